Background: an optimization exercise with open tools, aiming at small area. Do not read the settings as production practice. At most, simulation tests tie the RTL to the original design; equivalence was not proved. Runs are listed by start time; runs that overlapped did not see each other's results, and the first one shown may already differ from the original design. Not every run is shown, and edits may drop behaviour that the tests do not exercise. Function not checked in runs 2 to 7: the RTL went through the layout flow alone. Power figures rest on the tool's default switching activity, not on a simulated workload.

<file path="flow/config.mk">
export PLATFORM = sky130hd
export DESIGN_NAME = a429_bst
export DESIGN_NICKNAME = a429_bst
export VERILOG_FILES = /design/flow/design.v
export SDC_FILE = /design/flow/constraint.sdc
export NUM_CORES = 4
export LEC_CHECK = 0
export CAP_MARGIN = 20
export CORE_MARGIN = 2
export CORE_UTILIZATION = 40
export PLACE_DENSITY = 0.6
export SLEW_MARGIN = 20
</file>
<file path="flow/constraint.sdc">
create_clock -name core_clock -period 10.0 [get_ports {clk}]
set_input_delay 2.0000 -clock core_clock [delete_from_list [all_inputs] [get_ports {clk}]]
set_output_delay 2.0000 -clock core_clock [all_outputs]
set_load 0.01 [all_outputs]
</file>
<file path="flow/design.v">
module a429_fifo #(
    parameter DEPTH = 4,
    parameter PTR_BITS = 2
) (
    input             clk,
    input             rst,
    input             push,
    input             pop,
    input             flush,
    input      [31:0] din,
    output     [31:0] dout,
    output reg [3:0]  count
);
    reg [31:0]         mem [0:DEPTH-1];
    reg [PTR_BITS-1:0] rd_ptr;
    reg [PTR_BITS-1:0] wr_ptr;
    assign dout = mem[rd_ptr];
    always @(posedge clk) begin
        if (push && !flush)
            mem[wr_ptr] <= din;
    end
    always @(posedge clk) begin
        if (rst) begin
            rd_ptr <= 0;
            wr_ptr <= 0;
            count  <= 4'd0;
        end else if (flush) begin
            rd_ptr <= 0;
            wr_ptr <= 0;
            count  <= 4'd0;
        end else begin
            if (push)
                wr_ptr <= (wr_ptr == DEPTH - 1) ? 0 : wr_ptr + 1'b1;
            if (pop)
                rd_ptr <= (rd_ptr == DEPTH - 1) ? 0 : rd_ptr + 1'b1;
            if (push && !pop)
                count <= count + 4'd1;
            else if (pop && !push)
                count <= count - 4'd1;
        end
    end
endmodule
module a429_bst (
    input         clk,
    input         rst,
    input         bus_en,
    input         bus_we,
    input  [1:0]  bus_size,
    input  [5:0]  bus_addr,
    input  [31:0] bus_wdata,
    output [31:0] bus_rdata,
    output        bus_err,
    input         rx_data_i,
    input         rx_clk_i,
    output        tx_data_o,
    output        tx_clk_o,
    output        dir_en_o
);
    localparam TXQ_DEPTH = 4;
    localparam RXQ_DEPTH = 4;
    localparam [2:0] REG_CTRL      = 3'd0;
    localparam [2:0] REG_TXDATA    = 3'd1;
    localparam [2:0] REG_RXDATA    = 3'd2;
    localparam [2:0] REG_STATUS    = 3'd3;
    localparam [2:0] REG_BAUDDIV   = 3'd4;
    localparam [2:0] REG_RXTIMEOUT = 3'd5;
    localparam [2:0] REG_LINEOUT   = 3'd6;
    localparam [2:0] REG_LINEIN    = 3'd7;   
    localparam [1:0] TX_SET_COUNT   = 2'd0;
    localparam [1:0] TX_SHIFT_BIT   = 2'd1;
    localparam [1:0] TX_PULSE_CLOCK = 2'd2;
    localparam [1:0] TX_RESET       = 2'd3;
    localparam [1:0] RX_WAIT_START  = 2'd0;
    localparam [1:0] RX_SAMPLE_BIT  = 2'd1;
    localparam [1:0] RX_WAIT_LOW    = 2'd2;
    localparam [1:0] RX_PUSH        = 2'd3;
    function [31:0] reverse32;
        input [31:0] x;
        integer i;
        begin
            for (i = 0; i < 32; i = i + 1)
                reverse32[31 - i] = x[i];
        end
    endfunction
    wire       legal  = (bus_size == 2'b10) && (bus_addr[1:0] == 2'b00) && !bus_addr[5];
    wire [2:0] sel    = bus_addr[4:2];
    wire       acc_wr = bus_en && legal && bus_we;
    wire       acc_rd = bus_en && legal && !bus_we;
    assign bus_err = bus_en && !legal;
    wire wr_ctrl    = acc_wr && (sel == REG_CTRL);
    wire wr_txdata  = acc_wr && (sel == REG_TXDATA);
    wire wr_status  = acc_wr && (sel == REG_STATUS);
    wire wr_bauddiv = acc_wr && (sel == REG_BAUDDIV);
    wire wr_rxto    = acc_wr && (sel == REG_RXTIMEOUT);
    wire wr_lineout = acc_wr && (sel == REG_LINEOUT);
    wire rd_rxdata  = acc_rd && (sel == REG_RXDATA);
    reg        ctrl_txen, ctrl_rxen, ctrl_loop, ctrl_swdrv, ctrl_diren;
    reg [23:0] div;
    reg [15:0] limit;
    reg        lo_data, lo_clk, lo_dir;
    always @(posedge clk) begin
        if (rst) begin
            ctrl_txen  <= 1'b0;
            ctrl_rxen  <= 1'b0;
            ctrl_loop  <= 1'b0;
            ctrl_swdrv <= 1'b0;
            ctrl_diren <= 1'b0;
            div        <= 24'd0;
            limit      <= 16'd0;
            lo_data    <= 1'b0;
            lo_clk     <= 1'b0;
            lo_dir     <= 1'b0;
        end else begin
            if (wr_ctrl) begin
                ctrl_txen  <= bus_wdata[0];
                ctrl_rxen  <= bus_wdata[1];
                ctrl_loop  <= bus_wdata[2];
                ctrl_swdrv <= bus_wdata[3];
                ctrl_diren <= bus_wdata[4];
            end
            if (wr_bauddiv)
                div <= bus_wdata[23:0];
            if (wr_rxto)
                limit <= bus_wdata[15:0];
            if (wr_lineout) begin
                lo_data <= bus_wdata[0];
                lo_clk  <= bus_wdata[1];
                lo_dir  <= bus_wdata[2];
            end
        end
    end
    reg [23:0] baudcnt;
    wire       tick = (div != 24'd0) && (baudcnt == 24'd0);
    always @(posedge clk) begin
        if (rst)
            baudcnt <= 24'd0;
        else if (wr_bauddiv)
            baudcnt <= (bus_wdata[23:0] == 24'd0) ? 24'd0 : bus_wdata[23:0] - 24'd1;
        else if (div != 24'd0) begin
            if (baudcnt == 24'd0)
                baudcnt <= div - 24'd1;
            else
                baudcnt <= baudcnt - 24'd1;
        end
    end
    wire [31:0] txq_head, rxq_head;
    wire [3:0]  txq_count, rxq_count;
    wire        txq_full  = (txq_count == TXQ_DEPTH);
    wire        rxq_full  = (rxq_count == RXQ_DEPTH);
    wire        txq_empty = (txq_count == 4'd0);
    wire        rxq_empty = (rxq_count == 4'd0);
    reg [1:0]  txstate;
    reg [31:0] tsr;
    reg [4:0]  tcnt;
    reg        txd, txc;
    reg [1:0]  rxstate;
    reg [31:0] rsr;
    reg [4:0]  rcnt;
    reg [15:0] ridle;
    wire txq_push = wr_txdata && !txq_full;
    wire txq_pop  = tick && (txstate == TX_SET_COUNT) && ctrl_txen && !txq_empty;
    wire rxq_push = tick && ctrl_rxen && (rxstate == RX_PUSH) && !rxq_full;
    wire rxq_pop  = rd_rxdata && !rxq_empty;
    a429_fifo #(.DEPTH(TXQ_DEPTH), .PTR_BITS(2)) u_txq (
        .clk   (clk),
        .rst   (rst),
        .push  (txq_push),
        .pop   (txq_pop),
        .flush (wr_ctrl && bus_wdata[5]),
        .din   (reverse32(bus_wdata)),
        .dout  (txq_head),
        .count (txq_count)
    );
    a429_fifo #(.DEPTH(RXQ_DEPTH), .PTR_BITS(2)) u_rxq (
        .clk   (clk),
        .rst   (rst),
        .push  (rxq_push),
        .pop   (rxq_pop),
        .flush (wr_ctrl && bus_wdata[6]),
        .din   (rsr),
        .dout  (rxq_head),
        .count (rxq_count)
    );
    reg txd_next, txc_next;
    always @(*) begin
        txd_next = txd;
        txc_next = txc;
        if (tick) begin
            case (txstate)
                TX_SHIFT_BIT: begin
                    txd_next = tsr[31];
                    txc_next = 1'b0;
                end
                TX_PULSE_CLOCK: txc_next = 1'b1;
                TX_RESET: begin
                    txd_next = 1'b0;
                    txc_next = 1'b0;
                end
                default: ;
            endcase
        end
    end
    always @(posedge clk) begin
        if (rst) begin
            txstate <= TX_SET_COUNT;
            tsr     <= 32'd0;
            tcnt    <= 5'd0;
            txd     <= 1'b0;
            txc     <= 1'b0;
        end else begin
            txd <= txd_next;
            txc <= txc_next;
            if (tick) begin
                case (txstate)
                    TX_SET_COUNT: begin
                        if (ctrl_txen && !txq_empty) begin
                            tsr     <= txq_head;
                            tcnt    <= 5'd31;
                            txstate <= TX_SHIFT_BIT;
                        end
                    end
                    TX_SHIFT_BIT: begin
                        tsr     <= {tsr[30:0], 1'b0};
                        txstate <= TX_PULSE_CLOCK;
                    end
                    TX_PULSE_CLOCK: begin
                        if (tcnt == 5'd0)
                            txstate <= TX_RESET;
                        else begin
                            tcnt    <= tcnt - 5'd1;
                            txstate <= TX_SHIFT_BIT;
                        end
                    end
                    TX_RESET: txstate <= TX_SET_COUNT;
                endcase
            end
        end
    end
    assign tx_data_o = ctrl_swdrv ? lo_data : txd;
    assign tx_clk_o  = ctrl_swdrv ? lo_clk  : txc;
    assign dir_en_o  = ctrl_swdrv ? lo_dir  : (ctrl_txen && ctrl_diren);
    wire sense_d_now = ctrl_loop ? tx_data_o : rx_data_i;
    wire sense_c_now = ctrl_loop ? tx_clk_o  : rx_clk_i;
    wire pin_d_tick = ctrl_swdrv ? lo_data : txd_next;
    wire pin_c_tick = ctrl_swdrv ? lo_clk  : txc_next;
    wire sd = ctrl_loop ? pin_d_tick : rx_data_i;
    wire sc = ctrl_loop ? pin_c_tick : rx_clk_i;
    wire        partial    = ((rxstate == RX_SAMPLE_BIT) && (rcnt != 5'd31)) ||
                             (rxstate == RX_WAIT_LOW);
    wire [16:0] ridle_inc  = {1'b0, ridle} + 17'd1;
    wire        idle_count = (limit != 16'd0) && partial;
    wire        idle_fire  = idle_count && (ridle_inc >= {1'b0, limit});
    reg rx_timeout_ev;
    reg rx_overrun_ev;
    always @(*) begin
        rx_timeout_ev = 1'b0;
        rx_overrun_ev = 1'b0;
        if (tick && ctrl_rxen) begin
            case (rxstate)
                RX_SAMPLE_BIT: if (!sc) rx_timeout_ev = idle_fire;
                RX_WAIT_LOW:   if (sc)  rx_timeout_ev = idle_fire;
                RX_PUSH:       rx_overrun_ev = rxq_full;
                default: ;
            endcase
        end
    end
    always @(posedge clk) begin
        if (rst) begin
            rxstate <= RX_WAIT_START;
            rsr     <= 32'd0;
            rcnt    <= 5'd0;
            ridle   <= 16'd0;
        end else if (tick) begin
            if (!ctrl_rxen) begin
                rxstate <= RX_WAIT_START;
                rsr     <= 32'd0;
                rcnt    <= 5'd0;
                ridle   <= 16'd0;
            end else begin
                case (rxstate)
                    RX_WAIT_START: begin
                        if (!sc) begin
                            rcnt    <= 5'd31;
                            rsr     <= 32'd0;
                            ridle   <= 16'd0;
                            rxstate <= RX_SAMPLE_BIT;
                        end
                    end
                    RX_SAMPLE_BIT: begin
                        if (sc) begin
                            rsr     <= {rsr[30:0], sd};
                            ridle   <= 16'd0;
                            rxstate <= (rcnt == 5'd0) ? RX_PUSH : RX_WAIT_LOW;
                        end else if (idle_count) begin
                            if (idle_fire) begin
                                rsr     <= 32'd0;
                                rcnt    <= 5'd0;
                                ridle   <= 16'd0;
                                rxstate <= RX_WAIT_START;
                            end else
                                ridle <= ridle_inc[15:0];
                        end
                    end
                    RX_WAIT_LOW: begin
                        if (!sc) begin
                            rcnt    <= rcnt - 5'd1;
                            ridle   <= 16'd0;
                            rxstate <= RX_SAMPLE_BIT;
                        end else if (idle_count) begin
                            if (idle_fire) begin
                                rsr     <= 32'd0;
                                rcnt    <= 5'd0;
                                ridle   <= 16'd0;
                                rxstate <= RX_WAIT_START;
                            end else
                                ridle <= ridle_inc[15:0];
                        end
                    end
                    RX_PUSH: rxstate <= RX_WAIT_START;
                endcase
            end
        end
    end
    reg flag_txovf, flag_rxovr, flag_rxunf, flag_rxto;
    always @(posedge clk) begin
        if (rst) begin
            flag_txovf <= 1'b0;
            flag_rxovr <= 1'b0;
            flag_rxunf <= 1'b0;
            flag_rxto  <= 1'b0;
        end else begin
            flag_txovf <= (flag_txovf && !(wr_status && bus_wdata[8]))  || (wr_txdata && txq_full);
            flag_rxovr <= (flag_rxovr && !(wr_status && bus_wdata[9]))  || rx_overrun_ev;
            flag_rxunf <= (flag_rxunf && !(wr_status && bus_wdata[10])) || (rd_rxdata && rxq_empty);
            flag_rxto  <= (flag_rxto  && !(wr_status && bus_wdata[11])) || rx_timeout_ev;
        end
    end
    wire [31:0] status_val = {4'd0, rxq_count, txq_count, rxstate, txstate,
                              4'd0, flag_rxto, flag_rxunf, flag_rxovr, flag_txovf,
                              2'd0, partial, rxq_full, !rxq_empty,
                              (txstate != TX_SET_COUNT), txq_full, txq_empty};
    reg [31:0] rdata;
    always @(*) begin
        case (sel)
            REG_CTRL:      rdata = {27'd0, ctrl_diren, ctrl_swdrv, ctrl_loop, ctrl_rxen, ctrl_txen};
            REG_TXDATA:    rdata = 32'd0;
            REG_RXDATA:    rdata = rxq_empty ? 32'd0 : reverse32(rxq_head);
            REG_STATUS:    rdata = status_val;
            REG_BAUDDIV:   rdata = {8'd0, div};
            REG_RXTIMEOUT: rdata = {16'd0, limit};
            REG_LINEOUT:   rdata = {29'd0, lo_dir, lo_clk, lo_data};
            default:       rdata = {25'd0, dir_en_o, tx_clk_o, tx_data_o, 2'd0, sense_c_now, sense_d_now};
        endcase
    end
    assign bus_rdata = acc_rd ? rdata : 32'd0;
endmodule
</file>
<file path="flow/run.sh">
#!/bin/bash
# synth_recipe.tcl (not shown) runs the flow's synth.tcl, then flattens the netlist and writes it again
# the make line also repeats each setting of config.mk as NAME=value (left out here)
make -C /OpenROAD-flow-scripts/flow DESIGN_CONFIG=/design/flow/config.mk WORK_HOME=/design/flow/orfs CLKGATE_MAP_FILE= SYNTH_SCRIPT=/design/flow/synth_recipe.tcl finish
</file>
==> results of run 1 <==
[registers in the layout, summed over array words and instances, names as in the netlist, 2 cells and up, named ones only]
name / count
tsr: 32
rcnt: 5
u_rxq.rd_ptr: 2
div: 24
u_txq.rd_ptr: 2
u_rxq.mem: 128
u_txq.mem: 128
u_rxq.wr_ptr: 2
u_rxq.count: 4
u_txq.wr_ptr: 2
limit: 16
u_txq.count: 4
rsr: 32
txstate: 2
rxstate: 2
baudcnt: 24
ridle: 16
tcnt: 5
[worst max path at each step]
stage | from | to | slack [ps] | depth (start not counted)
final | bus_size[0] | bus_rdata[3] | 2760 | 9
after global placement | bus_addr[3] | bus_rdata[8] | 2730 | 6
after floorplan | bus_size[0] | bus_rdata[10] | 4520 | 7
after global routing | bus_size[0] | bus_rdata[3] | 2540 | 9
after detailed placement | bus_size[0] | bus_rdata[3] | 2800 | 9
after CTS | bus_size[0] | bus_rdata[3] | 2780 | 9
[critical path, cell delays in order]
cell	delay, ps
clkdlybuf4s50_1	390
nand2b_1	130
nor4_1	490
nand2_1	150
nor2_1	120
buf_4	200
nand2_1	530
a211oi_1	580
clkdlybuf4s50_1	640
[synthesized netlist by cell type, drive strengths merged, types with 10 or more instances]
master,n,area share [%]
or3,10,0.30
a222oi,12,0.58
nor3,45,1.1
dfxtp,192,19
a221oi,11,0.47
nor2,199,3.7
mux4,64,7.0
nand4,11,0.34
a21o,15,0.55
and3,20,0.61
a21oi,93,2.3
nand3,28,0.68
a211oi,15,0.57
a311oi,33,1.4
xnor2,27,1.2
nor2b,23,0.70
edfxtp,256,37
or4,10,0.38
a22oi,14,0.51
mux2i,30,1.5
clkbuf,78,1.4
nor4,25,0.85
xor2,21,0.90
or2,13,0.40
nand2b,46,1.4
o21ai,47,1.1
nand2,174,3.2
inv,43,0.79
ha,42,2.6
mux2,15,0.82
o22ai,38,1.2
buf,26,0.57
[power groups by stage]
stage               logic [W]  clock network [W]  registers (W)
floorplan           0.0000942                  0        0.00198
global placement     0.000156                  0        0.00198
detailed placement   0.000159                  0        0.00198
CTS                  0.000160            0.00181        0.00194
global route         0.000174            0.00188        0.00194
finish               0.000162            0.00177        0.00194
[layer usage]
layer | vias up | global-route usage [%] | share of wire (%)
li1 | 6853 | - | -
met1 | 7288 | 27.92 | 45
met2 | 376 | 33.45 | 47
met3 | 99 | 3.014 | 4.9
met4 | 0 | 8.246 | 3.4
met5 | - | 0 | 0
[cell families (layout without fill, tap and decap cells)]
group / count (synthesis) / count (layout) / synth area share (%)
xor+xnor: 48 / 48 / 2.047
mux: 109 / 109 / 9.305
buf+inv: 147 / 245 / 2.785
simple gates: 631 / 631 / 14.70
other cells: 0 / 1 / 0
fa+ha+maj: 44 / 44 / 2.754
flops: 448 / 448 / 56.16
compound gates: 359 / 359 / 12.25
[final cells by class]
class                      count  area share (%)
timing repair buffer         114           4.470
antenna                        1         0.01059
clock inverter                26           1.107
multi-input combinational   1191           35.78
sequential                   448           48.82
clock buffer                  62           5.524
inverter                      43          0.6832
tap                          680           3.602
[stage by stage]
| step | setup slack [ps] | utilization, % |
|---|---|---|
| floorplan | 4524 | - |
| global placement | 2726 | 43.25 |
| detailed placement | 2796 | 43.25 |
| CTS | 2777 | 46.33 |
| global route | 2539 | 46.33 |
| finish | 2761 | 46.33 |
==> qor.yml, run 1 <==
status: "finished clean"
regArea_sq_um: 11530
drt_first_pass_iters: 5
ant_nets: 0
wl_per_cell_microns: 21.33
setup_tns_ps: 0
hold_slack_ps: 462.4
hold_start: "flag_rxto$_SDFF_PP0_"
pwr-share-seq_pct: 50.1
start_kind: "input pin"
synthArstFlopShare_pct: 0
post-route-min-period_ps: 7239
period_share_pct: 72.39
ir_drop_mv: 0.1367
total_power_w: 0.003872
drive_above_1_share_pct: 11.89
p_per_area_nw_per_um2: 163.9
gp_congestion: 0.8941
postPlaceCellArea_sq_um: 22050
setup_viol: 0
fin_nets: 1935
vias: 14616
ctsResizeCount: 0
power_leakage_nw: 8.231
ios: 82
synth_fp_nets: 1876
slew-limit-headroom_pct: 29.02
hold_class: "flop to flop"
h-tree-depth: 2
min_path_cells: 2
routed_wl_mm: 54.71
syn_inst: 1786
fp-row-count: 83
pwr-share-comb_pct: 4.2
synth_edf_count: 256
netlist_area_sq_um: 20530
grt_setup_unrepaired: "false"
yosys_warnings: 2
grt_pass1_wl_mm: 85.13
reg2reg_depth: 14
antenna_found_initial: 2
worst_ep_required_time_ps: 8000
fin_skew_ps: 22.46
fin_cells: 2565
initial_core_util_pct: 40.27
port_buffers: 81
tritoncts: "built"
end_kind: "output port"
die_width_microns: 230.6
routed_via_density: 5.698
grt_use_total_pct: 20.64
clk_pin_slew_ps: 60
clkPwrFrac_pct: 45.7
multi_input_area_sq_um: 8453
drc: 0
switching_share_pct: 22.03
worst_pin_slew_ps: 1064
dp.final_hpwl_mm: 36.16
layout_common_cells: "edfxtp_1 (256), nor2_1 (194), dfxtp_1 (190), nand2_1 (173), a21oi_1 (93)"
post_cts_buffers: 0
dieHeight_microns: 230.6
final_hold_viol_count: 0
die_area_sq_um: 53160
hold_end: "flag_rxto$_SDFF_PP0_"
cts_buffers: 47
slew_violations: 0
ys_types: 83
grt_max_degree: 73
synth-seq-cells: 448
internal-power_w: 0.003019
cts_buffer_depth: 3
r2r_end: "u_txq.count[3]$_SDFFE_PP0P_"
reg2reg_slack_ps: 4750
holdBufCountCts: 0
reg2reg_from: "baudcnt[10]$_SDFFE_PP0P_"
switchingPower_w: 0.0008531
stdcell_area_sq_um: 23620
synth_seq_area_share_pct: 56.16
nFillCells: 4627
first_iter_violations: 1135
clock_latency_ps: 590
crit_path_max_fanout: 23
clock_sinks: 448
cap_violations: 0
syn_area_per_cell_sq_um: 11.50
cp.arrival_ps: 5240
worst-setup-path-type: "input pin to output port"
synthFlopType: "edfxtp_1"
overflow: 0
syn2layout_area_growth_pct: 15.05
grt_pass1_vias: 14435
core_area_sq_um: 50990
root_buffer: "clkbuf_16"
place_inst: 2476
mostFrequentLayoutCell: "edfxtp_1"
fmax_mhz: 138.1
==> run 2: changes to the inputs <==
--- a/flow/design.v
+++ b/flow/design.v
@@ -1,6 +1,3 @@
-module a429_fifo #(
-    parameter DEPTH = 4,
-    parameter PTR_BITS = 2
-) (
+module a429_fifo (
     input             clk,
     input             rst,
@@ -10,33 +7,27 @@
     input      [31:0] din,
     output     [31:0] dout,
-    output reg [3:0]  count
+    output reg [2:0]  count
 );
-    reg [31:0]         mem [0:DEPTH-1];
-    reg [PTR_BITS-1:0] rd_ptr;
-    reg [PTR_BITS-1:0] wr_ptr;
+    reg [31:0] mem [0:3];
+    reg [1:0]  rd_ptr;
+    wire [1:0] wr_ptr = rd_ptr + count[1:0];
     assign dout = mem[rd_ptr];
     always @(posedge clk) begin
-        if (push && !flush)
+        if (push)
             mem[wr_ptr] <= din;
     end
     always @(posedge clk) begin
-        if (rst) begin
-            rd_ptr <= 0;
-            wr_ptr <= 0;
-            count  <= 4'd0;
-        end else if (flush) begin
-            rd_ptr <= 0;
-            wr_ptr <= 0;
-            count  <= 4'd0;
-        end else begin
-            if (push)
-                wr_ptr <= (wr_ptr == DEPTH - 1) ? 0 : wr_ptr + 1'b1;
-            if (pop)
-                rd_ptr <= (rd_ptr == DEPTH - 1) ? 0 : rd_ptr + 1'b1;
-            if (push && !pop)
-                count <= count + 4'd1;
-            else if (pop && !push)
-                count <= count - 4'd1;
-        end
+        if (rst)
+            rd_ptr <= 2'd0;
+        else if (pop)
+            rd_ptr <= rd_ptr + 2'd1;
+    end
+    always @(posedge clk) begin
+        if (rst || flush)
+            count <= 3'd0;
+        else if (push && !pop)
+            count <= count + 3'd1;
+        else if (pop && !push)
+            count <= count - 3'd1;
     end
 endmodule
@@ -57,6 +48,4 @@
     output        dir_en_o
 );
-    localparam TXQ_DEPTH = 4;
-    localparam RXQ_DEPTH = 4;
     localparam [2:0] REG_CTRL      = 3'd0;
     localparam [2:0] REG_TXDATA    = 3'd1;
@@ -66,5 +55,5 @@
     localparam [2:0] REG_RXTIMEOUT = 3'd5;
     localparam [2:0] REG_LINEOUT   = 3'd6;
-    localparam [2:0] REG_LINEIN    = 3'd7;   
+    localparam [2:0] REG_LINEIN    = 3'd7;
     localparam [1:0] TX_SET_COUNT   = 2'd0;
     localparam [1:0] TX_SHIFT_BIT   = 2'd1;
@@ -130,24 +119,19 @@
         end
     end
-    reg [23:0] baudcnt;
-    wire       tick = (div != 24'd0) && (baudcnt == 24'd0);
+    reg  [23:0] bcnt;
+    wire [24:0] bcnt_inc = {1'b0, bcnt} + 25'd1;
+    wire        tick     = (bcnt_inc == {1'b0, div});
     always @(posedge clk) begin
-        if (rst)
-            baudcnt <= 24'd0;
-        else if (wr_bauddiv)
-            baudcnt <= (bus_wdata[23:0] == 24'd0) ? 24'd0 : bus_wdata[23:0] - 24'd1;
-        else if (div != 24'd0) begin
-            if (baudcnt == 24'd0)
-                baudcnt <= div - 24'd1;
-            else
-                baudcnt <= baudcnt - 24'd1;
-        end
+        if (wr_bauddiv || tick)
+            bcnt <= 24'd0;
+        else
+            bcnt <= bcnt_inc[23:0];
     end
     wire [31:0] txq_head, rxq_head;
-    wire [3:0]  txq_count, rxq_count;
-    wire        txq_full  = (txq_count == TXQ_DEPTH);
-    wire        rxq_full  = (rxq_count == RXQ_DEPTH);
-    wire        txq_empty = (txq_count == 4'd0);
-    wire        rxq_empty = (rxq_count == 4'd0);
+    wire [2:0]  txq_count, rxq_count;
+    wire        txq_full  = txq_count[2];
+    wire        rxq_full  = rxq_count[2];
+    wire        txq_empty = (txq_count == 3'd0);
+    wire        rxq_empty = (rxq_count == 3'd0);
     reg [1:0]  txstate;
     reg [31:0] tsr;
@@ -162,5 +146,5 @@
     wire rxq_push = tick && ctrl_rxen && (rxstate == RX_PUSH) && !rxq_full;
     wire rxq_pop  = rd_rxdata && !rxq_empty;
-    a429_fifo #(.DEPTH(TXQ_DEPTH), .PTR_BITS(2)) u_txq (
+    a429_fifo u_txq (
         .clk   (clk),
         .rst   (rst),
@@ -168,9 +152,9 @@
         .pop   (txq_pop),
         .flush (wr_ctrl && bus_wdata[5]),
-        .din   (reverse32(bus_wdata)),
+        .din   (bus_wdata),
         .dout  (txq_head),
         .count (txq_count)
     );
-    a429_fifo #(.DEPTH(RXQ_DEPTH), .PTR_BITS(2)) u_rxq (
+    a429_fifo u_rxq (
         .clk   (clk),
         .rst   (rst),
@@ -182,4 +166,5 @@
         .count (rxq_count)
     );
+    wire [4:0] tbit = ~tcnt;
     reg txd_next, txc_next;
     always @(*) begin
@@ -189,5 +174,5 @@
             case (txstate)
                 TX_SHIFT_BIT: begin
-                    txd_next = tsr[31];
+                    txd_next = tsr[tbit];
                     txc_next = 1'b0;
                 end
@@ -202,8 +187,18 @@
     end
     always @(posedge clk) begin
+        if (txq_pop)
+            tsr <= txq_head;
+    end
+    always @(posedge clk) begin
+        if (tick) begin
+            if (txstate == TX_SET_COUNT)
+                tcnt <= 5'd31;
+            else if (txstate == TX_PULSE_CLOCK)
+                tcnt <= tcnt - 5'd1;
+        end
+    end
+    always @(posedge clk) begin
         if (rst) begin
             txstate <= TX_SET_COUNT;
-            tsr     <= 32'd0;
-            tcnt    <= 5'd0;
             txd     <= 1'b0;
             txc     <= 1'b0;
@@ -213,24 +208,8 @@
             if (tick) begin
                 case (txstate)
-                    TX_SET_COUNT: begin
-                        if (ctrl_txen && !txq_empty) begin
-                            tsr     <= txq_head;
-                            tcnt    <= 5'd31;
-                            txstate <= TX_SHIFT_BIT;
-                        end
-                    end
-                    TX_SHIFT_BIT: begin
-                        tsr     <= {tsr[30:0], 1'b0};
-                        txstate <= TX_PULSE_CLOCK;
-                    end
-                    TX_PULSE_CLOCK: begin
-                        if (tcnt == 5'd0)
-                            txstate <= TX_RESET;
-                        else begin
-                            tcnt    <= tcnt - 5'd1;
-                            txstate <= TX_SHIFT_BIT;
-                        end
-                    end
-                    TX_RESET: txstate <= TX_SET_COUNT;
+                    TX_SET_COUNT:   if (ctrl_txen && !txq_empty) txstate <= TX_SHIFT_BIT;
+                    TX_SHIFT_BIT:   txstate <= TX_PULSE_CLOCK;
+                    TX_PULSE_CLOCK: txstate <= (tcnt == 5'd0) ? TX_RESET : TX_SHIFT_BIT;
+                    TX_RESET:       txstate <= TX_SET_COUNT;
                 endcase
             end
@@ -251,69 +230,48 @@
     wire        idle_count = (limit != 16'd0) && partial;
     wire        idle_fire  = idle_count && (ridle_inc >= {1'b0, limit});
-    reg rx_timeout_ev;
-    reg rx_overrun_ev;
-    always @(*) begin
-        rx_timeout_ev = 1'b0;
-        rx_overrun_ev = 1'b0;
-        if (tick && ctrl_rxen) begin
-            case (rxstate)
-                RX_SAMPLE_BIT: if (!sc) rx_timeout_ev = idle_fire;
-                RX_WAIT_LOW:   if (sc)  rx_timeout_ev = idle_fire;
-                RX_PUSH:       rx_overrun_ev = rxq_full;
-                default: ;
-            endcase
-        end
+    wire rx_step   = tick && ctrl_rxen;
+    wire rx_idle   = rx_step && (((rxstate == RX_SAMPLE_BIT) && !sc) ||
+                                 ((rxstate == RX_WAIT_LOW) && sc));
+    wire rx_start  = rx_step && (rxstate == RX_WAIT_START) && !sc;
+    wire rx_sample = rx_step && (rxstate == RX_SAMPLE_BIT) && sc;
+    wire rx_low    = rx_step && (rxstate == RX_WAIT_LOW) && !sc;
+    wire rx_timeout_ev = rx_idle && idle_fire;
+    wire rx_overrun_ev = rx_step && (rxstate == RX_PUSH) && rxq_full;
+    always @(posedge clk) begin
+        if (rx_sample)
+            rsr <= {rsr[30:0], sd};
     end
     always @(posedge clk) begin
-        if (rst) begin
+        if (rx_start)
+            rcnt <= 5'd31;
+        else if (rx_low)
+            rcnt <= rcnt - 5'd1;
+    end
+    always @(posedge clk) begin
+        if (rx_start || rx_sample || rx_low)
+            ridle <= 16'd0;
+        else if (rx_idle && idle_count)
+            ridle <= ridle_inc[15:0];
+    end
+    always @(posedge clk) begin
+        if (rst)
             rxstate <= RX_WAIT_START;
-            rsr     <= 32'd0;
-            rcnt    <= 5'd0;
-            ridle   <= 16'd0;
-        end else if (tick) begin
-            if (!ctrl_rxen) begin
+        else if (tick) begin
+            if (!ctrl_rxen)
                 rxstate <= RX_WAIT_START;
-                rsr     <= 32'd0;
-                rcnt    <= 5'd0;
-                ridle   <= 16'd0;
-            end else begin
+            else begin
                 case (rxstate)
-                    RX_WAIT_START: begin
-                        if (!sc) begin
-                            rcnt    <= 5'd31;
-                            rsr     <= 32'd0;
-                            ridle   <= 16'd0;
-                            rxstate <= RX_SAMPLE_BIT;
-                        end
-                    end
+                    RX_WAIT_START: if (!sc) rxstate <= RX_SAMPLE_BIT;
                     RX_SAMPLE_BIT: begin
-                        if (sc) begin
-                            rsr     <= {rsr[30:0], sd};
-                            ridle   <= 16'd0;
+                        if (sc)
                             rxstate <= (rcnt == 5'd0) ? RX_PUSH : RX_WAIT_LOW;
-                        end else if (idle_count) begin
-                            if (idle_fire) begin
-                                rsr     <= 32'd0;
-                                rcnt    <= 5'd0;
-                                ridle   <= 16'd0;
-                                rxstate <= RX_WAIT_START;
-                            end else
-                                ridle <= ridle_inc[15:0];
-                        end
+                        else if (idle_fire)
+                            rxstate <= RX_WAIT_START;
                     end
                     RX_WAIT_LOW: begin
-                        if (!sc) begin
-                            rcnt    <= rcnt - 5'd1;
-                            ridle   <= 16'd0;
+                        if (!sc)
                             rxstate <= RX_SAMPLE_BIT;
-                        end else if (idle_count) begin
-                            if (idle_fire) begin
-                                rsr     <= 32'd0;
-                                rcnt    <= 5'd0;
-                                ridle   <= 16'd0;
-                                rxstate <= RX_WAIT_START;
-                            end else
-                                ridle <= ridle_inc[15:0];
-                        end
+                        else if (idle_fire)
+                            rxstate <= RX_WAIT_START;
                     end
                     RX_PUSH: rxstate <= RX_WAIT_START;
@@ -336,5 +294,5 @@
         end
     end
-    wire [31:0] status_val = {4'd0, rxq_count, txq_count, rxstate, txstate,
+    wire [31:0] status_val = {4'd0, 1'b0, rxq_count, 1'b0, txq_count, rxstate, txstate,
                               4'd0, flag_rxto, flag_rxunf, flag_rxovr, flag_txovf,
                               2'd0, partial, rxq_full, !rxq_empty,
@@ -353,4 +311,4 @@
         endcase
     end
-    assign bus_rdata = acc_rd ? rdata : 32'd0;
+    assign bus_rdata = rdata;
 endmodule
==> run 2 against run 1 <==
  * Synthesized cell count shrank 21%
  * Via count fell by 19%
  * Count of clock-buffer cells in the layout fell by 5
  * Non-clock buffer count decreased by 11
  * Largest cell class unchanged
  * Clock skew up 5.1 ps
  * Still clean
  * Worst setup slack better by 240 ps
  * Die area shrank 6.8%
  * Core utilization is 0.63 points higher
==> qor.yml, run 2 <==
routed_wl_mm: 45.60  # -17%
post-route-min-period_ps: 7003  # -235.9 ps
fmax_mhz: 142.8  # +3.4%
die_area_sq_um: 49560  # -6.8%
first_iter_violations: 905  # -20%
ir_drop_mv: 0.1569  # +15%
reg_top3: "u_rxq.mem (128), u_txq.mem (128)"
worst_ep_required_time_ps: 8000  # about the same
synthTopCellsByCount: "edfxtp_1 (325), nand2_1 (148), nor2_1 (118)"
wl_per_cell_microns: 21.26  # -0.33%
layout_common_cells: "edfxtp_1 (325), nand2_1 (148), dfxtp_1 (113), nor2_1 (110), clkdlybuf4s50_1 (79)"
grt_setup_unrepaired: "false"
fin_skew_ps: 27.61  # +5.142 ps
clock_latency_ps: 570  # -20 ps
grt_busiest_layer: "met2"
port_buffers: 81  # unchanged
p_per_area_nw_per_um2: 180.6  # +10%
yosys.area.top_type: "edfxtp_1"
end_kind: "output port"
root_buffer: "clkbuf_16"
drive_above_1_share_pct: 13.92  # +2.0 points
ctsResizeCount: 0  # unchanged
switching_share_pct: 21.90  # -0.13 points
switchingPower_w: 0.0008814  # +3.3%
dieHeight_microns: 222.6  # -3.4%
synth_area_leaders: "edfxtp_1 (51%), dfxtp_1 (12%), mux4_2 (8.8%), nand2_1 (2.9%), xnor2_1 (2.5%)"
crit_path_max_fanout: 21  # -8.7%
grt_use_met2_pct: 29.80  # -3.7 points
initial_core_util_pct: 40.30  # about the same
syn2layout_area_growth_pct: 16.53
ios: 82  # unchanged
synthFlopType: "edfxtp_1"
vias: 11806  # -19%
place_inst: 2056  # -17%
worst_pin_slew_ps: 1128  # +64.39 ps
h-tree-depth: 2  # unchanged
setup_tns_ps: 0  # unchanged
drc: 0  # unchanged
drt_first_pass_iters: 5  # unchanged
routed_via_density: 5.504  # -3.4%
cp.arrival_ps: 5000  # -240 ps
grt_use_total_pct: 18.45  # -2.2 points
grt_pass1_vias: 11472  # -21%
synth_top_cell_area_share_pct: 51.04  # +14 points
gp_congestion: 0.8874  # -0.75%
slew_violations: 0  # unchanged
synth-seq-cells: 440  # -1.8%
synth_edf_count: 325  # +27%
pwr-share-comb_pct: 5.6  # +1.4 points
pwr-share-seq_pct: 49.4  # -0.7 points
clock_sinks: 440  # -1.8%
synthArstFlopShare_pct: 0  # unchanged
post_cts_buffers: 0  # unchanged
yosys_warnings: 2  # unchanged
core_area_sq_um: 47450  # -7.0%
grt_pass1_wl_mm: 69.92  # -18%
synth_fp_nets: 1492  # -20%
final_hold_viol_count: 0  # unchanged
mostFrequentLayoutCell: "edfxtp_1"
holdBufCountCts: 0  # unchanged
reg2reg_slack_ps: 4430  # -320 ps
cap_violations: 0  # unchanged
total_power_w: 0.004024  # +3.9%
hold_slack_ps: 472.7  # +10.27 ps
overflow: 0  # unchanged
fin_cells: 2145  # -16%
die_width_microns: 222.6  # -3.4%
antenna_found_initial: 0  # -2
start_kind: "input pin"
nFillCells: 4211  # -9.0%
power_leakage_nw: 7.232  # -12%
hold_class: "flop to flop"
worst-setup-path-type: "input pin to output port"
period_share_pct: 70.03  # -2.4 points
clk_pin_slew_ps: 60  # about the same
ant_nets: 0  # unchanged
grt_max_degree: 64  # -12%
use_met3_pct: 3.438  # +0.42 points
diodes: 0  # -1
dp.final_hpwl_mm: 30.55  # -16%
internal-power_w: 0.003143  # +4.1%
netlist_area_sq_um: 19120  # -6.9%
fin_nets: 1572  # -19%
synth_seq_area_share_pct: 63.08  # +6.9 points
tritoncts: "built"
clkPwrFrac_pct: 45.0  # -0.7 points
status: "finished clean"
grtUsageMet1_pct: 25.56  # -2.4 points
synth_most_common_cell: "edfxtp_1"
syn_area_per_cell_sq_um: 13.53  # +18%
slew-limit-headroom_pct: 24.11  # -4.9 points
fp-row-count: 80  # -3.6%
ys_types: 74  # -11%
cts_buffer_depth: 3  # unchanged
setup_viol: 0  # unchanged
syn_inst: 1413  # -21%
cts_buffers: 47  # unchanged
==> run 2: cells by family after synthesis <==
logic type / share of synthesized area, %
compound gates: 6.053
xor+xnor: 4.267
fa+ha+maj: 2.238
buf+inv: 2.493
flops: 63.08
mux: 10.71
simple gates: 11.16
==> run 2: power by group through the flow <==
stage | clock network, W | logic, W | registers, W
finish | 0.00181 | 0.000226 | 0.00199
global placement | 0 | 0.000218 | 0.00202
global route | 0.00192 | 0.000249 | 0.00199
CTS | 0.00185 | 0.000224 | 0.00199
detailed placement | 0 | 0.000222 | 0.00202
floorplan | 0 | 0.000163 | 0.00201
==> run 2: final timing paths <==
check,cells after the start,end,startpoint
worst max-delay path,6,bus_rdata[5],bus_addr[3]
worst min-delay path,2,flag_rxovr$_SDFF_PP0_,flag_rxovr$_SDFF_PP0_
worst max register to register,14,u_rxq.mem[1][21]$_DFFE_PP_,bcnt[0]$_SDFF_PP0_
worst min register to register,2,flag_rxovr$_SDFF_PP0_,flag_rxovr$_SDFF_PP0_
==> run 2: per-layer routing <==
metal / wire, microns / vias up
li1: - / 5463
met1: 20440 / 5940
met5: 0 / -
met4: 1002 / 0
met2: 21560 / 332
met3: 2595 / 71
==> run 2: cell type report <==
class	count	area (sq um)	share of cell area [%]
Clock buffer	57	1234	5.537
Multi-Input combinational cell	854	6646	29.83
Clock inverter	29	371.6	1.668
Sequential cell	440	12060	54.15
Tap cell	615	769.5	3.454
Inverter	47	176.4	0.7918
Timing Repair Buffer	103	1018	4.571
==> run 2: worst max-delay path: stages <==
cell             delay (ps)
clkdlybuf4s50_1         790
nand2b_1                590
nor2_1                  490
a22oi_1                 170
a22oi_1                 340
clkdlybuf4s50_1         610
==> run 2: per-stage QoR <==
stage	cell area (sq um)	setup WS, ps	utilization, %
2_1_floorplan	19120	4179	-
3_3_place_gp	20600	3062	43.41
3_5_place_dp	20600	3027	43.41
4_1_cts	22200	3031	46.80
5_1_grt	22280	2905	46.96
6_report	22280	2997	46.96
==> run 3: changes to the inputs <==
--- a/flow/config.mk
+++ b/flow/config.mk
@@ -8,5 +8,8 @@
 export CAP_MARGIN = 20
 export CORE_MARGIN = 2
-export CORE_UTILIZATION = 40
-export PLACE_DENSITY = 0.6
+export CORE_UTILIZATION = 60
+export CTS_BUF_LIST = sky130_fd_sc_hd__clkbuf_16
+export CTS_CLUSTER_DIAMETER = 100
+export CTS_CLUSTER_SIZE = 30
+export PLACE_DENSITY = 0.75
 export SLEW_MARGIN = 20
==> run 3 against run 2 <==
  * Total power is 23% lower
  * Maximum frequency is 4.8% lower
  * Clock power is 51% lower
  * Via count is 0.64% lower
  * Cell count is 13% lower
  * Global-route usage is 7.1 points higher
  * Sequential power hardly changed
  * Flip-flop and latch count stayed put
  * Synthesized cell count stayed put
  * Critical path depth stayed put
  * Non-clock buffer count is 4 lower
  * Largest power group unchanged
==> qor.yml, run 3 <==
wl_per_cell_microns: 22.60  # +6.3%
die_width_microns: 182.5  # -18%
start_kind: "input pin"
grt_max_degree: 64  # unchanged
routed_wl_mm: 42.36  # -7.1%
synth_top_cell_area_share_pct: 51.04  # unchanged
yosys_warnings: 2  # unchanged
die_area_sq_um: 33310  # -33%
diodes: 0  # unchanged
hold_class: "flop to flop"
syn2layout_area_growth_pct: 9.554
slew_violations: 0  # unchanged
grt_pass1_vias: 11243  # -2.0%
grt_setup_unrepaired: "false"
reg_top3: "u_rxq.mem (128), u_txq.mem (128)"
worstPathCellList: "clkdlybuf4s50_1, nand2b_1, nor2_1, a22oi_1, a22oi_1, clkdlybuf4s50_1"
routed_via_density: 6.260  # +14%
first_iter_violations: 1140  # +26%
ir_drop_mv: 0.1381  # -12%
cap_violations: 0  # unchanged
grt_pass1_wl_mm: 64.58  # -7.6%
clk_pin_slew_ps: 110  # +50 ps
cts_buffer_depth: 3  # unchanged
fin_skew_ps: 17.46  # -10.15 ps
postPlaceCellArea_sq_um: 20300  # -1.4%
vias: 11731  # -0.64%
synth_area_leaders: "edfxtp_1 (51%), dfxtp_1 (12%), mux4_2 (8.8%), nand2_1 (2.9%), xnor2_1 (2.5%)"
synthTopCellsByCount: "edfxtp_1 (325), nand2_1 (148), nor2_1 (118)"
synth_fp_nets: 1492  # unchanged
cts_buffers: 18  # -62%
synth-seq-cells: 440  # unchanged
fin_cells: 1874  # -13%
final_hold_viol_count: 0  # unchanged
critical-path-max-stage-delay_ps: 1170  # +380 ps
initial_core_util_pct: 60.75  # +20 points
post_cts_buffers: 0  # unchanged
status: "finished clean"
end_kind: "output port"
synth_edf_count: 325  # unchanged
crit_path_max_fanout: 26  # +24%
syn_inst: 1413  # unchanged
clock_latency_ps: 540  # -30 ps
synth_most_common_cell: "edfxtp_1"
layout_setup_ws_ps: 2641  # -356.5 ps
port_buffers: 81  # unchanged
worst-setup-path-type: "input pin to output port"
grt_use_total_pct: 25.51  # +7.1 points
drt_first_pass_iters: 5  # unchanged
worst-path-buf-inv: 2  # unchanged
tritoncts: "built"
worst_ep_required_time_ps: 8000  # about the same
ctsResizeCount: 0  # unchanged
ios: 82  # unchanged
place_inst: 1838  # -11%
synth_seq_area_share_pct: 63.08  # unchanged
p_per_area_nw_per_um2: 148.0  # -18%
gp_congestion: 0.9133  # +2.9%
antenna_found_initial: 0  # unchanged
syn_area_per_cell_sq_um: 13.53  # unchanged
cp.arrival_ps: 5360  # +360 ps
core_area_sq_um: 31470  # -34%
fmax_mhz: 135.9  # -4.8%
drc: 0  # unchanged
dp.final_hpwl_mm: 29.35  # -3.9%
drive_above_1_share_pct: 10.80  # -3.1 points
netlist_area_sq_um: 19120  # unchanged
fin_util_pct: 66.55  # +20 points
mostFrequentLayoutCell: "edfxtp_1"
fin_nets: 1539  # -2.1%
setup_viol: 0  # unchanged
holdBufCountCts: 0  # unchanged
synthFlopType: "edfxtp_1"
stdcell_area_sq_um: 20950  # -6.0%
worst_pin_slew_ps: 1069  # -58.57 ps
power_leakage_nw: 6.738  # -6.8%
layout_common_cells: "edfxtp_1 (325), nand2_1 (148), dfxtp_1 (113), nor2_1 (110), clkdlybuf4s50_1 (80)"
dieHeight_microns: 182.5  # -18%
ant_nets: 0  # unchanged
slew-limit-headroom_pct: 28.49  # +4.4 points
synthArstFlopShare_pct: 0  # unchanged
period_share_pct: 73.59  # +3.6 points
yosys.area.top_type: "edfxtp_1"
post-route-min-period_ps: 7359  # +356.5 ps
post-place-ws_ps: 2697  # -329.9 ps
setup_tns_ps: 0  # unchanged
ys_types: 74  # unchanged
h-tree-depth: 1  # -1
crit_slowest_cell: "clkdlybuf4s50_1"
path_delay_family: "buffers and inverters"
root_buffer: "clkbuf_16"
clock_sinks: 440  # unchanged
fp-row-count: 65  # -19%
overflow: 0  # unchanged
==> run 3: cell counts after synthesis <==
Identical to the previous run, type by type.
==> run 3: stage by stage <==
stage	power (W)	hold WS (ps)
after floorplan	0.002169	432.1
after global placement	0.002243	457.4
after detailed placement	0.002248	465.3
after CTS	0.003116	481.2
after global routing	0.003202	515.8
final	0.003100	485.1
==> run 3: layout make-up <==
cell class	instances	area (sq um)
Tap cell	402	503.0
Fill cell	2222	10530
Clock buffer	19	475.5
Multi-Input combinational cell	854	6653
Clock inverter	13	68.82
Timing Repair Buffer	99	1006
Sequential cell	440	12060
Inverter	47	176.4
==> run 3: per-layer routing <==
metal / global-route usage [%] / part of all wire (%) / up-vias
met4: 9.032 / 3.6 / 0
met5: 0 / 0 / -
met1: 34.96 / 42 / 5884
met2: 42.95 / 49 / 410
li1: - / - / 5367
met3: 2.734 / 5.6 / 70
==> run 3: report_power, final <==
part | switching, W | internal, W | leakage (nW) | total [W]
Clock | 0.000521 | 0.000365 | 0.308 | 0.000886
Combinational | 0.000139 | 0.0000905 | 2.59 | 0.000229
Sequential | 0.0000278 | 0.00196 | 3.84 | 0.00199
==> run 3: worst min-delay path: stages (launching register included) <==
cell and delay [ps]:
dfxtp_1 340, nand2_1 60, a21oi_1 50
==> run 3: worst paths after layout <==
| kind | slack, ps | end | cells after the start | startpoint |
|---|---|---|---|---|
| worst max-delay path | 2640 | bus_rdata[5] | 6 | bus_addr[4] |
| worst min-delay path | 490 | limit[2]$_SDFFE_PP0P_ | 2 | limit[2]$_SDFFE_PP0P_ |
| worst max register to register | 4190 | u_rxq.mem[2][19]$_DFFE_PP_ | 12 | bcnt[0]$_SDFF_PP0_ |
| worst min register to register | 490 | limit[2]$_SDFFE_PP0P_ | 2 | limit[2]$_SDFFE_PP0P_ |
==> run 3: cell families after synthesis <==
family	Yosys count	synth area share [%]
AND/OR/NAND/NOR	449	11.16
buffers and inverters	119	2.493
adder cells (fa/ha/maj)	33	2.238
XOR/XNOR	85	4.267
flip-flops	440	63.08
multiplexers	110	10.71
AO/OA/AOI/OAI	177	6.053
==> run 4: changes to the inputs <==
--- a/flow/config.mk
+++ b/flow/config.mk
@@ -9,7 +9,7 @@
 export CORE_MARGIN = 2
 export CORE_UTILIZATION = 60
-export CTS_BUF_LIST = sky130_fd_sc_hd__clkbuf_16
-export CTS_CLUSTER_DIAMETER = 100
-export CTS_CLUSTER_SIZE = 30
+export CTS_BUF_LIST = sky130_fd_sc_hd__clkbuf_8 sky130_fd_sc_hd__clkbuf_16
+export CTS_CLUSTER_DIAMETER = 80
+export CTS_CLUSTER_SIZE = 25
 export PLACE_DENSITY = 0.75
 export SLEW_MARGIN = 20
==> run 4 against run 3 <==
  * Still clean
  * First-iteration DRC count increased by 2.2%
  * Via count grew 0.12%
  * Wire length is 0.56% higher
  * Sequential share of layout area down 0.43 points
  * Die area did not move
  * Worst setup slack better by 47 ps
  * Sequential power about the same
  * Area after synthesis unchanged
  * Global-route usage up 0.15 points
  * Critical path depth unchanged
  * Core utilization grew 0.50 points
  * Hold slack got worse by 3.4 ps
==> qor.yml, run 4 <==
synth_area_leaders: "edfxtp_1 (51%), dfxtp_1 (12%), mux4_2 (8.8%), nand2_1 (2.9%), xnor2_1 (2.5%)"
dieHeight_microns: 182.5  # unchanged
yosys.area.top_type: "edfxtp_1"
ys_types: 74  # unchanged
post_cts_buffers: 0  # unchanged
antenna_found_initial: 0  # unchanged
layout_common_cells: "edfxtp_1 (325), nand2_1 (148), dfxtp_1 (113), nor2_1 (110), clkdlybuf4s50_1 (80)"
slew-limit-headroom_pct: 28.62  # +0.13 points
cap_violations: 0  # unchanged
overflow: 0  # unchanged
synth_edf_count: 325  # unchanged
reg2reg_slack_ps: 4150  # -40 ps
pwr-share-seq_pct: 61.4  # -2.6 points
diodes: 0  # unchanged
synth-compound-area-share_pct: 6.053  # unchanged
synth_xor_xnor_area_share_pct: 4.267  # unchanged
post-route-min-period_ps: 7313  # -46.65 ps
synth_top_cell_area_share_pct: 51.04  # unchanged
cts_buffer_depth: 3  # unchanged
syn2layout_area_growth_pct: 10.38
yosys_warnings: 2  # unchanged
start_kind: "input pin"
setup_tns_ps: 0  # unchanged
wl_per_cell_microns: 22.62  # about the same
crit_path_max_fanout: 26  # unchanged
regArea_sq_um: 12060  # unchanged
dp.final_hpwl_mm: 29.35  # unchanged
die_area_sq_um: 33310  # unchanged
grt_setup_unrepaired: "false"
ir_drop_mv: 0.1615  # +17%
final_hold_viol_count: 0  # unchanged
drt_first_pass_iters: 5  # unchanged
ios: 82  # unchanged
synth_fa_ha_area_share_pct: 2.238  # unchanged
fin_skew_ps: 24.90  # +7.434 ps
ant_nets: 0  # unchanged
synth_most_common_cell: "edfxtp_1"
tritoncts: "built"
clkPwrFrac_pct: 31.6  # +3.0 points
root_buffer: "clkbuf_16"
grt_pass1_vias: 11300  # +0.51%
netlist_area_sq_um: 19120  # unchanged
synthTopCellsByCount: "edfxtp_1 (325), nand2_1 (148), nor2_1 (118)"
synthFlopType: "edfxtp_1"
nFillCells: 2187  # -1.6%
synthMuxAreaShare_pct: 10.71  # unchanged
worst-setup-path-type: "input pin to output port"
end_kind: "output port"
synth-seq-cells: 440  # unchanged
routed_wl_mm: 42.59  # +0.56%
r2r_end: "u_rxq.mem[2][0]$_DFFE_PP_"
vias: 11745  # +0.12%
initial_core_util_pct: 60.75  # unchanged
port_buffers: 81  # unchanged
hold_start: "limit[2]$_SDFFE_PP0P_"
first_iter_violations: 1165  # +2.2%
mostFrequentLayoutCell: "edfxtp_1"
h-tree-depth: 1  # unchanged
slew_violations: 0  # unchanged
synth_seq_area_share_pct: 63.08  # unchanged
internal-power_w: 0.002499  # +3.6%
hold_class: "flop to flop"
synth_fp_nets: 1492  # unchanged
fin_util_pct: 67.05  # +0.50 points
clk_pin_slew_ps: 100  # about the same
core_area_sq_um: 31470  # unchanged
grt_max_degree: 64  # unchanged
fp-row-count: 65  # unchanged
clock_latency_ps: 550  # about the same
fin_nets: 1544  # +0.32%
switchingPower_w: 0.0007351  # +6.9%
grt_use_total_pct: 25.66  # +0.15 points
cp.arrival_ps: 5310  # -50 ps
reg2reg_from: "bcnt[0]$_SDFF_PP0_"
period_share_pct: 73.13  # -0.47 points
worst_pin_slew_ps: 1068  # -1.184 ps
reg_top3: "u_rxq.mem (128), u_txq.mem (128)"
fmax_mhz: 136.7  # +0.64%
die_width_microns: 182.5  # unchanged
synth_comb_area_leader: "simple AND/OR/NAND/NOR gates"
min_path_cells: 2  # unchanged
worst_ep_required_time_ps: 8000  # about the same
synthArstFlopShare_pct: 0  # unchanged
status: "finished clean"
pwr-share-comb_pct: 7.1  # -0.3 points
reg2reg_depth: 12  # unchanged
holdBufCountCts: 0  # unchanged
p_per_area_nw_per_um2: 153.2  # +3.5%
drive_above_1_share_pct: 11.21  # +0.41 points
cts_buffers: 23  # +5
hold_end: "limit[2]$_SDFFE_PP0P_"
setup_viol: 0  # unchanged
synthSimpleGateAreaFrac_pct: 11.16  # unchanged
power_leakage_nw: 6.817  # +1.2%
ctsResizeCount: 0  # unchanged
grt_pass1_wl_mm: 65.04  # +0.72%
gp_congestion: 0.9133  # unchanged
routed_via_density: 6.237  # -0.36%
drc: 0  # unchanged
clock_sinks: 440  # unchanged
switching_share_pct: 22.73  # +0.55 points
multi_input_area_sq_um: 6653  # unchanged
syn_inst: 1413  # unchanged
syn_area_per_cell_sq_um: 13.53  # unchanged
==> run 4: area by class of cell <==
class | count | share of cell area, %
multi-input cells | 854 | 31.52
well taps | 402 | 2.383
repair buffers | 99 | 4.731
inverters | 47 | 0.8360
clock inverters | 16 | 0.5039
clock buffers | 25 | 2.858
flip-flops and latches | 440 | 57.16
==> run 4: kinds of logic after synthesis <==
kind of cell               Yosys count
DFF                                440
xor gates and xnor gates            85
muxes                              110
AOI/OAI and AO/OA                  177
and+or+nand+nor                    449
buffers and inverters              119
adders and majority gates           33
==> run 4: worst max-delay path, cell delays in order <==
cell             delay [ps]
clkdlybuf4s50_1        1150
nand2b_1                490
nor2_1                  550
a22oi_1                 200
a22oi_1                 300
clkdlybuf4s50_1         600
==> run 4: how the worst max path moves through the flow <==
stage / startpoint / end
CTS: bus_addr[4] / bus_rdata[5]
floorplan: bcnt[0]$_SDFF_PP0_ / u_rxq.mem[0][0]$_DFFE_PP_
detailed placement: bus_addr[4] / bus_rdata[5]
finish: bus_addr[4] / bus_rdata[5]
global placement: bus_addr[4] / bus_rdata[5]
global route: bus_addr[4] / bus_rdata[5]
==> run 4: stage by stage <==
step	hold WS, ps	cell area [sq um]	setup WS, ps	cells	total power (W)
final	481.7	21100	2687	1883	0.003234
after global routing	512.9	21100	2542	1883	0.003337
after detailed placement	465.3	20300	2697	1838	0.002248
after floorplan	432.1	19120	4179	1413	0.002169
after CTS	478.5	21010	2715	1879	0.003246
after global placement	457.4	20300	2770	1838	0.002243
==> run 4: power groups by stage <==
| stage | logic, W | registers, W | clock network, W |
|---|---|---|---|
| 4_1_cts | 0.000224 | 0.00198 | 0.00104 |
| 5_1_grt | 0.000247 | 0.00199 | 0.00110 |
| 2_1_floorplan | 0.000163 | 0.00201 | 0 |
| 3_5_place_dp | 0.000222 | 0.00203 | 0 |
| 6_report | 0.000229 | 0.00198 | 0.00102 |
| 3_3_place_gp | 0.000218 | 0.00202 | 0 |
==> run 4: routing by layer <==
layer / vias up / wire length [microns] / GRT usage [%]
li1: 5383 / - / -
met1: 5864 / 17600 / 34.93
met2: 407 / 20680 / 42.71
met3: 91 / 2500 / 3.113
met4: 0 / 1812 / 10.10
met5: - / 0 / 0
==> run 5: changes to the inputs <==
--- a/flow/design.v
+++ b/flow/design.v
@@ -6,20 +6,23 @@
     input             flush,
     input      [31:0] din,
-    output     [31:0] dout,
+    output reg [31:0] dout,
     output reg [2:0]  count
 );
-    reg [31:0] mem [0:3];
-    reg [1:0]  rd_ptr;
-    wire [1:0] wr_ptr = rd_ptr + count[1:0];
-    assign dout = mem[rd_ptr];
+    reg [31:0] e0, e1, e2, e3;
     always @(posedge clk) begin
-        if (push)
-            mem[wr_ptr] <= din;
+        if (push) begin
+            e0 <= din;
+            e1 <= e0;
+            e2 <= e1;
+            e3 <= e2;
+        end
     end
-    always @(posedge clk) begin
-        if (rst)
-            rd_ptr <= 2'd0;
-        else if (pop)
-            rd_ptr <= rd_ptr + 2'd1;
+    always @(*) begin
+        case (count[1:0])
+            2'd1:    dout = e0;
+            2'd2:    dout = e1;
+            2'd3:    dout = e2;
+            default: dout = e3;
+        endcase
     end
     always @(posedge clk) begin
==> flow/flow/run.sh (new file) <==
#!/bin/bash
# Own layout flow: the standard ORFS flow (standard.sh, unchanged synthesis,
# floorplan, power grid and tap cells), with three layout choices changed:
#  - the port buffers are the smallest buffer, sky130_fd_sc_hd__buf_1;
#  - clock tree synthesis inserts no dummy loads and uses larger sink clusters
#    (every register is still clocked through the buffered tree);
# The full output of the ORFS make run goes to flow_make.log in this folder;
# each ORFS step also keeps its own log under orfs/logs/.
set -euo pipefail
cd "$(dirname "$0")/.."
export BUFFER_PORTS_ARGS="-buffer_cell sky130_fd_sc_hd__buf_1"
export CTS_ARGS="-sink_clustering_enable -repair_clock_nets -dont_use_dummy_load -buf_list sky130_fd_sc_hd__clkbuf_16 -sink_clustering_size 30 -sink_clustering_max_diameter 100"
bash standard.sh > flow_make.log 2>&1
==> flow/standard.sh (new file) <==
#!/bin/bash
# synth_recipe.tcl (not shown) runs the flow's synth.tcl, then flattens the netlist and writes it again
# the make line also repeats each setting of config.mk as NAME=value (left out here)
make -C /OpenROAD-flow-scripts/flow DESIGN_CONFIG=/design/flow/config.mk WORK_HOME=/design/flow/orfs CLKGATE_MAP_FILE= SYNTH_SCRIPT=/design/flow/synth_recipe.tcl "${@:-finish}"
==> flow/config.mk (replaced) <==
export PLATFORM = sky130hd
export DESIGN_NAME = a429_bst
export DESIGN_NICKNAME = a429_bst
export VERILOG_FILES = /design/flow/design.v
export SDC_FILE = /design/flow/constraint.sdc
export NUM_CORES = 4
export LEC_CHECK = 0
export CAP_MARGIN = 20
export CORE_MARGIN = 2
export CORE_UTILIZATION = 75
export PLACE_DENSITY = 0.85
export SLEW_MARGIN = 20
removed: flow/run.sh
==> run 5 against run 4 <==
  * Still clean
  * Die area decreased by 20%
  * Flip-flop and latch count shrank 6
  * Clock skew is 33 ps higher
  * Count of clock-buffer cells in the layout shrank 7
  * Wire length rose by 9.3%
  * Via count grew 6.8%
  * Critical path type unchanged
  * Largest cell class unchanged
==> qor.yml, run 5 <==
root_buffer: "clkbuf_16"
layout_common_cells: "edfxtp_1 (325), nand2_1 (152), dfxtp_1 (105), nor2_1 (87), buf_1 (80)"
die_area_sq_um: 26710  # -20%
clock_sinks: 434  # -1.4%
worst-setup-path-type: "input pin to output port"
use_met3_pct: 5.485  # +2.4 points
routed_via_density: 6.998  # +12%
overflow: 0  # unchanged
drt_first_pass_iters: 8  # +3
synth_area_leaders: "edfxtp_1 (51%), dfxtp_1 (11%), mux4_2 (7.7%), nand2_1 (3.0%), a21oi_1 (2.0%)"
antenna_found_initial: 0  # unchanged
slew_violations: 0  # unchanged
synth_top_cell_area_share_pct: 51.20  # +0.16 points
clock_latency_ps: 530  # -20 ps
setup_viol: 0  # unchanged
grt_pass1_wl_mm: 70.55  # +8.5%
fin_nets: 1541  # -0.19%
grt_busiest_layer: "met2"
grtUsageMet1_pct: 48.66  # +14 points
synth_fp_nets: 1504  # +0.80%
grt_use_total_pct: 35.29  # +9.6 points
mostFrequentLayoutCell: "edfxtp_1"
synthTopCellsByCount: "edfxtp_1 (325), nand2_1 (152), dfxtp_1 (109)"
dieHeight_microns: 163.4  # -10%
power_leakage_nw: 6.412  # -5.9%
ys_types: 87  # +18%
h-tree-depth: 1  # unchanged
end_kind: "output port"
cts_buffers: 18  # -22%
clk_pin_slew_ps: 100  # about the same
die_width_microns: 163.4  # -10%
yosys.area.top_type: "edfxtp_1"
slew-limit-headroom_pct: 16.75  # -12 points
yosys_warnings: 2  # unchanged
worst_pin_slew_ps: 1248  # +179.9 ps
final_hold_viol_count: 0  # unchanged
dp.final_hpwl_mm: 32.02  # +9.1%
hold_slack_ps: 411.7  # -70.00 ps
synth-seq-cells: 434  # -1.4%
syn_area_per_cell_sq_um: 13.36  # -1.3%
initial_core_util_pct: 76.13  # +15 points
post_cts_buffers: 0  # unchanged
syn_inst: 1427  # +0.99%
routed_wl_mm: 46.55  # +9.3%
hold_class: "flop to flop"
fp-row-count: 58  # -11%
drc: 0  # unchanged
holdBufCountCts: 0  # unchanged
ctsResizeCount: 0  # unchanged
wl_per_cell_microns: 25.98  # +15%
synthArstFlopShare_pct: 0  # unchanged
status: "finished clean"
ios: 82  # unchanged
min_path_cells: 0  # -2
nFillCells: 1348  # -38%
fin_skew_ps: 58.32  # +33.43 ps
start_kind: "input pin"
synth_seq_area_share_pct: 62.65  # -0.44 points
grt_setup_unrepaired: "false"
drive_above_1_share_pct: 9.918  # -1.3 points
gp_congestion: 0.9864  # +8.0%
fmax_mhz: 155.5  # +14%
grt_pass1_vias: 11950  # +5.8%
first_iter_violations: 1870  # +61%
syn2layout_area_growth_pct: 5.232
vias: 12540  # +6.8%
setup_tns_ps: 0  # unchanged
p_per_area_nw_per_um2: 148.4  # -3.2%
ir_drop_mv: 0.1694  # +4.9%
cap_violations: 0  # unchanged
cts_buffer_depth: 3  # unchanged
core_area_sq_um: 25040  # -20%
ant_nets: 0  # unchanged
cp.arrival_ps: 4430  # -880 ps
grt_use_met2_pct: 57.94  # +15 points
grt_max_degree: 93  # +45%
worst_ep_required_time_ps: 8000  # about the same
crit_path_max_fanout: 20  # -23%
diodes: 0  # unchanged
post-route-min-period_ps: 6432  # -880.7 ps
tritoncts: "built"
period_share_pct: 64.32  # -8.8 points
reg2reg_slack_ps: 4200  # +50 ps
reg2reg_depth: 18  # +6
port_buffers: 81  # unchanged
synthFlopType: "edfxtp_1"
synth_edf_count: 325  # unchanged
netlist_area_sq_um: 19060  # -0.31%
synth_most_common_cell: "edfxtp_1"
run 5: layout make-up:
cell class	count	area [sq um]	area share, %
well taps	330	412.9	2.059
repair buffers	95	414.1	2.065
inverters	49	183.9	0.9170
clock buffers	18	450.4	2.246
flip-flops and latches	434	11950	59.56
multi-input cells	866	6650	33.15
run 5: cells by family after synthesis:
| family | after synthesis | share of synthesized area (%) |
|---|---|---|
| compound gates | 239 | 8.324 |
| xor+xnor | 58 | 2.974 |
| fa+ha+maj | 31 | 2.114 |
| buf+inv | 127 | 2.737 |
| flops | 434 | 62.65 |
| mux | 103 | 9.787 |
| simple gates | 435 | 11.42 |
run 5: per-stage QoR:
stage | utilization, % | total power, W | setup slack, ps | instance area, sq um | cells
after CTS | 80.05 | 0.002973 | 3407 | 20040 | 1792
after global routing | 80.11 | 0.003051 | 3571 | 20060 | 1792
after detailed placement | 78.26 | 0.002186 | 3440 | 19590 | 1774
final | 80.11 | 0.002976 | 3568 | 20060 | 1792
after global placement | 78.24 | 0.002184 | 3677 | 19590 | 1774
after floorplan | - | 0.002134 | 606.2 | 19070 | 1427
run 5: critical path, cell delays in order:
cell and delay [ps]:
buf_1 710, nand2b_1 380, nor2_2 720, a222oi_1 280, inv_1 160, buf_1 160
run 5: layer usage:
metal	vias up	wire length, microns
met3	138	4430
met2	800	22610
met4	0	1920
met5	-	0
met1	6165	17600
li1	5437	-
run 5: path summary, 6_finish.rpt:
check,to,start
min reg2reg,rsr[17]$_DFFE_PP_,rsr[16]$_DFFE_PP_
max reg2reg,u_rxq.count[2]$_SDFFE_PP0P_,bcnt[0]$_SDFF_PP0_
max,bus_rdata[21],bus_addr[4]
min,rsr[17]$_DFFE_PP_,rsr[16]$_DFFE_PP_
run 5: report_power, final:
group	total (W)	switching, W	leakage [nW]	internal (W)
sequential	0.00195	0.0000260	3.80	0.00193
combinational	0.000201	0.000127	2.39	0.0000740
clock	0.000824	0.000497	0.222	0.000327
total	0.00298	0.000650	6.41	0.00233
==> run 6: changes to the inputs <==
--- a/flow/config.mk
+++ b/flow/config.mk
@@ -8,5 +8,5 @@
 export CAP_MARGIN = 20
 export CORE_MARGIN = 2
-export CORE_UTILIZATION = 75
-export PLACE_DENSITY = 0.85
+export CORE_UTILIZATION = 60
+export PLACE_DENSITY = 0.75
 export SLEW_MARGIN = 20
==> run 6 against run 5 <==
  * Still clean
  * Synthesized cell count did not move
  * Clock power increased by 0.7%
  * Cell count rose by 4.2%
  * Wire length shrank 8.2%
  * Total power grew 0.29%
  * Critical endpoint is now bus_rdata[5]
  * Largest cell class unchanged
  * Largest power group unchanged
  * Highest routed layer unchanged
==> qor.yml, run 6 <==
final_hold_viol_count: 0  # unchanged
grt_pass1_wl_mm: 65.80  # -6.7%
layout_setup_ws_ps: 3445  # -122.8 ps
root_buffer: "clkbuf_16"
setup_tns_ps: 0  # unchanged
start_kind: "input pin"
ios: 82  # unchanged
layout_common_cells: "edfxtp_1 (325), nand2_1 (152), dfxtp_1 (105), nor2_1 (87), buf_1 (80)"
place_inst: 1850  # +4.3%
routed_wl_mm: 42.75  # -8.2%
tritoncts: "built"
fin_cells: 1868  # +4.2%
diodes: 0  # unchanged
fin_skew_ps: 43.38  # -14.94 ps
first_iter_violations: 1336  # -29%
synthArstFlopShare_pct: 0  # unchanged
netlist_area_sq_um: 19060  # unchanged
synth-seq-cells: 434  # unchanged
holdBufCountCts: 0  # unchanged
reg2reg_from: "bcnt[0]$_SDFF_PP0_"
cp_common_cell: "buf_1"
worstPathCellList: "buf_1, nand2_1, nor2_2, buf_4, a22o_1, o21ai_0, a2bb2oi_1, buf_1"
path_delay_family: "buffers and inverters"
clock_sinks: 434  # unchanged
drc: 0  # unchanged
setup_viol: 0  # unchanged
h-tree-depth: 1  # unchanged
synth_top_cell_area_share_pct: 51.20  # unchanged
port_buffers: 81  # unchanged
reg2reg_depth: 18  # unchanged
post_cts_buffers: 0  # unchanged
post-route-min-period_ps: 6555  # +122.8 ps
antenna_found_initial: 0  # unchanged
synth_seq_area_share_pct: 62.65  # unchanged
worst_pin_slew_ps: 1087  # -160.9 ps
slew_violations: 0  # unchanged
cap_violations: 0  # unchanged
slew-limit-headroom_pct: 26.92  # +10 points
hold_end: "u_rxq.e2[3]$_DFFE_PP_"
fin_util_pct: 64.25  # -16 points
crit_path_max_fanout: 24  # +20%
dieHeight_microns: 182.2  # +12%
end_kind: "output port"
ctsResizeCount: 0  # unchanged
worst-path-buf-inv: 3  # unchanged
crit_slowest_cell: "buf_1"
syn_inst: 1427  # unchanged
synthFlopType: "edfxtp_1"
reg2reg_slack_ps: 4350  # +150 ps
die_area_sq_um: 33210  # +24%
ant_nets: 0  # unchanged
hold_slack_ps: 449.8  # +38.12 ps
post-place-ws_ps: 3490  # +50.07 ps
status: "finished clean"
synth_fp_nets: 1504  # unchanged
synth_most_common_cell: "edfxtp_1"
min_path_cells: 0  # unchanged
fin_nets: 1545  # +0.26%
synthTopCellsByCount: "edfxtp_1 (325), nand2_1 (152), dfxtp_1 (109)"
grt_setup_unrepaired: "false"
fp-row-count: 65  # +12%
gp_congestion: 0.9574  # -2.9%
grt_max_degree: 93  # unchanged
wl_per_cell_microns: 22.89  # -12%
grt_use_total_pct: 25.89  # -9.4 points
fmax_mhz: 152.6  # -1.9%
r2r_end: "u_rxq.count[2]$_SDFFE_PP0P_"
yosys_warnings: 2  # unchanged
routed_via_density: 6.405  # -8.5%
clock_latency_ps: 550  # +20 ps
initial_core_util_pct: 60.72  # -15 points
mostFrequentLayoutCell: "edfxtp_1"
syn2layout_area_growth_pct: 5.816
worst-setup-path-type: "input pin to output port"
cts_buffers: 18  # unchanged
cts_buffer_depth: 3  # unchanged
syn_area_per_cell_sq_um: 13.36  # unchanged
synth_area_leaders: "edfxtp_1 (51%), dfxtp_1 (11%), mux4_2 (7.7%), nand2_1 (3.0%), a21oi_1 (2.0%)"
drt_first_pass_iters: 6  # -2
grt_pass1_vias: 11314  # -5.3%
overflow: 0  # unchanged
synth_edf_count: 325  # unchanged
hold_class: "flop to flop"
dp.final_hpwl_mm: 30.11  # -6.0%
critical-path-max-stage-delay_ps: 650  # -70 ps
die_width_microns: 182.2  # +12%
ir_drop_mv: 0.1413  # -17%
hold_start: "u_rxq.e1[3]$_DFFE_PP_"
core_area_sq_um: 31390  # +25%
period_share_pct: 65.55  # +1.2 points
drive_above_1_share_pct: 10.16  # +0.25 points
clk_pin_slew_ps: 100  # about the same
yosys.area.top_type: "edfxtp_1"
power_leakage_nw: 6.430  # +0.28%
worst_ep_required_time_ps: 8000  # about the same
ys_types: 87  # unchanged
vias: 11965  # -4.6%
cp.arrival_ps: 4550  # +120 ps
p_per_area_nw_per_um2: 148.0  # -0.26%
run 6: cell counts after synthesis:
Identical to the previous run, type by type.
run 6: how the worst max path moves through the flow:
stage,from,endpoint,cells after the start
after floorplan,bcnt[0]$_SDFF_PP0_,u_rxq.count[2]$_SDFFE_PP0P_,17
after global placement,bus_addr[3],bus_rdata[5],8
after detailed placement,bus_addr[3],bus_rdata[5],8
after CTS,bus_addr[3],bus_rdata[5],8
after global routing,bus_addr[3],bus_rdata[5],8
final,bus_addr[3],bus_rdata[5],8
run 6: final cells by class:
class                   count  area (sq um)
repair buffers             99         444.2
inverters                  49         183.9
fillers                  2339         11220
multi-input cells         866          6641
clock buffers              18         450.4
flip-flops and latches    434         11950
well taps                 402         503.0
run 6: logic make-up (layout without fill, tap and decap cells):
family	after synthesis	in the layout	synth area share, %
mux	103	103	9.787
simple gates	435	435	11.42
flops	434	434	62.65
buf+inv	127	166	2.737
compound gates	239	239	8.324
fa+ha+maj	31	31	2.114
xor+xnor	58	58	2.974
run 6: per-layer routing:
metal | share of wire [%] | wire, microns | GRT usage [%]
met1 | 44 | 18750 | 38.96
met2 | 45 | 19350 | 39.48
met3 | 7.9 | 3385 | 4.191
met4 | 3.0 | 1271 | 7.516
met5 | 0 | 0 | 0
run 6: stage by stage:
stage               cell area [sq um]  power (W)
floorplan                       19070   0.002134
global placement                19690   0.002189
detailed placement              19710   0.002190
CTS                             20160   0.003003
global route                    20170   0.003079
finish                          20170   0.002985
run 6: worst register-to-register path, cell delays in order, from the launching register on:
cell and delay, ps:
dfxtp_1 420, ha_1 300, nand4_2 300, nor2_1 380, xnor2_1 150, a2111oi_0 590
or3b_2 490, nor4_1 290, and4b_1 310, nand2_1 190, nor3b_4 230, buf_4 680
ha_1 330, inv_1 60, fa_1 370, xor2_1 160, nor2_1 110, xnor2_1 120
nor2_1 50
run 6: power breakdown:
group	internal (W)	total, W	switching [W]
sequential	0.00193	0.00195	0.0000263
clock	0.000327	0.000830	0.000503
combinational	0.0000743	0.000203	0.000129
==> run 7: changes to the inputs <==
--- a/flow/design.v
+++ b/flow/design.v
@@ -75,4 +75,40 @@
         end
     endfunction
+    function ge16;
+        input [15:0] a;
+        input [15:0] b;
+        integer i;
+        reg c;
+        begin
+            c = 1'b1;
+            for (i = 0; i < 16; i = i + 1)
+                c = (a[i] & ~b[i]) | ((a[i] | ~b[i]) & c);
+            ge16 = c;
+        end
+    endfunction
+    function [15:0] inc16;
+        input [15:0] a;
+        integer i;
+        reg c;
+        begin
+            c = 1'b1;
+            for (i = 0; i < 16; i = i + 1) begin
+                inc16[i] = a[i] ^ c;
+                c = c & a[i];
+            end
+        end
+    endfunction
+    function [23:0] dec24;
+        input [23:0] a;
+        integer i;
+        reg b;
+        begin
+            b = 1'b1;
+            for (i = 0; i < 24; i = i + 1) begin
+                dec24[i] = a[i] ^ b;
+                b = b & ~a[i];
+            end
+        end
+    endfunction
     wire       legal  = (bus_size == 2'b10) && (bus_addr[1:0] == 2'b00) && !bus_addr[5];
     wire [2:0] sel    = bus_addr[4:2];
@@ -123,11 +159,12 @@
     end
     reg  [23:0] bcnt;
-    wire [24:0] bcnt_inc = {1'b0, bcnt} + 25'd1;
-    wire        tick     = (bcnt_inc == {1'b0, div});
+    wire        tick = (div != 24'd0) && (bcnt == 24'd1);
     always @(posedge clk) begin
-        if (wr_bauddiv || tick)
-            bcnt <= 24'd0;
+        if (wr_bauddiv)
+            bcnt <= bus_wdata[23:0];
+        else if (tick)
+            bcnt <= div;
         else
-            bcnt <= bcnt_inc[23:0];
+            bcnt <= dec24(bcnt);
     end
     wire [31:0] txq_head, rxq_head;
@@ -230,7 +267,7 @@
     wire        partial    = ((rxstate == RX_SAMPLE_BIT) && (rcnt != 5'd31)) ||
                              (rxstate == RX_WAIT_LOW);
-    wire [16:0] ridle_inc  = {1'b0, ridle} + 17'd1;
+    wire [15:0] ridle_inc  = inc16(ridle);
     wire        idle_count = (limit != 16'd0) && partial;
-    wire        idle_fire  = idle_count && (ridle_inc >= {1'b0, limit});
+    wire        idle_fire  = idle_count && ge16(ridle_inc[15:0], limit);
     wire rx_step   = tick && ctrl_rxen;
     wire rx_idle   = rx_step && (((rxstate == RX_SAMPLE_BIT) && !sc) ||
==> flow/flow/run.sh (replaced) <==
#!/bin/bash
# Own layout flow: the standard ORFS flow (standard.sh: same config, floorplan,
# power grid, tap cells, placement and routing), with these layout choices changed:
#  - synthesis is the standard synthesis script (synth_recipe.tcl) unchanged,
#    except that ABC maps the logic with an area-oriented script (flow/area.abc);
#    the registers, their names and cell types are the standard synthesis's;
#  - the port buffers are the smallest buffer, sky130_fd_sc_hd__buf_1;
#  - clock tree synthesis inserts no dummy loads and uses larger sink clusters
#    of clkbuf_16 leaves (every register is still clocked through the tree).
# The full output of the ORFS make run goes to flow_make.log in this folder;
# each ORFS step also keeps its own log under orfs/logs/.
set -euo pipefail
cd "$(dirname "$0")/.."
sed "s#SYNTH_SCRIPT=[^ ]*synth_recipe.tcl#SYNTH_SCRIPT=$PWD/flow/synth_area.tcl#" standard.sh > flow_standard.sh
grep -q "SYNTH_SCRIPT=$PWD/flow/synth_area.tcl" flow_standard.sh
export BUFFER_PORTS_ARGS="-buffer_cell sky130_fd_sc_hd__buf_1"
export CTS_ARGS="-sink_clustering_enable -repair_clock_nets -dont_use_dummy_load -buf_list sky130_fd_sc_hd__clkbuf_16 -sink_clustering_size 30 -sink_clustering_max_diameter 100"
bash flow_standard.sh > flow_make.log 2>&1
==> flow/flow/area.abc (new file) <==
&get -n
&st
&dch
&nf -a
&put
==> flow/flow/synth_area.tcl (new file) <==
# The standard synthesis (synth_recipe.tcl, sourced unchanged below) with one
# change: every abc call maps with area.abc instead of ORFS's speed script.
set ::area_abc_script [file normalize [file join [file dirname [info script]] area.abc]]
set ::synth_recipe_script [file normalize [file join [file dirname [info script]] .. synth_recipe.tcl]]
proc abc {args} {
  set i [lsearch -exact $args -script]
  if {$i >= 0} { lset args [expr {$i + 1}] $::area_abc_script }
  yosys abc {*}$args
}
source $::synth_recipe_script
==> run 7 against run 6 <==
  * Hold slack got worse by 38 ps
  * Register-to-register slack improved by 600 ps
  * Area after synthesis shrank 11%
  * Core utilization rose by 2.3 points
  * Clock power barely moved
  * Largest cell class unchanged
  * Largest power group unchanged
==> qor.yml, run 7 <==
ir_drop_mv: 0.1510  # +6.9%
antenna_found_initial: 0  # unchanged
synth_edf_count: 325  # unchanged
ios: 82  # unchanged
internal-power_w: 0.002296  # -1.3%
crit_path_max_fanout: 21  # -13%
clk_pin_slew_ps: 110  # about the same
synth_area_leaders: "edfxtp_1 (57%), dfxtp_1 (13%), nand2_1 (4.8%), a222oi_1 (4.3%), ha_1 (3.5%)"
fp-row-count: 61  # -6.2%
power_leakage_nw: 6.272  # -2.5%
post-route-min-period_ps: 6047  # -508.1 ps
cap_violations: 0  # unchanged
cts_buffer_depth: 3  # unchanged
yosys.area.top_type: "edfxtp_1"
post_cts_buffers: 0  # unchanged
clock_latency_ps: 550  # about the same
ant_nets: 0  # unchanged
min_path_cells: 0  # unchanged
drc: 0  # unchanged
worst_pin_slew_ps: 1057  # -30.24 ps
fin_nets: 1500  # -2.9%
fmax_mhz: 165.4  # +8.4%
synth_seq_area_share_pct: 70.00  # +7.4 points
slew_violations: 0  # unchanged
routed_via_density: 6.311  # -1.5%
gp_congestion: 0.8589  # -10%
grt_max_degree: 85  # -8.6%
fin_skew_ps: 49.87  # +6.485 ps
clkPwrFrac_pct: 28.9  # +1.1 points
final_hold_viol_count: 0  # unchanged
drive_above_1_share_pct: 4.351  # -5.8 points
syn_area_per_cell_sq_um: 13.31  # -0.38%
diodes: 0  # unchanged
p_per_area_nw_per_um2: 155.3  # +4.9%
status: "finished clean"
die_width_microns: 172.6  # -5.3%
layout_common_cells: "edfxtp_1 (325), nand2_1 (217), dfxtp_1 (109), nor2_1 (102), buf_1 (80)"
synth-seq-cells: 434  # unchanged
layout_setup_ws_ps: 3953  # +508.1 ps
pwr-share-seq_pct: 67.8  # +2.4 points
cts_buffers: 18  # unchanged
period_share_pct: 60.47  # -5.1 points
worst-setup-path-type: "input pin to output port"
setup_viol: 0  # unchanged
first_iter_violations: 1533  # +15%
drt_first_pass_iters: 9  # +3
post-place-ws_ps: 3987  # +497.4 ps
overflow: 0  # unchanged
slew-limit-headroom_pct: 29.54  # +2.6 points
end_kind: "output port"
setup_tns_ps: 0  # unchanged
hold_start: "rsr[5]$_DFFE_PP_"
reg2reg_slack_ps: 4950  # +600 ps
fin_util_pct: 66.50  # +2.3 points
h-tree-depth: 1  # unchanged
yosys_warnings: 2  # unchanged
syn2layout_area_growth_pct: 8.596
reg2reg_from: "bcnt[0]$_DFF_P_"
synth_most_common_cell: "edfxtp_1"
ctsResizeCount: 0  # unchanged
start_kind: "input pin"
grt_setup_unrepaired: "false"
grt_pass1_wl_mm: 59.28  # -9.9%
syn_inst: 1282  # -10%
worst_ep_required_time_ps: 8000  # about the same
initial_core_util_pct: 61.24  # +0.52 points
switching_share_pct: 20.17  # -1.9 points
tritoncts: "built"
die_area_sq_um: 29800  # -10%
fin_cells: 1780  # -4.7%
mostFrequentLayoutCell: "edfxtp_1"
synth_top_cell_area_share_pct: 57.21  # +6.0 points
ys_types: 49  # -44%
core_area_sq_um: 27860  # -11%
vias: 11233  # -6.1%
hold_class: "flop to flop"
dp.final_hpwl_mm: 25.44  # -15%
netlist_area_sq_um: 17060  # -11%
cp.arrival_ps: 4050  # -500 ps
holdBufCountCts: 0  # unchanged
root_buffer: "clkbuf_16"
hold_end: "u_rxq.e0[5]$_DFFE_PP_"
synthArstFlopShare_pct: 0  # unchanged
place_inst: 1762  # -4.8%
routed_wl_mm: 38.09  # -11%
switchingPower_w: 0.0005803  # -12%
grt_pass1_vias: 10607  # -6.2%
clock_sinks: 434  # unchanged
port_buffers: 81  # unchanged
dieHeight_microns: 172.6  # -5.3%
pwr-share-comb_pct: 3.3  # -3.5 points
r2r_end: "bcnt[23]$_DFF_P_"
synth_fp_nets: 1378  # -8.4%
wl_per_cell_microns: 21.40  # -6.5%
synthFlopType: "edfxtp_1"
synthTopCellsByCount: "edfxtp_1 (325), nand2_1 (217), dfxtp_1 (109)"
reg2reg_depth: 26  # +8
grt_use_total_pct: 25.02  # -0.87 points
==> run 7: cell types whose count changed after synthesis, moves of 20 or more <==
cell / before / now
a222oi_1: 12 / 74
xnor2_1: 42 / 5
clkinv_1: 0 / 53
mux2i_1: 24 / 4
nand2_1: 152 / 217
clkbuf_1: 50 / 0
a211oi_1: 5 / 38
or3_1: 23 / 2
inv_1: 49 / 0
mux4_2: 65 / 8
==> run 7: worst max path at each step <==
stage | endpoint | cells after the start | start | slack (ps)
floorplan | u_txq.count[2]$_SDFFE_PP0P_ | 10 | bus_size[0] | 1640
global placement | bus_rdata[0] | 8 | bus_addr[4] | 4110
detailed placement | bus_rdata[21] | 7 | bus_addr[4] | 3990
CTS | bus_rdata[21] | 7 | bus_addr[4] | 3980
global route | bus_rdata[0] | 8 | bus_addr[4] | 3810
finish | bus_rdata[0] | 8 | bus_addr[4] | 3950
==> run 7: power groups by stage <==
stage / clock, W / sequential, W / combinational (W)
after floorplan: 0 / 0.00199 / 0.0000594
after global placement: 0 / 0.00199 / 0.0000919
after detailed placement: 0 / 0.00199 / 0.0000950
after CTS: 0.000847 / 0.00195 / 0.0000952
after global routing: 0.000903 / 0.00195 / 0.000109
final: 0.000830 / 0.00195 / 0.0000955
==> run 7: cells by family (layout without fill, tap and decap cells) <==
kind of cell    after synthesis  count (layout)  synth area share [%]
compound gates              272             272                 11.74
buf+inv                      53             173                 1.166
flops                       434             434                 70.00
mux                          13              13                 1.357
simple gates                449             449                 11.42
fa+ha+maj                    50              50                 3.755
xor+xnor                     11              11                0.5648
==> run 7: final cells by class <==
cell class,instances,area (sq um)
clock buffers,18,450.4
well taps,378,473.0
repair buffers,102,462.9
multi-input cells,795,4999
inverters,53,198.9
fillers,2061,9333
flip-flops and latches,434,11940
==> run 7: critical path, stage by stage <==
cell	delay, ps
buf_1	320
clkinv_1	260
nand3_1	510
buf_4	410
a211oi_1	90
a21oi_1	150
o211ai_1	110
buf_1	190
==> run 7: layer usage <==
metal	global-route usage (%)	vias up	share of wire [%]
met5	0	-	0
met4	6.944	0	2.6
met3	3.232	70	6.8
met2	40.23	423	48
met1	36.40	5526	43
li1	-	5214	-
==> run 7: per-stage QoR <==
step	power, W	hold slack [ps]	area (sq um)
6_report	0.002877	412.3	18530
5_1_grt	0.002967	417.2	18530
4_1_cts	0.002893	418.6	18530
3_5_place_dp	0.002087	410.9	18070
3_3_place_gp	0.002083	400.4	18070
2_1_floorplan	0.002046	400.3	17090
==> run 8: changes to the inputs <==
--- a/flow/design.v
+++ b/flow/design.v
@@ -134,5 +134,4 @@
             ctrl_swdrv <= 1'b0;
             ctrl_diren <= 1'b0;
-            div        <= 24'd0;
             limit      <= 16'd0;
             lo_data    <= 1'b0;
@@ -147,6 +146,4 @@
                 ctrl_diren <= bus_wdata[4];
             end
-            if (wr_bauddiv)
-                div <= bus_wdata[23:0];
             if (wr_rxto)
                 limit <= bus_wdata[15:0];
@@ -158,11 +155,16 @@
         end
     end
+    wire [23:0] div_d = wr_bauddiv ? bus_wdata[23:0] : div;
+    always @(posedge clk) begin
+        if (rst)
+            div <= 24'd0;
+        else
+            div <= div_d;
+    end
     reg  [23:0] bcnt;
     wire        tick = (div != 24'd0) && (bcnt == 24'd1);
     always @(posedge clk) begin
-        if (wr_bauddiv)
-            bcnt <= bus_wdata[23:0];
-        else if (tick)
-            bcnt <= div;
+        if (wr_bauddiv || tick)
+            bcnt <= div_d;
         else
             bcnt <= dec24(bcnt);
==> run 8 against run 7 <==
  * Via count decreased by 5.2%
  * Critical endpoint is now bus_rdata[1]
  * Sequential share of layout area grew 0.065 points
  * Synthesized cell count down 6.3%
  * Critical path depth unchanged
  * Cell count fell by 4.4%
  * Combinational power is 23% lower
==> qor.yml, run 8 <==
status: "finished clean"
synth_edf_count: 325  # unchanged
internal-power_w: 0.002283  # -0.60%
min_path_cells: 0  # unchanged
cap_violations: 0  # unchanged
synthMuxAreaShare_pct: 4.488  # +3.1 points
h-tree-depth: 1  # unchanged
gp_congestion: 0.8737  # +1.7%
fin_skew_ps: 39.74  # -10.13 ps
hold_end: "u_rxq.e0[31]$_DFFE_PP_"
first_iter_violations: 1224  # -20%
overflow: 0  # unchanged
fmax_mhz: 158.9  # -3.9%
grt_use_total_pct: 24.59  # -0.43 points
root_buffer: "clkbuf_16"
post_cts_buffers: 0  # unchanged
reg2reg_from: "bcnt[0]$_DFF_P_"
cp.arrival_ps: 4290  # +240 ps
synth_fp_nets: 1297  # -5.9%
synth_area_leaders: "edfxtp_1 (57%), dfxtp_1 (13%), a222oi_1 (4.2%), ha_1 (3.5%), nand2_1 (3.4%)"
synth_seq_area_share_pct: 70.21  # +0.21 points
fp-row-count: 61  # unchanged
drt_first_pass_iters: 10  # +1
mostFrequentLayoutCell: "edfxtp_1"
setup_tns_ps: 0  # unchanged
multi_input_area_sq_um: 4945  # -1.1%
switching_share_pct: 19.83  # -0.34 points
grt_pass1_vias: 10134  # -4.5%
end_kind: "output port"
worst_pin_slew_ps: 999.6  # -57.34 ps
die_area_sq_um: 29710  # -0.30%
power_leakage_nw: 6.470  # +3.2%
wl_per_cell_microns: 21.39  # about the same
synth_comb_area_leader: "compound AO/OA/AOI/OAI gates"
clk_pin_slew_ps: 110  # about the same
syn2layout_area_growth_pct: 8.813
hold_start: "rsr[31]$_DFFE_PP_"
p_per_area_nw_per_um2: 153.9  # -0.92%
crit_path_max_fanout: 23  # +9.5%
core_area_sq_um: 27860  # unchanged
synthArstFlopShare_pct: 0  # unchanged
tritoncts: "built"
switchingPower_w: 0.0005647  # -2.7%
synthTopCellsByCount: "edfxtp_1 (325), nand2_1 (156), dfxtp_1 (109)"
dieHeight_microns: 172.4  # -0.15%
antenna_found_initial: 0  # unchanged
start_kind: "input pin"
vias: 10649  # -5.2%
syn_area_per_cell_sq_um: 14.16  # +6.4%
grt_pass1_wl_mm: 56.28  # -5.1%
hold_class: "flop to flop"
ios: 82  # unchanged
reg2reg_slack_ps: 5010  # +60 ps
yosys_warnings: 2  # unchanged
clock_sinks: 434  # unchanged
holdBufCountCts: 0  # unchanged
place_inst: 1684  # -4.4%
grt_max_degree: 90  # +5.9%
worst_ep_required_time_ps: 8000  # about the same
regArea_sq_um: 11940  # unchanged
routed_via_density: 6.257  # -0.85%
routed_wl_mm: 36.40  # -4.4%
pwr-share-seq_pct: 68.2  # +0.4 points
clock_latency_ps: 540  # about the same
synth_fa_ha_area_share_pct: 3.767  # +0.011 points
ctsResizeCount: 0  # unchanged
ir_drop_mv: 0.1274  # -16%
slew_violations: 0  # unchanged
worst-setup-path-type: "input pin to output port"
fin_cells: 1702  # -4.4%
post-route-min-period_ps: 6292  # +244.9 ps
synth-compound-area-share_pct: 9.990  # -1.7 points
grt_setup_unrepaired: "false"
syn_inst: 1201  # -6.3%
layout_common_cells: "edfxtp_1 (325), nand2_1 (156), dfxtp_1 (109), nor2_1 (97), buf_1 (80)"
reg2reg_depth: 26  # unchanged
ys_types: 46  # -6.1%
synth_xor_xnor_area_share_pct: 0.5150  # -0.050 points
synth-seq-cells: 434  # unchanged
initial_core_util_pct: 61.05  # -0.18 points
dp.final_hpwl_mm: 24.38  # -4.2%
cts_buffer_depth: 3  # unchanged
yosys.area.top_type: "edfxtp_1"
nFillCells: 2058  # -0.15%
drive_above_1_share_pct: 4.834  # +0.48 points
cts_buffers: 18  # unchanged
port_buffers: 81  # unchanged
synth_top_cell_area_share_pct: 57.38  # +0.17 points
synth_most_common_cell: "edfxtp_1"
synthFlopType: "edfxtp_1"
pwr-share-comb_pct: 2.6  # -0.7 points
fin_nets: 1422  # -5.2%
final_hold_viol_count: 0  # unchanged
slew-limit-headroom_pct: 33.36  # +3.8 points
setup_viol: 0  # unchanged
diodes: 0  # unchanged
period_share_pct: 62.92  # +2.4 points
total_power_w: 0.002847  # -1.0%
die_width_microns: 172.4  # -0.15%
synthSimpleGateAreaFrac_pct: 9.924  # -1.5 points
clkPwrFrac_pct: 29.3  # +0.4 points
netlist_area_sq_um: 17010  # -0.30%
drc: 0  # unchanged
ant_nets: 0  # unchanged
r2r_end: "bcnt[23]$_DFF_P_"
==> run 8: changes by cell type after synthesis, moves of 3 or more <==
cell	previous run	this run
mux2i_1	4	56
o211a_1	0	3
nor3_1	38	31
nand2_1	217	156
a21oi_1	70	23
o2bb2ai_1	0	3
o21ai_0	41	19
nor2b_1	12	23
nor4_1	23	18
clkinv_1	53	50
==> run 8: final cells by class <==
type	instances	share of cell area, %
repair buffers	105	2.752
multi-input cells	717	26.72
well taps	378	2.556
clock buffers	18	2.434
inverters	50	1.014
flip-flops and latches	434	64.53
==> run 8: stage by stage <==
| stage | utilization, % | setup slack (ps) | hold slack, ps | instance area [sq um] |
|---|---|---|---|---|
| 2_1_floorplan | - | 1076 | 400.3 | 17020 |
| 3_3_place_gp | 64.68 | 3834 | 403.3 | 18020 |
| 3_5_place_dp | 64.78 | 3741 | 407.4 | 18050 |
| 4_1_cts | 66.40 | 3744 | 434.3 | 18500 |
| 5_1_grt | 66.43 | 3544 | 454.5 | 18510 |
| 6_report | 66.43 | 3708 | 436.3 | 18510 |
==> run 8: worst max-delay path: stages <==
cell,delay (ps)
buf_1,320
clkinv_1,230
nand3_1,440
buf_4,420
a211oi_1,80
a2111oi_0,370
o21ai_0,250
buf_1,180
==> run 8: logic make-up after synthesis <==
kind of cell / count (synthesis)
buffers and inverters: 50
AND/OR/NAND/NOR: 382
multiplexers: 66
flip-flops: 434
adder cells (fa/ha/maj): 50
AO/OA/AOI/OAI: 209
XOR/XNOR: 10
==> run 8: metal layers <==
| layer | vias to the layer above | wire, microns | GRT usage (%) |
|---|---|---|---|
| li1 | 4945 | - | - |
| met4 | 0 | 912 | 6.394 |
| met3 | 59 | 2461 | 3.571 |
| met1 | 5252 | 15770 | 34.94 |
| met5 | - | 0 | 0 |
| met2 | 393 | 17260 | 40.21 |
==> run 8: power groups by stage <==
stage / Clock (W) / Combinational (W) / Sequential (W)
4_1_cts: 0.000855 / 0.0000730 / 0.00194
6_report: 0.000834 / 0.0000731 / 0.00194
3_3_place_gp: 0 / 0.0000706 / 0.00198
2_1_floorplan: 0 / 0.0000411 / 0.00198
3_5_place_dp: 0 / 0.0000729 / 0.00198
5_1_grt: 0.000902 / 0.0000846 / 0.00194
==> run 8: worst max path at each step <==
stage / from / end / slack [ps] / cells past startpoint
finish: bus_addr[4] / bus_rdata[1] / 3710 / 8
CTS: bus_addr[4] / bus_rdata[1] / 3740 / 8
detailed placement: bus_addr[4] / bus_rdata[1] / 3740 / 8
global route: bus_addr[4] / bus_rdata[1] / 3540 / 8
floorplan: bcnt[11]$_DFF_P_ / u_rxq.count[2]$_SDFFE_PP0P_ / 1080 / 14
global placement: bus_addr[4] / bus_rdata[1] / 3830 / 8
==> run 9: changes to the inputs <==
--- a/flow/config.mk
+++ b/flow/config.mk
@@ -6,7 +6,7 @@
 export NUM_CORES = 4
 export LEC_CHECK = 0
-export CAP_MARGIN = 20
+export CAP_MARGIN = 0
 export CORE_MARGIN = 2
 export CORE_UTILIZATION = 60
 export PLACE_DENSITY = 0.75
-export SLEW_MARGIN = 20
+export SLEW_MARGIN = 0
==> run 9 against run 8 <==
  * Maximum frequency rose by 0.95%
  * Register-to-register slack got worse by 20 ps
  * Worst setup slack improved by 59 ps
  * Count of clock-buffer cells in the layout did not move
  * First-iteration DRC count rose by 3.7%
  * Non-clock buffer count fell by 1
  * Global-route usage rose by 0.16 points
  * Cell count barely moved
  * Highest routed layer unchanged
==> qor.yml, run 9 <==
syn_inst: 1201  # unchanged
clock_sinks: 434  # unchanged
worst_pin_slew_ps: 1198  # +198.6 ps
period_share_pct: 62.33  # -0.59 points
grtUsageMet1_pct: 35.46  # +0.52 points
crit_path_max_fanout: 23  # unchanged
synth-seq-cells: 434  # unchanged
ir_drop_mv: 0.1193  # -6.3%
synth_seq_area_share_pct: 70.21  # unchanged
ys_types: 46  # unchanged
drt_first_pass_iters: 7  # -3
synth_edf_count: 325  # unchanged
slew-limit-headroom_pct: 19.62  # -14 points
die_area_sq_um: 29710  # unchanged
mostFrequentLayoutCell: "edfxtp_1"
diodes: 0  # unchanged
nFillCells: 2062  # +0.19%
synthTopCellsByCount: "edfxtp_1 (325), nand2_1 (156), dfxtp_1 (109)"
synthArstFlopShare_pct: 0  # unchanged
fmax_mhz: 160.4  # +0.95%
dieHeight_microns: 172.4  # unchanged
routed_wl_mm: 36.28  # -0.34%
yosys.area.top_type: "edfxtp_1"
setup_viol: 0  # unchanged
worst-setup-path-type: "input pin to output port"
vias: 10593  # -0.53%
synth_most_common_cell: "edfxtp_1"
core_area_sq_um: 27860  # unchanged
critical-path-max-stage-delay_ps: 430  # about the same
ios: 82  # unchanged
fin_nets: 1421  # -0.070%
drive_above_1_share_pct: 4.762  # -0.072 points
grt_busiest_layer: "met2"
end_kind: "output port"
synth_top_cell_area_share_pct: 57.38  # unchanged
grt_setup_unrepaired: "false"
fp-row-count: 61  # unchanged
h-tree-depth: 1  # unchanged
yosys_warnings: 2  # unchanged
use_met3_pct: 2.770  # -0.80 points
overflow: 0  # unchanged
synth_area_leaders: "edfxtp_1 (57%), dfxtp_1 (13%), a222oi_1 (4.2%), ha_1 (3.5%), nand2_1 (3.4%)"
final_hold_viol_count: 0  # unchanged
cts_buffers: 18  # unchanged
netlist_area_sq_um: 17010  # unchanged
cts_buffer_depth: 3  # unchanged
grt_use_total_pct: 24.75  # +0.16 points
power_leakage_nw: 6.454  # -0.25%
first_iter_violations: 1269  # +3.7%
holdBufCountCts: 0  # unchanged
grt_pass1_vias: 10051  # -0.82%
postPlaceCellArea_sq_um: 18020  # -0.15%
initial_core_util_pct: 61.05  # unchanged
hold_class: "flop to flop"
synth_fp_nets: 1297  # unchanged
min_path_cells: 0  # unchanged
post_cts_buffers: 0  # unchanged
regArea_sq_um: 11940  # unchanged
fin_skew_ps: 40.96  # +1.224 ps
gp_congestion: 0.8737  # unchanged
die_width_microns: 172.4  # unchanged
routed_via_density: 6.228  # -0.47%
worstPathCellList: "buf_1, clkinv_1, nand3_1, buf_4, a211oi_1, a2111oi_0, o21ai_0, buf_1"
port_buffers: 81  # unchanged
tritoncts: "built"
reg2reg_slack_ps: 4990  # -20 ps
clk_pin_slew_ps: 100  # about the same
worst_ep_required_time_ps: 8000  # about the same
cp_common_cell: "buf_1"
hold_slack_ps: 432.9  # -3.423 ps
cap_violations: 0  # unchanged
dp.final_hpwl_mm: 24.44  # +0.23%
wl_per_cell_microns: 21.33  # -0.28%
syn_area_per_cell_sq_um: 14.16  # unchanged
clock_latency_ps: 540  # about the same
fin_util_pct: 66.30  # -0.13 points
ctsResizeCount: 0  # unchanged
slew_violations: 0  # unchanged
reg2reg_depth: 26  # unchanged
multi_input_area_sq_um: 4938  # -0.13%
layout_common_cells: "edfxtp_1 (325), nand2_1 (156), dfxtp_1 (109), nor2_1 (97), buf_1 (80)"
setup_tns_ps: 0  # unchanged
status: "finished clean"
syn2layout_area_growth_pct: 8.593
grt_max_degree: 90  # unchanged
grt_pass1_wl_mm: 56.44  # +0.27%
crit_slowest_cell: "nand3_1"
total_power_w: 0.002840  # -0.26%
p_per_area_nw_per_um2: 153.8  # about the same
root_buffer: "clkbuf_16"
synthFlopType: "edfxtp_1"
antenna_found_initial: 0  # unchanged
drc: 0  # unchanged
start_kind: "input pin"
ant_nets: 0  # unchanged
post-route-min-period_ps: 6233  # -59.00 ps
cp.arrival_ps: 4230  # -60 ps
grt_use_met2_pct: 40.56  # +0.35 points
stdcell_area_sq_um: 18470  # -0.20%
## run 9: logic make-up after synthesis
kind of cell,count (synthesis),share of synthesized area (%)
buf+inv,50,1.104
mux,66,4.488
xor+xnor,10,0.5150
flops,434,70.21
fa+ha+maj,50,3.767
compound gates,209,9.991
simple gates,382,9.924
## run 9: path summary, 6_finish.rpt
kind | start | endpoint
max | bus_addr[4] | bus_rdata[1]
min | rsr[31]$_DFFE_PP_ | u_rxq.e0[31]$_DFFE_PP_
min reg2reg | rsr[31]$_DFFE_PP_ | u_rxq.e0[31]$_DFFE_PP_
max reg2reg | bcnt[0]$_DFF_P_ | bcnt[23]$_DFF_P_
## run 9: metrics by stage
stage	std cells	worst slack, ps
CTS	1701	3778
finish	1701	3767
global route	1701	3599
floorplan	1201	1076
detailed placement	1683	3778
global placement	1683	3834
## run 9: cell type report
class	instances	area share [%]
Clock buffer	18	2.439
Inverter	50	1.016
Multi-Input combinational cell	717	26.74
Sequential cell	434	64.66
Tap cell	378	2.561
Timing Repair Buffer	104	2.588
## run 9: worst max-delay path: cells and delay by family
kind / cells / cell delay (ps)
buf+inv: 4 / 1150
simple gates: 1 / 430
compound gates: 3 / 650
## run 9: power by group
part / leakage, nW / total [W] / switching [W] / internal [W]
logic: 2.42 / 0.0000729 / 0.0000455 / 0.0000274
clock network: 0.222 / 0.000827 / 0.000500 / 0.000327
registers: 3.82 / 0.00194 / 0.0000122 / 0.00193
total: 6.45 / 0.00284 / 0.000558 / 0.00228
## run 9: per-layer routing
layer  part of all wire, %  vias to the layer above
met5                     0                        -
met4                   2.3                        0
met3                   5.9                       52
met2                    48                      353
met1                    43                     5250
li1                      -                     4938
==> run 10: changes to the inputs <==
==> flow/flow/area.abc (replaced) <==
&get -n
&fraig -x
&st
&dch
&nf -a
&put
--- a/flow/config.mk
+++ b/flow/config.mk
@@ -6,7 +6,7 @@
 export NUM_CORES = 4
 export LEC_CHECK = 0
-export CAP_MARGIN = 0
+export CAP_MARGIN = 20
 export CORE_MARGIN = 2
 export CORE_UTILIZATION = 60
 export PLACE_DENSITY = 0.75
-export SLEW_MARGIN = 0
+export SLEW_MARGIN = 20
==> run 10 against run 9 <==
  * Die area down 0.38%
  * Via count up 0.71%
  * Maximum frequency up 3.2%
  * Critical path depth down 1
  * Area after synthesis down 0.39%
  * Hold slack worse by 44 ps
  * Non-clock buffer count down 6
  * Combinational power about the same
  * Global-route usage about the same
  * Critical path type unchanged
  * Highest routed layer unchanged
==> qor.yml, run 10 <==
slew_violations: 0  # unchanged
setup_tns_ps: 0  # unchanged
fp-row-count: 61  # unchanged
met3_length_mm: 2.499  # +16%
first_iter_violations: 1462  # +15%
initial_core_util_pct: 60.98  # -0.071 points
post-place-ws_ps: 3999  # +220.6 ps
synth_edf_count: 325  # unchanged
synth_fa_ha_area_share_pct: 3.781  # +0.015 points
synth_area_leaders: "edfxtp_1 (58%), dfxtp_1 (13%), a222oi_1 (3.8%), ha_1 (3.5%), mux2i_1 (3.4%)"
worst-path-buf-inv: 3  # -1
synth_top_cell_area_share_pct: 57.61  # +0.22 points
h-tree-depth: 1  # unchanged
drive_above_1_share_pct: 4.179  # -0.58 points
worst-setup-path-type: "input pin to output port"
grt_pass1_wl_mm: 56.44  # unchanged
clk_pin_slew_ps: 110  # about the same
final_hold_viol_count: 0  # unchanged
dp.final_hpwl_mm: 24.28  # -0.65%
fmax_mhz: 165.5  # +3.2%
nFillCells: 2040  # -1.1%
cap_violations: 0  # unchanged
gp_congestion: 0.8785  # +0.55%
antenna_found_initial: 0  # unchanged
worst_ep_required_time_ps: 8000  # about the same
crit_slowest_cell: "and3_1"
yosys_warnings: 2  # unchanged
wl_per_cell_microns: 21.46  # +0.64%
cts_buffer_depth: 3  # unchanged
layout_common_cells: "edfxtp_1 (325), nand2_1 (136), dfxtp_1 (109), nor2_1 (104), buf_1 (80)"
synthArstFlopShare_pct: 0  # unchanged
synth_seq_area_share_pct: 70.49  # +0.27 points
vias: 10668  # +0.71%
routed_via_density: 6.294  # +1.1%
port_buffers: 81  # unchanged
worst_pin_slew_ps: 1061  # -137.0 ps
synth_xor_xnor_area_share_pct: 0.3619  # -0.15 points
core_area_sq_um: 27780  # -0.27%
period_share_pct: 60.42  # -1.9 points
tritoncts: "built"
yosys.area.top_type: "edfxtp_1"
synthFlopType: "edfxtp_1"
fin_skew_ps: 41.94  # +0.9822 ps
grt_setup_unrepaired: "false"
syn_area_per_cell_sq_um: 14.12  # -0.31%
overflow: 0  # unchanged
ios: 82  # unchanged
hold_class: "flop to flop"
worstPathCellList: "buf_1, clkinv_1, and3_1, a221o_1, a211oi_1, o21ai_0, buf_1"
clock_sinks: 434  # unchanged
clock_latency_ps: 530  # about the same
dieHeight_microns: 172.0  # -0.19%
status: "finished clean"
synth-seq-cells: 434  # unchanged
layout_setup_ws_ps: 3958  # +190.5 ps
setup_viol: 0  # unchanged
synthTopCellsByCount: "edfxtp_1 (325), nand2_1 (136), dfxtp_1 (109)"
ant_nets: 0  # unchanged
syn2layout_area_growth_pct: 8.626  # about the same
power_leakage_nw: 6.375  # -1.2%
synth_comb_area_leader: "simple AND/OR/NAND/NOR gates"
fin_nets: 1414  # -0.49%
die_width_microns: 172.0  # -0.19%
critical-path-max-stage-delay_ps: 490  # +60 ps
ir_drop_mv: 0.1183  # -0.87%
syn_inst: 1200  # -0.083%
dr_wl_met2_mm: 17.00  # -3.1%
synthSimpleGateAreaFrac_pct: 10.01  # +0.091 points
cts_buffers: 18  # unchanged
drc: 0  # unchanged
cp_common_cell: "buf_1"
synth-compound-area-share_pct: 9.660  # -0.33 points
drt_first_pass_iters: 8  # +1
met1Wirelength_mm: 15.94  # +1.3%
start_kind: "input pin"
mostFrequentLayoutCell: "edfxtp_1"
crit_path_max_fanout: 17  # -26%
post-route-min-period_ps: 6042  # -190.5 ps
grt_pass1_vias: 10146  # +0.95%
synthMuxAreaShare_pct: 4.564  # +0.077 points
netlist_area_sq_um: 16940  # -0.39%
ys_types: 44  # -4.3%
p_per_area_nw_per_um2: 154.3  # +0.38%
holdBufCountCts: 0  # unchanged
synth_most_common_cell: "edfxtp_1"
post_cts_buffers: 0  # unchanged
top_layer: "met4"
grt_max_degree: 87  # -3.3%
routed_wl_mm: 36.38  # +0.28%
synth_fp_nets: 1296  # -0.077%
slew-limit-headroom_pct: 29.25  # +9.6 points
die_area_sq_um: 29600  # -0.38%
cp.arrival_ps: 4040  # -190 ps
ctsResizeCount: 0  # unchanged
root_buffer: "clkbuf_16"
end_kind: "output port"
grt_use_total_pct: 24.76  # about the same
path_delay_family: "compound AO/OA/AOI/OAI gates"
-- run 10: final timing paths --
kind | cells after the start | slack [ps] | startpoint | to
min reg2reg | 0 | 390 | rsr[31]$_DFFE_PP_ | u_rxq.e0[31]$_DFFE_PP_
min | 0 | 390 | rsr[31]$_DFFE_PP_ | u_rxq.e0[31]$_DFFE_PP_
max | 7 | 3960 | bus_addr[4] | bus_rdata[1]
max reg2reg | 26 | 5090 | bcnt[0]$_DFF_P_ | bcnt[23]$_DFF_P_
-- run 10: layout make-up --
class,instances,area [sq um],share of cell area [%]
clock buffer,18,450.4,2.448
timing repair buffer,98,465.4,2.529
tap,378,473.0,2.570
multi-input combinational,715,4878,26.51
antenna,1,2.502,0.01360
inverter,51,191.4,1.040
sequential,434,11940,64.89
-- run 10: logic make-up after synthesis --
family,after synthesis
mux,67
buf+inv,51
flops,434
xor+xnor,7
fa+ha+maj,50
simple gates,378
compound gates,213
-- run 10: worst register-to-register path, cell delays in order (launching register included) --
cell and delay [ps]:
dfxtp_1 380, clkinv_1 80, ha_1 200, ha_1 180, ha_1 190, ha_1 180
ha_1 180, ha_1 180, ha_1 180, ha_1 180, ha_1 180, ha_1 180
ha_1 190, ha_1 190, ha_1 190, ha_1 180, ha_1 180, ha_1 190
ha_1 200, ha_1 200, ha_1 190, ha_1 180, ha_1 180, ha_1 190
xor2_1 140, nand2_1 60, o21ai_0 70
-- run 10: per-layer routing --
| layer | up-vias | track usage, % |
|---|---|---|
| met5 | - | 0 |
| met2 | 441 | 39.85 |
| met3 | 51 | 3.365 |
| li1 | 4901 | - |
| met1 | 5275 | 35.80 |
| met4 | 0 | 6.978 |
-- run 10: power by group --
group	total (W)	internal [W]	leakage [nW]	switching (W)
Combinational	0.0000732	0.0000276	2.34	0.0000457
Clock	0.000827	0.000327	0.222	0.000500
Sequential	0.00194	0.00193	3.82	0.0000118
-- run 10: through the flow --
stage / cell area, sq um / instances / hold WS (ps) / total power, W / utilization, %
floorplan: 16960 / 1200 / 400.3 / 0.002019 / -
global placement: 17900 / 1674 / 402.9 / 0.002049 / 64.44
detailed placement: 17950 / 1676 / 419.3 / 0.002054 / 64.61
CTS: 18400 / 1694 / 393.2 / 0.002856 / 66.23
global route: 18400 / 1694 / 392.0 / 0.002928 / 66.23
finish: 18400 / 1695 / 388.7 / 0.002840 / 66.24
==> run 11: changes to the inputs <==
--- a/flow/design.v
+++ b/flow/design.v
@@ -99,4 +99,16 @@
         end
     endfunction
+    function [23:0] inc24;
+        input [23:0] a;
+        integer i;
+        reg c;
+        begin
+            c = 1'b1;
+            for (i = 0; i < 24; i = i + 1) begin
+                inc24[i] = a[i] ^ c;
+                c = c & a[i];
+            end
+        end
+    endfunction
     function [23:0] dec24;
         input [23:0] a;
@@ -155,18 +167,19 @@
         end
     end
-    wire [23:0] div_d = wr_bauddiv ? bus_wdata[23:0] : div;
     always @(posedge clk) begin
         if (rst)
             div <= 24'd0;
-        else
-            div <= div_d;
+        else if (wr_bauddiv)
+            div <= bus_wdata[23:0];
     end
     reg  [23:0] bcnt;
-    wire        tick = (div != 24'd0) && (bcnt == 24'd1);
+    wire [23:0] bcnt_inc = inc24(bcnt);
+    wire        bcnt_max = &bcnt;
+    wire        tick     = !bcnt_max && (bcnt_inc == div);
     always @(posedge clk) begin
         if (wr_bauddiv || tick)
-            bcnt <= div_d;
+            bcnt <= 24'd0;
         else
-            bcnt <= dec24(bcnt);
+            bcnt <= bcnt_inc;
     end
     wire [31:0] txq_head, rxq_head;
--- a/flow/flow/run.sh
+++ b/flow/flow/run.sh
@@ -15,4 +15,4 @@
 grep -q "SYNTH_SCRIPT=$PWD/flow/synth_area.tcl" flow_standard.sh
 export BUFFER_PORTS_ARGS="-buffer_cell sky130_fd_sc_hd__buf_1"
-export CTS_ARGS="-sink_clustering_enable -repair_clock_nets -dont_use_dummy_load -buf_list sky130_fd_sc_hd__clkbuf_16 -sink_clustering_size 30 -sink_clustering_max_diameter 100"
+export CTS_ARGS="-sink_clustering_enable -repair_clock_nets -dont_use_dummy_load -buf_list sky130_fd_sc_hd__clkbuf_16 -sink_clustering_size 30 -sink_clustering_max_diameter 60"
 bash flow_standard.sh > flow_make.log 2>&1
==> run 11 against run 10 <==
  * Register-to-register slack worse by 2800 ps
  * Critical endpoint is now u_rxq.e3[6]$_DFFE_PP_
  * Global-route usage increased by 0.18 points
  * Combinational power is 24% higher
  * Worst setup slack lost 1700 ps
  * Cell count grew 1.7%
  * First-iteration DRC count fell by 9.3%
  * Non-clock buffer count grew 3
  * Still clean on timing, DRC and antenna
  * Area after synthesis fell by 0.13%
  * Highest routed layer unchanged
  * Synthesized cell count is 1.4% higher
==> qor.yml, run 11 <==
routed_wl_mm: 36.76  # +1.0%
synth_most_common_cell: "edfxtp_1"
path_delay_family: "adder cells"
min_path_cells: 0  # unchanged
cts_buffer_depth: 3  # unchanged
worst-setup-path-type: "flop to flop"
synthFlopType: "edfxtp_1"
reg2reg_from: "bcnt[0]$_SDFF_PP0_"
yosys_warnings: 2  # unchanged
cap_violations: 0  # unchanged
crit_slowest_cell: "buf_4"
clk_pin_slew_ps: 90  # -20 ps
ir_drop_mv: 0.2002  # +69%
routed_via_density: 6.252  # -0.67%
hold_slack_ps: 404.3  # +15.56 ps
post-route-min-period_ps: 7753  # +1711 ps
dp.final_hpwl_mm: 24.77  # +2.0%
ctsResizeCount: 0  # unchanged
grt_use_total_pct: 24.94  # +0.18 points
synth-seq-cells: 434  # unchanged
clock_sinks: 434  # unchanged
tritoncts: "built"
mostFrequentLayoutCell: "edfxtp_1"
setup_viol: 0  # unchanged
cp_common_cell: "ha_1"
worst_ep_required_time_ps: 10130  # +2130 ps
syn_area_per_cell_sq_um: 13.90  # -1.5%
root_buffer: "clkbuf_16"
hold_end: "u_rxq.e2[6]$_DFFE_PP_"
nFillCells: 2054  # +0.69%
holdBufCountCts: 0  # unchanged
gp_congestion: 0.9153  # +4.2%
vias: 10778  # +1.0%
grt_pass1_wl_mm: 57.04  # +1.1%
drive_above_1_share_pct: 5.126  # +0.95 points
drc: 0  # unchanged
status: "finished clean"
h-tree-depth: 1  # unchanged
fin_skew_ps: 56.35  # +14.41 ps
wl_per_cell_microns: 21.32  # -0.65%
drt_first_pass_iters: 6  # -2
power_leakage_nw: 6.415  # +0.63%
hold_class: "flop to flop"
port_buffers: 81  # unchanged
die_width_microns: 171.9  # about the same
fp-row-count: 61  # unchanged
synth_seq_area_share_pct: 70.58  # +0.089 points
start_kind: "flop"
syn_inst: 1217  # +1.4%
clock_latency_ps: 560  # +30 ps
worst-path-buf-inv: 2  # -1
crit_path_max_fanout: 71  # +54
synth_top_cell_area_share_pct: 57.68  # +0.072 points
synth_fp_nets: 1311  # +1.2%
synth_edf_count: 325  # unchanged
r2r_end: "u_rxq.e3[6]$_DFFE_PP_"
diodes: 0  # -1
syn2layout_area_growth_pct: 9.909
ios: 82  # unchanged
synth_area_leaders: "edfxtp_1 (58%), dfxtp_1 (13%), ha_1 (3.4%), nor2_1 (3.1%), a222oi_1 (3.1%)"
fin_util_pct: 66.94  # +0.70 points
reg2reg_depth: 31  # +19%
cp.arrival_ps: 7880  # +3840 ps
antenna_found_initial: 0  # unchanged
final_hold_viol_count: 0  # unchanged
cts_buffers: 28  # +10
layout_common_cells: "edfxtp_1 (325), nor2_1 (134), nand2_1 (130), dfxtp_1 (109), buf_1 (80)"
slew-limit-headroom_pct: 31.21  # +2.0 points
synthTopCellsByCount: "edfxtp_1 (325), nor2_1 (139), nand2_1 (130)"
die_area_sq_um: 29560  # -0.12%
dieHeight_microns: 171.9  # about the same
worst_pin_slew_ps: 1031  # -30.05 ps
stdcell_area_sq_um: 18600  # +1.1%
ant_nets: 0  # unchanged
yosys.area.top_type: "edfxtp_1"
slew_violations: 0  # unchanged
fmax_mhz: 129.0  # -22%
synthArstFlopShare_pct: 0  # unchanged
netlist_area_sq_um: 16920  # -0.13%
ys_types: 47  # +6.8%
grt_max_degree: 72  # -17%
post_cts_buffers: 0  # unchanged
core_area_sq_um: 27780  # unchanged
end_kind: "flop"
grt_pass1_vias: 10318  # +1.7%
hold_start: "u_rxq.e1[6]$_DFFE_PP_"
initial_core_util_pct: 60.90  # -0.077 points
reg2reg_slack_ps: 2250  # -2840 ps
period_share_pct: 77.53  # +17 points
first_iter_violations: 1326  # -9.3%
overflow: 0  # unchanged
postPlaceCellArea_sq_um: 17900  # -0.30%
critical-path-max-stage-delay_ps: 790  # +300 ps
p_per_area_nw_per_um2: 164.0  # +6.3%
setup_tns_ps: 0  # unchanged
grt_setup_unrepaired: "false"
fin_nets: 1442  # +2.0%
total_power_w: 0.003051  # +7.4%
run 11: cell count changes in the layout (fill, tap and decap cells not counted), moves of 12 or more:
| cell | previous run | this run |
|---|---|---|
| nor3_1 | 33 | 54 |
| nor2b_1 | 17 | 4 |
| mux2i_1 | 57 | 13 |
| a222oi_1 | 64 | 52 |
| a22oi_1 | 26 | 42 |
| nor2_1 | 104 | 134 |
| clkinv_1 | 51 | 29 |
| xnor2_1 | 2 | 26 |
| and3_1 | 7 | 25 |
| nor4_1 | 20 | 8 |
run 11: cell families (layout without fill, tap and decap cells):
kind of cell    Yosys count  after routing  share of synthesized area [%]
xor+xnor                 32             32                          1.656
fa+ha+maj                48             48                          3.638
flops                   434            434                          70.58
simple gates            426            426                          11.31
buf+inv                  30            159                         0.6655
compound gates          223            223                          10.06
mux                      24             24                          2.100
run 11: through the flow:
| step | setup WS [ps] | cells |
|---|---|---|
| after floorplan | 80.10 | 1217 |
| after global placement | 2531 | 1695 |
| after detailed placement | 2287 | 1696 |
| after CTS | 2227 | 1724 |
| after global routing | 1610 | 1724 |
| final | 2247 | 1724 |
run 11: layer usage:
layer / up-vias / GRT usage, % / part of all wire [%]
li1: 5002 / - / -
met1: 5272 / 36.60 / 43
met2: 440 / 39.62 / 47
met3: 64 / 3.182 / 7.1
met4: 0 / 7.417 / 2.9
met5: - / 0 / 0
run 11: area by class of cell:
class	count	area [sq um]	share of cell area, %
Multi-Input combinational cell	753	4913	26.42
Clock buffer	28	700.7	3.768
Sequential cell	434	11940	64.21
Tap cell	378	473.0	2.543
Timing Repair Buffer	101	455.4	2.449
Inverter	30	112.6	0.6055
run 11: where the power goes:
group          internal (W)  switching [W]
sequential          0.00193      0.0000101
combinational     0.0000384      0.0000522
clock              0.000493       0.000531
run 11: worst max-delay path by stage:
stage                       start                           to  cells after the start
2_1_floorplan         bus_size[0]  u_txq.count[2]$_SDFFE_PP0P_                     13
3_3_place_gp   bcnt[0]$_SDFF_PP0_        ridle[0]$_SDFFE_PP0P_                     35
3_5_place_dp   bcnt[0]$_SDFF_PP0_       u_rxq.e2[10]$_DFFE_PP_                     31
4_1_cts        bcnt[0]$_SDFF_PP0_        u_rxq.e3[7]$_DFFE_PP_                     31
5_1_grt        bcnt[0]$_SDFF_PP0_        u_rxq.e3[7]$_DFFE_PP_                     31
6_report       bcnt[0]$_SDFF_PP0_        u_rxq.e3[6]$_DFFE_PP_                     31
run 11: worst register-to-register path, delay by kind of cell, from the launching register on:
kind                       cells  cell delay, ps
DFF                            1             340
adders and majority gates     22            4140
xor gates and xnor gates       1             220
buffers and inverters          2            1380
and+or+nand+nor                6            1190
==> run 12: changes to the inputs <==
--- a/flow/flow/run.sh
+++ b/flow/flow/run.sh
@@ -15,4 +15,4 @@
 grep -q "SYNTH_SCRIPT=$PWD/flow/synth_area.tcl" flow_standard.sh
 export BUFFER_PORTS_ARGS="-buffer_cell sky130_fd_sc_hd__buf_1"
-export CTS_ARGS="-sink_clustering_enable -repair_clock_nets -dont_use_dummy_load -buf_list sky130_fd_sc_hd__clkbuf_16 -sink_clustering_size 30 -sink_clustering_max_diameter 60"
+export CTS_ARGS="-sink_clustering_enable -repair_clock_nets -dont_use_dummy_load -buf_list sky130_fd_sc_hd__clkbuf_16 -sink_clustering_size 30 -sink_clustering_max_diameter 100"
 bash flow_standard.sh > flow_make.log 2>&1
--- a/flow/config.mk
+++ b/flow/config.mk
@@ -6,7 +6,7 @@
 export NUM_CORES = 4
 export LEC_CHECK = 0
-export CAP_MARGIN = 20
+export CAP_MARGIN = 0
 export CORE_MARGIN = 2
 export CORE_UTILIZATION = 60
 export PLACE_DENSITY = 0.75
-export SLEW_MARGIN = 20
+export SLEW_MARGIN = 0
==> run 12 against run 11 <==
  * Synthesized cell count unchanged
  * Combinational power about the same
  * Critical path type unchanged
  * Area after synthesis unchanged
  * Clock skew down 20 ps
  * Largest cell class unchanged
  * Total power down 6.6%
  * Hold slack better by 25 ps
  * Critical path depth unchanged
  * Count of clock-buffer cells in the layout down 10
  * Still clean on timing, DRC and antenna
  * Highest routed layer unchanged
  * First-iteration DRC count up 9.8%
  * Critical endpoint is now u_rxq.e0[8]$_DFFE_PP_
  * Maximum frequency up 0.71%
  * Wire length down 0.58%
  * Sequential share of layout area up 0.90 points
==> qor.yml, run 12 <==
status: "finished clean"
yosys_warnings: 2  # unchanged
grt_setup_unrepaired: "false"
hold_slack_ps: 428.9  # +24.58 ps
h-tree-depth: 1  # unchanged
cts_buffers: 18  # -36%
synth_seq_area_share_pct: 70.58  # unchanged
routed_wl_mm: 36.55  # -0.58%
slew_violations: 0  # unchanged
synthFlopType: "edfxtp_1"
overflow: 0  # unchanged
synth_most_common_cell: "edfxtp_1"
drc: 0  # unchanged
die_area_sq_um: 29560  # unchanged
mostFrequentLayoutCell: "edfxtp_1"
setup_tns_ps: 0  # unchanged
ctsResizeCount: 0  # unchanged
layout_common_cells: "edfxtp_1 (325), nor2_1 (134), nand2_1 (130), dfxtp_1 (109), buf_1 (80)"
worst-path-buf-inv: 2  # unchanged
power_leakage_nw: 6.282  # -2.1%
grt_max_degree: 72  # unchanged
start_kind: "flop"
cts_buffer_depth: 3  # unchanged
synth_fp_nets: 1311  # unchanged
slew-limit-headroom_pct: 21.32  # -9.9 points
post-route-min-period_ps: 7699  # -54.64 ps
stdcell_area_sq_um: 18340  # -1.4%
diodes: 0  # unchanged
port_buffers: 81  # unchanged
routed_via_density: 6.237  # -0.24%
antenna_found_initial: 0  # unchanged
grt_pass1_vias: 10183  # -1.3%
drt_first_pass_iters: 8  # +2
wl_per_cell_microns: 21.34  # about the same
critical-path-max-stage-delay_ps: 790  # about the same
period_share_pct: 76.99  # -0.55 points
synthTopCellsByCount: "edfxtp_1 (325), nor2_1 (139), nand2_1 (130)"
clock_latency_ps: 530  # -30 ps
worst-setup-path-type: "flop to flop"
grt_use_total_pct: 24.86  # -0.082 points
cp_common_cell: "ha_1"
yosys.area.top_type: "edfxtp_1"
ir_drop_mv: 0.1611  # -20%
postPlaceCellArea_sq_um: 17890  # about the same
dieHeight_microns: 171.9  # unchanged
clock_sinks: 434  # unchanged
fmax_mhz: 129.9  # +0.71%
synth_edf_count: 325  # unchanged
post_cts_buffers: 0  # unchanged
hold_class: "flop to flop"
syn_area_per_cell_sq_um: 13.90  # unchanged
worst_pin_slew_ps: 1175  # +143.8 ps
holdBufCountCts: 0  # unchanged
dp.final_hpwl_mm: 24.74  # -0.12%
end_kind: "flop"
ios: 82  # unchanged
fin_skew_ps: 35.86  # -20.49 ps
clk_pin_slew_ps: 110  # +20 ps
core_area_sq_um: 27780  # unchanged
syn_inst: 1217  # unchanged
crit_slowest_cell: "buf_4"
path_delay_family: "adder cells"
drive_above_1_share_pct: 4.270  # -0.86 points
synthArstFlopShare_pct: 0  # unchanged
ant_nets: 0  # unchanged
final_hold_viol_count: 0  # unchanged
synth_top_cell_area_share_pct: 57.68  # unchanged
p_per_area_nw_per_um2: 155.3  # -5.3%
worst_ep_required_time_ps: 10130  # about the same
initial_core_util_pct: 60.90  # unchanged
cap_violations: 0  # unchanged
die_width_microns: 171.9  # unchanged
synth_area_leaders: "edfxtp_1 (58%), dfxtp_1 (13%), ha_1 (3.4%), nor2_1 (3.1%), a222oi_1 (3.1%)"
root_buffer: "clkbuf_16"
first_iter_violations: 1456  # +9.8%
netlist_area_sq_um: 16920  # unchanged
synth-seq-cells: 434  # unchanged
crit_path_max_fanout: 71  # unchanged
ys_types: 47  # unchanged
fp-row-count: 61  # unchanged
gp_congestion: 0.9153  # unchanged
syn2layout_area_growth_pct: 8.385
nFillCells: 2050  # -0.19%
setup_viol: 0  # unchanged
tritoncts: "built"
fin_nets: 1431  # -0.76%
cp.arrival_ps: 7820  # -60 ps
vias: 10684  # -0.87%
grt_pass1_wl_mm: 56.93  # -0.19%
run 12: cell counts after synthesis:
Identical to the previous run, type by type.
run 12: final timing paths:
path                              start                    end  slack (ps)  cells past startpoint
hold / removal    u_rxq.e1[1]$_DFFE_PP_  u_rxq.e2[1]$_DFFE_PP_         430                      0
hold reg to reg   u_rxq.e1[1]$_DFFE_PP_  u_rxq.e2[1]$_DFFE_PP_         430                      0
setup / recovery     bcnt[0]$_SDFF_PP0_  u_rxq.e0[8]$_DFFE_PP_        2300                     31
setup reg to reg     bcnt[0]$_SDFF_PP0_  u_rxq.e0[8]$_DFFE_PP_        2300                     31
run 12: per-layer routing:
metal | wire length [microns] | GRT usage, % | vias up
li1 | - | - | 4973
met1 | 15850 | 36.95 | 5229
met2 | 17470 | 40.35 | 433
met3 | 2500 | 2.792 | 49
met4 | 731 | 5.079 | 0
met5 | 0 | 0 | -
run 12: area by class of cell:
type | instances | area (sq um) | share of cell area [%]
sequential | 434 | 11940 | 65.12
tap | 378 | 473.0 | 2.579
multi-input combinational | 753 | 4913 | 26.79
inverter | 30 | 112.6 | 0.6140
clock buffer | 18 | 450.4 | 2.456
timing repair buffer | 100 | 447.9 | 2.443
run 12: worst register-to-register path, delay by kind of cell, from the launching register on:
kind | cells | cell delay, ps
fa+ha+maj | 22 | 4140
buf+inv | 2 | 1370
simple gates | 6 | 1140
flops | 1 | 350
xor+xnor | 1 | 220
run 12: cells by family (layout without fill, tap and decap cells):
group,Yosys count,in the layout,share of synthesized area (%)
adders and majority gates,48,48,3.638
muxes,24,24,2.100
DFF,434,434,70.58
buffers and inverters,30,148,0.6655
and+or+nand+nor,426,426,11.31
xor gates and xnor gates,32,32,1.656
AOI/OAI and AO/OA,223,223,10.06
run 12: power by group:
| part | total [W] | switching, W | internal, W |
|---|---|---|---|
| Combinational | 0.0000909 | 0.0000525 | 0.0000384 |
| Clock | 0.000823 | 0.000496 | 0.000327 |
| Sequential | 0.00194 | 0.0000100 | 0.00193 |
| Total | 0.00285 | 0.000558 | 0.00229 |
run 12: through the flow:
stage | cells | setup slack, ps | total power, W | utilization [%]
CTS | 1713 | 2273 | 0.002869 | 66.01
global route | 1713 | 1697 | 0.002936 | 66.01
floorplan | 1217 | 80.10 | 0.002029 | -
detailed placement | 1695 | 2325 | 0.002066 | 64.39
global placement | 1695 | 2531 | 0.002063 | 64.39
finish | 1713 | 2301 | 0.002849 | 66.01
==> run 13: changes to the inputs <==
--- a/flow/config.mk
+++ b/flow/config.mk
@@ -6,7 +6,7 @@
 export NUM_CORES = 4
 export LEC_CHECK = 0
-export CAP_MARGIN = 0
+export CAP_MARGIN = 20
 export CORE_MARGIN = 2
 export CORE_UTILIZATION = 60
 export PLACE_DENSITY = 0.75
-export SLEW_MARGIN = 0
+export SLEW_MARGIN = 20
==> run 13 against run 12 <==
  * Still clean
  * Sequential power barely moved
  * Count of clock-buffer cells in the layout did not move
  * Worst setup slack got worse by 66 ps
  * Synthesized cell count did not move
  * Clock skew rose by 6.0 ps
  * Total power fell by 0.17%
  * Maximum frequency fell by 0.85%
  * Die area did not move
  * Hold slack got worse by 16 ps
  * First-iteration DRC count fell by 18%
  * Area after synthesis did not move
  * Register-to-register slack got worse by 70 ps
  * Critical path type unchanged
==> qor.yml, run 13 <==
status: "finished clean"
ant_nets: 0  # unchanged
synth-seq-cells: 434  # unchanged
post_cts_buffers: 0  # unchanged
holdBufCountCts: 0  # unchanged
die_area_sq_um: 29560  # unchanged
synthFlopType: "edfxtp_1"
vias: 10735  # +0.48%
synth_area_leaders: "edfxtp_1 (58%), dfxtp_1 (13%), ha_1 (3.4%), nor2_1 (3.1%), a222oi_1 (3.1%)"
syn2layout_area_growth_pct: 8.430  # about the same
fmax_mhz: 128.8  # -0.85%
fin_nets: 1432  # +0.070%
antenna_found_initial: 0  # unchanged
setup_tns_ps: 0  # unchanged
reg2reg_depth: 31  # unchanged
ctsResizeCount: 0  # unchanged
cap_violations: 0  # unchanged
slew_violations: 0  # unchanged
nFillCells: 2074  # +1.2%
synthTopCellsByCount: "edfxtp_1 (325), nor2_1 (139), nand2_1 (130)"
reg2reg_from: "bcnt[0]$_SDFF_PP0_"
r2r_end: "u_rxq.e0[8]$_DFFE_PP_"
synth_edf_count: 325  # unchanged
core_area_sq_um: 27780  # unchanged
fin_cells: 1714  # +0.058%
grt_pass1_vias: 10140  # -0.42%
hold_end: "u_rxq.e2[1]$_DFFE_PP_"
critical-path-max-stage-delay_ps: 800  # about the same
layout_common_cells: "edfxtp_1 (325), nor2_1 (134), nand2_1 (130), dfxtp_1 (109), buf_1 (80)"
first_iter_violations: 1191  # -18%
drc: 0  # unchanged
post-route-min-period_ps: 7765  # +66.39 ps
synth_seq_area_share_pct: 70.58  # unchanged
clock_sinks: 434  # unchanged
syn_inst: 1217  # unchanged
initial_core_util_pct: 60.90  # unchanged
overflow: 0  # unchanged
yosys_warnings: 2  # unchanged
layout_setup_ws_ps: 2235  # -66.39 ps
mostFrequentLayoutCell: "edfxtp_1"
routed_via_density: 6.263  # +0.42%
crit_slowest_cell: "buf_4"
crit_path_max_fanout: 71  # unchanged
grt_pass1_wl_mm: 56.32  # -1.1%
yosys.area.top_type: "edfxtp_1"
clk_pin_slew_ps: 110  # about the same
gp_congestion: 0.9153  # unchanged
ir_drop_mv: 0.1368  # -15%
cp_common_cell: "ha_1"
synth_fp_nets: 1311  # unchanged
fp-row-count: 61  # unchanged
grt_use_total_pct: 24.63  # -0.22 points
dieHeight_microns: 171.9  # unchanged
fin_skew_ps: 41.90  # +6.040 ps
grt_setup_unrepaired: "false"
cts_buffer_depth: 3  # unchanged
multi_input_area_sq_um: 4913  # unchanged
synth_most_common_cell: "edfxtp_1"
worst_pin_slew_ps: 1109  # -65.86 ps
drive_above_1_share_pct: 4.416  # +0.15 points
dp.final_hpwl_mm: 24.77  # +0.12%
stdcell_area_sq_um: 18350  # about the same
synth_top_cell_area_share_pct: 57.68  # unchanged
hold_class: "flop to flop"
start_kind: "flop"
port_buffers: 81  # unchanged
root_buffer: "clkbuf_16"
post-place-ws_ps: 2287  # -37.91 ps
ys_types: 47  # unchanged
period_share_pct: 77.65  # +0.66 points
final_hold_viol_count: 0  # unchanged
h-tree-depth: 1  # unchanged
hold_start: "u_rxq.e1[1]$_DFFE_PP_"
tritoncts: "built"
clock_latency_ps: 520  # about the same
routed_wl_mm: 36.38  # -0.45%
p_per_area_nw_per_um2: 155.0  # -0.21%
netlist_area_sq_um: 16920  # unchanged
drt_first_pass_iters: 9  # +1
regArea_sq_um: 11940  # unchanged
worst_ep_required_time_ps: 10110  # -20 ps
postPlaceCellArea_sq_um: 17900  # about the same
die_width_microns: 171.9  # unchanged
worst-setup-path-type: "flop to flop"
end_kind: "flop"
syn_area_per_cell_sq_um: 13.90  # unchanged
cp.arrival_ps: 7880  # +60 ps
reg2reg_slack_ps: 2230  # -70 ps
slew-limit-headroom_pct: 26.01  # +4.7 points
wl_per_cell_microns: 21.23  # -0.50%
ios: 82  # unchanged
power_leakage_nw: 6.292  # +0.17%
grt_max_degree: 72  # unchanged
diodes: 0  # unchanged
synthArstFlopShare_pct: 0  # unchanged
setup_viol: 0  # unchanged
cts_buffers: 18  # unchanged
min_path_cells: 0  # unchanged
place_inst: 1696  # +0.059%
==> run 13: changes by cell type in the layout (fill, tap and decap cells not counted), sizes merged <==
cell	before	now
buf	99	100
clkinv	30	29
inv	0	1
==> run 13: routing by layer <==
| metal | vias to the layer above | share of wire, % | track usage (%) |
|---|---|---|---|
| met3 | 51 | 7.0 | 2.678 |
| met4 | 0 | 2.6 | 6.248 |
| li1 | 4978 | - | - |
| met2 | 449 | 47 | 39.55 |
| met1 | 5257 | 44 | 36.55 |
| met5 | - | 0 | 0 |
==> run 13: stage by stage <==
step / hold WS (ps) / util, % / total power [W]
floorplan: 400.3 / - / 0.002029
global placement: 405.3 / 64.39 / 0.002063
detailed placement: 416.0 / 64.42 / 0.002066
CTS: 412.8 / 66.04 / 0.002864
global route: 418.0 / 66.04 / 0.002926
finish: 412.8 / 66.04 / 0.002844
==> run 13: layout make-up <==
cell class / instances / share of cell area, %
Inverter: 30 / 0.6138
Timing Repair Buffer: 101 / 2.482
Tap cell: 378 / 2.578
Sequential cell: 434 / 65.09
Multi-Input combinational cell: 753 / 26.78
Clock buffer: 18 / 2.455
==> run 13: logic make-up (layout without fill, tap and decap cells) <==
logic type,after synthesis,in the layout,synth area share [%]
AO/OA/AOI/OAI,223,223,10.06
flip-flops,434,434,70.58
adder cells (fa/ha/maj),48,48,3.638
AND/OR/NAND/NOR,426,426,11.31
XOR/XNOR,32,32,1.656
buffers and inverters,30,149,0.6655
multiplexers,24,24,2.100
==> run 13: worst max path at each step <==
stage / start / end / slack, ps
final: bcnt[0]$_SDFF_PP0_ / u_rxq.e0[8]$_DFFE_PP_ / 2230
after global routing: bcnt[0]$_SDFF_PP0_ / u_rxq.e3[3]$_DFFE_PP_ / 1590
after CTS: bcnt[0]$_SDFF_PP0_ / u_rxq.e0[8]$_DFFE_PP_ / 2230
after detailed placement: bcnt[0]$_SDFF_PP0_ / u_rxq.e2[10]$_DFFE_PP_ / 2290
after global placement: bcnt[0]$_SDFF_PP0_ / ridle[0]$_SDFFE_PP0P_ / 2530
after floorplan: bus_size[0] / u_txq.count[2]$_SDFFE_PP0P_ / 80
==> run 13: report_power, final <==
part	total [W]	switching (W)	internal, W
Sequential	0.00194	0.0000101	0.00193
Clock	0.000818	0.000491	0.000327
Combinational	0.0000906	0.0000523	0.0000384
==> run 13: worst max-delay path, delay by kind of cell, from the launching register on <==
family                   cells  cell delay (ps)
AND/OR/NAND/NOR              6             1180
flip-flops                   1              350
buffers and inverters        2             1370
XOR/XNOR                     1              230
adder cells (fa/ha/maj)     22             4150
==> run 14: changes to the inputs <==
--- a/flow/flow/run.sh
+++ b/flow/flow/run.sh
@@ -6,4 +6,5 @@
 #    the registers, their names and cell types are the standard synthesis's;
 #  - the port buffers are the smallest buffer, sky130_fd_sc_hd__buf_1;
+#  - power recovery (downsizing of gates off the critical paths) after global routing;
 #  - clock tree synthesis inserts no dummy loads and uses larger sink clusters
 #    of clkbuf_16 leaves (every register is still clocked through the tree).
@@ -15,4 +16,5 @@
 grep -q "SYNTH_SCRIPT=$PWD/flow/synth_area.tcl" flow_standard.sh
 export BUFFER_PORTS_ARGS="-buffer_cell sky130_fd_sc_hd__buf_1"
+export RECOVER_POWER=100
 export CTS_ARGS="-sink_clustering_enable -repair_clock_nets -dont_use_dummy_load -buf_list sky130_fd_sc_hd__clkbuf_16 -sink_clustering_size 30 -sink_clustering_max_diameter 100"
 bash flow_standard.sh > flow_make.log 2>&1
==> run 14 against run 13 <==
  * Now fails the layout checks on max-capacitance violations, max-slew violations
  * Via count decreased by 0.30%
  * Count of clock-buffer cells in the layout unchanged
  * Sequential share of layout area increased by 0.16 points
  * Final area decreased by 0.24%
  * Worst setup slack got worse by 710 ps
  * Wire length decreased by 0.26%
  * Synthesized cell count unchanged
  * Critical path depth increased by 3
  * Global-route usage unchanged
  * Maximum frequency decreased by 8.3%
  * Flip-flop and latch count unchanged
  * Core utilization decreased by 0.16 points
==> qor.yml, run 14 <==
drive_above_1_share_pct: 3.668  # -0.75 points
synth_top_cell_area_share_pct: 57.68  # unchanged
post-place-ws_ps: 2287  # unchanged
grt_pass1_vias: 10140  # unchanged
cts_buffer_depth: 3  # unchanged
yosys_warnings: 2  # unchanged
synthFlopType: "edfxtp_1"
r2r_end: "rsr[2]$_DFFE_PP_"
die_width_microns: 171.9  # unchanged
cts_buffers: 18  # unchanged
netlist_area_sq_um: 16920  # unchanged
crit_end: "rsr[2]$_DFFE_PP_"
synth_edf_count: 325  # unchanged
die_area_sq_um: 29560  # unchanged
mostFrequentLayoutCell: "edfxtp_1"
overflow: 0  # unchanged
clk_pin_slew_ps: 110  # about the same
drc: 0  # unchanged
status: "finished with violations"
reg2reg_slack_ps: 1530  # -710 ps
syn_area_per_cell_sq_um: 13.90  # unchanged
fp-row-count: 61  # unchanged
final_hold_viol_count: 0  # unchanged
wl_per_cell_microns: 21.17  # -0.26%
total_power_w: 0.002844  # about the same
crit_path_max_fanout: 32  # -55%
post_cts_buffers: 0  # unchanged
grt_max_degree: 72  # unchanged
period_share_pct: 84.72  # +7.1 points
worst_pin_slew_ps: 3544  # +2434 ps
clock_latency_ps: 520  # about the same
grtUsageMet1_pct: 36.55  # unchanged
place_inst: 1696  # unchanged
vias: 10703  # -0.30%
ir_drop_mv: 0.1380  # +0.87%
crit_slowest_cell: "clkbuf_1"
cp_common_cell: "ha_1"
grt_use_total_pct: 24.63  # unchanged
first_iter_violations: 1290  # +8.3%
yosys.area.top_type: "edfxtp_1"
routed_wl_mm: 36.29  # -0.26%
routed_via_density: 6.244  # -0.30%
grt_busiest_layer: "met2"
syn2layout_area_growth_pct: 8.172
synth_area_leaders: "edfxtp_1 (58%), dfxtp_1 (13%), ha_1 (3.4%), nor2_1 (3.1%), a222oi_1 (3.1%)"
grt_use_met2_pct: 39.55  # unchanged
setup_viol: 0  # unchanged
synthArstFlopShare_pct: 0  # unchanged
ios: 82  # unchanged
fin_nets: 1432  # unchanged
dp.final_hpwl_mm: 24.77  # unchanged
fin_cells: 1714  # unchanged
crit_start: "bcnt[0]$_SDFF_PP0_"
layout_setup_ws_ps: 1528  # -706.8 ps
power_leakage_nw: 6.267  # -0.40%
ys_types: 47  # unchanged
synth_seq_area_share_pct: 70.58  # unchanged
gp_congestion: 0.9153  # unchanged
hold_class: "flop to flop"
ctsResizeCount: 0  # unchanged
root_buffer: "clkbuf_16"
diodes: 0  # unchanged
grt_pass1_wl_mm: 56.32  # unchanged
cap_violations: 4  # +4
port_buffers: 81  # unchanged
drt_first_pass_iters: 9  # unchanged
h-tree-depth: 1  # unchanged
end_kind: "flop"
worst_ep_required_time_ps: 10080  # -30 ps
slew_violations: 198  # +198
synth-seq-cells: 434  # unchanged
critical-path-max-stage-delay_ps: 1350  # +550 ps
layout_common_cells: "edfxtp_1 (325), nor2_1 (135), nand2_1 (130), dfxtp_1 (109), buf_1 (66)"
holdBufCountCts: 0  # unchanged
start_kind: "flop"
slew-limit-headroom_pct: -136.2  # -160 points
use_met3_pct: 2.678  # unchanged
syn_inst: 1217  # unchanged
synth_fp_nets: 1311  # unchanged
synth_most_common_cell: "edfxtp_1"
cp.arrival_ps: 8550  # +670 ps
ant_nets: 0  # unchanged
p_per_area_nw_per_um2: 155.4  # +0.23%
worst-setup-path-type: "flop to flop"
clock_sinks: 434  # unchanged
fmax_mhz: 118.0  # -8.3%
grt_setup_unrepaired: "false"
initial_core_util_pct: 60.90  # unchanged
dieHeight_microns: 171.9  # unchanged
post-route-min-period_ps: 8472  # +706.8 ps
fin_skew_ps: 40.69  # -1.211 ps
violations: "max-capacitance violations, max-slew violations"
tritoncts: "built"
core_area_sq_um: 27780  # unchanged
synthTopCellsByCount: "edfxtp_1 (325), nor2_1 (139), nand2_1 (130)"
antenna_found_initial: 0  # unchanged
reg2reg_from: "bcnt[0]$_SDFF_PP0_"
hold_slack_ps: 413.5  # +0.6480 ps
setup_tns_ps: 0  # unchanged
reg2reg_depth: 34  # +9.7%
[run 14: cell type report]
class	instances	area (sq um)
fill	2079	9479
multi-input combinational	753	4898
inverter	30	112.6
clock buffer	18	450.4
sequential	434	11940
tap	378	473.0
timing repair buffer	101	426.7
[run 14: routing by layer]
metal | vias to the layer above | part of all wire, %
li1 | 4978 | -
met2 | 454 | 47
met3 | 51 | 7.4
met1 | 5220 | 43
met4 | 0 | 2.6
met5 | - | 0
[run 14: kinds of logic (layout without fill, tap and decap cells)]
group | after synthesis | in the layout | synth area share, %
buffers and inverters | 30 | 149 | 0.6655
muxes | 24 | 24 | 2.100
AOI/OAI and AO/OA | 223 | 223 | 10.06
and+or+nand+nor | 426 | 426 | 11.31
DFF | 434 | 434 | 70.58
xor gates and xnor gates | 32 | 32 | 1.656
adders and majority gates | 48 | 48 | 3.638
[run 14: worst min path at each step]
stage,startpoint,endpoint,slack [ps],cells after the start
2_1_floorplan,rsr[31]$_DFFE_PP_,u_rxq.e0[31]$_DFFE_PP_,400,0
3_3_place_gp,rsr[31]$_DFFE_PP_,u_rxq.e0[31]$_DFFE_PP_,410,0
3_5_place_dp,rsr[31]$_DFFE_PP_,u_rxq.e0[31]$_DFFE_PP_,420,0
4_1_cts,u_rxq.e1[1]$_DFFE_PP_,u_rxq.e2[1]$_DFFE_PP_,410,0
5_1_grt,u_rxq.e1[1]$_DFFE_PP_,u_rxq.e2[1]$_DFFE_PP_,420,0
6_report,u_rxq.e1[1]$_DFFE_PP_,u_rxq.e2[1]$_DFFE_PP_,410,0
[run 14: per-stage QoR]
stage                     utilization [%]  cell area, sq um
after floorplan                         -             16930
after global placement              64.39             17890
after detailed placement            64.42             17900
after CTS                           66.04             18350
after global routing                65.88             18300
final                               65.88             18300
[run 14: where the power goes]
group | switching, W | internal [W] | leakage [nW]
logic | 0.0000520 | 0.0000382 | 2.23
registers | 0.0000101 | 0.00193 | 3.81
clock network | 0.000492 | 0.000326 | 0.222
total | 0.000554 | 0.00229 | 6.27
[run 14: critical path: cells and delay by family (launching register included)]
kind                     cells  cell delay [ps]
multiplexers                 1              360
XOR/XNOR                     2              340
AO/OA/AOI/OAI                2              240
AND/OR/NAND/NOR              5             1060
flip-flops                   1              350
adder cells (fa/ha/maj)     22             4040
buffers and inverters        2             1600

## what the ideal ports hide
No port has a modelled driver above. Below, the same layouts with a new extraction and two added sets of constraints. Step 1 sets driving cells, clkbuf_16 on the clock port and buf_2 on the other inputs (assumed; they add their load-dependent delay and slew). Step 2 times the ports against the registers' clock, not the clock port: input delays grow and output delays shrink by t, the midpoint of the rising clock arrivals with the driver on. a / b / c = no drivers / after step 1 / after step 2; a / b = the first two.
| run | shift t [ns] | setup WS [ns] | worst slew at a driven data input, ns |
|---|---|---|---|
| run 1 | 0.637 | 2.761 / 2.697 / 2.697 | 0.08 |
| run 2 | 0.611 | 2.997 / 2.970 / 2.970 | 0.07 |
| run 3 | 0.581 | 2.641 / 2.618 / 2.618 | 0.05 |
| run 4 | 0.594 | 2.687 / 2.665 / 2.665 | 0.05 |
| run 5 | 0.552 | 3.568 / 3.537 / 3.537 | 0.06 |
| run 6 | 0.578 | 3.445 / 3.383 / 3.383 | 0.05 |
| run 7 | 0.579 | 3.953 / 3.930 / 3.930 | 0.04 |
| run 8 | 0.566 | 3.708 / 3.667 / 3.667 | 0.07 |
| run 9 | 0.572 | 3.767 / 3.727 / 3.727 | 0.07 |
| run 10 | 0.564 | 3.958 / 3.838 / 3.838 | 0.12 |
| run 11 | 0.590 | 2.247 / 2.247 / 2.247 | 0.04 |
| run 12 | 0.560 | 2.301 / 2.301 / 2.301 | 0.05 |
| run 13 | 0.554 | 2.235 / 2.235 / 2.235 | 0.04 |
| run 14 | 0.555 | 1.528 / 1.528 / 1.136 | 0.05 |
For run 14, which loses most, drivers alone change the setup slack by 0.000 ns; drivers and shift together by -0.392 ns.
